What follows belongs to an exercise in optimizing a design on an open flow for small area and a short achievable clock period; a production flow would make more cautious choices.
At most, simulation tests tie the RTL to the original design; equivalence was not proved.
Runs are listed by start time; runs that overlapped did not see each other's results, and the first one shown may already differ from the original design.
Not every run is shown, and edits may drop behaviour that the tests do not exercise.
The RTL of runs 2 to 8, 11 and 14 was laid out without a check of its function.

==> run.sh <==
#!/bin/bash
# synth_recipe.tcl (not shown) runs the flow's synth.tcl, then flattens the netlist and writes it again
# the make line also repeats each setting of config.mk as NAME=value (left out here)
make -C /OpenROAD-flow-scripts/flow DESIGN_CONFIG=/design/flow/config.mk WORK_HOME=/design/flow/orfs CLKGATE_MAP_FILE= SYNTH_SCRIPT=/design/flow/synth_recipe.tcl finish
==> config.mk <==
export PLATFORM = sky130hd
export DESIGN_NAME = ook_decoder
export DESIGN_NICKNAME = ook_decoder
export VERILOG_FILES = /design/flow/design.v
export SDC_FILE = /design/flow/constraint.sdc
export NUM_CORES = 4
export LEC_CHECK = 0
export CAP_MARGIN = 20
export CORE_MARGIN = 2
export CORE_UTILIZATION = 40
export SLEW_MARGIN = 20
==> constraint.sdc <==
create_clock -name core_clock -period 10.0 [get_ports {clk}]
set_input_delay 2.0000 -clock core_clock [delete_from_list [all_inputs] [get_ports {clk}]]
set_output_delay 2.0000 -clock core_clock [all_outputs]
set_load 0.01 [all_outputs]
==> design.v <==
module ook_assembler #(
    parameter [31:0] TOL    = 32'd100,
    parameter [31:0] W_MARK = 32'd500,
    parameter [31:0] W_ZERO = 32'd1000,
    parameter [31:0] W_ONE  = 32'd2000,
    parameter [31:0] W_GAP  = 32'd4000
) (
    input  wire        clk,
    input  wire        rst,
    input  wire        edge_valid,
    input  wire        edge_level,
    input  wire [31:0] edge_ts,
    output wire        enq,         
    output wire [63:0] enq_frame,   
    output wire        desync       
);
    reg [31:0] t0;
    reg        got_mark;
    reg [63:0] acc;
    reg [7:0]  bit_count;
    wire [31:0] d = edge_ts - t0;
    wire in_mark = (d >= W_MARK - TOL) && (d <= W_MARK + TOL);
    wire in_zero = (d >= W_ZERO - TOL) && (d <= W_ZERO + TOL);
    wire in_one  = (d >= W_ONE  - TOL) && (d <= W_ONE  + TOL);
    wire in_gap  = (d >= W_GAP  - TOL) && (d <= W_GAP  + TOL);
    wire rise     = edge_valid && edge_level && got_mark;
    wire do_bit0  = rise && in_zero;
    wire do_bit1  = rise && !in_zero && in_one;
    wire do_gap   = rise && !in_zero && !in_one && in_gap;
    assign enq       = do_gap && (bit_count == 8'd36);
    assign desync    = do_gap && (bit_count != 8'd36);
    assign enq_frame = acc;
    always @(posedge clk) begin
        if (rst) begin
            t0        <= 32'd0;
            got_mark  <= 1'b0;
            acc       <= 64'd0;
            bit_count <= 8'd0;
        end else if (edge_valid) begin
            t0 <= edge_ts;
            if (!edge_level) begin
                got_mark <= in_mark;
            end else if (do_bit0 || do_bit1) begin
                acc       <= {acc[62:0], do_bit1};
                bit_count <= bit_count + 8'd1;
            end else if (do_gap) begin
                acc       <= 64'd0;
                bit_count <= 8'd0;
            end
        end
    end
endmodule
module ook_queue #(
    parameter QCAP = 10
) (
    input  wire        clk,
    input  wire        rst,
    input  wire        enq,
    input  wire [63:0] enq_frame,
    input  wire        deq,         
    output wire        empty,
    output wire [63:0] head_frame,
    output wire        ovf          
);
    reg [63:0] mem [0:QCAP-1];
    reg [3:0]  head;
    reg [3:0]  count;
    wire full = (count == QCAP);
    assign empty      = (count == 4'd0);
    assign head_frame = mem[head];
    assign ovf        = enq && full && !deq;
    wire [4:0] tail_sum = {1'b0, head} + {1'b0, count};
    wire [3:0] tail     = (tail_sum >= QCAP) ? tail_sum - QCAP : tail_sum[3:0];
    wire [3:0] head_inc = (head == QCAP - 1) ? 4'd0 : head + 4'd1;
    always @(posedge clk) begin
        if (enq)
            mem[tail] <= enq_frame;
    end
    always @(posedge clk) begin
        if (rst) begin
            head  <= 4'd0;
            count <= 4'd0;
        end else begin
            if (deq || ovf)
                head <= head_inc;
            if (enq && !deq && !full)
                count <= count + 4'd1;
            else if (deq && !enq)
                count <= count - 4'd1;
        end
    end
endmodule
module ook_evaluator (
    input  wire        clk,
    input  wire        rst,
    input  wire        tick,
    input  wire        q_empty,
    input  wire [63:0] q_head,
    output wire        deq,
    output reg         rec_valid,
    output reg  [7:0]  rec_id,
    output reg         rec_battery_ok,
    output reg  [7:0]  rec_channel,
    output reg  [15:0] rec_temp,
    output reg  [7:0]  rec_hum
);
    localparam IDLE  = 1'b0;
    localparam DRAIN = 1'b1;
    reg        state;
    reg [63:0] ref_frame;
    reg        two_valid;
    wire mark_ok = (q_head[11:8] == 4'b1111);
    wire eq_ref  = (q_head == ref_frame);
    assign deq = (state == DRAIN) && !q_empty;
    wire accept = deq && !two_valid && mark_ok && eq_ref;
    always @(posedge clk) begin
        if (rst) begin
            state          <= IDLE;
            ref_frame      <= 64'd0;
            two_valid      <= 1'b0;
            rec_valid      <= 1'b0;
            rec_id         <= 8'd0;
            rec_battery_ok <= 1'b0;
            rec_channel    <= 8'd0;
            rec_temp       <= 16'd0;
            rec_hum        <= 8'd0;
        end else begin
            rec_valid <= accept;
            case (state)
                IDLE: begin
                    if (tick)
                        state <= DRAIN;
                end
                DRAIN: begin
                    if (q_empty) begin
                        ref_frame <= 64'd0;
                        two_valid <= 1'b0;
                        state     <= IDLE;
                    end else if (two_valid) begin
                    end else if (accept) begin
                        two_valid      <= 1'b1;
                        rec_id         <= q_head[35:28];
                        rec_battery_ok <= q_head[27];
                        rec_channel    <= {6'd0, q_head[25], 1'b0};
                        rec_temp       <= {{4{q_head[23]}}, q_head[23:12]};
                        rec_hum        <= q_head[7:0];
                    end else begin
                        ref_frame <= q_head;
                    end
                end
            endcase
        end
    end
endmodule
module ook_decoder (
    input  wire        clk,
    input  wire        rst,
    input  wire        edge_valid,
    input  wire        edge_level,
    input  wire [31:0] edge_ts,
    input  wire        tick,
    output wire        rec_valid,
    output wire [7:0]  rec_id,
    output wire        rec_battery_ok,
    output wire [7:0]  rec_channel,
    output wire [15:0] rec_temp,
    output wire [7:0]  rec_hum,
    output reg  [15:0] ovf_count,
    output reg  [15:0] desync_count
);
    wire        enq;
    wire [63:0] enq_frame;
    wire        desync;
    wire        deq;
    wire        q_empty;
    wire [63:0] q_head;
    wire        ovf;
    ook_assembler u_asm (
        .clk        (clk),
        .rst        (rst),
        .edge_valid (edge_valid),
        .edge_level (edge_level),
        .edge_ts    (edge_ts),
        .enq        (enq),
        .enq_frame  (enq_frame),
        .desync     (desync)
    );
    ook_queue u_queue (
        .clk        (clk),
        .rst        (rst),
        .enq        (enq),
        .enq_frame  (enq_frame),
        .deq        (deq),
        .empty      (q_empty),
        .head_frame (q_head),
        .ovf        (ovf)
    );
    ook_evaluator u_eval (
        .clk            (clk),
        .rst            (rst),
        .tick           (tick),
        .q_empty        (q_empty),
        .q_head         (q_head),
        .deq            (deq),
        .rec_valid      (rec_valid),
        .rec_id         (rec_id),
        .rec_battery_ok (rec_battery_ok),
        .rec_channel    (rec_channel),
        .rec_temp       (rec_temp),
        .rec_hum        (rec_hum)
    );
    always @(posedge clk) begin
        if (rst) begin
            ovf_count    <= 16'd0;
            desync_count <= 16'd0;
        end else begin
            if (ovf && ovf_count != 16'hFFFF)
                ovf_count <= ovf_count + 16'd1;
            if (desync && desync_count != 16'hFFFF)
                desync_count <= desync_count + 16'd1;
        end
    end
endmodule
==> reports/qor.yml, run 1 <==
global_routing:
  grt.overflow.total: 0
  grt_pass1_wl_um: 146000
  vias_in_the_first_global_route: 23600
  antenna_found_initial: 1
  grt_max_degree: 107
  track_usage: 0.195
logic_synthesis:
  synth_edf_count: 640
  synthesis.area_per_instance_um2: 13.9
  ys_ff_latch: 886
  synth.lib_cells_used.distinct: 78
  sequential_fraction_of_the_synthesis_area: 0.633
  synthFlopType: "sky130_fd_sc_hd__edfxtp_1"
  yosysWarningCount: 4
  async_flop_share: 0
  synthesis.area_um2: 38100
  gate_count_post_synth: 2747
route:
  route.antenna.remaining_nets: 0
  routed_via_density: 5.72
  avgRoutedWirePerCell_um: 23.2
  drt_drc_violations_left: 0
  initialDrtViolationCount: 2180
  totalWireLength_um: 96700
  route.vias.total: 23853
  detailedRoute.firstPassIterationCount: 5
placement:
  detailedPlacementHpwl_um: 59600
  placement.io_buffers: 103
  placement.cell_area_um2: 40500
  gp_congestion: 0.884
critical_path:
  r2r-end: "u_queue.mem[6][53]"
  type_of_destination_of_the_critical_path: "register"
  crit_arrival_ns: 7.38
  regToRegSetupSlack_ns: 4.47
  worstSetupStartpoint: "edge_ts[0]"
  r2r_cells: 15
  crit_required_ns: 10.28
  regToRegStartpoint: "u_asm.t0[17]"
  setup.worst_path.end: "u_queue.mem[6][53]"
  timing.critical_path.fanout_max: 64
  cp-start-kind: "primary input"
  critical_path_class: "primary input to register"
floorplan:
  boundaryPins: 111
  row_count: 113
  initial_core_util: 0.403
  fp.dieArea_um2: 97800
  core_area_um2: 94700
  dieWidth_um: 313
  die_h_um: 313
clocking:
  post_cts_hold_buffer_count: 0
  clk_latency_ns: 0.68
  worst_setup_hold_path_clk_slew_ns: 0.06
  cts_buffers: 93
  cts-root-to-sink-buffers: 3
  cts.htree.levels: 3
  clock-sinks: 886
  cts_tree: "done"
  post_cts_resized: 0
  post-cts-setup-buffer-count: 0
  ctsRootBufferMaster: "sky130_fd_sc_hd__clkbuf_16"
sta:
  fin_tns_setup_ns: 0
  worst_pin_slew_ns: 1.14
  rsz_0062_raised_after_global_routing: "no"
  report.final.hold_viol_count: 0
  timing.hold.ws_ns: 0.465
  finalClockSkew_ns: 0.0380
  final.period_utilization: 0.710
  fin_crit_ns: 7.10
  worst_slew_margin_rel: 0.241
  max_freq_mhz: 141
  timing_max_transition_violations_final: 0
  final-setup-viol-count: 0
layout:
  most_frequent_standard_cell_in_the_layout_excluding_fill_and_tap_cells: "sky130_fd_sc_hd__edfxtp_1"
  mostFrequentLayoutCells: "640 x sky130_fd_sc_hd__edfxtp_1, 242 x sky130_fd_sc_hd__dfxtp_1, 178 x sky130_fd_sc_hd__a21oi_1, 177 x sky130_fd_sc_hd__nand2_1, 177 x sky130_fd_sc_hd__mux2i_1"
  finish.instance_area_um2: 43700
  num_antenna_cells: 0
  final_stage_net_count: 2908
  utilization: 0.461
  sequential_cell_area_um2: 24200
  multiInputGateArea_um2: 13100
  flow.area_growth_from_synthesis_pct: 14.5
  fillerInstances: 8337
  layout-drive-gt1-share: 0.125
worst_hold_path:
  hold_start: "u_eval.ref_frame[63]"
  worst_hold_path_type: "register to register"
run_status:
  outcome: "complete, no violations"
job:
  max-cap-violations: 0
metal layers:
| metal | wire length, um | GRT usage | up-vias |
|---|---|---|---|
| met5 | 0 | 0 | - |
| met4 | 2250 | 0.0588 | 0 |
| met3 | 6660 | 0.0314 | 121 |
| met2 | 45100 | 0.311 | 867 |
| met1 | 42800 | 0.277 | 12146 |
| li1 | - | - | 10719 |
worst max-delay path, cell delays in order:
cell                              delay, ns
sky130_fd_sc_hd__clkdlybuf4s50_1       0.49
sky130_fd_sc_hd__inv_1                 0.05
sky130_fd_sc_hd__ha_1                  0.23
sky130_fd_sc_hd__fa_1                  0.44
sky130_fd_sc_hd__nand2b_1              0.19
sky130_fd_sc_hd__a21oi_1               0.38
sky130_fd_sc_hd__o21ai_1               0.30
sky130_fd_sc_hd__a211oi_1              0.43
sky130_fd_sc_hd__o211ai_1              0.15
sky130_fd_sc_hd__and2_1                0.21
sky130_fd_sc_hd__nor3_1                0.19
sky130_fd_sc_hd__o21a_1                0.14
sky130_fd_sc_hd__buf_4                 0.24
sky130_fd_sc_hd__nand2_1               0.22
sky130_fd_sc_hd__or4_1                 0.67
sky130_fd_sc_hd__nor2_4                0.11
sky130_fd_sc_hd__buf_4                 0.86
worst min-delay path by stage:
stage                            to  cells past startpoint
6_report       u_eval.ref_frame[63]                      2
5_1_grt        u_eval.ref_frame[63]                      2
4_1_cts        u_eval.ref_frame[63]                      2
3_5_place_dp   u_eval.ref_frame[63]                      2
3_3_place_gp   u_eval.ref_frame[63]                      2
2_1_floorplan        u_asm.got_mark                      2
registers in the layout (all words and copies together) (netlist names), 4 cells and up, named ones only:
register,cells
u_queue.mem,640
u_asm.acc,64
u_eval.ref_frame,64
u_asm.t0,32
desync_count,16
ovf_count,16
u_eval.rec_temp,12
u_asm.bit_count,8
u_eval.rec_hum,8
u_eval.rec_id,8
u_queue.count,4
u_queue.head,4
cells in the mapped netlist, types with 23 or more instances:
master                     count  area [um2]
sky130_fd_sc_hd__buf_4        27         203
sky130_fd_sc_hd__a211oi_1     36         270
sky130_fd_sc_hd__dfxtp_1     246        4920
sky130_fd_sc_hd__nor3_1       23         115
sky130_fd_sc_hd__a21oi_1     178         891
sky130_fd_sc_hd__a32o_1       53         531
sky130_fd_sc_hd__inv_1        65         244
sky130_fd_sc_hd__nor2b_1      50         313
sky130_fd_sc_hd__ha_1         42         526
sky130_fd_sc_hd__xor2_1       55         482
sky130_fd_sc_hd__mux4_2      128        2880
sky130_fd_sc_hd__mux2i_1     177        1770
sky130_fd_sc_hd__edfxtp_1    640       19200
sky130_fd_sc_hd__clkbuf_1     86         323
sky130_fd_sc_hd__nand4_1      38         238
sky130_fd_sc_hd__nand3_1      92         460
sky130_fd_sc_hd__buf_2        24         120
sky130_fd_sc_hd__o21ai_0      60         300
sky130_fd_sc_hd__nor2_1      155         582
sky130_fd_sc_hd__xnor2_1      59         517
sky130_fd_sc_hd__nand2_1     180         676
area by class of cell:
class,count,share of cell area
Sequential cell,886,0.553
Tap cell,1265,0.0363
Inverter,66,0.00567
Timing Repair Buffer,144,0.0321
Clock buffer,134,0.0608
Multi-Input combinational cell,1635,0.299
Clock inverter,42,0.0125
kinds of logic after synthesis:
| group | count (synthesis) | share of synthesized area |
|---|---|---|
| AO/OA/AOI/OAI | 480 | 0.0836 |
| XOR/XNOR | 114 | 0.0262 |
| adder cells (fa/ha/maj) | 45 | 0.0154 |
| buffers and inverters | 232 | 0.0275 |
| flip-flops | 886 | 0.633 |
| multiplexers | 327 | 0.129 |
| other | 1 | 0.0000983 |
| AND/OR/NAND/NOR | 662 | 0.0858 |
stage by stage:
stage | instances | setup WS [ns]
final | 4172 | 2.90
after global routing | 4172 | 2.60
after CTS | 4172 | 2.95
after detailed placement | 3996 | 2.25
after global placement | 3995 | 2.31
after floorplan | 2753 | 1.66
Power of run 1 is not shown: the default activity estimate is doubtful for this run.
==> inputs of run 2 (changes only) <==
==> design.v (replaced) <==
module ook_win (
    input  wire [12:0] x,
    input  wire [12:0] k,
    output wire        hit
);
    wire [4:0] k_hi1 = k[12:8] + 5'd1;
    wire [8:0] lo    = {1'b0, x[7:0]} - {1'b0, k[7:0]};
    wire       b8    = lo[8];
    wire       mid   = b8 ? (x[12:8] == k_hi1) : (x[12:8] == k[12:8]);
    assign hit = mid && (lo[7:0] <= 8'd200);
endmodule
module ook_assembler (
    input  wire        clk,
    input  wire        rst,
    input  wire        edge_valid,
    input  wire        edge_level,
    input  wire [31:0] edge_ts,
    output wire        enq,         
    output wire [63:0] enq_frame,   
    output wire        desync       
);
    reg [31:0] t0;
    reg        got_mark;
    reg [63:0] acc;
    reg [7:0]  bit_count;
    wire [18:0] t0_hi1 = t0[31:13] + 19'd1;
    wire        b13    = edge_ts[12:0] < t0[12:0];
    wire        hi_ok  = b13 ? (edge_ts[31:13] == t0_hi1) : (edge_ts[31:13] == t0[31:13]);
    wire [12:0] k_mark = t0[12:0] + 13'd400;
    wire [12:0] k_zero = t0[12:0] + 13'd900;
    wire [12:0] k_one  = t0[12:0] + 13'd1900;
    wire [12:0] k_gap  = t0[12:0] + 13'd3900;
    wire lo_mark, lo_zero, lo_one, lo_gap;
    ook_win w_mark (.x(edge_ts[12:0]), .k(k_mark), .hit(lo_mark));
    ook_win w_zero (.x(edge_ts[12:0]), .k(k_zero), .hit(lo_zero));
    ook_win w_one  (.x(edge_ts[12:0]), .k(k_one),  .hit(lo_one));
    ook_win w_gap  (.x(edge_ts[12:0]), .k(k_gap),  .hit(lo_gap));
    wire in_mark = hi_ok && lo_mark;
    wire in_zero = hi_ok && lo_zero;
    wire in_one  = hi_ok && lo_one;
    wire in_gap  = hi_ok && lo_gap;
    wire rise    = edge_valid && edge_level && got_mark;
    wire do_bit  = rise && (lo_zero || lo_one) && hi_ok;
    wire do_gap  = rise && in_gap;
    wire bc36    = (bit_count == 8'd36);
    assign enq       = do_gap && bc36;
    assign desync    = do_gap && !bc36;
    assign enq_frame = acc;
    always @(posedge clk) begin
        if (rst) begin
            t0        <= 32'd0;
            got_mark  <= 1'b0;
            acc       <= 64'd0;
            bit_count <= 8'd0;
        end else if (edge_valid) begin
            t0 <= edge_ts;
            if (!edge_level) begin
                got_mark <= in_mark;
            end else if (do_bit) begin
                acc       <= {acc[62:0], lo_one};
                bit_count <= bit_count + 8'd1;
            end else if (do_gap) begin
                acc       <= 64'd0;
                bit_count <= 8'd0;
            end
        end
    end
endmodule
module ook_queue #(
    parameter QCAP = 10
) (
    input  wire        clk,
    input  wire        rst,
    input  wire        enq,
    input  wire [63:0] enq_frame,
    input  wire        deq,         
    output wire        empty,
    output wire [63:0] head_frame,
    output wire        ovf          
);
    reg [63:0]     mem [0:QCAP-1];
    reg [QCAP-1:0] head;    
    reg [QCAP-1:0] tail;    
    reg [3:0]      count;
    wire full = (count == QCAP);
    assign empty = (count == 4'd0);
    assign ovf   = enq && full && !deq;
    wire wr = !full || enq;
    integer i;
    reg [63:0] rd;
    always @(*) begin
        rd = 64'd0;
        for (i = 0; i < QCAP; i = i + 1)
            rd = rd | (mem[i] & {64{head[i]}});
    end
    assign head_frame = rd;
    always @(posedge clk) begin
        for (i = 0; i < QCAP; i = i + 1)
            if (tail[i] && wr)
                mem[i] <= enq_frame;
    end
    wire [QCAP-1:0] head_inc = {head[QCAP-2:0], head[QCAP-1]};
    wire [QCAP-1:0] tail_inc = {tail[QCAP-2:0], tail[QCAP-1]};
    always @(posedge clk) begin
        if (rst) begin
            head  <= {{(QCAP-1){1'b0}}, 1'b1};
            tail  <= {{(QCAP-1){1'b0}}, 1'b1};
            count <= 4'd0;
        end else begin
            if (deq || ovf)
                head <= head_inc;
            if (enq)
                tail <= tail_inc;
            if (enq && !deq && !full)
                count <= count + 4'd1;
            else if (deq && !enq)
                count <= count - 4'd1;
        end
    end
endmodule
module ook_evaluator (
    input  wire        clk,
    input  wire        rst,
    input  wire        tick,
    input  wire        q_empty,
    input  wire [63:0] q_head,
    output wire        deq,
    output reg         rec_valid,
    output wire [7:0]  rec_id,
    output wire        rec_battery_ok,
    output wire [7:0]  rec_channel,
    output wire [15:0] rec_temp,
    output wire [7:0]  rec_hum
);
    reg        drain;
    reg [63:0] ref_frame;
    reg        ref_ok;
    reg        two_valid;
    reg [7:0]  r_id;
    reg        r_bat;
    reg        r_ch;
    reg [11:0] r_temp;
    reg [7:0]  r_hum;
    wire mark_ok = (q_head[11:8] == 4'b1111);
    wire eq_ref  = (q_head == ref_frame);
    assign deq = drain && !q_empty;
    wire accept = deq && !two_valid && ref_ok && mark_ok && eq_ref;
    always @(posedge clk) begin
        if (deq)
            ref_frame <= q_head;
    end
    always @(posedge clk) begin
        if (rst) begin
            drain     <= 1'b0;
            ref_ok    <= 1'b0;
            two_valid <= 1'b0;
            rec_valid <= 1'b0;
            r_id      <= 8'd0;
            r_bat     <= 1'b0;
            r_ch      <= 1'b0;
            r_temp    <= 12'd0;
            r_hum     <= 8'd0;
        end else begin
            rec_valid <= accept;
            ref_ok    <= deq;
            if (!drain) begin
                if (tick)
                    drain <= 1'b1;
            end else if (q_empty) begin
                drain     <= 1'b0;
                two_valid <= 1'b0;
            end else if (accept) begin
                two_valid <= 1'b1;
            end
            if (accept) begin
                r_id   <= q_head[35:28];
                r_bat  <= q_head[27];
                r_ch   <= q_head[25];
                r_temp <= q_head[23:12];
                r_hum  <= q_head[7:0];
            end
        end
    end
    assign rec_id         = r_id;
    assign rec_battery_ok = r_bat;
    assign rec_channel    = {6'd0, r_ch, 1'b0};
    assign rec_temp       = {{4{r_temp[11]}}, r_temp};
    assign rec_hum        = r_hum;
endmodule
module ook_decoder (
    input  wire        clk,
    input  wire        rst,
    input  wire        edge_valid,
    input  wire        edge_level,
    input  wire [31:0] edge_ts,
    input  wire        tick,
    output wire        rec_valid,
    output wire [7:0]  rec_id,
    output wire        rec_battery_ok,
    output wire [7:0]  rec_channel,
    output wire [15:0] rec_temp,
    output wire [7:0]  rec_hum,
    output reg  [15:0] ovf_count,
    output reg  [15:0] desync_count
);
    wire        enq;
    wire [63:0] enq_frame;
    wire        desync;
    wire        deq;
    wire        q_empty;
    wire [63:0] q_head;
    wire        ovf;
    ook_assembler u_asm (
        .clk        (clk),
        .rst        (rst),
        .edge_valid (edge_valid),
        .edge_level (edge_level),
        .edge_ts    (edge_ts),
        .enq        (enq),
        .enq_frame  (enq_frame),
        .desync     (desync)
    );
    ook_queue u_queue (
        .clk        (clk),
        .rst        (rst),
        .enq        (enq),
        .enq_frame  (enq_frame),
        .deq        (deq),
        .empty      (q_empty),
        .head_frame (q_head),
        .ovf        (ovf)
    );
    ook_evaluator u_eval (
        .clk            (clk),
        .rst            (rst),
        .tick           (tick),
        .q_empty        (q_empty),
        .q_head         (q_head),
        .deq            (deq),
        .rec_valid      (rec_valid),
        .rec_id         (rec_id),
        .rec_battery_ok (rec_battery_ok),
        .rec_channel    (rec_channel),
        .rec_temp       (rec_temp),
        .rec_hum        (rec_hum)
    );
    always @(posedge clk) begin
        if (rst) begin
            ovf_count    <= 16'd0;
            desync_count <= 16'd0;
        end else begin
            if (ovf && ovf_count != 16'hFFFF)
                ovf_count <= ovf_count + 16'd1;
            if (desync && desync_count != 16'hFFFF)
                desync_count <= desync_count + 16'd1;
        end
    end
endmodule
==> reports/qor.yml, run 2 <==
clocking:
  worst_setup_hold_path_clk_slew_ns: 0.06  # about the same
  clock-sinks: 899  # +1.5%
  clk_latency_ns: 0.66  # -0.02 ns
  cts_tree: "done"
  ctsRootBufferMaster: "sky130_fd_sc_hd__clkbuf_16"
  cts_buffers: 90  # -3.2%
  post_cts_resized: 0  # unchanged
  cts.htree.levels: 3  # unchanged
  cts-root-to-sink-buffers: 3  # unchanged
  post-cts-setup-buffer-count: 0  # unchanged
  post_cts_hold_buffer_count: 0  # unchanged
run_status:
  outcome: "complete, no violations"
sta:
  worst_slew_margin_rel: 0.246  # +0.00484
  worst_pin_slew_ns: 1.13  # -0.0106 ns
  fin_crit_ns: 7.67  # +0.577 ns
  finalClockSkew_ns: 0.0346  # -0.00333 ns
  final.period_utilization: 0.767  # +0.0577
  fin_tns_setup_ns: 0  # unchanged
  rsz_0062_raised_after_global_routing: "no"
  final-setup-viol-count: 0  # unchanged
  report.final.hold_viol_count: 0  # unchanged
  setup_slack_ns: 2.33  # -0.577 ns
  timing_max_transition_violations_final: 0  # unchanged
  timing.hold.ws_ns: 0.463  # -0.00134 ns
  max_freq_mhz: 130  # -7.5%
critical_path:
  crit_required_ns: 10.29  # about the same
  slowest_stage: "sky130_fd_sc_hd__clkdlybuf4s50_1"
  timing.critical_path.slowest_cell_delay_ns: 0.82  # -0.04 ns
  cp-start-kind: "primary input"
  timing.critical_path.fanout_max: 22  # -66%
  cp_cell_sequence: "clkdlybuf4s50_1 -> ha_1 -> a21oi_1 -> a31oi_1 -> a211o_1 -> or4_1 -> a222oi_1 -> nand4_1 -> or2_1 -> nor2_1 -> nor2_2 -> nor2b_4 -> buf_4"
  worstPathBufferInverterCount: 2  # -2
  critical_path_class: "primary input to register"
  type_of_destination_of_the_critical_path: "register"
  timing.critical_path.max_delay_family: "simple AND/OR/NAND/NOR gates"
  crit_arrival_ns: 7.96  # +0.58 ns
logic_synthesis:
  ys_ff_latch: 899  # +1.5%
  synth_top_area_cell: "sky130_fd_sc_hd__edfxtp_1"
  async_flop_share: 0  # unchanged
  synthFlopType: "sky130_fd_sc_hd__edfxtp_1"
  yosysWarningCount: 5  # +1
  ys_top_cells_by_count: "704 x sky130_fd_sc_hd__edfxtp_1, 216 x sky130_fd_sc_hd__nand2_1, 195 x sky130_fd_sc_hd__dfxtp_1, 189 x sky130_fd_sc_hd__a22oi_1, 125 x sky130_fd_sc_hd__nor2_1"
  sequential_fraction_of_the_synthesis_area: 0.684  # +0.0514
  synthesis.area_um2: 36600  # -4.1%
  synthesis.area_per_instance_um2: 13.6  # -1.9%
  synth.area.top_cells: "sky130_fd_sc_hd__edfxtp_1 58%, sky130_fd_sc_hd__dfxtp_1 11%, sky130_fd_sc_hd__a22oi_1 3.9%, sky130_fd_sc_hd__xnor2_1 2.7%, sky130_fd_sc_hd__nand2_1 2.2%"
  synth_edf_count: 704  # +10%
  synth.lib_cells_used.distinct: 85  # +9.0%
  gate_count_post_synth: 2686  # -2.2%
  synth_top_cell_area_share: 0.578  # +0.0738
  synthMostInstantiatedCell: "sky130_fd_sc_hd__edfxtp_1"
layout:
  most_frequent_standard_cell_in_the_layout_excluding_fill_and_tap_cells: "sky130_fd_sc_hd__edfxtp_1"
  layout_top_registers: "u_queue.mem (640), u_asm.acc (64), u_eval.ref_frame (64)"
  regMostFlops: "u_queue.mem"
  largest_register_ff_count: 640  # unchanged
  fillerInstances: 7908  # -5.1%
  flow.area_growth_from_synthesis_pct: 14.9
  layout-drive-gt1-share: 0.0826  # -0.0426
  sequential_cell_area_um2: 25100  # +3.7%
  finish.instance_area_um2: 42000  # -3.7%
  num_antenna_cells: 0  # unchanged
  mostFrequentLayoutCells: "704 x sky130_fd_sc_hd__edfxtp_1, 216 x sky130_fd_sc_hd__nand2_1, 189 x sky130_fd_sc_hd__a22oi_1, 185 x sky130_fd_sc_hd__dfxtp_1, 124 x sky130_fd_sc_hd__nor2_1"
  multiInputGateArea_um2: 10800  # -17%
  final_stage_net_count: 2857  # -1.8%
global_routing:
  grt_max_degree: 75  # -30%
  grt_pass1_wl_um: 143000  # -2.1%
  track_usage: 0.200  # +0.00419
  antenna_found_initial: 2  # +1
  vias_in_the_first_global_route: 23179  # -1.8%
  grt.overflow.total: 0  # unchanged
floorplan:
  row_count: 110  # -2.7%
  boundaryPins: 111  # unchanged
  fp.dieArea_um2: 93900  # -4.0%
  dieWidth_um: 306  # -2.0%
  die_h_um: 306  # -2.0%
  initial_core_util: 0.405  # +0.00267
  core_area_um2: 90300  # -4.7%
route:
  route.vias.total: 23434  # -1.8%
  drt_drc_violations_left: 0  # unchanged
  detailedRoute.firstPassIterationCount: 6  # +1
  totalWireLength_um: 95400  # -1.4%
  avgRoutedWirePerCell_um: 23.7  # +2.3%
  initialDrtViolationCount: 2251  # +3.3%
  routed_via_density: 5.83  # +1.9%
  route.antenna.remaining_nets: 0  # unchanged
job:
  max-cap-violations: 0  # unchanged
placement:
  placement.cell_area_um2: 38900  # -3.8%
  detailedPlacementHpwl_um: 54700  # -8.2%
  gp_congestion: 0.853  # -3.5%
  pre_cts_setup_slack_ns: 1.76  # -0.496 ns
  placement.io_buffers: 103  # unchanged
worst_hold_path:
  worst_hold_path_type: "register to register"
run 2: cell families after synthesis:
group | after synthesis | synth area share
AND/OR/NAND/NOR | 692 | 0.0955
other | 1 | 0.000102
flip-flops | 899 | 0.684
buffers and inverters | 202 | 0.0224
XOR/XNOR | 154 | 0.0369
multiplexers | 83 | 0.0229
AO/OA/AOI/OAI | 604 | 0.120
adder cells (fa/ha/maj) | 51 | 0.0178
run 2: metal layers:
metal	wire length, um	track usage	vias up	part of all wire
met5	12	0	-	0.00013
met4	2130	0.0570	2	0.022
met3	7320	0.0353	133	0.077
met2	44400	0.322	945	0.47
met1	41500	0.277	11772	0.44
li1	-	-	10582	-
run 2: per-stage QoR:
| step | std cells | utilization |
|---|---|---|
| final | 4021 | 0.466 |
| after global routing | 4021 | 0.466 |
| after CTS | 4021 | 0.466 |
| after detailed placement | 3853 | 0.431 |
| after global placement | 3853 | 0.431 |
| after floorplan | 2692 | - |
run 2: final cells by class:
type / instances / share of cell area
flip-flops and latches: 899 / 0.596
multi-input cells: 1591 / 0.258
clock buffers: 123 / 0.0596
well taps: 1176 / 0.0350
repair buffers: 142 / 0.0330
clock inverters: 45 / 0.0142
inverters: 45 / 0.00405
run 2: worst register-to-register path: stages, from the launching register on:
cell and delay [ns]:
sky130_fd_sc_hd__dfxtp_1 0.77, sky130_fd_sc_hd__inv_1 0.38, sky130_fd_sc_hd__ha_1 0.42, sky130_fd_sc_hd__a21oi_1 0.19
sky130_fd_sc_hd__a31oi_1 0.15, sky130_fd_sc_hd__a211o_1 0.38, sky130_fd_sc_hd__or4_1 0.53, sky130_fd_sc_hd__a222oi_1 0.43
sky130_fd_sc_hd__nand4_1 0.21, sky130_fd_sc_hd__or2_1 0.43, sky130_fd_sc_hd__nor2_1 0.72, sky130_fd_sc_hd__nor2_2 0.41
sky130_fd_sc_hd__nor2b_4 0.79, sky130_fd_sc_hd__buf_4 0.51
run 2: final timing paths:
path / startpoint / to / slack [ns] / depth (start not counted)
worst min register to register: u_eval.two_valid / u_eval.two_valid / 0.46 / 2
worst max register to register: u_asm.t0[8] / u_queue.mem[3][12] / 3.31 / 13
worst max-delay path: edge_ts[8] / u_queue.mem[3][12] / 2.33 / 13
worst min-delay path: u_eval.two_valid / u_eval.two_valid / 0.46 / 2
Power of run 2 is not shown: the default activity estimate is doubtful for this run.
==> inputs of run 3 (changes only) <==
--- a/config.mk
+++ b/config.mk
@@ -6,6 +6,8 @@
 export NUM_CORES = 4
 export LEC_CHECK = 0
+export ABC_CLOCK_PERIOD_IN_PS = 3000
 export CAP_MARGIN = 20
 export CORE_MARGIN = 2
 export CORE_UTILIZATION = 40
+export SETUP_SLACK_MARGIN = 5
 export SLEW_MARGIN = 20
==> reports/qor.yml, run 3 <==
sta:
  report.final.hold_viol_count: 0  # unchanged
  max_freq_mhz: 188  # +45%
  worst_slew_margin_rel: 0.239  # -0.00752
  final-setup-viol-count: 0  # unchanged
  rsz_0062_raised_after_global_routing: "yes"
  timing_max_transition_violations_final: 0  # unchanged
  final.period_utilization: 0.531  # -0.237
  worst_pin_slew_ns: 1.14  # +0.0146 ns
  fin_tns_setup_ns: 0  # unchanged
  fin_crit_ns: 5.31  # -2.37 ns
  finalClockSkew_ns: 0.0675  # +0.0329 ns
layout:
  most_frequent_standard_cell_in_the_layout_excluding_fill_and_tap_cells: "sky130_fd_sc_hd__edfxtp_1"
  mostFrequentLayoutCells: "704 x sky130_fd_sc_hd__edfxtp_1, 189 x sky130_fd_sc_hd__a22oi_1, 184 x sky130_fd_sc_hd__dfxtp_1, 177 x sky130_fd_sc_hd__nand2_1, 122 x sky130_fd_sc_hd__nor2_1"
  largest_register_ff_count: 640  # unchanged
  flow.area_growth_from_synthesis_pct: 28.6
  regMostFlops: "u_queue.mem"
  utilization: 0.521  # +0.0557
  layout-drive-gt1-share: 0.196  # +0.113
  layout_top_registers: "u_queue.mem (640), u_asm.acc (64), u_eval.ref_frame (64)"
  fillerInstances: 7228  # -8.6%
  final_stage_net_count: 3085  # +8.0%
route:
  routed_via_density: 6.03  # +3.4%
  route.vias.total: 25643  # +9.4%
  detailedRoute.firstPassIterationCount: 6  # unchanged
  drt_drc_violations_left: 0  # unchanged
  route.antenna.remaining_nets: 0  # unchanged
  totalWireLength_um: 116000  # +21%
  initialDrtViolationCount: 2916  # +30%
  avgRoutedWirePerCell_um: 27.1  # +14%
critical_path:
  crit_arrival_ns: 5.91  # -2.05 ns
  critical_path_class: "primary input to register"
  timing.critical_path.fanout_max: 10  # -55%
  cp_common_cell: "sky130_fd_sc_hd__buf_6"
  cp-start-kind: "primary input"
  timing.critical_path.max_delay_family: "buffers and inverters"
  regToRegSetupSlack_ns: 4.99  # +1.68 ns
  timing.critical_path.slowest_cell_delay_ns: 0.53  # -0.29 ns
  type_of_destination_of_the_critical_path: "register"
  slowest_stage: "sky130_fd_sc_hd__or4_1"
  worstSetupStartpoint: "edge_ts[8]"
  worstPathBufferInverterCount: 14  # +12
  crit_required_ns: 10.60  # +0.31 ns
  regToRegStartpoint: "u_asm.t0[9]"
  cp_cell_sequence: "buf_12 -> ha_4 -> a21oi_2 -> a31oi_2 -> a211o_1 -> or4_1 -> a222oi_1 -> buf_4 -> buf_6 -> buf_6 -> buf_6 -> buf_6 -> buf_6 -> buf_6 -> buf_6 -> buf_6 -> buf_6 -> nand2_4 -> nor4_4 -> buf_4 -> buf_12 -> clkbuf_16 -> nand2_1 -> a21oi_1"
global_routing:
  grt_pass1_wl_um: 162000  # +13%
  track_usage: 0.230  # +0.0304
  grt_max_degree: 91  # +21%
  vias_in_the_first_global_route: 24793  # +7.0%
  grt.overflow.total: 0  # unchanged
  antenna_found_initial: 1  # -1
clocking:
  cts.htree.levels: 3  # unchanged
  cts-root-to-sink-buffers: 3  # unchanged
  cts_tree: "done"
  worst_setup_hold_path_clk_slew_ns: 0.06  # about the same
  cts_buffers: 93  # +3.3%
  clock-sinks: 899  # unchanged
  ctsRootBufferMaster: "sky130_fd_sc_hd__clkbuf_16"
  clk_latency_ns: 0.69  # +0.03 ns
logic_synthesis:
  synthesis.area_per_instance_um2: 13.6  # unchanged
  gate_count_post_synth: 2686  # unchanged
  synthMostInstantiatedCell: "sky130_fd_sc_hd__edfxtp_1"
  yosysWarningCount: 5  # unchanged
  ys_top_cells_by_count: "704 x sky130_fd_sc_hd__edfxtp_1, 216 x sky130_fd_sc_hd__nand2_1, 195 x sky130_fd_sc_hd__dfxtp_1, 189 x sky130_fd_sc_hd__a22oi_1, 125 x sky130_fd_sc_hd__nor2_1"
  ys_ff_latch: 899  # unchanged
  synthesis.area_um2: 36600  # unchanged
  sequential_fraction_of_the_synthesis_area: 0.684  # unchanged
  synth_top_area_cell: "sky130_fd_sc_hd__edfxtp_1"
  synth_edf_count: 704  # unchanged
  synthFlopType: "sky130_fd_sc_hd__edfxtp_1"
  synth_top_cell_area_share: 0.578  # unchanged
  synth.lib_cells_used.distinct: 85  # unchanged
  synth.area.top_cells: "sky130_fd_sc_hd__edfxtp_1 58%, sky130_fd_sc_hd__dfxtp_1 11%, sky130_fd_sc_hd__a22oi_1 3.9%, sky130_fd_sc_hd__xnor2_1 2.7%, sky130_fd_sc_hd__nand2_1 2.2%"
  async_flop_share: 0  # unchanged
floorplan:
  row_count: 110  # unchanged
  boundaryPins: 111  # unchanged
  fp.dieArea_um2: 93900  # unchanged
  die_h_um: 306  # unchanged
  initial_core_util: 0.405  # unchanged
  core_area_um2: 90300  # unchanged
  dieWidth_um: 306  # unchanged
placement:
  placement.io_buffers: 103  # unchanged
  gp_congestion: 0.855  # +0.25%
  detailedPlacementHpwl_um: 56400  # +3.1%
job:
  max-cap-violations: 0  # unchanged
run_status:
  outcome: "complete, no violations"
worst_hold_path:
  hold_start: "u_eval.two_valid"
  worst_hold_path_type: "register to register"
==> run 3: worst min-delay path, cell delays in order (launching register included) <==
cell and delay (ns):
sky130_fd_sc_hd__dfxtp_1 0.30, sky130_fd_sc_hd__inv_1 0.05, sky130_fd_sc_hd__a21boi_0 0.06
==> run 3: per-stage QoR <==
stage	instances	setup slack, ns	instance area, um2	hold slack, ns
6_report	4255	4.69	47100	0.459
5_1_grt	4254	4.60	47100	0.498
4_1_cts	4181	4.78	45300	0.461
3_5_place_dp	3856	2.30	39100	0.451
3_3_place_gp	3856	2.38	39100	0.443
2_1_floorplan	2692	4.14	36900	0.433
==> run 3: layer usage <==
layer	wire length (um)	GRT usage	vias up
li1	-	-	11118
met1	46100	0.315	12957
met2	53800	0.372	1370
met3	11900	0.0448	196
met4	3590	0.0678	2
met5	11	0	-
==> run 3: kinds of logic after synthesis <==
logic type | after synthesis | share of synthesized area
AOI/OAI and AO/OA | 604 | 0.120
xor gates and xnor gates | 154 | 0.0369
adders and majority gates | 51 | 0.0178
buffers and inverters | 202 | 0.0224
DFF | 899 | 0.684
muxes | 83 | 0.0229
other | 1 | 0.000102
and+or+nand+nor | 692 | 0.0955
==> run 3: final timing paths <==
path | cells past startpoint | to
hold / removal | 2 | u_eval.two_valid
setup reg to reg | 24 | u_asm.acc[57]
hold reg to reg | 2 | u_eval.two_valid
setup / recovery | 24 | u_asm.acc[57]
==> run 3: area by class of cell <==
cell class	count	area [um2]	share of cell area
multi-input combinational	1599	11800	0.250
sequential	899	25100	0.532
inverter	45	170	0.00362
clock buffer	125	2540	0.0539
tap	1176	1470	0.0313
timing repair buffer	359	5430	0.115
clock inverter	51	631	0.0134
antenna	1	2.50	0.0000532
==> run 3: timing repair <==
item	4_1_cts	5_1_grt
endpoints found under the setup margin	796	757
hold buffers	0	0
pin swaps	45	60
resized for setup	261	180
endpoints found under the hold margin	0	0
cloned	51	36
setup buffers	98	37
Power of run 3 is not shown: the default activity estimate is doubtful for this run.
==> inputs of run 4 (changes only) <==
--- a/design.v
+++ b/design.v
@@ -23,4 +23,5 @@
     reg        got_mark;
     reg [63:0] acc;
+    reg        acc_zero;
     reg [7:0]  bit_count;
     wire [18:0] t0_hi1 = t0[31:13] + 19'd1;
@@ -51,5 +52,5 @@
             t0        <= 32'd0;
             got_mark  <= 1'b0;
-            acc       <= 64'd0;
+            acc_zero  <= 1'b1;
             bit_count <= 8'd0;
         end else if (edge_valid) begin
@@ -58,11 +59,15 @@
                 got_mark <= in_mark;
             end else if (do_bit) begin
-                acc       <= {acc[62:0], lo_one};
+                acc_zero  <= 1'b0;
                 bit_count <= bit_count + 8'd1;
             end else if (do_gap) begin
-                acc       <= 64'd0;
+                acc_zero  <= 1'b1;
                 bit_count <= 8'd0;
             end
         end
+    end
+    always @(posedge clk) begin
+        if (do_bit)
+            acc <= {acc[62:0] & {63{!acc_zero}}, lo_one};
     end
 endmodule
@@ -76,40 +81,58 @@
     input  wire        deq,         
     output wire        empty,
-    output wire [63:0] head_frame,
+    output wire [29:0] head_fields,
+    output wire        head_match,  
     output wire        ovf          
 );
-    reg [63:0]     mem [0:QCAP-1];
-    reg [QCAP-1:0] head;    
-    reg [QCAP-1:0] tail;    
-    reg [3:0]      count;
+    function [29:0] fields(input [63:0] f);
+        fields = {f[35:27], f[25], f[23:12], f[7:0]};
+    endfunction
+    reg [63:0]     newest;                  
+    reg [29:0]     fld [1:QCAP-1];          
+    reg [QCAP-1:0] match;                   
+    reg            pend;                    
+    reg [3:0]      count;                   
     wire full = (count == QCAP);
     assign empty = (count == 4'd0);
     assign ovf   = enq && full && !deq;
-    wire wr = !full || enq;
+    wire new_match = (enq_frame == newest) && (enq_frame[11:8] == 4'b1111);
     integer i;
-    reg [63:0] rd;
+    always @(posedge clk) begin
+        if (pend) begin
+            newest   <= enq_frame;
+            match[0] <= new_match;
+            fld[1]   <= fields(newest);
+            match[1] <= match[0];
+            for (i = 2; i < QCAP; i = i + 1) begin
+                fld[i]   <= fld[i-1];
+                match[i] <= match[i-1];
+            end
+        end
+    end
+    reg [29:0] h_f;
+    reg        h_m;
+    wire [3:0] hidx = count - 4'd1 - {3'd0, pend};
     always @(*) begin
-        rd = 64'd0;
-        for (i = 0; i < QCAP; i = i + 1)
-            rd = rd | (mem[i] & {64{head[i]}});
-    end
-    assign head_frame = rd;
-    always @(posedge clk) begin
-        for (i = 0; i < QCAP; i = i + 1)
-            if (tail[i] && wr)
-                mem[i] <= enq_frame;
-    end
-    wire [QCAP-1:0] head_inc = {head[QCAP-2:0], head[QCAP-1]};
-    wire [QCAP-1:0] tail_inc = {tail[QCAP-2:0], tail[QCAP-1]};
-    always @(posedge clk) begin
-        if (rst) begin
-            head  <= {{(QCAP-1){1'b0}}, 1'b1};
-            tail  <= {{(QCAP-1){1'b0}}, 1'b1};
+        if (pend && count == 4'd1) begin
+            h_f = fields(enq_frame);
+            h_m = new_match;
+        end else begin
+            h_f = fields(newest);
+            h_m = match[0];
+            for (i = 1; i < QCAP; i = i + 1)
+                if (hidx == i) begin
+                    h_f = fld[i];
+                    h_m = match[i];
+                end
+        end
+    end
+    assign head_fields = h_f;
+    assign head_match  = h_m;
+    always @(posedge clk) begin
+        if (rst) begin
+            pend  <= 1'b0;
             count <= 4'd0;
         end else begin
-            if (deq || ovf)
-                head <= head_inc;
-            if (enq)
-                tail <= tail_inc;
+            pend <= enq;
             if (enq && !deq && !full)
                 count <= count + 4'd1;
@@ -124,5 +147,6 @@
     input  wire        tick,
     input  wire        q_empty,
-    input  wire [63:0] q_head,
+    input  wire [29:0] q_fields,
+    input  wire        q_match,
     output wire        deq,
     output reg         rec_valid,
@@ -134,20 +158,9 @@
 );
     reg        drain;
-    reg [63:0] ref_frame;
     reg        ref_ok;
     reg        two_valid;
-    reg [7:0]  r_id;
-    reg        r_bat;
-    reg        r_ch;
-    reg [11:0] r_temp;
-    reg [7:0]  r_hum;
-    wire mark_ok = (q_head[11:8] == 4'b1111);
-    wire eq_ref  = (q_head == ref_frame);
+    reg [29:0] r_f;
     assign deq = drain && !q_empty;
-    wire accept = deq && !two_valid && ref_ok && mark_ok && eq_ref;
-    always @(posedge clk) begin
-        if (deq)
-            ref_frame <= q_head;
-    end
+    wire accept = deq && !two_valid && ref_ok && q_match;
     always @(posedge clk) begin
         if (rst) begin
@@ -156,9 +169,5 @@
             two_valid <= 1'b0;
             rec_valid <= 1'b0;
-            r_id      <= 8'd0;
-            r_bat     <= 1'b0;
-            r_ch      <= 1'b0;
-            r_temp    <= 12'd0;
-            r_hum     <= 8'd0;
+            r_f       <= 30'd0;
         end else begin
             rec_valid <= accept;
@@ -173,18 +182,13 @@
                 two_valid <= 1'b1;
             end
-            if (accept) begin
-                r_id   <= q_head[35:28];
-                r_bat  <= q_head[27];
-                r_ch   <= q_head[25];
-                r_temp <= q_head[23:12];
-                r_hum  <= q_head[7:0];
-            end
-        end
-    end
-    assign rec_id         = r_id;
-    assign rec_battery_ok = r_bat;
-    assign rec_channel    = {6'd0, r_ch, 1'b0};
-    assign rec_temp       = {{4{r_temp[11]}}, r_temp};
-    assign rec_hum        = r_hum;
+            if (accept)
+                r_f <= q_fields;
+        end
+    end
+    assign rec_id         = r_f[29:22];
+    assign rec_battery_ok = r_f[21];
+    assign rec_channel    = {6'd0, r_f[20], 1'b0};
+    assign rec_temp       = {{4{r_f[19]}}, r_f[19:8]};
+    assign rec_hum        = r_f[7:0];
 endmodule
 module ook_decoder (
@@ -209,5 +213,6 @@
     wire        deq;
     wire        q_empty;
-    wire [63:0] q_head;
+    wire [29:0] q_fields;
+    wire        q_match;
     wire        ovf;
     ook_assembler u_asm (
@@ -222,12 +227,13 @@
     );
     ook_queue u_queue (
-        .clk        (clk),
-        .rst        (rst),
-        .enq        (enq),
-        .enq_frame  (enq_frame),
-        .deq        (deq),
-        .empty      (q_empty),
-        .head_frame (q_head),
-        .ovf        (ovf)
+        .clk         (clk),
+        .rst         (rst),
+        .enq         (enq),
+        .enq_frame   (enq_frame),
+        .deq         (deq),
+        .empty       (q_empty),
+        .head_fields (q_fields),
+        .head_match  (q_match),
+        .ovf         (ovf)
     );
     ook_evaluator u_eval (
@@ -236,5 +242,6 @@
         .tick           (tick),
         .q_empty        (q_empty),
-        .q_head         (q_head),
+        .q_fields       (q_fields),
+        .q_match        (q_match),
         .deq            (deq),
         .rec_valid      (rec_valid),
--- a/config.mk
+++ b/config.mk
@@ -6,8 +6,7 @@
 export NUM_CORES = 4
 export LEC_CHECK = 0
-export ABC_CLOCK_PERIOD_IN_PS = 3000
 export CAP_MARGIN = 20
 export CORE_MARGIN = 2
-export CORE_UTILIZATION = 40
+export CORE_UTILIZATION = 60
 export SETUP_SLACK_MARGIN = 5
 export SLEW_MARGIN = 20
==> reports/qor.yml, run 4 <==
clocking:
  cts_tree: "done"
  clock-sinks: 521  # -42%
  ctsRootBufferMaster: "sky130_fd_sc_hd__clkbuf_16"
  cts_buffers: 52  # -44%
  cts-root-to-sink-buffers: 3  # unchanged
  worst_setup_hold_path_clk_slew_ns: 0.06  # about the same
  cts.htree.levels: 2  # -1
  clk_latency_ns: 0.60  # -0.09 ns
layout:
  regMostFlops: "u_queue.fld"
  layout_top_registers: "u_queue.fld (270), u_asm.acc (64), u_queue.newest (64)"
  sequential_cell_area_um2: 14500  # -42%
  mostFrequentLayoutCells: "408 x sky130_fd_sc_hd__edfxtp_1, 164 x sky130_fd_sc_hd__nand2_1, 120 x sky130_fd_sc_hd__nor2_1, 111 x sky130_fd_sc_hd__dfxtp_1, 93 x sky130_fd_sc_hd__xnor2_1"
  utilization: 0.707  # +0.185
  num_antenna_cells: 0  # -1
  layout.cells.non_filler: 2712  # -36%
  final_stage_net_count: 2237  # -27%
  fillerInstances: 2878  # -60%
  layout-drive-gt1-share: 0.106  # -0.0903
  multiInputGateArea_um2: 9580  # -19%
  flow.area_growth_from_synthesis_pct: 16.0
  largest_register_ff_count: 270  # -58%
  most_frequent_standard_cell_in_the_layout_excluding_fill_and_tap_cells: "sky130_fd_sc_hd__edfxtp_1"
logic_synthesis:
  synth_edf_count: 408  # -42%
  synthMostInstantiatedCell: "sky130_fd_sc_hd__edfxtp_1"
  ys_top_cells_by_count: "408 x sky130_fd_sc_hd__edfxtp_1, 165 x sky130_fd_sc_hd__nand2_1, 127 x sky130_fd_sc_hd__nor2_1, 113 x sky130_fd_sc_hd__dfxtp_1, 94 x sky130_fd_sc_hd__xnor2_1"
  synthesis.area_um2: 24300  # -34%
  ys_ff_latch: 521  # -42%
  synth_top_cell_area_share: 0.505  # -0.0725
  synth.lib_cells_used.distinct: 95  # +12%
  synth.area.top_cells: "sky130_fd_sc_hd__edfxtp_1 51%, sky130_fd_sc_hd__dfxtp_1 9.3%, sky130_fd_sc_hd__xnor2_1 3.4%, sky130_fd_sc_hd__mux2i_1 3.0%, sky130_fd_sc_hd__ha_1 2.8%"
  async_flop_share: 0  # unchanged
  synthFlopType: "sky130_fd_sc_hd__edfxtp_1"
  sequential_fraction_of_the_synthesis_area: 0.598  # -0.0859
  yosysWarningCount: 5  # unchanged
  gate_count_post_synth: 2033  # -24%
  synthesis.area_per_instance_um2: 11.9  # -12%
  synth_top_area_cell: "sky130_fd_sc_hd__edfxtp_1"
floorplan:
  fp.dieArea_um2: 42000  # -55%
  initial_core_util: 0.609  # +0.204
  boundaryPins: 111  # unchanged
  die_h_um: 205  # -33%
  core_area_um2: 39800  # -56%
  dieWidth_um: 205  # -33%
  row_count: 73  # -34%
placement:
  gp_congestion: 0.876  # +2.4%
  placed_cells: 2582  # -33%
  detailedPlacementHpwl_um: 37000  # -34%
  placement.io_buffers: 103  # unchanged
  pre_cts_setup_slack_ns: 3.09  # +0.796 ns
critical_path:
  timing.critical_path.slowest_cell_delay_ns: 0.56  # +0.03 ns
  worstPathBufferInverterCount: 3  # -11
  slowest_stage: "sky130_fd_sc_hd__or4_4"
  timing.critical_path.fanout_max: 16  # +6
  critical_path_class: "primary input to register"
  crit_arrival_ns: 5.22  # -0.69 ns
  timing.critical_path.max_delay_family: "compound AO/OA/AOI/OAI gates"
  cp_common_cell: "sky130_fd_sc_hd__a31o_1"
  type_of_destination_of_the_critical_path: "register"
  cp-start-kind: "primary input"
  cp_cell_sequence: "dlygate4sd2_1 -> ha_1 -> a2111o_1 -> a31o_1 -> a31o_4 -> a211oi_1 -> a31o_1 -> o2111ai_1 -> or4_4 -> and2_4 -> nor2_4 -> buf_12 -> buf_16"
  crit_required_ns: 10.30  # -0.30 ns
global_routing:
  grt.overflow.total: 0  # unchanged
  antenna_found_initial: 0  # -1
  grt_max_degree: 86  # -5.5%
  vias_in_the_first_global_route: 16284  # -34%
  grt_pass1_wl_um: 91700  # -43%
  track_usage: 0.282  # +0.0523
job:
  max-cap-violations: 0  # unchanged
sta:
  worst_pin_slew_ns: 1.09  # -0.0552 ns
  final.period_utilization: 0.492  # -0.0390
  final-setup-viol-count: 0  # unchanged
  setup_slack_ns: 5.08  # +0.390 ns
  max_freq_mhz: 203  # +7.9%
  fin_tns_setup_ns: 0  # unchanged
  worst_slew_margin_rel: 0.276  # +0.0368
  timing_max_transition_violations_final: 0  # unchanged
  report.final.hold_viol_count: 0  # unchanged
  fin_crit_ns: 4.92  # -0.390 ns
  finalClockSkew_ns: 0.0173  # -0.0503 ns
  rsz_0062_raised_after_global_routing: "no"
route:
  detailedRoute.firstPassIterationCount: 6  # unchanged
  routed_via_density: 6.21  # +3.1%
  drt_drc_violations_left: 0  # unchanged
  avgRoutedWirePerCell_um: 21.9  # -19%
  route.vias.total: 16843  # -34%
  route.antenna.remaining_nets: 0  # unchanged
  totalWireLength_um: 59400  # -49%
  initialDrtViolationCount: 1496  # -49%
worst_hold_path:
  worst_hold_path_type: "register to register"
run_status:
  outcome: "complete, no violations"
-- run 4: logic make-up after synthesis --
family,after synthesis,synth area share
AND/OR/NAND/NOR,637,0.133
flip-flops,521,0.598
AO/OA/AOI/OAI,421,0.117
XOR/XNOR,163,0.0607
buffers and inverters,152,0.0270
multiplexers,82,0.0343
adder cells (fa/ha/maj),56,0.0291
other,1,0.000155
-- run 4: worst paths after layout --
check	start	to	slack (ns)	depth (start not counted)
setup / recovery	edge_ts[5]	u_asm.acc[13]	5.08	13
hold / removal	u_queue.fld[7][22]	u_queue.fld[8][22]	0.44	0
setup reg to reg	u_queue.count[0]	u_eval.r_f[16]	5.30	12
hold reg to reg	u_queue.fld[7][22]	u_queue.fld[8][22]	0.44	0
-- run 4: final cells by class --
| cell class | count | share of cell area |
|---|---|---|
| repair buffers | 159 | 0.0539 |
| flip-flops and latches | 521 | 0.516 |
| multi-input cells | 1367 | 0.340 |
| clock inverters | 24 | 0.00858 |
| well taps | 525 | 0.0233 |
| inverters | 44 | 0.00623 |
| clock buffers | 72 | 0.0514 |
-- run 4: what timing repair did --
item	CTS	global route
hold buffers	0	0
gates resized for setup	52	30
cloned	3	1
pin swaps	17	13
setup buffers	22	8
setup endpoints to repair	125	101
-- run 4: layer usage --
layer  up-vias  part of all wire  GRT usage
li1       7856                 -          -
met2       568              0.48      0.461
met3        95             0.063     0.0449
met4         0             0.025     0.0809
met5         -                 0          0
met1      8324              0.43      0.394
-- run 4: through the flow --
step | hold slack [ns] | cell area (um2)
6_report | 0.436 | 28100
5_1_grt | 0.449 | 28100
4_1_cts | 0.428 | 28000
3_5_place_dp | 0.432 | 25800
3_3_place_gp | 0.430 | 25800
2_1_floorplan | 0.426 | 24500
-- run 4: worst reg2reg max path, stage by stage (launching register included) --
cell and delay (ns):
sky130_fd_sc_hd__dfxtp_1 0.51, sky130_fd_sc_hd__inv_1 0.15, sky130_fd_sc_hd__ha_1 0.26, sky130_fd_sc_hd__xnor2_1 0.72, sky130_fd_sc_hd__o21bai_1 0.23, sky130_fd_sc_hd__o22ai_1 0.18
sky130_fd_sc_hd__nand2_2 0.50, sky130_fd_sc_hd__buf_4 0.41, sky130_fd_sc_hd__o221ai_4 0.17, sky130_fd_sc_hd__o31ai_4 0.41, sky130_fd_sc_hd__buf_4 0.60, sky130_fd_sc_hd__mux2i_1 0.32
sky130_fd_sc_hd__nor2_1 0.08
Power of run 4 is not shown: the default activity estimate is doubtful for this run.
==> inputs of run 5 (changes only) <==
--- a/config.mk
+++ b/config.mk
@@ -8,5 +8,4 @@
 export CAP_MARGIN = 20
 export CORE_MARGIN = 2
-export CORE_UTILIZATION = 60
-export SETUP_SLACK_MARGIN = 5
+export CORE_UTILIZATION = 40
 export SLEW_MARGIN = 20
==> reports/qor.yml, run 5 <==
run_status:
  outcome: "complete, no violations"
floorplan:
  fp.dieArea_um2: 62600  # +49%
  die_h_um: 250  # +22%
  boundaryPins: 111  # unchanged
  initial_core_util: 0.403  # -0.206
  dieWidth_um: 250  # +22%
  row_count: 90  # +23%
  core_area_um2: 60100  # +51%
placement:
  detailedPlacementHpwl_um: 37100  # +0.34%
  placement.io_buffers: 103  # unchanged
  gp_congestion: 0.877  # +0.15%
  pre_cts_setup_slack_ns: 2.67  # -0.425 ns
  placement.cell_area_um2: 26000  # +0.68%
  placed_cells: 2840  # +10%
sta:
  fin_tns_setup_ns: 0  # unchanged
  fin_crit_ns: 6.29  # +1.38 ns
  report.final.hold_viol_count: 0  # unchanged
  final.period_utilization: 0.629  # +0.138
  worst_pin_slew_ns: 1.08  # -0.00518 ns
  timing_max_transition_violations_final: 0  # unchanged
  setup_slack_ns: 3.71  # -1.38 ns
  finalClockSkew_ns: 0.0309  # +0.0136 ns
  max_freq_mhz: 159  # -22%
  final-setup-viol-count: 0  # unchanged
  rsz_0062_raised_after_global_routing: "no"
  worst_slew_margin_rel: 0.279  # +0.00345
logic_synthesis:
  ys_ff_latch: 521  # unchanged
  yosysWarningCount: 5  # unchanged
  synthesis.area_um2: 24300  # unchanged
  share_of_the_synthesized_area_in_compound_gates_ao_oa_aoi_oai: 0.117  # unchanged
  synthMostInstantiatedCell: "sky130_fd_sc_hd__edfxtp_1"
  synth_xor_area_frac: 0.0607  # unchanged
  synthesis.area_per_instance_um2: 11.9  # unchanged
  synth_comb_area_leader: "simple AND/OR/NAND/NOR gates"
  synth_edf_count: 408  # unchanged
  ys_top_cells_by_count: "408 x sky130_fd_sc_hd__edfxtp_1, 165 x sky130_fd_sc_hd__nand2_1, 127 x sky130_fd_sc_hd__nor2_1, 113 x sky130_fd_sc_hd__dfxtp_1, 94 x sky130_fd_sc_hd__xnor2_1"
  synth.area.top_cells: "sky130_fd_sc_hd__edfxtp_1 51%, sky130_fd_sc_hd__dfxtp_1 9.3%, sky130_fd_sc_hd__xnor2_1 3.4%, sky130_fd_sc_hd__mux2i_1 3.0%, sky130_fd_sc_hd__ha_1 2.8%"
  synthFlopType: "sky130_fd_sc_hd__edfxtp_1"
  synth_top_area_cell: "sky130_fd_sc_hd__edfxtp_1"
  yosys-mux-area-fraction: 0.0343  # unchanged
  gate_count_post_synth: 2033  # unchanged
  sequential_fraction_of_the_synthesis_area: 0.598  # unchanged
  synth_top_cell_area_share: 0.505  # unchanged
  synth.lib_cells_used.distinct: 95  # unchanged
  synthSimpleGateAreaFrac: 0.133  # unchanged
  synth-adder-area-share: 0.0291  # unchanged
  async_flop_share: 0  # unchanged
layout:
  most_frequent_standard_cell_in_the_layout_excluding_fill_and_tap_cells: "sky130_fd_sc_hd__edfxtp_1"
  finish.instance_area_um2: 27800  # -1.3%
  flow.area_growth_from_synthesis_pct: 14.5
  largest_register_ff_count: 270  # unchanged
  layout_top_registers: "u_queue.fld (270), u_asm.acc (64), u_queue.newest (64)"
  layout.cells.non_filler: 2945  # +8.6%
  regMostFlops: "u_queue.fld"
  layout-drive-gt1-share: 0.0689  # -0.0367
  final_stage_net_count: 2208  # -1.3%
  mostFrequentLayoutCells: "408 x sky130_fd_sc_hd__edfxtp_1, 165 x sky130_fd_sc_hd__nand2_1, 121 x sky130_fd_sc_hd__nor2_1, 111 x sky130_fd_sc_hd__dfxtp_1, 101 x sky130_fd_sc_hd__clkdlybuf4s50_1"
global_routing:
  grt.overflow.total: 0  # unchanged
  grt_pass1_wl_um: 91600  # -0.11%
  antenna_found_initial: 1  # +1
  grt_max_degree: 91  # +5.8%
  vias_in_the_first_global_route: 16263  # -0.13%
  track_usage: 0.181  # -0.101
critical_path:
  crit_arrival_ns: 6.57  # +1.35 ns
  cp-start-kind: "primary input"
  timing.critical_path.fanout_max: 30  # +14
  critical_path_class: "primary input to register"
  type_of_destination_of_the_critical_path: "register"
  crit_required_ns: 10.27  # -0.03 ns
route:
  avgRoutedWirePerCell_um: 19.5  # -11%
  route.antenna.remaining_nets: 0  # unchanged
  initialDrtViolationCount: 1303  # -13%
  routed_via_density: 5.57  # -10%
  totalWireLength_um: 57500  # -3.1%
  drt_drc_violations_left: 0  # unchanged
  detailedRoute.firstPassIterationCount: 5  # -1
  route.vias.total: 16400  # -2.6%
clocking:
  clk_latency_ns: 0.63  # +0.03 ns
  worst_setup_hold_path_clk_slew_ns: 0.06  # about the same
  post_cts_resized: 0  # -100%
  ctsRootBufferMaster: "sky130_fd_sc_hd__clkbuf_16"
  post-cts-setup-buffer-count: 0  # -100%
  cts_buffers: 55  # +5.8%
  cts_tree: "done"
  cts-root-to-sink-buffers: 3  # unchanged
  clock-sinks: 521  # unchanged
  post_cts_hold_buffer_count: 0  # unchanged
  cts.htree.levels: 2  # unchanged
job:
  max-cap-violations: 0  # unchanged
worst_hold_path:
  worst_hold_path_type: "register to register"
run 5: layout make-up:
class	count	area [um2]
Multi-Input combinational cell	1366	9160
Tap cell	782	978
Clock buffer	80	1510
Fill cell	5509	32400
Clock inverter	23	201
Inverter	44	165
Antenna cell	1	2.50
Sequential cell	521	14500
Timing Repair Buffer	128	1230
run 5: cell families after synthesis:
kind of cell	after synthesis
fa+ha+maj	56
xor+xnor	163
mux	82
flops	521
other cells	1
simple gates	637
buf+inv	152
compound gates	421
run 5: worst paths after layout:
kind,depth (start not counted),from,to,slack [ns]
worst max register to register,12,u_asm.t0[8],u_asm.acc[49],4.77
worst min register to register,0,u_queue.fld[7][11],u_queue.fld[8][11],0.43
worst max-delay path,12,edge_ts[8],u_asm.acc[49],3.71
worst min-delay path,0,u_queue.fld[7][11],u_queue.fld[8][11],0.43
run 5: through the flow:
| step | utilization | hold WS (ns) |
|---|---|---|
| final | 0.462 | 0.433 |
| after global routing | 0.462 | 0.436 |
| after CTS | 0.461 | 0.427 |
| after detailed placement | 0.433 | 0.434 |
| after global placement | 0.433 | 0.430 |
| after floorplan | - | 0.426 |
run 5: worst max-delay path, stage by stage:
cell,delay [ns]
sky130_fd_sc_hd__clkdlybuf4s50_1,0.71
sky130_fd_sc_hd__ha_1,0.49
sky130_fd_sc_hd__nand2_1,0.05
sky130_fd_sc_hd__o21ai_0,0.24
sky130_fd_sc_hd__nor2b_1,0.64
sky130_fd_sc_hd__nor3_1,0.13
sky130_fd_sc_hd__o32ai_1,0.34
sky130_fd_sc_hd__nand3_1,0.13
sky130_fd_sc_hd__or4_1,0.49
sky130_fd_sc_hd__or2_1,0.32
sky130_fd_sc_hd__nor2_4,0.53
sky130_fd_sc_hd__buf_4,0.48
run 5: layer usage:
metal  up-vias  wire length, um  GRT usage
met5         -                0          0
met4         0              976     0.0453
met3        77             2790     0.0347
met2       365            26800      0.293
met1      8153            26900      0.252
li1       7805                -          -
Power of run 5 is not shown: the default activity estimate is doubtful for this run.
==> inputs of run 6 (changes only) <==
==> flow/run.sh (new file) <==
#!/bin/bash
# Standard layout (standard synthesis, floorplan, placement, CTS, routing),
# with post-placement/CTS/GRT timing repair aimed below the clock period.
set -euo pipefail
bash standard.sh SETUP_SLACK_MARGIN=6.5 finish > flow_standard.log 2>&1
==> standard.sh (new file) <==
#!/bin/bash
# synth_recipe.tcl (not shown) runs the flow's synth.tcl, then flattens the netlist and writes it again
# the make line also repeats each setting of config.mk as NAME=value (left out here)
make -C /OpenROAD-flow-scripts/flow DESIGN_CONFIG=/design/flow/config.mk WORK_HOME=/design/flow/orfs CLKGATE_MAP_FILE= SYNTH_SCRIPT=/design/flow/synth_recipe.tcl "${@:-finish}"
--- a/config.mk
+++ b/config.mk
@@ -8,4 +8,4 @@
 export CAP_MARGIN = 20
 export CORE_MARGIN = 2
-export CORE_UTILIZATION = 40
+export CORE_UTILIZATION = 60
 export SLEW_MARGIN = 20
removed: run.sh
==> reports/qor.yml, run 6 <==
route:
  drt_drc_violations_left: 0  # unchanged
  routed_via_density: 6.29  # +13%
  route.antenna.remaining_nets: 0  # unchanged
  avgRoutedWirePerCell_um: 22.4  # +15%
  initialDrtViolationCount: 1575  # +21%
  detailedRoute.firstPassIterationCount: 5  # unchanged
  totalWireLength_um: 62100  # +8.0%
  route.vias.total: 17416  # +6.2%
critical_path:
  timing.critical_path.slowest_cell_delay_ns: 0.44  # -0.27 ns
  crit_required_ns: 10.32  # +0.05 ns
  critical_path_class: "primary input to register"
  timing.critical_path.fanout_max: 8  # -73%
  cp-start-kind: "primary input"
  regToRegSetupSlack_ns: 5.65  # +0.88 ns
  regToRegStartpoint: "u_asm.t0[2]"
  r2r-end: "u_asm.acc[29]"
  r2r_cells: 16  # +4
  type_of_destination_of_the_critical_path: "register"
  slowest_stage: "sky130_fd_sc_hd__or4_4"
  cp_cell_sequence: "buf_6 -> ha_4 -> nor2b_4 -> o2111ai_4 -> a311oi_4 -> buf_4 -> buf_6 -> nor3_1 -> xnor2_1 -> nand3_1 -> or4_4 -> or2_4 -> nor2_4 -> buf_12 -> buf_12 -> clkbuf_16"
  crit_arrival_ns: 5.05  # -1.52 ns
clocking:
  clock-sinks: 521  # unchanged
  cts_buffers: 52  # -5.5%
  cts.htree.levels: 2  # unchanged
  cts_tree: "done"
  post_cts_hold_buffer_count: 0  # unchanged
  cts-root-to-sink-buffers: 3  # unchanged
  ctsRootBufferMaster: "sky130_fd_sc_hd__clkbuf_16"
  worst_setup_hold_path_clk_slew_ns: 0.06  # about the same
  clk_latency_ns: 0.61  # -0.02 ns
logic_synthesis:
  gate_count_post_synth: 2033  # unchanged
  ys_top_cells_by_count: "408 x sky130_fd_sc_hd__edfxtp_1, 165 x sky130_fd_sc_hd__nand2_1, 127 x sky130_fd_sc_hd__nor2_1, 113 x sky130_fd_sc_hd__dfxtp_1, 94 x sky130_fd_sc_hd__xnor2_1"
  synth.area.top_cells: "sky130_fd_sc_hd__edfxtp_1 51%, sky130_fd_sc_hd__dfxtp_1 9.3%, sky130_fd_sc_hd__xnor2_1 3.4%, sky130_fd_sc_hd__mux2i_1 3.0%, sky130_fd_sc_hd__ha_1 2.8%"
  synthesis.area_um2: 24300  # unchanged
  synth_edf_count: 408  # unchanged
  async_flop_share: 0  # unchanged
  yosysWarningCount: 5  # unchanged
  synthesis.area_per_instance_um2: 11.9  # unchanged
  synth.lib_cells_used.distinct: 95  # unchanged
  synthMostInstantiatedCell: "sky130_fd_sc_hd__edfxtp_1"
  sequential_fraction_of_the_synthesis_area: 0.598  # unchanged
  synth_top_cell_area_share: 0.505  # unchanged
  ys_ff_latch: 521  # unchanged
  synth_top_area_cell: "sky130_fd_sc_hd__edfxtp_1"
  synthFlopType: "sky130_fd_sc_hd__edfxtp_1"
layout:
  flow.area_growth_from_synthesis_pct: 21.7
  largest_register_ff_count: 270  # unchanged
  final_stage_net_count: 2291  # +3.8%
  fillerInstances: 2643  # -52%
  regMostFlops: "u_queue.fld"
  mostFrequentLayoutCells: "408 x sky130_fd_sc_hd__edfxtp_1, 159 x sky130_fd_sc_hd__nand2_1, 119 x sky130_fd_sc_hd__nor2_1, 102 x sky130_fd_sc_hd__dfxtp_1, 90 x sky130_fd_sc_hd__xnor2_1"
  layout.cells.non_filler: 2767  # -6.0%
  most_frequent_standard_cell_in_the_layout_excluding_fill_and_tap_cells: "sky130_fd_sc_hd__edfxtp_1"
  layout-drive-gt1-share: 0.168  # +0.0989
  layout_top_registers: "u_queue.fld (270), u_asm.acc (64), u_queue.newest (64)"
placement:
  detailedPlacementHpwl_um: 36200  # -2.4%
  gp_congestion: 0.918  # +4.6%
  placed_cells: 2580  # -9.2%
  pre_cts_setup_slack_ns: 3.05  # +0.377 ns
  placement.io_buffers: 103  # unchanged
worst_hold_path:
  worstHoldPathCells: 0  # unchanged
  worstHoldEndpoint: "u_queue.fld[2][20]"
  worst_hold_path_type: "register to register"
  hold_start: "u_queue.fld[1][20]"
floorplan:
  fp.dieArea_um2: 42000  # -33%
  die_h_um: 205  # -18%
  initial_core_util: 0.609  # +0.206
  core_area_um2: 39800  # -34%
  dieWidth_um: 205  # -18%
  row_count: 73  # -19%
  boundaryPins: 111  # unchanged
sta:
  timing_max_transition_violations_final: 0  # unchanged
  max_freq_mhz: 211  # +33%
  rsz_0062_raised_after_global_routing: "yes"
  worst_pin_slew_ns: 1.18  # +0.101 ns
  setup_slack_ns: 5.27  # +1.56 ns
  fin_tns_setup_ns: 0  # unchanged
  report.final.hold_viol_count: 0  # unchanged
  timing.hold.ws_ns: 0.447  # +0.0138 ns
  fin_crit_ns: 4.73  # -1.56 ns
  finalClockSkew_ns: 0.0242  # -0.00664 ns
  final.period_utilization: 0.473  # -0.156
  final-setup-viol-count: 0  # unchanged
  worst_slew_margin_rel: 0.212  # -0.0671
global_routing:
  antenna_found_initial: 0  # -1
  track_usage: 0.291  # +0.109
  grt.overflow.total: 0  # unchanged
  grt_max_degree: 200  # +120%
  vias_in_the_first_global_route: 16715  # +2.8%
  grt_pass1_wl_um: 94500  # +3.2%
job:
  max-cap-violations: 0  # unchanged
run_status:
  outcome: "complete, no violations"
-- run 6: worst max path at each step --
stage          cells past startpoint  slack [ns]       start               end
2_1_floorplan                     12        4.32  edge_ts[0]      u_asm.acc[0]
3_3_place_gp                      14        3.20  edge_ts[0]  desync_count[13]
3_5_place_dp                      14        3.05  edge_ts[0]  desync_count[13]
4_1_cts                           14        5.32  edge_ts[0]  u_queue.count[2]
5_1_grt                           14        5.17  edge_ts[0]  u_queue.count[0]
6_report                          16        5.27  edge_ts[1]     u_asm.acc[29]
-- run 6: what timing repair did --
action	4_1_cts	5_1_grt
gates cloned	9	3
gates resized for setup	249	83
endpoints found under the setup margin	192	151
pin swaps	58	31
setup buffers	64	14
-- run 6: worst max-delay path, delay by kind of cell --
family / cells / cell delay, ns
xor gates and xnor gates: 1 / 0.25
AOI/OAI and AO/OA: 2 / 0.45
and+or+nand+nor: 6 / 1.26
adders and majority gates: 1 / 0.25
buffers and inverters: 6 / 0.81
-- run 6: metrics by stage --
step                       util  instance area [um2]
after detailed placement  0.650                25900
after CTS                 0.727                28900
after global placement    0.650                25900
after floorplan               -                24600
after global routing      0.741                29500
final                     0.741                29500
-- run 6: cells by family after synthesis --
logic type,count (synthesis),share of synthesized area
AO/OA/AOI/OAI,421,0.117
XOR/XNOR,163,0.0607
adder cells (fa/ha/maj),56,0.0291
buffers and inverters,152,0.0270
flip-flops,521,0.598
multiplexers,82,0.0343
other,1,0.000155
AND/OR/NAND/NOR,637,0.133
-- run 6: final cells by class --
| type | instances | area (um2) | share of cell area |
|---|---|---|---|
| Antenna cell | 1 | 2.50 | 0.0000848 |
| Clock buffer | 80 | 1530 | 0.0518 |
| Clock inverter | 16 | 229 | 0.00776 |
| Inverter | 44 | 175 | 0.00594 |
| Multi-Input combinational cell | 1370 | 10200 | 0.345 |
| Sequential cell | 521 | 14500 | 0.493 |
| Tap cell | 525 | 657 | 0.0223 |
| Timing Repair Buffer | 210 | 2210 | 0.0749 |
-- run 6: routing by layer --
layer,track usage,share of wire,up-vias
li1,-,-,7987
met1,0.410,0.43,8673
met2,0.461,0.47,640
met3,0.0522,0.070,116
met4,0.0928,0.029,0
met5,0,0,-
Power of run 6 is not shown: the default activity estimate is doubtful for this run.
==> inputs of run 7 (changes only) <==
==> run.sh (new file) <==
#!/bin/bash
# synth_recipe.tcl (not shown) runs the flow's synth.tcl, then flattens the netlist and writes it again
# the make line also repeats each setting of config.mk as NAME=value (left out here)
make -C /OpenROAD-flow-scripts/flow DESIGN_CONFIG=/design/flow/config.mk WORK_HOME=/design/flow/orfs CLKGATE_MAP_FILE= SYNTH_SCRIPT=/design/flow/synth_recipe.tcl finish
--- a/config.mk
+++ b/config.mk
@@ -9,3 +9,6 @@
 export CORE_MARGIN = 2
 export CORE_UTILIZATION = 60
+export CTS_BUF_LIST = sky130_fd_sc_hd__clkbuf_8
+export CTS_CLUSTER_SIZE = 30
+export SETUP_SLACK_MARGIN = 5
 export SLEW_MARGIN = 20
removed: flow/run.sh
removed: standard.sh
==> reports/qor.yml, run 7 <==
critical_path:
  worstSetupPathDepth: 12  # -4
  worstPathBufferInverterCount: 2  # -4
  timing.critical_path.max_delay_family: "compound AO/OA/AOI/OAI gates"
  slowest_stage: "sky130_fd_sc_hd__or4_4"
  type_of_destination_of_the_critical_path: "register"
  crit_required_ns: 10.35  # +0.03 ns
  crit_arrival_ns: 5.27  # +0.22 ns
  timing.critical_path.slowest_cell_delay_ns: 0.49  # +0.05 ns
  timing.critical_path.fanout_max: 16  # +8
  r2r_cells: 12  # -4
  critical_path_class: "primary input to register"
  cp_common_cell: "sky130_fd_sc_hd__a31o_1"
  cp_cell_sequence: "clkdlybuf4s15_2 -> ha_4 -> a2111o_1 -> a31o_1 -> a31o_4 -> a211oi_1 -> a31o_1 -> o2111ai_1 -> or4_4 -> and2_4 -> nor2_4 -> bufbuf_16"
  cp-start-kind: "primary input"
route:
  route.antenna.remaining_nets: 0  # unchanged
  totalWireLength_um: 59900  # -3.6%
  initialDrtViolationCount: 1671  # +6.1%
  avgRoutedWirePerCell_um: 21.6  # -3.8%
  drt_drc_violations_left: 0  # unchanged
  routed_via_density: 6.15  # -2.3%
  route.vias.total: 17035  # -2.2%
  detailedRoute.firstPassIterationCount: 5  # unchanged
layout:
  layout_top_registers: "u_queue.fld (270), u_asm.acc (64), u_queue.newest (64)"
  fillerInstances: 2874  # +8.7%
  layout-drive-gt1-share: 0.122  # -0.0458
  mostFrequentLayoutCells: "408 x sky130_fd_sc_hd__edfxtp_1, 164 x sky130_fd_sc_hd__nand2_1, 120 x sky130_fd_sc_hd__nor2_1, 111 x sky130_fd_sc_hd__dfxtp_1, 95 x sky130_fd_sc_hd__clkbuf_8"
  flow.area_growth_from_synthesis_pct: 15.9
  final_stage_net_count: 2266  # -1.1%
  finish.instance_area_um2: 28100  # -4.8%
  regMostFlops: "u_queue.fld"
  utilization: 0.706  # -0.0353
  largest_register_ff_count: 270  # unchanged
  num_antenna_cells: 0  # -1
  most_frequent_standard_cell_in_the_layout_excluding_fill_and_tap_cells: "sky130_fd_sc_hd__edfxtp_1"
logic_synthesis:
  synthFlopType: "sky130_fd_sc_hd__edfxtp_1"
  sequential_fraction_of_the_synthesis_area: 0.598  # unchanged
  ys_ff_latch: 521  # unchanged
  synthesis.area_um2: 24300  # unchanged
  synthesis.area_per_instance_um2: 11.9  # unchanged
  synth.area.top_cells: "sky130_fd_sc_hd__edfxtp_1 51%, sky130_fd_sc_hd__dfxtp_1 9.3%, sky130_fd_sc_hd__xnor2_1 3.4%, sky130_fd_sc_hd__mux2i_1 3.0%, sky130_fd_sc_hd__ha_1 2.8%"
  gate_count_post_synth: 2033  # unchanged
  synth_top_cell_area_share: 0.505  # unchanged
  synth.lib_cells_used.distinct: 95  # unchanged
  async_flop_share: 0  # unchanged
  yosysWarningCount: 5  # unchanged
  synth_top_area_cell: "sky130_fd_sc_hd__edfxtp_1"
  synthMostInstantiatedCell: "sky130_fd_sc_hd__edfxtp_1"
  ys_top_cells_by_count: "408 x sky130_fd_sc_hd__edfxtp_1, 165 x sky130_fd_sc_hd__nand2_1, 127 x sky130_fd_sc_hd__nor2_1, 113 x sky130_fd_sc_hd__dfxtp_1, 94 x sky130_fd_sc_hd__xnor2_1"
  synth_edf_count: 408  # unchanged
global_routing:
  grt_pass1_wl_um: 92800  # -1.7%
  grt_max_degree: 86  # -57%
  antenna_found_initial: 0  # unchanged
  vias_in_the_first_global_route: 16541  # -1.0%
  grt.overflow.total: 0  # unchanged
  track_usage: 0.286  # -0.00497
run_status:
  outcome: "complete, no violations"
sta:
  report.final.hold_viol_count: 0  # unchanged
  timing_max_transition_violations_final: 0  # unchanged
  setup_slack_ns: 5.08  # -0.187 ns
  fin_crit_ns: 4.92  # +0.187 ns
  final-setup-viol-count: 0  # unchanged
  fin_tns_setup_ns: 0  # unchanged
  worst_slew_margin_rel: 0.271  # +0.0587
  max_freq_mhz: 203  # -3.8%
  worst_pin_slew_ns: 1.09  # -0.0881 ns
  final.period_utilization: 0.492  # +0.0187
  finalClockSkew_ns: 0.0323  # +0.00809 ns
  rsz_0062_raised_after_global_routing: "no"
floorplan:
  row_count: 73  # unchanged
  boundaryPins: 111  # unchanged
  dieWidth_um: 205  # unchanged
  die_h_um: 205  # unchanged
  core_area_um2: 39800  # unchanged
  initial_core_util: 0.609  # unchanged
  fp.dieArea_um2: 42000  # unchanged
worst_hold_path:
  worstHoldPathCells: 0  # unchanged
  worst_hold_path_type: "register to register"
placement:
  detailedPlacementHpwl_um: 37000  # +2.2%
  placement.io_buffers: 103  # unchanged
  pre_cts_setup_slack_ns: 3.09  # +0.0482 ns
  gp_congestion: 0.876  # -4.5%
  placement.cell_area_um2: 25800  # -0.17%
clocking:
  cts-root-to-sink-buffers: 3  # unchanged
  clock-sinks: 521  # unchanged
  ctsRootBufferMaster: "sky130_fd_sc_hd__clkbuf_8"
  cts_buffers: 85  # +63%
  worst_setup_hold_path_clk_slew_ns: 0.06  # about the same
  post_cts_hold_buffer_count: 0  # unchanged
  cts_tree: "done"
  cts.htree.levels: 3  # +1
  clk_latency_ns: 0.66  # +0.05 ns
job:
  max-cap-violations: 0  # unchanged
-- run 7: cell counts after synthesis --
No cell type changed its count.
-- run 7: kinds of logic after synthesis --
group | share of synthesized area
compound gates | 0.117
fa+ha+maj | 0.0291
mux | 0.0343
xor+xnor | 0.0607
buf+inv | 0.0270
simple gates | 0.133
other cells | 0.000155
flops | 0.598
-- run 7: stage by stage --
step	hold slack, ns	std cells
floorplan	0.426	2039
global placement	0.430	2582
detailed placement	0.432	2582
CTS	0.428	2763
global route	0.440	2771
finish	0.432	2771
-- run 7: area by class of cell --
class,instances,area [um2],share of cell area
sequential,521,14500,0.517
multi-input combinational,1366,9590,0.341
timing repair buffer,156,1480,0.0525
clock buffer,95,1310,0.0465
tap,525,657,0.0234
clock inverter,64,370,0.0132
inverter,44,175,0.00623
-- run 7: worst reg2reg max path, stage by stage, from the launching register on --
cell and delay (ns):
sky130_fd_sc_hd__dfxtp_1 0.51, sky130_fd_sc_hd__inv_1 0.16, sky130_fd_sc_hd__ha_1 0.26, sky130_fd_sc_hd__xnor2_1 0.72, sky130_fd_sc_hd__o21bai_1 0.23, sky130_fd_sc_hd__o22ai_1 0.17, sky130_fd_sc_hd__nand2_2 0.51, sky130_fd_sc_hd__buf_4 0.43
sky130_fd_sc_hd__o221ai_4 0.18, sky130_fd_sc_hd__o31ai_4 0.41, sky130_fd_sc_hd__buf_4 0.60, sky130_fd_sc_hd__mux2i_1 0.32, sky130_fd_sc_hd__nor2_1 0.07
-- run 7: worst paths after layout --
path / from / end / slack (ns)
hold / removal: u_queue.fld[7][22] / u_queue.fld[8][22] / 0.43
setup reg to reg: u_queue.count[0] / u_eval.r_f[7] / 5.31
setup / recovery: edge_ts[4] / u_asm.acc[33] / 5.08
hold reg to reg: u_queue.fld[7][22] / u_queue.fld[8][22] / 0.43
-- run 7: what timing repair did --
item,CTS,global route
pin swaps,20,16
setup endpoints to repair,129,100
setup buffers,19,8
hold endpoints to repair,0,0
resized for setup,54,34
gates cloned,3,0
-- run 7: routing by layer --
layer	track usage	vias up	part of all wire
met5	0	-	0
met1	0.402	8394	0.43
li1	-	7933	-
met4	0.100	0	0.027
met2	0.458	602	0.48
met3	0.0402	106	0.062
Power of run 7 is not shown: the default activity estimate is doubtful for this run.
==> inputs of run 8 (changes only) <==
--- a/design.v
+++ b/design.v
@@ -1,13 +1,2 @@
-module ook_win (
-    input  wire [12:0] x,
-    input  wire [12:0] k,
-    output wire        hit
-);
-    wire [4:0] k_hi1 = k[12:8] + 5'd1;
-    wire [8:0] lo    = {1'b0, x[7:0]} - {1'b0, k[7:0]};
-    wire       b8    = lo[8];
-    wire       mid   = b8 ? (x[12:8] == k_hi1) : (x[12:8] == k[12:8]);
-    assign hit = mid && (lo[7:0] <= 8'd200);
-endmodule
 module ook_assembler (
     input  wire        clk,
@@ -25,16 +14,67 @@
     reg        acc_zero;
     reg [7:0]  bit_count;
-    wire [18:0] t0_hi1 = t0[31:13] + 19'd1;
-    wire        b13    = edge_ts[12:0] < t0[12:0];
-    wire        hi_ok  = b13 ? (edge_ts[31:13] == t0_hi1) : (edge_ts[31:13] == t0[31:13]);
-    wire [12:0] k_mark = t0[12:0] + 13'd400;
-    wire [12:0] k_zero = t0[12:0] + 13'd900;
-    wire [12:0] k_one  = t0[12:0] + 13'd1900;
-    wire [12:0] k_gap  = t0[12:0] + 13'd3900;
-    wire lo_mark, lo_zero, lo_one, lo_gap;
-    ook_win w_mark (.x(edge_ts[12:0]), .k(k_mark), .hit(lo_mark));
-    ook_win w_zero (.x(edge_ts[12:0]), .k(k_zero), .hit(lo_zero));
-    ook_win w_one  (.x(edge_ts[12:0]), .k(k_one),  .hit(lo_one));
-    ook_win w_gap  (.x(edge_ts[12:0]), .k(k_gap),  .hit(lo_gap));
+    wire [31:0] x = edge_ts;
+    wire [12:0] bg = ~x[12:0] & t0[12:0];      
+    wire [12:0] bp = ~(x[12:0] ^ t0[12:0]);    
+    wire [12:0] g1, p1, g2, p2, g3, p3, g4;
+    genvar i;
+    generate
+        for (i = 0; i < 13; i = i + 1) begin : pfx
+            if (i >= 1) begin : s1
+                assign g1[i] = bg[i] | (bp[i] & bg[i-1]);
+                assign p1[i] = bp[i] & bp[i-1];
+            end else begin : s1z
+                assign g1[i] = bg[i];
+                assign p1[i] = bp[i];
+            end
+            if (i >= 2) begin : s2
+                assign g2[i] = g1[i] | (p1[i] & g1[i-2]);
+                assign p2[i] = p1[i] & p1[i-2];
+            end else begin : s2z
+                assign g2[i] = g1[i];
+                assign p2[i] = p1[i];
+            end
+            if (i >= 4) begin : s3
+                assign g3[i] = g2[i] | (p2[i] & g2[i-4]);
+                assign p3[i] = p2[i] & p2[i-4];
+            end else begin : s3z
+                assign g3[i] = g2[i];
+                assign p3[i] = p2[i];
+            end
+            if (i >= 8) begin : s4
+                assign g4[i] = g3[i] | (p3[i] & g3[i-8]);
+            end else begin : s4z
+                assign g4[i] = g3[i];
+            end
+        end
+    endgenerate
+    wire [12:0] d = ~bp ^ {g4[11:0], 1'b0};
+    wire        b13 = g4[12];
+    wire [18:0] xh = x[31:13];
+    wire [18:0] th = t0[31:13];
+    wire        hi_eq0 = &(xh ~^ th);
+    wire [18:0] he = xh ~^ th;
+    wire [18:0] hs = xh & ~th;
+    wire [18:0] hz = ~xh & th;
+    wire [18:0] hit1;
+    generate
+        for (i = 0; i < 19; i = i + 1) begin : inc
+            if (i == 0 && i == 18) begin : only
+                assign hit1[i] = hs[i];
+            end else if (i == 0) begin : lo
+                assign hit1[i] = hs[i] & (&he[18:i+1]);
+            end else if (i == 18) begin : hi
+                assign hit1[i] = hs[i] & (&hz[i-1:0]);
+            end else begin : mid
+                assign hit1[i] = hs[i] & (&he[18:i+1]) & (&hz[i-1:0]);
+            end
+        end
+    endgenerate
+    wire        hi_eq1 = (|hit1) | (&hz);
+    wire        hi_ok  = b13 ? hi_eq1 : hi_eq0;
+    wire lo_mark = (d >= 13'd400)  && (d <= 13'd600);
+    wire lo_zero = (d >= 13'd900)  && (d <= 13'd1100);
+    wire lo_one  = (d >= 13'd1900) && (d <= 13'd2100);
+    wire lo_gap  = (d >= 13'd3900) && (d <= 13'd4100);
     wire in_mark = hi_ok && lo_mark;
     wire in_zero = hi_ok && lo_zero;
--- a/config.mk
+++ b/config.mk
@@ -9,6 +9,4 @@
 export CORE_MARGIN = 2
 export CORE_UTILIZATION = 60
-export CTS_BUF_LIST = sky130_fd_sc_hd__clkbuf_8
-export CTS_CLUSTER_SIZE = 30
 export SETUP_SLACK_MARGIN = 5
 export SLEW_MARGIN = 20
==> reports/qor.yml, run 8 <==
global_routing:
  vias_in_the_first_global_route: 14644  # -11%
  grt_pass1_wl_um: 81300  # -12%
  grt.overflow.total: 0  # unchanged
  antenna_found_initial: 0  # unchanged
  track_usage: 0.267  # -0.0194
  grt_max_degree: 157  # +83%
layout:
  mostFrequentLayoutCells: "408 x sky130_fd_sc_hd__edfxtp_1, 124 x sky130_fd_sc_hd__nor2_1, 111 x sky130_fd_sc_hd__dfxtp_1, 95 x sky130_fd_sc_hd__clkdlybuf4s50_1, 90 x sky130_fd_sc_hd__inv_1"
  layout-drive-gt1-share: 0.154  # +0.0320
  final_stage_net_count: 2009  # -11%
  fillerInstances: 2536  # -12%
  largest_register_ff_count: 270  # unchanged
  flow.area_growth_from_synthesis_pct: 20.5
  regMostFlops: "u_queue.fld"
  layout_top_registers: "u_queue.fld (270), u_asm.acc (64), u_queue.newest (64)"
  num_antenna_cells: 0  # unchanged
  layout.cells.non_filler: 2465  # -11%
  multiInputGateArea_um2: 8410  # -12%
  most_frequent_standard_cell_in_the_layout_excluding_fill_and_tap_cells: "sky130_fd_sc_hd__edfxtp_1"
  sequential_cell_area_um2: 14500  # unchanged
  utilization: 0.732  # +0.0266
critical_path:
  cp-start-kind: "primary input"
  crit_arrival_ns: 5.46  # +0.19 ns
  critical_path_class: "primary input to register"
  timing.critical_path.fanout_max: 7  # -9
  regToRegSetupSlack_ns: 5.44  # +0.13 ns
  timing.critical_path.slowest_cell_delay_ns: 0.59  # +0.10 ns
  slowest_stage: "sky130_fd_sc_hd__or4b_4"
  type_of_destination_of_the_critical_path: "register"
  cp_cell_sequence: "buf_12 -> inv_12 -> ha_4 -> inv_2 -> fa_2 -> nand2b_4 -> a211oi_4 -> buf_4 -> o22ai_4 -> xnor2_2 -> nand4_1 -> or4b_4 -> buf_6 -> a211o_4 -> nor4_4 -> xnor2_1 -> nor2_1"
  crit_required_ns: 10.44  # +0.09 ns
sta:
  timing_max_transition_violations_final: 0  # unchanged
  worst_slew_margin_rel: 0.237  # -0.0333
  worst_pin_slew_ns: 1.14  # +0.0474 ns
  rsz_0062_raised_after_global_routing: "yes"
  final-setup-viol-count: 0  # unchanged
  final.period_utilization: 0.502  # +0.00997
  max_freq_mhz: 199  # -2.0%
  fin_crit_ns: 5.02  # +0.0997 ns
  finalClockSkew_ns: 0.0267  # -0.00562 ns
  fin_tns_setup_ns: 0  # unchanged
  report.final.hold_viol_count: 0  # unchanged
logic_synthesis:
  synth_top_cell_area_share: 0.538  # +0.0328
  synth.area.top_cells: "sky130_fd_sc_hd__edfxtp_1 54%, sky130_fd_sc_hd__dfxtp_1 9.9%, sky130_fd_sc_hd__ha_1 3.4%, sky130_fd_sc_hd__mux2i_1 2.9%, sky130_fd_sc_hd__nor2_1 2.2%"
  synthesis.area_um2: 22800  # -6.1%
  yosysWarningCount: 5  # unchanged
  ys_top_cells_by_count: "408 x sky130_fd_sc_hd__edfxtp_1, 136 x sky130_fd_sc_hd__nor2_1, 113 x sky130_fd_sc_hd__dfxtp_1, 97 x sky130_fd_sc_hd__inv_1, 90 x sky130_fd_sc_hd__a21oi_1"
  synthesis.area_per_instance_um2: 12.9  # +7.9%
  gate_count_post_synth: 1769  # -13%
  synth_top_area_cell: "sky130_fd_sc_hd__edfxtp_1"
  sequential_fraction_of_the_synthesis_area: 0.637  # +0.0389
  synth_edf_count: 408  # unchanged
  ys_ff_latch: 521  # unchanged
  synthMostInstantiatedCell: "sky130_fd_sc_hd__edfxtp_1"
  synthFlopType: "sky130_fd_sc_hd__edfxtp_1"
  async_flop_share: 0  # unchanged
  synth.lib_cells_used.distinct: 76  # -20%
clocking:
  clock-sinks: 521  # unchanged
  cts_tree: "done"
  worst_setup_hold_path_clk_slew_ns: 0.06  # about the same
  ctsRootBufferMaster: "sky130_fd_sc_hd__clkbuf_16"
  cts_buffers: 54  # -36%
  cts-root-to-sink-buffers: 3  # unchanged
  clk_latency_ns: 0.61  # -0.05 ns
  cts.htree.levels: 2  # -1
route:
  route.antenna.remaining_nets: 0  # unchanged
  drt_drc_violations_left: 0  # unchanged
  route.vias.total: 14882  # -13%
  detailedRoute.firstPassIterationCount: 6  # +1
  initialDrtViolationCount: 1294  # -23%
  totalWireLength_um: 52200  # -13%
  routed_via_density: 6.04  # -1.8%
  avgRoutedWirePerCell_um: 21.2  # -1.9%
floorplan:
  initial_core_util: 0.607  # -0.00152
  core_area_um2: 37500  # -5.9%
  dieWidth_um: 199  # -3.0%
  die_h_um: 199  # -3.0%
  row_count: 71  # -2.7%
  fp.dieArea_um2: 39500  # -6.0%
  boundaryPins: 111  # unchanged
placement:
  gp_congestion: 0.859  # -1.9%
  placed_cells: 2311  # -10%
  detailedPlacementHpwl_um: 30100  # -18%
  placement.io_buffers: 103  # unchanged
run_status:
  outcome: "complete, no violations"
worst_hold_path:
  worst_hold_path_type: "register to register"
job:
  max-cap-violations: 0  # unchanged
[run 8: cell type report]
class                      instances  area share
clock inverter                    27      0.0106
tap                              511      0.0233
timing repair buffer             171      0.0624
sequential                       521       0.529
multi-input combinational       1064       0.306
inverter                          97      0.0138
clock buffer                      74      0.0545
[run 8: worst max-delay path: cells and delay by family]
| family | cells | cell delay, ns |
|---|---|---|
| AND/OR/NAND/NOR | 5 | 1.22 |
| AO/OA/AOI/OAI | 3 | 0.83 |
| buffers and inverters | 5 | 0.54 |
| adder cells (fa/ha/maj) | 2 | 0.46 |
| XOR/XNOR | 2 | 0.37 |
[run 8: worst paths after layout]
| check | from | to | cells past startpoint |
|---|---|---|---|
| hold / removal | u_queue.fld[8][27] | u_queue.fld[9][27] | 0 |
| hold reg to reg | u_queue.fld[8][27] | u_queue.fld[9][27] | 0 |
| setup / recovery | edge_ts[0] | desync_count[7] | 17 |
| setup reg to reg | u_queue.count[0] | u_eval.r_f[15] | 12 |
[run 8: cell families (layout without fill, tap and decap cells)]
kind of cell / after synthesis / in the layout / share of synthesized area
xor+xnor: 107 / 107 / 0.0412
simple gates: 447 / 448 / 0.101
compound gates: 364 / 365 / 0.118
mux: 74 / 74 / 0.0329
fa+ha+maj: 63 / 63 / 0.0349
flops: 521 / 521 / 0.637
buf+inv: 192 / 369 / 0.0344
other cells: 1 / 7 / 0.000165
[run 8: per-layer routing]
| layer | share of wire | vias to the layer above | GRT usage |
|---|---|---|---|
| met2 | 0.49 | 450 | 0.443 |
| met1 | 0.44 | 7399 | 0.366 |
| li1 | - | 6940 | - |
| met5 | 0 | - | 0 |
| met3 | 0.051 | 93 | 0.0427 |
| met4 | 0.025 | 0 | 0.0732 |
[run 8: timing repair]
item | 4_1_cts | 5_1_grt
hold buffers | 0 | 0
gates resized for setup | 58 | 46
setup endpoints to repair | 110 | 110
cloned | 3 | 2
setup buffers | 36 | 12
pin swaps | 27 | 21
[run 8: stage by stage]
step	setup slack (ns)	area, um2	hold WS (ns)
2_1_floorplan	4.21	23400	0.420
3_3_place_gp	3.08	24800	0.427
3_5_place_dp	2.97	24800	0.433
4_1_cts	4.97	27100	0.430
5_1_grt	4.84	27400	0.457
6_report	4.98	27400	0.433
Power of run 8 is not shown: the default activity estimate is doubtful for this run.
==> inputs of run 9 (changes only) <==
--- a/design.v
+++ b/design.v
@@ -13,4 +13,7 @@
     reg [63:0] acc;
     reg        acc_zero;
+    reg        pend_v;
+    reg        pend_bit;
+    reg        pend_zero;
     reg [7:0]  bit_count;
     wire [31:0] x = edge_ts;
@@ -108,6 +111,9 @@
     end
     always @(posedge clk) begin
-        if (do_bit)
-            acc <= {acc[62:0] & {63{!acc_zero}}, lo_one};
+        pend_v    <= do_bit && !rst;
+        pend_bit  <= lo_one;
+        pend_zero <= acc_zero;
+        if (pend_v)
+            acc <= {acc[62:0] & {63{!pend_zero}}, pend_bit};
     end
 endmodule
@@ -132,7 +138,7 @@
     reg [QCAP-1:0] match;                   
     reg            pend;                    
-    reg [3:0]      count;                   
-    wire full = (count == QCAP);
-    assign empty = (count == 4'd0);
+    reg [QCAP-1:0] occ;                     
+    wire full = occ[QCAP-1];
+    assign empty = !occ[0];
     assign ovf   = enq && full && !deq;
     wire new_match = (enq_frame == newest) && (enq_frame[11:8] == 4'b1111);
@@ -150,20 +156,23 @@
         end
     end
+    wire [QCAP:0] last = {1'b0, occ} & ~{2'b0, occ[QCAP-1:1]};   
     reg [29:0] h_f;
     reg        h_m;
-    wire [3:0] hidx = count - 4'd1 - {3'd0, pend};
     always @(*) begin
-        if (pend && count == 4'd1) begin
+        h_f = 30'd0;
+        h_m = 1'b0;
+        if (pend && last[0]) begin
             h_f = fields(enq_frame);
             h_m = new_match;
-        end else begin
-            h_f = fields(newest);
-            h_m = match[0];
-            for (i = 1; i < QCAP; i = i + 1)
-                if (hidx == i) begin
-                    h_f = fld[i];
-                    h_m = match[i];
-                end
         end
+        if (pend ? last[1] : last[0]) begin
+            h_f = h_f | fields(newest);
+            h_m = h_m | match[0];
+        end
+        for (i = 1; i < QCAP; i = i + 1)
+            if (pend ? last[i+1] : last[i]) begin
+                h_f = h_f | fld[i];
+                h_m = h_m | match[i];
+            end
     end
     assign head_fields = h_f;
@@ -171,12 +180,12 @@
     always @(posedge clk) begin
         if (rst) begin
-            pend  <= 1'b0;
-            count <= 4'd0;
+            pend <= 1'b0;
+            occ  <= {QCAP{1'b0}};
         end else begin
             pend <= enq;
             if (enq && !deq && !full)
-                count <= count + 4'd1;
+                occ <= {occ[QCAP-2:0], 1'b1};
             else if (deq && !enq)
-                count <= count - 4'd1;
+                occ <= {1'b0, occ[QCAP-1:1]};
         end
     end
@@ -292,4 +301,17 @@
         .rec_hum        (rec_hum)
     );
+    wire [15:0] ovf_inc, desync_inc;
+    genvar k;
+    generate
+        for (k = 0; k < 16; k = k + 1) begin : inc
+            if (k == 0) begin : b0
+                assign ovf_inc[k]    = ~ovf_count[k];
+                assign desync_inc[k] = ~desync_count[k];
+            end else begin : bk
+                assign ovf_inc[k]    = ovf_count[k]    ^ (&ovf_count[k-1:0]);
+                assign desync_inc[k] = desync_count[k] ^ (&desync_count[k-1:0]);
+            end
+        end
+    endgenerate
     always @(posedge clk) begin
         if (rst) begin
@@ -297,8 +319,8 @@
             desync_count <= 16'd0;
         end else begin
-            if (ovf && ovf_count != 16'hFFFF)
-                ovf_count <= ovf_count + 16'd1;
-            if (desync && desync_count != 16'hFFFF)
-                desync_count <= desync_count + 16'd1;
+            if (ovf && !(&ovf_count))
+                ovf_count <= ovf_inc;
+            if (desync && !(&desync_count))
+                desync_count <= desync_inc;
         end
     end
==> flow/run.sh (new file) <==
#!/bin/bash
# Standard layout (standard.sh: standard synthesis, floorplan,
# placement, CTS, routing) with two changes: the post-placement, post-CTS
# and post-route timing repair aims for a margin below the clock period,
# and the port buffers are a small plain buffer cell.
set -euo pipefail
bash standard.sh SETUP_SLACK_MARGIN=6.5 \
  "BUFFER_PORTS_ARGS=-buffer_cell sky130_fd_sc_hd__buf_2" finish > flow_standard.log 2>&1
==> standard.sh (new file) <==
#!/bin/bash
# synth_recipe.tcl (not shown) runs the flow's synth.tcl, then flattens the netlist and writes it again
# the make line also repeats each setting of config.mk as NAME=value (left out here)
make -C /OpenROAD-flow-scripts/flow DESIGN_CONFIG=/design/flow/config.mk WORK_HOME=/design/flow/orfs CLKGATE_MAP_FILE= SYNTH_SCRIPT=/design/flow/synth_recipe.tcl "${@:-finish}"
--- a/config.mk
+++ b/config.mk
@@ -9,4 +9,3 @@
 export CORE_MARGIN = 2
 export CORE_UTILIZATION = 60
-export SETUP_SLACK_MARGIN = 5
 export SLEW_MARGIN = 20
removed: run.sh
==> reports/qor.yml, run 9 <==
layout:
  num_antenna_cells: 0  # unchanged
  layout_top_registers: "u_queue.fld (270), u_asm.acc (64), u_queue.newest (64)"
  flow.area_growth_from_synthesis_pct: 17.7
  regMostFlops: "u_queue.fld"
  most_frequent_standard_cell_in_the_layout_excluding_fill_and_tap_cells: "sky130_fd_sc_hd__edfxtp_1"
  mostFrequentLayoutCells: "408 x sky130_fd_sc_hd__edfxtp_1, 119 x sky130_fd_sc_hd__dfxtp_1, 101 x sky130_fd_sc_hd__buf_2, 71 x sky130_fd_sc_hd__inv_1, 69 x sky130_fd_sc_hd__nor2_1"
  largest_register_ff_count: 270  # unchanged
  utilization: 0.718  # -0.0142
  final_stage_net_count: 1862  # -7.3%
  layout-drive-gt1-share: 0.212  # +0.0583
sta:
  worst_pin_slew_ns: 1.02  # -0.117 ns
  setup_slack_ns: 5.35  # +0.372 ns
  report.final.hold_viol_count: 0  # unchanged
  final.period_utilization: 0.465  # -0.0372
  rsz_0062_raised_after_global_routing: "yes"
  final-setup-viol-count: 0  # unchanged
  worst_slew_margin_rel: 0.317  # +0.0796
  timing_max_transition_violations_final: 0  # unchanged
  fin_crit_ns: 4.65  # -0.372 ns
  fin_tns_setup_ns: 0  # unchanged
  max_freq_mhz: 215  # +8.0%
  finalClockSkew_ns: 0.0152  # -0.0115 ns
floorplan:
  boundaryPins: 111  # unchanged
  row_count: 70  # -1.4%
  fp.dieArea_um2: 38800  # -1.9%
  core_area_um2: 36600  # -2.3%
  die_h_um: 197  # -0.95%
  initial_core_util: 0.610  # +0.00261
  dieWidth_um: 197  # -0.95%
critical_path:
  crit_arrival_ns: 5.16  # -0.30 ns
  r2r-end: "ovf_count[12]"
  critical_path_class: "primary input to register"
  timing.critical_path.fanout_max: 7  # unchanged
  regToRegSetupSlack_ns: 6.53  # +1.09 ns
  type_of_destination_of_the_critical_path: "register"
  cp-start-kind: "primary input"
  regToRegStartpoint: "u_asm.t0[0]"
  crit_required_ns: 10.52  # +0.08 ns
  r2r_cells: 14  # +2
route:
  totalWireLength_um: 52600  # +0.74%
  route.vias.total: 14441  # -3.0%
  route.antenna.remaining_nets: 0  # unchanged
  routed_via_density: 6.34  # +5.1%
  drt_drc_violations_left: 0  # unchanged
  detailedRoute.firstPassIterationCount: 8  # +2
  initialDrtViolationCount: 1360  # +5.1%
  avgRoutedWirePerCell_um: 23.1  # +9.1%
placement:
  pre_cts_setup_slack_ns: 3.90  # +0.930 ns
  detailedPlacementHpwl_um: 28700  # -4.9%
  placement.io_buffers: 103  # unchanged
  gp_congestion: 0.812  # -5.5%
logic_synthesis:
  synthesis.area_per_instance_um2: 13.8  # +7.0%
  yosysWarningCount: 5  # unchanged
  synth.lib_cells_used.distinct: 86  # +13%
  ys_top_cells_by_count: "408 x sky130_fd_sc_hd__edfxtp_1, 122 x sky130_fd_sc_hd__dfxtp_1, 74 x sky130_fd_sc_hd__inv_1, 71 x sky130_fd_sc_hd__nor2_1, 69 x sky130_fd_sc_hd__nor2b_1"
  synth_top_cell_area_share: 0.549  # +0.0105
  synthesis.area_um2: 22300  # -1.9%
  synth_edf_count: 408  # unchanged
  gate_count_post_synth: 1621  # -8.4%
  synth_top_area_cell: "sky130_fd_sc_hd__edfxtp_1"
  synth.area.top_cells: "sky130_fd_sc_hd__edfxtp_1 55%, sky130_fd_sc_hd__dfxtp_1 11%, sky130_fd_sc_hd__ha_1 3.4%, sky130_fd_sc_hd__a22oi_1 2.2%, sky130_fd_sc_hd__xnor2_1 2.0%"
  async_flop_share: 0  # unchanged
  synthMostInstantiatedCell: "sky130_fd_sc_hd__edfxtp_1"
  ys_ff_latch: 530  # +1.7%
  synthFlopType: "sky130_fd_sc_hd__edfxtp_1"
  sequential_fraction_of_the_synthesis_area: 0.658  # +0.0206
clocking:
  cts_tree: "done"
  worst_setup_hold_path_clk_slew_ns: 0.06  # about the same
  ctsRootBufferMaster: "sky130_fd_sc_hd__clkbuf_16"
  cts_buffers: 53  # -1.9%
  cts.htree.levels: 2  # unchanged
  clk_latency_ns: 0.60  # about the same
  cts-root-to-sink-buffers: 3  # unchanged
  clock-sinks: 530  # +1.7%
global_routing:
  vias_in_the_first_global_route: 14145  # -3.4%
  grt_pass1_wl_um: 80200  # -1.3%
  grt.overflow.total: 0  # unchanged
  antenna_found_initial: 0  # unchanged
  track_usage: 0.270  # +0.00385
  grt_max_degree: 108  # -31%
run_status:
  outcome: "complete, no violations"
worst_hold_path:
  worstHoldPathCells: 0  # unchanged
  worstHoldEndpoint: "u_asm.pend_zero"
  worst_hold_path_type: "register to register"
  hold_start: "u_asm.acc_zero"
job:
  max-cap-violations: 0  # unchanged
==> run 9: cell count changes in the layout (fill, tap and decap cells not counted), sizes merged, moves of 29 or more <==
cell / change
buf: +100
clkdlybuf4s50: -95
nor2: -67
a22oi: +32
a41o: +30
a222oi: +29
xor2: -29
==> run 9: how the worst max path moves through the flow <==
stage,end,slack (ns),from,cells past startpoint
after global routing,ovf_count[12],5.23,edge_ts[0],16
after CTS,ovf_count[3],5.42,edge_ts[0],16
after detailed placement,u_queue.occ[3],3.90,edge_ts[0],14
after floorplan,u_queue.occ[2],5.13,edge_ts[0],13
after global placement,u_queue.occ[5],3.98,edge_ts[0],14
final,ovf_count[12],5.35,edge_ts[0],16
==> run 9: metrics by stage <==
step / std cells / area [um2] / hold slack, ns
2_1_floorplan: 1627 / 22600 / 0.331
3_3_place_gp: 2127 / 23500 / 0.339
3_5_place_dp: 2127 / 23500 / 0.341
4_1_cts: 2267 / 26000 / 0.348
5_1_grt: 2276 / 26300 / 0.353
6_report: 2276 / 26300 / 0.348
==> run 9: critical path, stage by stage <==
cell	delay, ns
sky130_fd_sc_hd__buf_12	0.11
sky130_fd_sc_hd__inv_12	0.04
sky130_fd_sc_hd__ha_4	0.12
sky130_fd_sc_hd__inv_2	0.04
sky130_fd_sc_hd__fa_2	0.33
sky130_fd_sc_hd__and2b_2	0.27
sky130_fd_sc_hd__nand3_2	0.08
sky130_fd_sc_hd__o32a_1	0.29
sky130_fd_sc_hd__o31a_1	0.29
sky130_fd_sc_hd__a211oi_4	0.32
sky130_fd_sc_hd__o2111a_2	0.29
sky130_fd_sc_hd__buf_12	0.14
sky130_fd_sc_hd__o2111ai_4	0.18
sky130_fd_sc_hd__buf_6	0.22
sky130_fd_sc_hd__or3_4	0.32
sky130_fd_sc_hd__a21oi_2	0.12
==> run 9: what timing repair did <==
item,in CTS,in global routing
hold buffers,0,0
setup buffers,37,9
pin swaps,27,24
resized for setup,67,36
cloned,3,0
setup endpoints to repair,87,85
==> run 9: layout make-up <==
class / count / area, um2
clock inverters: 27 / 399
flip-flops and latches: 530 / 14700
clock buffers: 73 / 1530
multi-input cells: 933 / 7580
well taps: 468 / 586
fillers: 2482 / 10300
inverters: 75 / 295
repair buffers: 170 / 1190
==> run 9: cell families (layout without fill, tap and decap cells) <==
family	count (synthesis)	count (layout)	synth area share
other	1	7	0.000168
XOR/XNOR	77	77	0.0309
flip-flops	530	530	0.658
buffers and inverters	166	345	0.0313
AO/OA/AOI/OAI	368	370	0.131
multiplexers	51	51	0.0234
adder cells (fa/ha/maj)	62	62	0.0351
AND/OR/NAND/NOR	366	366	0.0901
==> run 9: metal layers <==
metal / routed length (um) / up-vias / GRT usage
met5: 0 / - / 0
met4: 1110 / 0 / 0.0863
met3: 3770 / 86 / 0.0406
met2: 23800 / 551 / 0.412
met1: 24000 / 7249 / 0.404
li1: - / 6555 / -
Power of run 9 is not shown: the default activity estimate is doubtful for this run.
==> inputs of run 10 (changes only) <==
--- a/flow/run.sh
+++ b/flow/run.sh
@@ -5,4 +5,4 @@
 # and the port buffers are a small plain buffer cell.
 set -euo pipefail
-bash standard.sh SETUP_SLACK_MARGIN=6.5 \
+bash standard.sh SETUP_SLACK_MARGIN=5 \
   "BUFFER_PORTS_ARGS=-buffer_cell sky130_fd_sc_hd__buf_2" finish > flow_standard.log 2>&1
==> reports/qor.yml, run 10 <==
sta:
  timing.hold.ws_ns: 0.345  # -0.00241 ns
  final-setup-viol-count: 0  # unchanged
  timing_max_transition_violations_final: 0  # unchanged
  max_freq_mhz: 208  # -3.6%
  final.period_utilization: 0.482  # +0.0172
  finalClockSkew_ns: 0.0197  # +0.00453 ns
  report.final.hold_viol_count: 0  # unchanged
  fin_tns_setup_ns: 0  # unchanged
  rsz_0062_raised_after_global_routing: "no"
  fin_crit_ns: 4.82  # +0.172 ns
  worst_pin_slew_ns: 1.28  # +0.254 ns
  worst_slew_margin_rel: 0.144  # -0.173
critical_path:
  timing.critical_path.slowest_cell_delay_ns: 0.48  # +0.15 ns
  crit_required_ns: 10.52  # about the same
  timing.critical_path.max_delay_family: "simple AND/OR/NAND/NOR gates"
  crit_arrival_ns: 5.33  # +0.17 ns
  timing.critical_path.fanout_max: 9  # +2
  critical_path_class: "primary input to register"
  regToRegStartpoint: "u_asm.t0[0]"
  type_of_destination_of_the_critical_path: "register"
  cp-start-kind: "primary input"
  worstSetupStartpoint: "edge_ts[0]"
  worstPathBufferInverterCount: 4  # -1
  cp_cell_sequence: "buf_2 -> inv_1 -> ha_1 -> inv_1 -> fa_1 -> and2b_2 -> o2111ai_4 -> and4_1 -> nor4_4 -> nand4_2 -> nor4_4 -> buf_6 -> o2111ai_4 -> or4_1 -> a21oi_1"
  slowest_stage: "sky130_fd_sc_hd__or4_1"
placement:
  gp_congestion: 0.814  # +0.21%
  placement.io_buffers: 103  # unchanged
  detailedPlacementHpwl_um: 27700  # -3.4%
layout:
  mostFrequentLayoutCells: "408 x sky130_fd_sc_hd__edfxtp_1, 119 x sky130_fd_sc_hd__dfxtp_1, 102 x sky130_fd_sc_hd__buf_2, 74 x sky130_fd_sc_hd__inv_1, 70 x sky130_fd_sc_hd__nor2_1"
  regMostFlops: "u_queue.fld"
  fillerInstances: 2623  # +5.7%
  most_frequent_standard_cell_in_the_layout_excluding_fill_and_tap_cells: "sky130_fd_sc_hd__edfxtp_1"
  layout_top_registers: "u_queue.fld (270), u_asm.acc (64), u_queue.newest (64)"
  final_stage_net_count: 1823  # -2.1%
  flow.area_growth_from_synthesis_pct: 13.0
  layout-drive-gt1-share: 0.151  # -0.0613
  largest_register_ff_count: 270  # unchanged
clocking:
  ctsRootBufferMaster: "sky130_fd_sc_hd__clkbuf_16"
  cts_tree: "done"
  worst_setup_hold_path_clk_slew_ns: 0.06  # about the same
  clock-sinks: 530  # unchanged
  cts-root-to-sink-buffers: 3  # unchanged
  post_cts_hold_buffer_count: 0  # unchanged
  clk_latency_ns: 0.61  # about the same
  cts.htree.levels: 2  # unchanged
  cts_buffers: 53  # unchanged
route:
  avgRoutedWirePerCell_um: 22.0  # -4.7%
  detailedRoute.firstPassIterationCount: 7  # -1
  routed_via_density: 6.31  # -0.60%
  route.antenna.remaining_nets: 0  # unchanged
  initialDrtViolationCount: 1232  # -9.4%
  drt_drc_violations_left: 0  # unchanged
  route.vias.total: 14102  # -2.3%
  totalWireLength_um: 49300  # -6.3%
logic_synthesis:
  synth_top_area_cell: "sky130_fd_sc_hd__edfxtp_1"
  async_flop_share: 0  # unchanged
  synth_edf_count: 408  # unchanged
  synthFlopType: "sky130_fd_sc_hd__edfxtp_1"
  yosysWarningCount: 5  # unchanged
  synth_top_cell_area_share: 0.549  # unchanged
  synth.lib_cells_used.distinct: 86  # unchanged
  synthesis.area_per_instance_um2: 13.8  # unchanged
  sequential_fraction_of_the_synthesis_area: 0.658  # unchanged
  synthMostInstantiatedCell: "sky130_fd_sc_hd__edfxtp_1"
  gate_count_post_synth: 1621  # unchanged
  ys_top_cells_by_count: "408 x sky130_fd_sc_hd__edfxtp_1, 122 x sky130_fd_sc_hd__dfxtp_1, 74 x sky130_fd_sc_hd__inv_1, 71 x sky130_fd_sc_hd__nor2_1, 69 x sky130_fd_sc_hd__nor2b_1"
  synthesis.area_um2: 22300  # unchanged
  ys_ff_latch: 530  # unchanged
  synth.area.top_cells: "sky130_fd_sc_hd__edfxtp_1 55%, sky130_fd_sc_hd__dfxtp_1 11%, sky130_fd_sc_hd__ha_1 3.4%, sky130_fd_sc_hd__a22oi_1 2.2%, sky130_fd_sc_hd__xnor2_1 2.0%"
global_routing:
  grt_max_degree: 196  # +81%
  grt.overflow.total: 0  # unchanged
  vias_in_the_first_global_route: 13466  # -4.8%
  antenna_found_initial: 1  # +1
  track_usage: 0.251  # -0.0196
  grt_pass1_wl_um: 75100  # -6.4%
run_status:
  outcome: "complete, no violations"
floorplan:
  initial_core_util: 0.610  # unchanged
  die_h_um: 197  # unchanged
  fp.dieArea_um2: 38800  # unchanged
  row_count: 70  # unchanged
  dieWidth_um: 197  # unchanged
  boundaryPins: 111  # unchanged
  core_area_um2: 36600  # unchanged
job:
  max-cap-violations: 0  # unchanged
worst_hold_path:
  worst_hold_path_type: "register to register"
  hold_start: "u_asm.acc_zero"
[run 10: cell counts after synthesis]
No cell type changed its count.
[run 10: area by class of cell]
class                      instances  area, um2  share of cell area
sequential                       530      14700               0.583
multi-input combinational        934       7130               0.282
clock buffer                      78       1510              0.0599
timing repair buffer             130        744              0.0295
tap                              468        586              0.0232
inverter                          75        282              0.0112
clock inverter                    20        280              0.0111
antenna                            1       2.50           0.0000992
[run 10: path summary, 6_finish.rpt]
| path | slack (ns) | end | cells after the start |
|---|---|---|---|
| worst max-delay path | 5.18 | ovf_count[11] | 15 |
| worst min-delay path | 0.35 | u_asm.pend_zero | 0 |
| worst max register to register | 6.40 | ovf_count[11] | 13 |
| worst min register to register | 0.35 | u_asm.pend_zero | 0 |
[run 10: kinds of logic (layout without fill, tap and decap cells)]
logic type | Yosys count | after routing | share of synthesized area
AOI/OAI and AO/OA | 368 | 371 | 0.131
and+or+nand+nor | 366 | 366 | 0.0901
other | 1 | 8 | 0.000168
adders and majority gates | 62 | 62 | 0.0351
buffers and inverters | 166 | 303 | 0.0313
DFF | 530 | 530 | 0.658
muxes | 51 | 51 | 0.0234
xor gates and xnor gates | 77 | 77 | 0.0309
[run 10: timing repair]
item                                   CTS  global route
cloned                                   0             3
resized for setup                        1             9
pin swaps                                0             6
endpoints found under the hold margin    0             0
setup buffers                            0             8
setup endpoints to repair               39            49
[run 10: routing by layer]
layer	vias to the layer above	share of wire	global-route usage
li1	6481	-	-
met1	7022	0.43	0.349
met2	518	0.48	0.406
met3	81	0.068	0.0447
met4	0	0.024	0.0774
met5	-	0	0
[run 10: stage by stage]
stage / util / cell area [um2] / setup WS (ns) / std cells
final: 0.689 / 25200 / 5.18 / 2236
after global routing: 0.689 / 25200 / 4.99 / 2235
after CTS: 0.684 / 25100 / 4.84 / 2224
after detailed placement: 0.636 / 23300 / 4.04 / 2126
after global placement: 0.636 / 23300 / 4.06 / 2126
after floorplan: - / 22400 / 5.02 / 1627
Power of run 10 is not shown: the default activity estimate is doubtful for this run.
==> inputs of run 11 (changes only) <==
--- a/design.v
+++ b/design.v
@@ -16,5 +16,6 @@
     reg        pend_bit;
     reg        pend_zero;
-    reg [7:0]  bit_count;
+    reg        pend_gap;
+    reg [7:0]  bit_count;   
     wire [31:0] x = edge_ts;
     wire [12:0] bg = ~x[12:0] & t0[12:0];      
@@ -87,5 +88,5 @@
     wire do_bit  = rise && (lo_zero || lo_one) && hi_ok;
     wire do_gap  = rise && in_gap;
-    wire bc36    = (bit_count == 8'd36);
+    wire bc36    = !pend_gap && (pend_v ? (bit_count == 8'd35) : (bit_count == 8'd36));
     assign enq       = do_gap && bc36;
     assign desync    = do_gap && !bc36;
@@ -96,5 +97,4 @@
             got_mark  <= 1'b0;
             acc_zero  <= 1'b1;
-            bit_count <= 8'd0;
         end else if (edge_valid) begin
             t0 <= edge_ts;
@@ -103,8 +103,6 @@
             end else if (do_bit) begin
                 acc_zero  <= 1'b0;
-                bit_count <= bit_count + 8'd1;
             end else if (do_gap) begin
                 acc_zero  <= 1'b1;
-                bit_count <= 8'd0;
             end
         end
@@ -112,8 +110,13 @@
     always @(posedge clk) begin
         pend_v    <= do_bit && !rst;
+        pend_gap  <= do_gap && !rst;
         pend_bit  <= lo_one;
         pend_zero <= acc_zero;
         if (pend_v)
             acc <= {acc[62:0] & {63{!pend_zero}}, pend_bit};
+        if (rst || pend_gap)
+            bit_count <= 8'd0;
+        else if (pend_v)
+            bit_count <= bit_count + 8'd1;
     end
 endmodule
@@ -138,5 +141,6 @@
     reg [QCAP-1:0] match;                   
     reg            pend;                    
-    reg [QCAP-1:0] occ;                     
+    reg [QCAP-1:0] occ_m;                   
+    wire [QCAP-1:0] occ = pend ? {occ_m[QCAP-2:0], 1'b1} : occ_m;
     wire full = occ[QCAP-1];
     assign empty = !occ[0];
@@ -156,5 +160,5 @@
         end
     end
-    wire [QCAP:0] last = {1'b0, occ} & ~{2'b0, occ[QCAP-1:1]};   
+    wire [QCAP:0] last = ({1'b0, occ} & ~{2'b0, occ[QCAP-1:1]}) & {(QCAP+1){!rst}};
     reg [29:0] h_f;
     reg        h_m;
@@ -180,12 +184,9 @@
     always @(posedge clk) begin
         if (rst) begin
-            pend <= 1'b0;
-            occ  <= {QCAP{1'b0}};
+            pend  <= 1'b0;
+            occ_m <= {QCAP{1'b0}};
         end else begin
-            pend <= enq;
-            if (enq && !deq && !full)
-                occ <= {occ[QCAP-2:0], 1'b1};
-            else if (deq && !enq)
-                occ <= {1'b0, occ[QCAP-1:1]};
+            pend  <= enq;
+            occ_m <= deq ? {1'b0, occ[QCAP-1:1]} : occ;
         end
     end
@@ -218,5 +219,4 @@
             two_valid <= 1'b0;
             rec_valid <= 1'b0;
-            r_f       <= 30'd0;
         end else begin
             rec_valid <= accept;
@@ -231,8 +231,10 @@
                 two_valid <= 1'b1;
             end
-            if (accept)
-                r_f <= q_fields;
         end
     end
+    always @(posedge clk) begin
+        if (rst || accept)
+            r_f <= q_fields;
+    end
     assign rec_id         = r_f[29:22];
     assign rec_battery_ok = r_f[21];
--- a/flow/run.sh
+++ b/flow/run.sh
@@ -5,4 +5,4 @@
 # and the port buffers are a small plain buffer cell.
 set -euo pipefail
-bash standard.sh SETUP_SLACK_MARGIN=5 \
+bash standard.sh SETUP_SLACK_MARGIN=5.5 \
   "BUFFER_PORTS_ARGS=-buffer_cell sky130_fd_sc_hd__buf_2" finish > flow_standard.log 2>&1
==> reports/qor.yml, run 11 <==
clocking:
  cts_buffers: 52  # -1.9%
  cts_tree: "done"
  clk_latency_ns: 0.60  # about the same
  clock-sinks: 531  # +0.19%
  cts-root-to-sink-buffers: 3  # unchanged
  cts.htree.levels: 2  # unchanged
  worst_setup_hold_path_clk_slew_ns: 0.06  # about the same
  ctsRootBufferMaster: "sky130_fd_sc_hd__clkbuf_16"
placement:
  gp_congestion: 0.841  # +3.3%
  placed_cells: 2073  # -2.5%
  placement.io_buffers: 103  # unchanged
  detailedPlacementHpwl_um: 26700  # -3.7%
  pre_cts_setup_slack_ns: 4.52  # +0.483 ns
global_routing:
  groute.layer.met3.usage: 0.0375  # -0.00718
  grtUsageMet2: 0.407  # +0.00105
  grt_max_degree: 213  # +8.7%
  antenna_found_initial: 1  # unchanged
  grt_pass1_wl_um: 74000  # -1.5%
  grt.overflow.total: 0  # unchanged
  top_usage_layer: "met2"
  vias_in_the_first_global_route: 12920  # -4.1%
  track_usage: 0.250  # -0.000529
  gr_util_met1: 0.354  # +0.00474
layout:
  layout-drive-gt1-share: 0.173  # +0.0217
  layout_top_registers: "u_queue.fld (270), u_asm.acc (64), u_queue.newest (64)"
  mostFrequentLayoutCells: "438 x sky130_fd_sc_hd__edfxtp_1, 101 x sky130_fd_sc_hd__buf_2, 90 x sky130_fd_sc_hd__dfxtp_1, 78 x sky130_fd_sc_hd__nor2_1, 75 x sky130_fd_sc_hd__inv_1"
  flow.area_growth_from_synthesis_pct: 15.2
  layout.cells.non_filler: 2199  # -1.7%
  fillerInstances: 2529  # -3.6%
  final_stage_net_count: 1785  # -2.1%
  largest_register_ff_count: 270  # unchanged
  most_frequent_standard_cell_in_the_layout_excluding_fill_and_tap_cells: "sky130_fd_sc_hd__edfxtp_1"
  regMostFlops: "u_queue.fld"
critical_path:
  critical_path_class: "primary input to register"
  crit_arrival_ns: 4.98  # -0.35 ns
  cp-start-kind: "primary input"
  crit_required_ns: 10.52  # about the same
  timing.critical_path.fanout_max: 6  # -3
  type_of_destination_of_the_critical_path: "register"
route:
  detailedRoute.firstPassIterationCount: 7  # unchanged
  avgRoutedWirePerCell_um: 22.1  # +0.31%
  route.vias.total: 13604  # -3.5%
  initialDrtViolationCount: 1274  # +3.4%
  totalWireLength_um: 48600  # -1.3%
  route.antenna.remaining_nets: 0  # unchanged
  routed_via_density: 6.19  # -1.9%
  drt_drc_violations_left: 0  # unchanged
floorplan:
  boundaryPins: 111  # unchanged
  die_h_um: 196  # -0.54%
  dieWidth_um: 196  # -0.54%
  initial_core_util: 0.606  # -0.00376
  core_area_um2: 36400  # -0.48%
  row_count: 70  # unchanged
  fp.dieArea_um2: 38400  # -1.1%
logic_synthesis:
  synthFlopType: "sky130_fd_sc_hd__edfxtp_1"
  async_flop_share: 0  # unchanged
  synth_edf_count: 438  # +7.4%
  synth.lib_cells_used.distinct: 81  # -5.8%
  synthMostInstantiatedCell: "sky130_fd_sc_hd__edfxtp_1"
  synth_top_area_cell: "sky130_fd_sc_hd__edfxtp_1"
  yosysWarningCount: 5  # unchanged
  synth_top_cell_area_share: 0.595  # +0.0468
  synthesis.area_um2: 22100  # -1.1%
  gate_count_post_synth: 1562  # -3.6%
  synthesis.area_per_instance_um2: 14.1  # +2.6%
  ys_ff_latch: 531  # +0.19%
  sequential_fraction_of_the_synthesis_area: 0.680  # +0.0218
  ys_top_cells_by_count: "438 x sky130_fd_sc_hd__edfxtp_1, 93 x sky130_fd_sc_hd__dfxtp_1, 81 x sky130_fd_sc_hd__nor2_1, 78 x sky130_fd_sc_hd__inv_1, 65 x sky130_fd_sc_hd__nor2b_1"
  synth.area.top_cells: "sky130_fd_sc_hd__edfxtp_1 60%, sky130_fd_sc_hd__dfxtp_1 8.4%, sky130_fd_sc_hd__ha_1 3.4%, sky130_fd_sc_hd__mux2i_1 2.0%, sky130_fd_sc_hd__xor2_1 1.9%"
sta:
  worst_slew_margin_rel: 0.180  # +0.0364
  timing.hold.ws_ns: 0.352  # +0.00695 ns
  rsz_0062_raised_after_global_routing: "yes"
  setup_slack_ns: 5.54  # +0.354 ns
  max_freq_mhz: 224  # +7.9%
  final.period_utilization: 0.446  # -0.0354
  timing_max_transition_violations_final: 0  # unchanged
  fin_tns_setup_ns: 0  # unchanged
  fin_crit_ns: 4.46  # -0.354 ns
  worst_pin_slew_ns: 1.23  # -0.0487 ns
  final-setup-viol-count: 0  # unchanged
  finalClockSkew_ns: 0.0212  # +0.00141 ns
  report.final.hold_viol_count: 0  # unchanged
run_status:
  outcome: "complete, no violations"
job:
  max-cap-violations: 0  # unchanged
worst_hold_path:
  worst_hold_path_type: "register to register"
==> run 11: changes by cell type after synthesis, moves of 16 or more <==
cell                       before  now
sky130_fd_sc_hd__a41o_1        30    0
sky130_fd_sc_hd__xor2_1        23   49
sky130_fd_sc_hd__and3_1        19   35
sky130_fd_sc_hd__edfxtp_1     408  438
sky130_fd_sc_hd__dfxtp_1      122   93
sky130_fd_sc_hd__a21oi_1       67   43
sky130_fd_sc_hd__xnor2_1       52   24
==> run 11: layout make-up <==
class                   count  area [um2]  share of cell area
clock buffers              64        1360              0.0533
flip-flops and latches    531       15000               0.590
multi-input cells         883        6850               0.269
clock inverters            33         395              0.0155
diodes                      1        2.50           0.0000983
well taps                 468         586              0.0230
repair buffers            141         926              0.0364
inverters                  78         305              0.0120
==> run 11: cells by family after synthesis <==
group / count (synthesis) / synth area share
multiplexers: 50 / 0.0229
XOR/XNOR: 75 / 0.0304
buffers and inverters: 160 / 0.0307
flip-flops: 531 / 0.680
other: 1 / 0.000170
AND/OR/NAND/NOR: 382 / 0.0936
AO/OA/AOI/OAI: 302 / 0.108
adder cells (fa/ha/maj): 61 / 0.0349
==> run 11: final timing paths <==
| check | cells after the start | to | startpoint | slack [ns] |
|---|---|---|---|---|
| hold / removal | 0 | u_asm.pend_zero | u_asm.acc_zero | 0.35 |
| setup / recovery | 16 | desync_count[9] | edge_ts[0] | 5.54 |
| hold reg to reg | 0 | u_asm.pend_zero | u_asm.acc_zero | 0.35 |
| setup reg to reg | 8 | u_eval.r_f[10] | u_asm.acc[28] | 5.94 |
==> run 11: what timing repair did <==
item | 4_1_cts | 5_1_grt
pin swaps | 9 | 14
setup buffers | 13 | 9
gates cloned | 5 | 1
hold buffers | 0 | 0
setup endpoints to repair | 60 | 66
resized for setup | 21 | 33
==> run 11: critical path, stage by stage <==
cell and delay [ns]:
sky130_fd_sc_hd__buf_12 0.11, sky130_fd_sc_hd__inv_12 0.04, sky130_fd_sc_hd__ha_4 0.14, sky130_fd_sc_hd__inv_2 0.04, sky130_fd_sc_hd__fa_2 0.34, sky130_fd_sc_hd__and2b_2 0.28
sky130_fd_sc_hd__o21ai_4 0.10, sky130_fd_sc_hd__buf_6 0.13, sky130_fd_sc_hd__a211oi_4 0.37, sky130_fd_sc_hd__a211oi_2 0.11, sky130_fd_sc_hd__nor4_4 0.28, sky130_fd_sc_hd__buf_6 0.17
sky130_fd_sc_hd__o2111ai_4 0.21, sky130_fd_sc_hd__buf_6 0.20, sky130_fd_sc_hd__or3_4 0.32, sky130_fd_sc_hd__a21oi_2 0.13
==> run 11: metal layers <==
layer | share of wire | up-vias | wire length (um)
met2 | 0.49 | 406 | 23700
met5 | 0.00027 | - | 13
met1 | 0.43 | 6875 | 21100
met3 | 0.056 | 75 | 2720
li1 | - | 6246 | -
met4 | 0.022 | 2 | 1090
==> run 11: through the flow <==
| step | area (um2) | utilization |
|---|---|---|
| final | 25400 | 0.698 |
| after global routing | 25400 | 0.698 |
| after floorplan | 22200 | - |
| after CTS | 25200 | 0.691 |
| after detailed placement | 23100 | 0.635 |
| after global placement | 23100 | 0.635 |
Power of run 11 is not shown: the default activity estimate is doubtful for this run.
==> inputs of run 12 (changes only) <==
--- a/design.v
+++ b/design.v
@@ -1,22 +1,10 @@
-module ook_assembler (
-    input  wire        clk,
-    input  wire        rst,
-    input  wire        edge_valid,
-    input  wire        edge_level,
-    input  wire [31:0] edge_ts,
-    output wire        enq,         
-    output wire [63:0] enq_frame,   
-    output wire        desync       
+module ook_window (
+    input  wire [31:0] x,
+    input  wire [31:0] t0,
+    output wire        in_mark,
+    output wire        in_bit,    
+    output wire        lo_one,    
+    output wire        in_gap
 );
-    reg [31:0] t0;
-    reg        got_mark;
-    reg [63:0] acc;
-    reg        acc_zero;
-    reg        pend_v;
-    reg        pend_bit;
-    reg        pend_zero;
-    reg        pend_gap;
-    reg [7:0]  bit_count;   
-    wire [31:0] x = edge_ts;
     wire [12:0] bg = ~x[12:0] & t0[12:0];      
     wire [12:0] bp = ~(x[12:0] ^ t0[12:0]);    
@@ -79,16 +67,43 @@
     wire lo_mark = (d >= 13'd400)  && (d <= 13'd600);
     wire lo_zero = (d >= 13'd900)  && (d <= 13'd1100);
-    wire lo_one  = (d >= 13'd1900) && (d <= 13'd2100);
+    assign lo_one = (d >= 13'd1900) && (d <= 13'd2100);
     wire lo_gap  = (d >= 13'd3900) && (d <= 13'd4100);
-    wire in_mark = hi_ok && lo_mark;
-    wire in_zero = hi_ok && lo_zero;
-    wire in_one  = hi_ok && lo_one;
-    wire in_gap  = hi_ok && lo_gap;
-    wire rise    = edge_valid && edge_level && got_mark;
-    wire do_bit  = rise && (lo_zero || lo_one) && hi_ok;
-    wire do_gap  = rise && in_gap;
-    wire bc36    = !pend_gap && (pend_v ? (bit_count == 8'd35) : (bit_count == 8'd36));
-    assign enq       = do_gap && bc36;
-    assign desync    = do_gap && !bc36;
+    assign in_mark = hi_ok && lo_mark;
+    assign in_bit  = hi_ok && (lo_zero || lo_one);
+    assign in_gap  = hi_ok && lo_gap;
+endmodule
+module ook_assembler (
+    input  wire        clk,
+    input  wire        rst,
+    input  wire        edge_valid,
+    input  wire        edge_level,
+    input  wire [31:0] edge_ts,
+    input  wire        do_bit,      
+    input  wire        do_gap,      
+    output wire        in_mark,
+    output wire        in_bit,
+    output wire        in_gap,
+    output reg         got_mark,
+    output wire        bc36,        
+    output wire [63:0] enq_frame    
+);
+    reg [31:0] t0;
+    reg [63:0] acc;
+    reg        acc_zero;
+    reg        pend_v;
+    reg        pend_bit;
+    reg        pend_zero;
+    reg        pend_gap;
+    reg [7:0]  bit_count;   
+    wire lo_one;
+    ook_window u_win (
+        .x       (edge_ts),
+        .t0      (t0),
+        .in_mark (in_mark),
+        .in_bit  (in_bit),
+        .lo_one  (lo_one),
+        .in_gap  (in_gap)
+    );
+    assign bc36      = !pend_gap && (pend_v ? (bit_count == 8'd35) : (bit_count == 8'd36));
     assign enq_frame = acc;
     always @(posedge clk) begin
@@ -130,4 +145,5 @@
     input  wire        deq,         
     output wire        empty,
+    output wire        full,
     output wire [29:0] head_fields,
     output wire        head_match,  
@@ -143,5 +159,5 @@
     reg [QCAP-1:0] occ_m;                   
     wire [QCAP-1:0] occ = pend ? {occ_m[QCAP-2:0], 1'b1} : occ_m;
-    wire full = occ[QCAP-1];
+    assign full = occ[QCAP-1];
     assign empty = !occ[0];
     assign ovf   = enq && full && !deq;
@@ -243,4 +259,27 @@
     assign rec_hum        = r_f[7:0];
 endmodule
+module ook_events (
+    input  wire rst,
+    input  wire edge_valid,
+    input  wire edge_level,
+    input  wire got_mark,
+    input  wire in_bit,
+    input  wire in_gap,
+    input  wire bc36,
+    input  wire ovf_ok,       
+    input  wire desync_ok,    
+    output wire do_bit,
+    output wire do_gap,
+    output wire enq,
+    output wire ovf_en,       
+    output wire desync_en     
+);
+    wire rise = edge_valid && edge_level && got_mark;
+    assign do_bit    = rise && in_bit;
+    assign do_gap    = rise && in_gap;
+    assign enq       = do_gap && bc36;
+    assign ovf_en    = rst || (do_gap && bc36 && ovf_ok);
+    assign desync_en = rst || (do_gap && !bc36 && desync_ok);
+endmodule
 module ook_decoder (
     input  wire        clk,
@@ -259,9 +298,10 @@
     output reg  [15:0] desync_count
 );
-    wire        enq;
+    wire        in_mark, in_bit, in_gap, got_mark, bc36;
+    wire        do_bit, do_gap, enq, ovf_en, desync_en;
     wire [63:0] enq_frame;
-    wire        desync;
     wire        deq;
     wire        q_empty;
+    wire        q_full;
     wire [29:0] q_fields;
     wire        q_match;
@@ -273,7 +313,28 @@
         .edge_level (edge_level),
         .edge_ts    (edge_ts),
+        .do_bit     (do_bit),
+        .do_gap     (do_gap),
+        .in_mark    (in_mark),
+        .in_bit     (in_bit),
+        .in_gap     (in_gap),
+        .got_mark   (got_mark),
+        .bc36       (bc36),
+        .enq_frame  (enq_frame)
+    );
+    ook_events u_ev (
+        .rst        (rst),
+        .edge_valid (edge_valid),
+        .edge_level (edge_level),
+        .got_mark   (got_mark),
+        .in_bit     (in_bit),
+        .in_gap     (in_gap),
+        .bc36       (bc36),
+        .ovf_ok     (q_full && !deq && !(&ovf_count)),
+        .desync_ok  (!(&desync_count)),
+        .do_bit     (do_bit),
+        .do_gap     (do_gap),
         .enq        (enq),
-        .enq_frame  (enq_frame),
-        .desync     (desync)
+        .ovf_en     (ovf_en),
+        .desync_en  (desync_en)
     );
     ook_queue u_queue (
@@ -284,4 +345,5 @@
         .deq         (deq),
         .empty       (q_empty),
+        .full        (q_full),
         .head_fields (q_fields),
         .head_match  (q_match),
@@ -317,13 +379,8 @@
     endgenerate
     always @(posedge clk) begin
-        if (rst) begin
-            ovf_count    <= 16'd0;
-            desync_count <= 16'd0;
-        end else begin
-            if (ovf && !(&ovf_count))
-                ovf_count <= ovf_inc;
-            if (desync && !(&desync_count))
-                desync_count <= desync_inc;
-        end
+        if (ovf_en)
+            ovf_count <= ovf_inc & {16{!rst}};
+        if (desync_en)
+            desync_count <= desync_inc & {16{!rst}};
     end
 endmodule
--- a/config.mk
+++ b/config.mk
@@ -10,2 +10,3 @@
 export CORE_UTILIZATION = 60
 export SLEW_MARGIN = 20
+export SYNTH_HIERARCHICAL = 1
==> reports/qor.yml, run 12 <==
global_routing:
  grtUsageMet2: 0.390  # -0.0168
  vias_in_the_first_global_route: 12930  # +0.077%
  gr_util_met1: 0.350  # -0.00368
  top_usage_layer: "met2"
  antenna_found_initial: 0  # -1
  groute.layer.met3.usage: 0.0555  # +0.0181
  grt.overflow.total: 0  # unchanged
  track_usage: 0.247  # -0.00332
  grt_pass1_wl_um: 73500  # -0.72%
  grt_max_degree: 187  # -12%
worst_hold_path:
  worst_hold_path_type: "register to register"
  worstHoldEndpoint: "u_asm.pend_zero"
  worstHoldPathCells: 0  # unchanged
  hold_start: "u_asm.acc_zero"
sta:
  max_freq_mhz: 215  # -4.0%
  rsz_0062_raised_after_global_routing: "yes"
  worst_slew_margin_rel: 0.287  # +0.107
  timing_max_transition_violations_final: 0  # unchanged
  finalClockSkew_ns: 0.0212  # +0.0000550 ns
  report.final.hold_viol_count: 0  # unchanged
  worst_pin_slew_ns: 1.07  # -0.161 ns
  final.period_utilization: 0.465  # +0.0184
  fin_crit_ns: 4.65  # +0.184 ns
  final-setup-viol-count: 0  # unchanged
  fin_tns_setup_ns: 0  # unchanged
layout:
  regMostFlops: "u_queue.fld"
  layout_top_registers: "u_queue.fld (270), u_asm.acc (64), u_queue.newest (64)"
  largest_register_ff_count: 270  # unchanged
  utilization: 0.688  # -0.0101
  most_frequent_standard_cell_in_the_layout_excluding_fill_and_tap_cells: "sky130_fd_sc_hd__edfxtp_1"
  layout-drive-gt1-share: 0.160  # -0.0133
  mostFrequentLayoutCells: "470 x sky130_fd_sc_hd__edfxtp_1, 101 x sky130_fd_sc_hd__buf_2, 90 x sky130_fd_sc_hd__nor2_1, 78 x sky130_fd_sc_hd__nor2b_1, 74 x sky130_fd_sc_hd__xnor2_1"
  flow.area_growth_from_synthesis_pct: 12.5
  final_stage_net_count: 1749  # -2.0%
run_status:
  outcome: "complete, no violations"
floorplan:
  die_h_um: 198  # +0.94%
  row_count: 70  # unchanged
  dieWidth_um: 198  # +0.94%
  boundaryPins: 111  # unchanged
  initial_core_util: 0.612  # +0.00576
  core_area_um2: 36800  # +0.96%
  fp.dieArea_um2: 39100  # +1.9%
placement:
  gp_congestion: 0.841  # about the same
  placement.io_buffers: 103  # unchanged
  detailedPlacementHpwl_um: 27700  # +3.8%
route:
  avgRoutedWirePerCell_um: 21.9  # -0.93%
  totalWireLength_um: 47500  # -2.3%
  initialDrtViolationCount: 1206  # -5.3%
  routed_via_density: 6.13  # -0.96%
  route.vias.total: 13284  # -2.4%
  route.antenna.remaining_nets: 0  # unchanged
  detailedRoute.firstPassIterationCount: 6  # -1
  drt_drc_violations_left: 0  # unchanged
logic_synthesis:
  gate_count_post_synth: 1531  # -2.0%
  yosysWarningCount: 11  # +6
  synthesis.area_um2: 22500  # +1.9%
  synthesis.area_per_instance_um2: 14.7  # +4.0%
critical_path:
  r2r_cells: 8  # unchanged
  timing.critical_path.max_delay_family: "simple AND/OR/NAND/NOR gates"
  crit_arrival_ns: 4.93  # -0.05 ns
  timing.critical_path.fanout_max: 8  # +2
  cp_cell_sequence: "buf_12 -> inv_12 -> ha_4 -> fa_2 -> a211oi_4 -> o211a_1 -> o211ai_2 -> or4_4 -> or4_4 -> a21boi_2 -> and4_4 -> a31o_4"
  crit_required_ns: 10.28  # -0.24 ns
  cp-start-kind: "primary input"
  type_of_destination_of_the_critical_path: "register"
  worstPathBufferInverterCount: 2  # -4
  critical_path_class: "primary input to register"
  slowest_stage: "sky130_fd_sc_hd__or4_4"
  timing.critical_path.slowest_cell_delay_ns: 0.51  # +0.14 ns
  regToRegStartpoint: "u_asm.acc[32]"
  cp_common_cell: "sky130_fd_sc_hd__or4_4"
  r2r-end: "u_eval.r_f[7]"
  regToRegSetupSlack_ns: 6.40  # +0.46 ns
clocking:
  ctsRootBufferMaster: "sky130_fd_sc_hd__clkbuf_16"
  clock-sinks: 531  # unchanged
  clk_latency_ns: 0.59  # about the same
  cts_tree: "done"
  post_cts_hold_buffer_count: 0  # unchanged
  worst_setup_hold_path_clk_slew_ns: 0.06  # about the same
  cts-root-to-sink-buffers: 3  # unchanged
  cts_buffers: 55  # +5.8%
  cts.htree.levels: 2  # unchanged
job:
  max-cap-violations: 0  # unchanged
[run 12: cell types whose count changed in the layout (fill, tap and decap cells not counted), moves of 11 or more]
cell / before / now
sky130_fd_sc_hd__xnor2_1: 23 / 74
sky130_fd_sc_hd__dfxtp_1: 90 / 58
sky130_fd_sc_hd__edfxtp_1: 438 / 470
sky130_fd_sc_hd__xor2_1: 49 / 18
sky130_fd_sc_hd__a21oi_1: 41 / 17
sky130_fd_sc_hd__or3_1: 20 / 6
sky130_fd_sc_hd__nor2b_1: 65 / 78
sky130_fd_sc_hd__o21ai_1: 14 / 1
sky130_fd_sc_hd__nor2_1: 78 / 90
sky130_fd_sc_hd__and3_1: 35 / 24
sky130_fd_sc_hd__nand2_1: 60 / 49
[run 12: area by class of cell]
cell class	instances	area, um2
fill	2572	11500
inverter	74	293
sequential	531	15300
multi-input combinational	863	6700
clock inverter	33	210
tap	468	586
antenna	1	2.50
clock buffer	70	1450
timing repair buffer	128	733
[run 12: worst max path at each step]
stage / from / end / slack [ns] / cells past startpoint
2_1_floorplan: edge_ts[0] / ovf_count[0] / 4.99 / 11
3_3_place_gp: edge_ts[0] / ovf_count[4] / 4.51 / 13
3_5_place_dp: edge_ts[0] / ovf_count[4] / 4.48 / 13
4_1_cts: edge_ts[0] / ovf_count[13] / 5.32 / 13
5_1_grt: edge_ts[0] / ovf_count[12] / 5.22 / 13
6_report: edge_ts[0] / ovf_count[13] / 5.35 / 12
[run 12: worst reg2reg max path, stage by stage (launching register included)]
cell and delay [ns]:
sky130_fd_sc_hd__edfxtp_1 0.45, sky130_fd_sc_hd__xnor2_1 0.42, sky130_fd_sc_hd__nand4_1 0.21, sky130_fd_sc_hd__nor4_1 0.53, sky130_fd_sc_hd__nand4_1 0.33, sky130_fd_sc_hd__o31ai_4 0.42, sky130_fd_sc_hd__nand2_2 0.15, sky130_fd_sc_hd__o31ai_4 0.23
sky130_fd_sc_hd__buf_4 0.45
[run 12: timing repair]
action                                  CTS  global route
pin swaps                                11             5
cloned                                    2             0
gates resized for setup                   7            11
setup buffers                             7             0
endpoints found under the setup margin   34            36
[run 12: through the flow]
step	setup WS, ns	area, um2	cells	hold slack, ns
after floorplan	4.99	22600	1537	0.331
after global placement	4.51	23500	2055	0.339
after global routing	5.22	25300	2167	0.365
after detailed placement	4.48	23500	2055	0.342
final	5.35	25300	2168	0.349
after CTS	5.32	25300	2167	0.351
[run 12: routing by layer]
metal | vias up | routed length [um]
li1 | 6164 | -
met4 | 0 | 810
met5 | - | 0
met2 | 468 | 22500
met3 | 61 | 3640
met1 | 6591 | 20500
Power of run 12 is not shown: the default activity estimate is doubtful for this run.
==> inputs of run 13 (changes only) <==
--- a/config.mk
+++ b/config.mk
@@ -10,3 +10,2 @@
 export CORE_UTILIZATION = 60
 export SLEW_MARGIN = 20
-export SYNTH_HIERARCHICAL = 1
==> reports/qor.yml, run 13 <==
run_status:
  outcome: "complete, no violations"
layout:
  flow.area_growth_from_synthesis_pct: 14.6
  largest_register_ff_count: 270  # unchanged
  layout_top_registers: "u_queue.fld (270), u_asm.acc (64), u_queue.newest (64)"
  fillerInstances: 2544  # -1.1%
  num_antenna_cells: 0  # -1
  most_frequent_standard_cell_in_the_layout_excluding_fill_and_tap_cells: "sky130_fd_sc_hd__edfxtp_1"
  regMostFlops: "u_queue.fld"
  layout-drive-gt1-share: 0.164  # +0.00474
  final_stage_net_count: 1707  # -2.4%
  mostFrequentLayoutCells: "470 x sky130_fd_sc_hd__edfxtp_1, 101 x sky130_fd_sc_hd__buf_2, 97 x sky130_fd_sc_hd__nor2_1, 74 x sky130_fd_sc_hd__nor2b_1, 59 x sky130_fd_sc_hd__inv_1"
sta:
  timing_max_transition_violations_final: 0  # unchanged
  report.final.hold_viol_count: 0  # unchanged
  max_freq_mhz: 221  # +2.6%
  worst_pin_slew_ns: 1.10  # +0.0351 ns
  finalClockSkew_ns: 0.0171  # -0.00412 ns
  fin_tns_setup_ns: 0  # unchanged
  final-setup-viol-count: 0  # unchanged
  final.period_utilization: 0.453  # -0.0116
  worst_slew_margin_rel: 0.264  # -0.0234
  rsz_0062_raised_after_global_routing: "yes"
  fin_crit_ns: 4.53  # -0.116 ns
logic_synthesis:
  yosys-mux-area-fraction: 0.0185
  share_of_the_synthesized_area_in_compound_gates_ao_oa_aoi_oai: 0.0930
  synth_xor_area_frac: 0.0414
  synth.area.top_cells: "sky130_fd_sc_hd__edfxtp_1 64%, sky130_fd_sc_hd__dfxtp_1 5.6%, sky130_fd_sc_hd__ha_1 3.4%, sky130_fd_sc_hd__nor2b_1 2.1%, sky130_fd_sc_hd__xor2_1 2.1%"
  synthMostInstantiatedCell: "sky130_fd_sc_hd__edfxtp_1"
  sequential_fraction_of_the_synthesis_area: 0.700
  synthSimpleGateAreaFrac: 0.0867
  synth_top_cell_area_share: 0.644
  synth_top_area_cell: "sky130_fd_sc_hd__edfxtp_1"
  async_flop_share: 0
  synthFlopType: "sky130_fd_sc_hd__edfxtp_1"
  gate_count_post_synth: 1484  # -3.1%
  ys_top_cells_by_count: "470 x sky130_fd_sc_hd__edfxtp_1, 98 x sky130_fd_sc_hd__nor2_1, 75 x sky130_fd_sc_hd__nor2b_1, 62 x sky130_fd_sc_hd__inv_1, 61 x sky130_fd_sc_hd__dfxtp_1"
  synthesis.area_per_instance_um2: 14.8  # +0.43%
  synth_comb_area_leader: "compound AO/OA/AOI/OAI gates"
  synth_edf_count: 470
  yosysWarningCount: 5  # -6
  synthesis.area_um2: 21900  # -2.7%
  ys_ff_latch: 531
  synth-adder-area-share: 0.0352
  synth.lib_cells_used.distinct: 71
route:
  totalWireLength_um: 46400  # -2.4%
  route.antenna.remaining_nets: 0  # unchanged
  avgRoutedWirePerCell_um: 21.9  # about the same
  detailedRoute.firstPassIterationCount: 5  # -1
  route.vias.total: 12881  # -3.0%
  initialDrtViolationCount: 1409  # +17%
  routed_via_density: 6.08  # -0.74%
  drt_drc_violations_left: 0  # unchanged
floorplan:
  die_h_um: 195  # -1.3%
  core_area_um2: 36300  # -1.4%
  boundaryPins: 111  # unchanged
  dieWidth_um: 195  # -1.3%
  initial_core_util: 0.604  # -0.00759
  fp.dieArea_um2: 38100  # -2.6%
  row_count: 70  # unchanged
clocking:
  cts_buffers: 54  # -1.8%
  ctsRootBufferMaster: "sky130_fd_sc_hd__clkbuf_16"
  clock-sinks: 531  # unchanged
  cts-root-to-sink-buffers: 3  # unchanged
  worst_setup_hold_path_clk_slew_ns: 0.06  # about the same
  cts_tree: "done"
  cts.htree.levels: 2  # unchanged
  clk_latency_ns: 0.59  # about the same
critical_path:
  cp-start-kind: "primary input"
  crit_arrival_ns: 4.83  # -0.10 ns
  timing.critical_path.max_delay_family: "compound AO/OA/AOI/OAI gates"
  cp_cell_sequence: "buf_12 -> inv_12 -> ha_4 -> inv_2 -> fa_2 -> nand2b_4 -> a21oi_4 -> a2111oi_4 -> buf_4 -> o21ba_4 -> xor2_4 -> or3_4 -> nor3b_4 -> o21ai_4 -> o41ai_4 -> buf_4 -> clkbuf_16"
  type_of_destination_of_the_critical_path: "register"
  timing.critical_path.slowest_cell_delay_ns: 0.38  # -0.13 ns
  critical_path_class: "primary input to register"
  slowest_stage: "sky130_fd_sc_hd__fa_2"
  timing.critical_path.fanout_max: 8  # unchanged
  cp_common_cell: "sky130_fd_sc_hd__buf_4"
  worstPathBufferInverterCount: 6  # +4
  crit_required_ns: 10.30  # +0.02 ns
global_routing:
  grt_max_degree: 198  # +5.9%
  grt.overflow.total: 0  # unchanged
  grt_pass1_wl_um: 71900  # -2.1%
  vias_in_the_first_global_route: 12658  # -2.1%
  track_usage: 0.245  # -0.00148
  antenna_found_initial: 2  # +2
job:
  max-cap-violations: 0  # unchanged
placement:
  placement.io_buffers: 103  # unchanged
  detailedPlacementHpwl_um: 26000  # -6.2%
  gp_congestion: 0.810  # -3.7%
worst_hold_path:
  worst_hold_path_type: "register to register"
## run 13: worst paths after layout
kind | from | endpoint | slack [ns] | depth (start not counted)
hold reg to reg | u_asm.acc_zero | u_asm.pend_zero | 0.34 | 0
hold / removal | u_asm.acc_zero | u_asm.pend_zero | 0.34 | 0
setup reg to reg | u_asm.acc[18] | u_eval.r_f[10] | 6.33 | 9
setup / recovery | edge_ts[0] | ovf_count[12] | 5.47 | 17
## run 13: final cells by class
| type | count | area [um2] | share of cell area |
|---|---|---|---|
| Sequential cell | 531 | 15300 | 0.611 |
| Clock buffer | 62 | 1410 | 0.0562 |
| Timing Repair Buffer | 135 | 892 | 0.0355 |
| Tap cell | 468 | 586 | 0.0233 |
| Multi-Input combinational cell | 825 | 6250 | 0.249 |
| Inverter | 62 | 245 | 0.00976 |
| Clock inverter | 35 | 382 | 0.0152 |
## run 13: per-stage QoR
step / setup slack, ns / std cells / cell area [um2] / utilization / hold WS [ns]
final: 5.47 / 2118 / 25100 / 0.693 / 0.343
after global placement: 4.38 / 2004 / 23000 / 0.634 / 0.334
after CTS: 5.44 / 2114 / 25000 / 0.691 / 0.346
after floorplan: 4.92 / 1490 / 22000 / - / 0.331
after detailed placement: 4.31 / 2004 / 23000 / 0.634 / 0.338
after global routing: 5.39 / 2118 / 25100 / 0.693 / 0.356
## run 13: kinds of logic (layout without fill, tap and decap cells)
kind of cell	after synthesis	in the layout
flops	531	531
simple gates	363	364
compound gates	251	251
buf+inv	135	294
xor+xnor	102	102
fa+ha+maj	61	61
mux	40	40
other cells	1	7
## run 13: worst register-to-register path, cell delays in order, from the launching register on
cell                       delay (ns)
sky130_fd_sc_hd__edfxtp_1        0.56
sky130_fd_sc_hd__xnor2_1         0.39
sky130_fd_sc_hd__nand4_1         0.19
sky130_fd_sc_hd__nor4_1          0.32
sky130_fd_sc_hd__nand3_1         0.12
sky130_fd_sc_hd__nor4_1          0.59
sky130_fd_sc_hd__a21oi_1         0.20
sky130_fd_sc_hd__nor4b_2         0.58
sky130_fd_sc_hd__or2_4           0.23
sky130_fd_sc_hd__buf_12          0.17
## run 13: layer usage
metal  GRT usage  share of wire  vias up  wire length (um)
met5           0        0.00063        -                29
met1       0.348           0.43     6360             19900
met3      0.0470          0.075       70              3470
met4      0.0744          0.024        4              1130
met2       0.390           0.47      519             21800
li1            -              -     5928                 -
## run 13: timing repair
item / 4_1_cts / 5_1_grt
resized for setup: 19 / 8
hold buffers: 0 / 0
pin swaps: 13 / 9
cloned: 2 / 0
setup buffers: 11 / 4
setup endpoints to repair: 62 / 62
Power of run 13 is not shown: the default activity estimate is doubtful for this run.
==> inputs of run 14 (changes only) <==
--- a/design.v
+++ b/design.v
@@ -7,66 +7,39 @@
     output wire        in_gap
 );
-    wire [12:0] bg = ~x[12:0] & t0[12:0];      
-    wire [12:0] bp = ~(x[12:0] ^ t0[12:0]);    
-    wire [12:0] g1, p1, g2, p2, g3, p3, g4;
+    wire [8:0] dl9 = {1'b0, x[7:0]} - {1'b0, t0[7:0]};
+    wire [7:0] dl  = dl9[7:0];
+    wire       b8  = dl9[8];
+    wire [4:0] xh5 = x[12:8];
+    wire [4:0] th5 = t0[12:8];
+    function automatic dh_is(input [4:0] xv, input [4:0] tv, input [4:0] k);
+        dh_is = (xv == tv + k);
+    endfunction
+    wire dh1  = b8 ? dh_is(xh5, th5, 5'd2)  : dh_is(xh5, th5, 5'd1);
+    wire dh2  = b8 ? dh_is(xh5, th5, 5'd3)  : dh_is(xh5, th5, 5'd2);
+    wire dh3  = b8 ? dh_is(xh5, th5, 5'd4)  : dh_is(xh5, th5, 5'd3);
+    wire dh4  = b8 ? dh_is(xh5, th5, 5'd5)  : dh_is(xh5, th5, 5'd4);
+    wire dh7  = b8 ? dh_is(xh5, th5, 5'd8)  : dh_is(xh5, th5, 5'd7);
+    wire dh8  = b8 ? dh_is(xh5, th5, 5'd9)  : dh_is(xh5, th5, 5'd8);
+    wire dh15 = b8 ? dh_is(xh5, th5, 5'd16) : dh_is(xh5, th5, 5'd15);
+    wire dh16 = b8 ? dh_is(xh5, th5, 5'd17) : dh_is(xh5, th5, 5'd16);
+    wire b13 = x[12:0] < t0[12:0];
     genvar i;
-    generate
-        for (i = 0; i < 13; i = i + 1) begin : pfx
-            if (i >= 1) begin : s1
-                assign g1[i] = bg[i] | (bp[i] & bg[i-1]);
-                assign p1[i] = bp[i] & bp[i-1];
-            end else begin : s1z
-                assign g1[i] = bg[i];
-                assign p1[i] = bp[i];
-            end
-            if (i >= 2) begin : s2
-                assign g2[i] = g1[i] | (p1[i] & g1[i-2]);
-                assign p2[i] = p1[i] & p1[i-2];
-            end else begin : s2z
-                assign g2[i] = g1[i];
-                assign p2[i] = p1[i];
-            end
-            if (i >= 4) begin : s3
-                assign g3[i] = g2[i] | (p2[i] & g2[i-4]);
-                assign p3[i] = p2[i] & p2[i-4];
-            end else begin : s3z
-                assign g3[i] = g2[i];
-                assign p3[i] = p2[i];
-            end
-            if (i >= 8) begin : s4
-                assign g4[i] = g3[i] | (p3[i] & g3[i-8]);
-            end else begin : s4z
-                assign g4[i] = g3[i];
-            end
-        end
-    endgenerate
-    wire [12:0] d = ~bp ^ {g4[11:0], 1'b0};
-    wire        b13 = g4[12];
     wire [18:0] xh = x[31:13];
     wire [18:0] th = t0[31:13];
     wire        hi_eq0 = &(xh ~^ th);
-    wire [18:0] he = xh ~^ th;
-    wire [18:0] hs = xh & ~th;
-    wire [18:0] hz = ~xh & th;
-    wire [18:0] hit1;
+    wire [18:0] hD = xh ^ th;
+    wire [17:0] hc1, hc2;
     generate
-        for (i = 0; i < 19; i = i + 1) begin : inc
-            if (i == 0 && i == 18) begin : only
-                assign hit1[i] = hs[i];
-            end else if (i == 0) begin : lo
-                assign hit1[i] = hs[i] & (&he[18:i+1]);
-            end else if (i == 18) begin : hi
-                assign hit1[i] = hs[i] & (&hz[i-1:0]);
-            end else begin : mid
-                assign hit1[i] = hs[i] & (&he[18:i+1]) & (&hz[i-1:0]);
-            end
+        for (i = 0; i < 18; i = i + 1) begin : inc
+            assign hc1[i] = !hD[i+1] | (hD[i] & th[i]);
+            assign hc2[i] = !hD[i] | hD[i+1] | !th[i];
         end
     endgenerate
-    wire        hi_eq1 = (|hit1) | (&hz);
+    wire        hi_eq1 = hD[0] & (&hc1) & (&hc2);
     wire        hi_ok  = b13 ? hi_eq1 : hi_eq0;
-    wire lo_mark = (d >= 13'd400)  && (d <= 13'd600);
-    wire lo_zero = (d >= 13'd900)  && (d <= 13'd1100);
-    assign lo_one = (d >= 13'd1900) && (d <= 13'd2100);
-    wire lo_gap  = (d >= 13'd3900) && (d <= 13'd4100);
+    wire lo_mark = (dh1  && dl >= 8'h90) || (dh2  && dl <= 8'h58);
+    wire lo_zero = (dh3  && dl >= 8'h84) || (dh4  && dl <= 8'h4C);
+    assign lo_one = (dh7  && dl >= 8'h6C) || (dh8  && dl <= 8'h34);
+    wire lo_gap  = (dh15 && dl >= 8'h3C) || (dh16 && dl <= 8'h04);
     assign in_mark = hi_ok && lo_mark;
     assign in_bit  = hi_ok && (lo_zero || lo_one);
==> flow/run.sh (replaced) <==
#!/bin/bash
# The standard layout (standard.sh), with these changes:
# - synthesis leaves adders to ABC instead of mapping them to the
#   library's half/full adder cells (ADDER_MAP_FILE empty), so that the
#   timestamp window logic is built as shallow logic;
# - the timing repair after placement, CTS and global routing aims for a
#   margin below the clock period;
# - the port buffers are a small plain buffer cell.
set -euo pipefail
bash standard.sh ADDER_MAP_FILE= SETUP_SLACK_MARGIN=6 \
  "BUFFER_PORTS_ARGS=-buffer_cell sky130_fd_sc_hd__buf_2" finish > flow_standard.log 2>&1
--- a/config.mk
+++ b/config.mk
@@ -9,3 +9,5 @@
 export CORE_MARGIN = 2
 export CORE_UTILIZATION = 60
+export CTS_CLUSTER_DIAMETER = 100
+export CTS_CLUSTER_SIZE = 20
 export SLEW_MARGIN = 20
==> reports/qor.yml, run 14 <==
sta:
  fin_tns_setup_ns: 0  # unchanged
  rsz_0062_raised_after_global_routing: "yes"
  max_freq_mhz: 227  # +3.1%
  final.period_utilization: 0.440  # -0.0135
  finalClockSkew_ns: 0.0306  # +0.0135 ns
  timing_max_transition_violations_final: 0  # unchanged
  worst_pin_slew_ns: 1.17  # +0.0661 ns
  fin_crit_ns: 4.40  # -0.135 ns
  final-setup-viol-count: 0  # unchanged
  timing.hold.ws_ns: 0.351  # +0.00780 ns
  worst_slew_margin_rel: 0.220  # -0.0441
  report.final.hold_viol_count: 0  # unchanged
logic_synthesis:
  synth_edf_count: 470  # unchanged
  synth_top_area_cell: "sky130_fd_sc_hd__edfxtp_1"
  sequential_fraction_of_the_synthesis_area: 0.691  # -0.00883
  synth.lib_cells_used.distinct: 84  # +18%
  gate_count_post_synth: 1550  # +4.4%
  ys_top_cells_by_count: "470 x sky130_fd_sc_hd__edfxtp_1, 128 x sky130_fd_sc_hd__nor2_1, 85 x sky130_fd_sc_hd__nor2b_1, 70 x sky130_fd_sc_hd__xor2_1, 66 x sky130_fd_sc_hd__xnor2_1"
  async_flop_share: 0  # unchanged
  synthFlopType: "sky130_fd_sc_hd__edfxtp_1"
  synth_top_cell_area_share: 0.636  # -0.00813
  synth.area.top_cells: "sky130_fd_sc_hd__edfxtp_1 64%, sky130_fd_sc_hd__dfxtp_1 5.5%, sky130_fd_sc_hd__xor2_1 2.8%, sky130_fd_sc_hd__xnor2_1 2.6%, sky130_fd_sc_hd__nor2b_1 2.4%"
  synthesis.area_per_instance_um2: 14.3  # -3.0%
  ys_ff_latch: 531  # unchanged
  synthMostInstantiatedCell: "sky130_fd_sc_hd__edfxtp_1"
  yosysWarningCount: 6  # +1
  synthesis.area_um2: 22200  # +1.3%
floorplan:
  core_area_um2: 36500  # +0.72%
  initial_core_util: 0.608  # +0.00333
  row_count: 70  # unchanged
  die_h_um: 196  # +0.63%
  fp.dieArea_um2: 38600  # +1.3%
  boundaryPins: 111  # unchanged
  dieWidth_um: 196  # +0.63%
critical_path:
  critical_path_class: "primary input to register"
  crit_arrival_ns: 4.71  # -0.12 ns
  timing.critical_path.fanout_max: 12  # +4
  type_of_destination_of_the_critical_path: "register"
  cp-start-kind: "primary input"
  crit_required_ns: 10.32  # +0.02 ns
route:
  routed_via_density: 6.23  # +2.4%
  avgRoutedWirePerCell_um: 22.4  # +2.4%
  totalWireLength_um: 47700  # +2.8%
  route.vias.total: 13238  # +2.8%
  initialDrtViolationCount: 1312  # -6.9%
  drt_drc_violations_left: 0  # unchanged
  route.antenna.remaining_nets: 0  # unchanged
  detailedRoute.firstPassIterationCount: 6  # +1
global_routing:
  grt.overflow.total: 0  # unchanged
  track_usage: 0.247  # +0.00149
  antenna_found_initial: 1  # -1
  vias_in_the_first_global_route: 12688  # +0.24%
  grt_pass1_wl_um: 73600  # +2.4%
  grt_max_degree: 187  # -5.6%
clocking:
  worst_setup_hold_path_clk_slew_ns: 0.08  # +0.02 ns
  cts_tree: "done"
  clock-sinks: 531  # unchanged
  clk_latency_ns: 0.62  # +0.03 ns
  cts_buffers: 30  # -44%
  cts-root-to-sink-buffers: 3  # unchanged
  post_cts_hold_buffer_count: 0  # unchanged
  ctsRootBufferMaster: "sky130_fd_sc_hd__clkbuf_16"
  cts.htree.levels: 1  # -1
layout:
  flow.area_growth_from_synthesis_pct: 10.1
  most_frequent_standard_cell_in_the_layout_excluding_fill_and_tap_cells: "sky130_fd_sc_hd__edfxtp_1"
  largest_register_ff_count: 270  # unchanged
  layout_top_registers: "u_queue.fld (270), u_asm.acc (64), u_queue.newest (64)"
  num_antenna_cells: 0  # unchanged
  layout-drive-gt1-share: 0.143  # -0.0212
  regMostFlops: "u_queue.fld"
  mostFrequentLayoutCells: "470 x sky130_fd_sc_hd__edfxtp_1, 127 x sky130_fd_sc_hd__nor2_1, 99 x sky130_fd_sc_hd__buf_2, 84 x sky130_fd_sc_hd__nor2b_1, 68 x sky130_fd_sc_hd__xor2_1"
  final_stage_net_count: 1685  # -1.3%
placement:
  placement.io_buffers: 103  # unchanged
  detailedPlacementHpwl_um: 27600  # +6.2%
  gp_congestion: 0.840  # +3.8%
run_status:
  outcome: "complete, no violations"
job:
  max-cap-violations: 0  # unchanged
worst_hold_path:
  worst_hold_path_type: "register to register"
## run 14: cell types whose count changed after synthesis, moves of 19 or more
| cell | previous run | this run |
|---|---|---|
| sky130_fd_sc_hd__ha_1 | 60 | 0 |
| sky130_fd_sc_hd__nor2_1 | 98 | 128 |
| sky130_fd_sc_hd__nand2b_1 | 4 | 30 |
| sky130_fd_sc_hd__a22oi_1 | 36 | 13 |
| sky130_fd_sc_hd__xnor2_1 | 47 | 66 |
| sky130_fd_sc_hd__inv_1 | 62 | 10 |
## run 14: kinds of logic (layout without fill, tap and decap cells)
| family | after synthesis | count (layout) | share of synthesized area |
|---|---|---|---|
| AOI/OAI and AO/OA | 274 | 274 | 0.101 |
| buffers and inverters | 95 | 195 | 0.0187 |
| xor gates and xnor gates | 139 | 139 | 0.0559 |
| and+or+nand+nor | 456 | 457 | 0.108 |
| DFF | 531 | 531 | 0.691 |
| adders and majority gates | 3 | 3 | 0.00135 |
| other | 1 | 7 | 0.000169 |
| muxes | 51 | 51 | 0.0234 |
## run 14: cell type report
cell class	instances	area [um2]
multi-input combinational	931	6700
sequential	531	15300
inverter	10	37.5
clock buffer	39	785
fill	2678	12100
tap	468	586
clock inverter	2	41.3
timing repair buffer	144	936
## run 14: through the flow
stage	setup WS (ns)	std cells	cell area (um2)	util
detailed placement	4.70	2060	23200	0.635
finish	5.60	2125	24400	0.669
global route	5.58	2125	24400	0.669
CTS	5.60	2120	24300	0.665
floorplan	5.36	1556	22300	-
global placement	4.76	2060	23200	0.635
## run 14: what timing repair did
action	CTS	global route
cloned	1	0
setup buffers	18	5
endpoints found under the setup margin	66	53
pin swaps	4	6
gates resized for setup	21	19
## run 14: critical path, cell delays in order
cell and delay [ns]:
sky130_fd_sc_hd__buf_8 0.10, sky130_fd_sc_hd__xor2_2 0.14, sky130_fd_sc_hd__nand4b_1 0.20, sky130_fd_sc_hd__or4_4 0.51, sky130_fd_sc_hd__or4_4 0.44, sky130_fd_sc_hd__a41o_1 0.23, sky130_fd_sc_hd__o21ai_2 0.07, sky130_fd_sc_hd__nand4_1 0.17
sky130_fd_sc_hd__a311o_2 0.48, sky130_fd_sc_hd__o21bai_4 0.21, sky130_fd_sc_hd__buf_12 0.16
## run 14: path summary, 6_finish.rpt
kind | from | endpoint | slack (ns) | cells past startpoint
min reg2reg | u_asm.acc_zero | u_asm.pend_zero | 0.35 | 0
min | u_asm.acc_zero | u_asm.pend_zero | 0.35 | 0
max | edge_ts[23] | desync_count[10] | 5.60 | 11
max reg2reg | u_asm.acc[19] | u_eval.r_f[0] | 6.50 | 8
## run 14: layer usage
| metal | track usage | vias to the layer above | routed length (um) |
|---|---|---|---|
| li1 | - | 6167 | - |
| met1 | 0.357 | 6534 | 20700 |
| met2 | 0.396 | 458 | 22600 |
| met3 | 0.0395 | 77 | 3130 |
| met4 | 0.0648 | 2 | 1270 |
| met5 | 0 | - | 13 |
Power of run 14 is not shown: the default activity estimate is doubtful for this run.
==> inputs of run 15 (changes only) <==
==> design.v: back to that of run 12 <==
==> reports/qor.yml, run 15 <==
run_status:
  outcome: "complete, no violations"
floorplan:
  core_area_um2: 36300  # -0.72%
  dieWidth_um: 195  # -0.60%
  die_h_um: 195  # -0.60%
  boundaryPins: 111  # unchanged
  fp.dieArea_um2: 38100  # -1.2%
  initial_core_util: 0.605  # -0.00305
  row_count: 70  # unchanged
critical_path:
  r2r_cells: 9  # +1
  timing.critical_path.slowest_cell_delay_ns: 0.32  # -0.19 ns
  type_of_destination_of_the_critical_path: "register"
  crit_arrival_ns: 4.46  # -0.25 ns
  cp-start-kind: "primary input"
  cp_common_cell: "sky130_fd_sc_hd__buf_6"
  r2r-end: "u_eval.r_f[15]"
  regToRegSetupSlack_ns: 6.48  # -0.02 ns
  critical_path_class: "primary input to register"
  worstPathBufferInverterCount: 4  # +2
  cp_cell_sequence: "buf_6 -> nand2b_4 -> o221a_4 -> o31a_4 -> o221ai_4 -> buf_6 -> maj3_4 -> xor2_4 -> nor2_2 -> and4_4 -> o21ai_4 -> o21bai_4 -> buf_6 -> buf_16"
  crit_required_ns: 10.35  # +0.03 ns
  timing.critical_path.max_delay_family: "compound AO/OA/AOI/OAI gates"
  regToRegStartpoint: "u_asm.acc[18]"
  timing.critical_path.fanout_max: 7  # -5
  slowest_stage: "sky130_fd_sc_hd__o31a_4"
layout:
  layout-drive-gt1-share: 0.158  # +0.0148
  most_frequent_standard_cell_in_the_layout_excluding_fill_and_tap_cells: "sky130_fd_sc_hd__edfxtp_1"
  mostFrequentLayoutCells: "470 x sky130_fd_sc_hd__edfxtp_1, 113 x sky130_fd_sc_hd__nor2_1, 96 x sky130_fd_sc_hd__buf_2, 82 x sky130_fd_sc_hd__xnor2_1, 80 x sky130_fd_sc_hd__nor2b_1"
  final_stage_net_count: 1648  # -2.2%
  layout_top_registers: "u_queue.fld (270), u_asm.acc (64), u_queue.newest (64)"
  regMostFlops: "u_queue.fld"
  largest_register_ff_count: 270  # unchanged
  fillerInstances: 2635  # -1.6%
  flow.area_growth_from_synthesis_pct: 11.3
logic_synthesis:
  ys_top_cells_by_count: "470 x sky130_fd_sc_hd__edfxtp_1, 115 x sky130_fd_sc_hd__nor2_1, 85 x sky130_fd_sc_hd__xnor2_1, 82 x sky130_fd_sc_hd__nor2b_1, 61 x sky130_fd_sc_hd__dfxtp_1"
  synth.area.top_cells: "sky130_fd_sc_hd__edfxtp_1 64%, sky130_fd_sc_hd__dfxtp_1 5.6%, sky130_fd_sc_hd__xnor2_1 3.4%, sky130_fd_sc_hd__nor2b_1 2.3%, sky130_fd_sc_hd__nor2_1 2.0%"
  synth_top_cell_area_share: 0.644  # +0.00784
  ys_ff_latch: 531  # unchanged
  synth_top_area_cell: "sky130_fd_sc_hd__edfxtp_1"
  synthFlopType: "sky130_fd_sc_hd__edfxtp_1"
  synthesis.area_um2: 21900  # -1.2%
  yosysWarningCount: 5  # -1
  gate_count_post_synth: 1501  # -3.2%
  sequential_fraction_of_the_synthesis_area: 0.699  # +0.00851
  synthMostInstantiatedCell: "sky130_fd_sc_hd__edfxtp_1"
  async_flop_share: 0  # unchanged
  synth.lib_cells_used.distinct: 87  # +3.6%
  synthesis.area_per_instance_um2: 14.6  # +2.0%
  synth_edf_count: 470  # unchanged
global_routing:
  grt_max_degree: 163  # -13%
  track_usage: 0.241  # -0.00553
  antenna_found_initial: 1  # unchanged
  vias_in_the_first_global_route: 12617  # -0.56%
  grt_pass1_wl_um: 71600  # -2.8%
  grt.overflow.total: 0  # unchanged
route:
  drt_drc_violations_left: 0  # unchanged
  avgRoutedWirePerCell_um: 21.9  # -2.4%
  detailedRoute.firstPassIterationCount: 6  # unchanged
  routed_via_density: 6.14  # -1.4%
  route.vias.total: 12927  # -2.3%
  totalWireLength_um: 46100  # -3.4%
  initialDrtViolationCount: 1193  # -9.1%
  route.antenna.remaining_nets: 0  # unchanged
sta:
  fin_crit_ns: 4.11  # -0.291 ns
  max_freq_mhz: 244  # +7.1%
  timing_max_transition_violations_final: 0  # unchanged
  rsz_0062_raised_after_global_routing: "yes"
  report.final.hold_viol_count: 0  # unchanged
  fin_tns_setup_ns: 0  # unchanged
  finalClockSkew_ns: 0.0160  # -0.0146 ns
  timing.hold.ws_ns: 0.350  # -0.000898 ns
  final.period_utilization: 0.411  # -0.0291
  final-setup-viol-count: 0  # unchanged
  worst_pin_slew_ns: 1.05  # -0.124 ns
  worst_slew_margin_rel: 0.303  # +0.0828
worst_hold_path:
  worstHoldPathCells: 0  # unchanged
  worst_hold_path_type: "register to register"
  worstHoldEndpoint: "u_asm.pend_zero"
  hold_start: "u_asm.acc_zero"
clocking:
  clock-sinks: 531  # unchanged
  clk_latency_ns: 0.59  # -0.03 ns
  cts-root-to-sink-buffers: 3  # unchanged
  worst_setup_hold_path_clk_slew_ns: 0.08  # about the same
  cts_tree: "done"
  cts_buffers: 30  # unchanged
  cts.htree.levels: 1  # unchanged
  ctsRootBufferMaster: "sky130_fd_sc_hd__clkbuf_16"
  post_cts_hold_buffer_count: 0  # unchanged
placement:
  placement.io_buffers: 103  # unchanged
  gp_congestion: 0.799  # -4.9%
  detailedPlacementHpwl_um: 26000  # -5.7%
job:
  max-cap-violations: 0  # unchanged
-- run 15: per-layer routing --
layer / part of all wire / up-vias / GRT usage / wire [um]
met5: 0 / - / 0 / 0
met4: 0.015 / 0 / 0.0509 / 687
met3: 0.075 / 60 / 0.0347 / 3450
met2: 0.49 / 493 / 0.396 / 22400
met1: 0.42 / 6390 / 0.349 / 19600
li1: - / 5984 / - / -
-- run 15: timing repair --
item / in CTS / in global routing
setup buffers: 18 / 10
gates resized for setup: 28 / 28
pin swaps: 2 / 6
setup endpoints to repair: 64 / 65
gates cloned: 2 / 0
-- run 15: how the worst max path moves through the flow --
| stage | from | end | slack (ns) | cells after the start |
|---|---|---|---|---|
| after CTS | edge_ts[1] | ovf_count[8] | 5.93 | 13 |
| after detailed placement | edge_ts[17] | desync_count[4] | 4.92 | 11 |
| after global routing | edge_ts[1] | ovf_count[1] | 5.79 | 14 |
| after global placement | edge_ts[17] | desync_count[0] | 5.02 | 11 |
| after floorplan | u_queue.pend | u_eval.r_f[0] | 5.29 | 9 |
| final | edge_ts[0] | ovf_count[1] | 5.89 | 14 |
-- run 15: metrics by stage --
step	util	cell area [um2]	cells	worst slack, ns
after floorplan	-	22000	1507	5.29
final	0.673	24400	2104	5.89
after detailed placement	0.634	23000	2017	4.92
after CTS	0.666	24200	2093	5.93
after global placement	0.634	23000	2017	5.02
after global routing	0.673	24400	2103	5.79
-- run 15: layout make-up --
type / instances / area, um2 / area share
diodes: 1 / 2.50 / 0.000103
well taps: 468 / 586 / 0.0240
inverters: 21 / 81.3 / 0.00333
flip-flops and latches: 531 / 15300 / 0.629
clock inverters: 1 / 11.3 / 0.000462
repair buffers: 149 / 1030 / 0.0421
clock buffers: 55 / 866 / 0.0355
multi-input cells: 878 / 6480 / 0.266
-- run 15: cells by family (layout without fill, tap and decap cells) --
| kind of cell | after synthesis | after routing | share of synthesized area |
|---|---|---|---|
| other | 1 | 8 | 0.000171 |
| and+or+nand+nor | 437 | 438 | 0.110 |
| muxes | 42 | 42 | 0.0194 |
| AOI/OAI and AO/OA | 249 | 249 | 0.0932 |
| buffers and inverters | 99 | 226 | 0.0199 |
| DFF | 531 | 531 | 0.699 |
| xor gates and xnor gates | 136 | 136 | 0.0553 |
| adders and majority gates | 6 | 6 | 0.00291 |
-- run 15: worst register-to-register path: stages (launching register included) --
cell	delay, ns
sky130_fd_sc_hd__edfxtp_1	0.49
sky130_fd_sc_hd__xor2_1	0.22
sky130_fd_sc_hd__nor4_1	0.45
sky130_fd_sc_hd__nand4_1	0.19
sky130_fd_sc_hd__nor4_1	0.30
sky130_fd_sc_hd__nand3_1	0.14
sky130_fd_sc_hd__nor4_2	0.35
sky130_fd_sc_hd__a21oi_1	0.14
sky130_fd_sc_hd__or4b_4	0.61
sky130_fd_sc_hd__nand2b_4	0.29
Power of run 15 is not shown: the default activity estimate is doubtful for this run.
==> inputs of run 16 (changes only) <==
==> flow/run.sh (replaced) <==
#!/bin/bash
# The standard layout (standard.sh), with these changes:
# - synthesis leaves adders to ABC instead of mapping them to the
#   library's half/full adder cells (ADDER_MAP_FILE empty), and does not
#   use the slow 3- and 4-input OR/AND/majority and 2111 cells, so that the
#   timestamp window logic is built as shallow logic;
# - the timing repair after placement, CTS and global routing aims for a
#   margin below the clock period;
# - the port buffers are a small plain buffer cell.
set -euo pipefail
# the platform's don't-use list, plus the slow cells
DU=$(make -s -C "$FLOW_HOME" DESIGN_CONFIG="$PWD/config.mk" WORK_HOME="$PWD/orfs" print-DONT_USE_CELLS | sed -n 's/^DONT_USE_CELLS: //p')
LIB="$FLOW_HOME/platforms/sky130hd/lib/sky130_fd_sc_hd__tt_025C_1v80.lib"
EXTRA=$(grep -oE 'cell \("?sky130_fd_sc_hd__(or3|or3b|or4|or4b|or4bb|and4|and4b|and4bb|a2111o|a2111oi|o2111a|o2111ai|maj3)_[0-9]+' "$LIB" | sed -E 's/cell \("?//' | tr '\n' ' ')
[ -n "$DU" ] || { echo "no platform dont-use list" >&2; exit 1; }
echo "DONT_USE_CELLS=$DU $EXTRA" > flow_dont_use.log
bash standard.sh ADDER_MAP_FILE= SETUP_SLACK_MARGIN=6 "DONT_USE_CELLS=$DU $EXTRA" \
  "BUFFER_PORTS_ARGS=-buffer_cell sky130_fd_sc_hd__buf_2" finish > flow_standard.log 2>&1
==> reports/qor.yml, run 16 <==
worst_hold_path:
  worst_hold_path_type: "register to register"
logic_synthesis:
  synth_top_area_cell: "sky130_fd_sc_hd__edfxtp_1"
  yosysWarningCount: 5  # unchanged
  ys_ff_latch: 531  # unchanged
  gate_count_post_synth: 1500  # -0.067%
  synth.area.top_cells: "sky130_fd_sc_hd__edfxtp_1 64%, sky130_fd_sc_hd__dfxtp_1 5.5%, sky130_fd_sc_hd__xnor2_1 2.8%, sky130_fd_sc_hd__xor2_1 2.3%, sky130_fd_sc_hd__nor2b_1 2.2%"
  sequential_fraction_of_the_synthesis_area: 0.695  # -0.00405
  synth_edf_count: 470  # unchanged
  synthMostInstantiatedCell: "sky130_fd_sc_hd__edfxtp_1"
  async_flop_share: 0  # unchanged
  synthesis.area_um2: 22100  # +0.58%
  ys_top_cells_by_count: "470 x sky130_fd_sc_hd__edfxtp_1, 114 x sky130_fd_sc_hd__nor2_1, 79 x sky130_fd_sc_hd__nor2b_1, 70 x sky130_fd_sc_hd__xnor2_1, 61 x sky130_fd_sc_hd__dfxtp_1"
  synthesis.area_per_instance_um2: 14.7  # +0.65%
  synth_top_cell_area_share: 0.640  # -0.00372
  synth.lib_cells_used.distinct: 84  # -3.4%
  synthFlopType: "sky130_fd_sc_hd__edfxtp_1"
sta:
  fin_tns_setup_ns: 0  # unchanged
  fin_crit_ns: 4.12  # +0.0108 ns
  finalClockSkew_ns: 0.0172  # +0.00123 ns
  max_freq_mhz: 243  # -0.26%
  final-setup-viol-count: 0  # unchanged
  report.final.hold_viol_count: 0  # unchanged
  timing_max_transition_violations_final: 0  # unchanged
  worst_pin_slew_ns: 1.07  # +0.0212 ns
  worst_slew_margin_rel: 0.288  # -0.0141
  final.period_utilization: 0.412  # +0.00108
  rsz_0062_raised_after_global_routing: "yes"
floorplan:
  row_count: 70  # unchanged
  die_h_um: 196  # +0.28%
  core_area_um2: 36400  # +0.48%
  fp.dieArea_um2: 38300  # +0.57%
  dieWidth_um: 196  # +0.28%
  boundaryPins: 111  # unchanged
  initial_core_util: 0.605  # about the same
layout:
  most_frequent_standard_cell_in_the_layout_excluding_fill_and_tap_cells: "sky130_fd_sc_hd__edfxtp_1"
  regMostFlops: "u_queue.fld"
  num_antenna_cells: 0  # -1
  final_stage_net_count: 1648  # unchanged
  utilization: 0.676  # +0.00329
  layout.cells.non_filler: 2103  # -0.048%
  mostFrequentLayoutCells: "470 x sky130_fd_sc_hd__edfxtp_1, 114 x sky130_fd_sc_hd__nor2_1, 98 x sky130_fd_sc_hd__buf_2, 75 x sky130_fd_sc_hd__nor2b_1, 68 x sky130_fd_sc_hd__xnor2_1"
  flow.area_growth_from_synthesis_pct: 11.7
  largest_register_ff_count: 270  # unchanged
  fillerInstances: 2618  # -0.65%
  layout-drive-gt1-share: 0.165  # +0.00734
  layout_top_registers: "u_queue.fld (270), u_asm.acc (64), u_queue.newest (64)"
clocking:
  clock-sinks: 531  # unchanged
  worst_setup_hold_path_clk_slew_ns: 0.08  # about the same
  cts_buffers: 30  # unchanged
  clk_latency_ns: 0.59  # about the same
  cts.htree.levels: 1  # unchanged
  cts_tree: "done"
  ctsRootBufferMaster: "sky130_fd_sc_hd__clkbuf_16"
  cts-root-to-sink-buffers: 3  # unchanged
global_routing:
  grt.overflow.total: 0  # unchanged
  vias_in_the_first_global_route: 12487  # -1.0%
  grt_pass1_wl_um: 71100  # -0.63%
  antenna_found_initial: 1  # unchanged
  grt_max_degree: 197  # +21%
  track_usage: 0.238  # -0.00287
route:
  route.vias.total: 13084  # +1.2%
  avgRoutedWirePerCell_um: 22.0  # +0.63%
  drt_drc_violations_left: 0  # unchanged
  route.antenna.remaining_nets: 0  # unchanged
  initialDrtViolationCount: 1280  # +7.3%
  detailedRoute.firstPassIterationCount: 5  # -1
  routed_via_density: 6.22  # +1.3%
  totalWireLength_um: 46300  # +0.58%
critical_path:
  crit_arrival_ns: 4.43  # -0.03 ns
  critical_path_class: "primary input to register"
  crit_required_ns: 10.31  # -0.04 ns
  type_of_destination_of_the_critical_path: "register"
  timing.critical_path.fanout_max: 8  # +1
  cp-start-kind: "primary input"
placement:
  detailedPlacementHpwl_um: 25900  # -0.58%
  placement.io_buffers: 103  # unchanged
  placed_cells: 2018  # +0.050%
  gp_congestion: 0.801  # +0.25%
job:
  max-cap-violations: 0  # unchanged
run_status:
  outcome: "complete, no violations"
## run 16: cell types whose count changed in the layout (fill, tap and decap cells not counted), moves of 12 or more
| cell | delta |
|---|---|
| sky130_fd_sc_hd__a22oi_1 | -30 |
| sky130_fd_sc_hd__and3_1 | -21 |
| sky130_fd_sc_hd__nand2b_1 | +15 |
| sky130_fd_sc_hd__a221oi_1 | +14 |
| sky130_fd_sc_hd__nand3_1 | +14 |
| sky130_fd_sc_hd__xnor2_1 | -14 |
| sky130_fd_sc_hd__a22o_1 | +13 |
| sky130_fd_sc_hd__inv_1 | -12 |
| sky130_fd_sc_hd__xor2_1 | +12 |
## run 16: area by class of cell
| class | count | area, um2 | share of cell area |
|---|---|---|---|
| tap | 468 | 586 | 0.0238 |
| clock inverter | 2 | 13.8 | 0.000559 |
| sequential | 531 | 15300 | 0.623 |
| multi-input combinational | 892 | 6710 | 0.272 |
| clock buffer | 54 | 862 | 0.0350 |
| inverter | 9 | 37.5 | 0.00152 |
| timing repair buffer | 147 | 1080 | 0.0438 |
## run 16: layer usage
metal | global-route usage | vias to the layer above | routed length (um)
li1 | - | 6045 | -
met1 | 0.356 | 6574 | 20500
met2 | 0.379 | 400 | 22000
met3 | 0.0316 | 63 | 2950
met4 | 0.0556 | 2 | 862
met5 | 0 | - | 13
## run 16: per-stage QoR
step	worst slack [ns]	hold slack [ns]	instance area [um2]
floorplan	5.54	0.331	22200
global placement	4.89	0.334	23100
detailed placement	4.81	0.352	23100
CTS	5.98	0.363	24300
global route	5.77	0.370	24600
finish	5.88	0.353	24600
## run 16: worst max-delay path, cell delays in order
cell and delay (ns):
sky130_fd_sc_hd__buf_8 0.11, sky130_fd_sc_hd__xor2_4 0.15, sky130_fd_sc_hd__nor4_4 0.30, sky130_fd_sc_hd__nand3_1 0.15, sky130_fd_sc_hd__nand3b_1 0.32, sky130_fd_sc_hd__nand3b_1 0.24
sky130_fd_sc_hd__nor4b_4 0.14, sky130_fd_sc_hd__nor3b_4 0.17, sky130_fd_sc_hd__nand4bb_4 0.21, sky130_fd_sc_hd__o21bai_4 0.22, sky130_fd_sc_hd__o21ai_4 0.21, sky130_fd_sc_hd__clkbuf_16 0.19
## run 16: final timing paths
kind	slack [ns]	cells after the start	startpoint	endpoint
setup / recovery	5.88	12	edge_ts[28]	ovf_count[12]
hold / removal	0.35	0	u_asm.acc_zero	u_asm.pend_zero
setup reg to reg	6.44	10	u_queue.pend	u_eval.r_f[9]
hold reg to reg	0.35	0	u_asm.acc_zero	u_asm.pend_zero
## run 16: kinds of logic after synthesis
group,after synthesis,synth area share
flops,531,0.695
simple gates,440,0.114
buf+inv,84,0.0175
xor+xnor,130,0.0520
mux,42,0.0194
compound gates,272,0.102
other cells,1,0.000170
## run 16: timing repair
| item | CTS | global route |
|---|---|---|
| pin swaps | 8 | 13 |
| hold buffers | 0 | 0 |
| endpoints found under the setup margin | 62 | 65 |
| cloned | 1 | 3 |
| setup buffers | 17 | 8 |
| resized for setup | 27 | 35 |
Power of run 16 is not shown: the default activity estimate is doubtful for this run.
==> inputs of run 17 (changes only) <==
--- a/design.v
+++ b/design.v
@@ -137,5 +137,6 @@
 endmodule
 module ook_queue #(
-    parameter QCAP = 10
+    parameter QCAP = 10,
+    parameter NRUN = 5
 ) (
     input  wire        clk,
@@ -154,48 +155,86 @@
     endfunction
     reg [63:0]     newest;                  
-    reg [29:0]     fld [1:QCAP-1];          
     reg [QCAP-1:0] match;                   
+    reg [QCAP-1:1] rend;                    
     reg            pend;                    
     reg [QCAP-1:0] occ_m;                   
     wire [QCAP-1:0] occ = pend ? {occ_m[QCAP-2:0], 1'b1} : occ_m;
-    assign full = occ[QCAP-1];
+    assign full  = occ[QCAP-1];
     assign empty = !occ[0];
     assign ovf   = enq && full && !deq;
     wire new_match = (enq_frame == newest) && (enq_frame[11:8] == 4'b1111);
+    wire [QCAP:0] last = {1'b0, occ} & ~{2'b0, occ[QCAP-1:1]};   
+    wire          head_pend = pend && last[0];
+    reg           h_m;
+    reg           h_rend;
     integer i;
+    always @(*) begin
+        h_m    = head_pend && new_match;
+        h_rend = 1'b0;
+        if (pend ? last[1] : last[0])
+            h_m = h_m | match[0];
+        for (i = 1; i < QCAP; i = i + 1)
+            if (pend ? last[i+1] : last[i]) begin
+                h_m    = h_m | match[i];
+                h_rend = h_rend | rend[i];
+            end
+    end
+    assign head_match = h_m;
+    wire push     = pend && !new_match && match[0] && (occ[2] || (occ[1] && !deq));
+    wire pop_deq  = deq && h_rend;
+    wire pop_drop = pend && occ_m[QCAP-1] && rend[QCAP-1];
     always @(posedge clk) begin
         if (pend) begin
             newest   <= enq_frame;
             match[0] <= new_match;
-            fld[1]   <= fields(newest);
             match[1] <= match[0];
+            rend[1]  <= push;
             for (i = 2; i < QCAP; i = i + 1) begin
-                fld[i]   <= fld[i-1];
                 match[i] <= match[i-1];
+                rend[i]  <= rend[i-1];
             end
         end
     end
-    wire [QCAP:0] last = ({1'b0, occ} & ~{2'b0, occ[QCAP-1:1]}) & {(QCAP+1){!rst}};
-    reg [29:0] h_f;
-    reg        h_m;
-    always @(*) begin
-        h_f = 30'd0;
-        h_m = 1'b0;
-        if (pend && last[0]) begin
-            h_f = fields(enq_frame);
-            h_m = new_match;
-        end
-        if (pend ? last[1] : last[0]) begin
-            h_f = h_f | fields(newest);
-            h_m = h_m | match[0];
-        end
-        for (i = 1; i < QCAP; i = i + 1)
-            if (pend ? last[i+1] : last[i]) begin
-                h_f = h_f | fld[i];
-                h_m = h_m | match[i];
+    reg [29:0]     rf [0:NRUN-1];
+    reg [NRUN-1:0] rf_head;
+    reg [NRUN-1:0] rf_tail;
+    reg [NRUN-1:0] rf_used;    
+    always @(posedge clk) begin
+        for (i = 0; i < NRUN; i = i + 1)
+            if (push && rf_tail[i])
+                rf[i] <= fields(newest);
+    end
+    wire [NRUN-1:0] head_1 = {rf_head[NRUN-2:0], rf_head[NRUN-1]};
+    wire [NRUN-1:0] head_2 = {rf_head[NRUN-3:0], rf_head[NRUN-1:NRUN-2]};
+    wire [NRUN:0]   used_p = push ? {rf_used, 1'b1} : {1'b0, rf_used};
+    always @(posedge clk) begin
+        if (rst) begin
+            rf_head <= {{(NRUN-1){1'b0}}, 1'b1};
+            rf_tail <= {{(NRUN-1){1'b0}}, 1'b1};
+            rf_used <= {NRUN{1'b0}};
+        end else begin
+            if (push)
+                rf_tail <= {rf_tail[NRUN-2:0], rf_tail[NRUN-1]};
+            if (pop_deq && pop_drop) begin
+                rf_head <= head_2;
+                rf_used <= used_p[NRUN:2];
+            end else if (pop_deq || pop_drop) begin
+                rf_head <= head_1;
+                rf_used <= used_p[NRUN:1];
+            end else begin
+                rf_used <= used_p[NRUN-1:0];
             end
+        end
+    end
+    reg [29:0] rf_f;
+    always @(*) begin
+        rf_f = 30'd0;
+        for (i = 0; i < NRUN; i = i + 1)
+            if (rf_head[i])
+                rf_f = rf_f | rf[i];
     end
-    assign head_fields = h_f;
-    assign head_match  = h_m;
+    assign head_fields = rst       ? 30'd0 :
+                         head_pend ? fields(enq_frame) :
+                         rf_used[0] ? rf_f : fields(newest);
     always @(posedge clk) begin
         if (rst) begin
==> flow/run.sh (replaced) <==
#!/bin/bash
# The standard layout (standard.sh), with these changes:
# - synthesis leaves adders to ABC instead of mapping them to the
#   library's half/full adder cells (ADDER_MAP_FILE empty), so that the
#   timestamp window logic is built as shallow logic;
# - the timing repair after placement, CTS and global routing aims for a
#   margin below the clock period;
# - the port buffers are a small plain buffer cell.
set -euo pipefail
bash standard.sh ADDER_MAP_FILE= SETUP_SLACK_MARGIN=5.5 \
  "BUFFER_PORTS_ARGS=-buffer_cell sky130_fd_sc_hd__buf_2" finish > flow_standard.log 2>&1
==> reports/qor.yml, run 17 <==
run_status:
  outcome: "complete, no violations"
route:
  drt_drc_violations_left: 0  # unchanged
  avgRoutedWirePerCell_um: 20.2  # -8.5%
  totalWireLength_um: 40100  # -14%
  route.antenna.remaining_nets: 0  # unchanged
  route.vias.total: 12018  # -8.1%
  initialDrtViolationCount: 971  # -24%
  routed_via_density: 6.05  # -2.7%
  detailedRoute.firstPassIterationCount: 5  # unchanged
clocking:
  cts.htree.levels: 1  # unchanged
  cts-root-to-sink-buffers: 3  # unchanged
  post_cts_hold_buffer_count: 0  # unchanged
  cts_tree: "done"
  cts_buffers: 25  # -17%
  clk_latency_ns: 0.55  # -0.04 ns
  worst_setup_hold_path_clk_slew_ns: 0.09  # about the same
  ctsRootBufferMaster: "sky130_fd_sc_hd__clkbuf_16"
  clock-sinks: 435  # -18%
critical_path:
  regToRegSetupSlack_ns: 6.12  # -0.32 ns
  crit_required_ns: 10.26  # -0.05 ns
  critical_path_class: "primary input to register"
  r2r_cells: 9  # -1
  cp-start-kind: "primary input"
  type_of_destination_of_the_critical_path: "register"
  crit_arrival_ns: 4.69  # +0.26 ns
  timing.critical_path.fanout_max: 8  # unchanged
global_routing:
  grtUsageMet2: 0.411  # +0.0316
  grt.overflow.total: 0  # unchanged
  grt_pass1_wl_um: 62900  # -12%
  track_usage: 0.240  # +0.00155
  groute.layer.met3.usage: 0.0241  # -0.00748
  vias_in_the_first_global_route: 11462  # -8.2%
  antenna_found_initial: 0  # -1
  gr_util_met1: 0.338  # -0.0183
  grt_max_degree: 81  # -59%
  top_usage_layer: "met2"
logic_synthesis:
  synth_top_cell_area_share: 0.566  # -0.0739
  ys_top_cells_by_count: "359 x sky130_fd_sc_hd__edfxtp_1, 198 x sky130_fd_sc_hd__nor2_1, 101 x sky130_fd_sc_hd__xnor2_1, 87 x sky130_fd_sc_hd__nor2b_1, 76 x sky130_fd_sc_hd__dfxtp_1"
  synthesis.area_um2: 19000  # -14%
  synth.area.top_cells: "sky130_fd_sc_hd__edfxtp_1 57%, sky130_fd_sc_hd__dfxtp_1 8.0%, sky130_fd_sc_hd__xnor2_1 4.6%, sky130_fd_sc_hd__nor2_1 3.9%, sky130_fd_sc_hd__nor2b_1 2.9%"
  synth_top_area_cell: "sky130_fd_sc_hd__edfxtp_1"
  synthMostInstantiatedCell: "sky130_fd_sc_hd__edfxtp_1"
  synth.lib_cells_used.distinct: 82  # -2.4%
  gate_count_post_synth: 1488  # -0.80%
  ys_ff_latch: 435  # -18%
  sequential_fraction_of_the_synthesis_area: 0.646  # -0.0493
  synthesis.area_per_instance_um2: 12.8  # -13%
  yosysWarningCount: 5  # unchanged
  synth_edf_count: 359  # -24%
  async_flop_share: 0  # unchanged
  synthFlopType: "sky130_fd_sc_hd__edfxtp_1"
sta:
  final-setup-viol-count: 0  # unchanged
  fin_crit_ns: 4.43  # +0.313 ns
  worst_pin_slew_ns: 0.979  # -0.0888 ns
  finalClockSkew_ns: 0.0317  # +0.0144 ns
  max_freq_mhz: 226  # -7.1%
  report.final.hold_viol_count: 0  # unchanged
  final.period_utilization: 0.443  # +0.0313
  timing_max_transition_violations_final: 0  # unchanged
  rsz_0062_raised_after_global_routing: "yes"
  worst_slew_margin_rel: 0.348  # +0.0592
  fin_tns_setup_ns: 0  # unchanged
layout:
  num_antenna_cells: 0  # unchanged
  layout_top_registers: "u_queue.rf (150), u_asm.acc (64), u_queue.newest (64)"
  largest_register_ff_count: 150  # -44%
  finish.instance_area_um2: 20800  # -15%
  regMostFlops: "u_queue.rf"
  most_frequent_standard_cell_in_the_layout_excluding_fill_and_tap_cells: "sky130_fd_sc_hd__edfxtp_1"
  mostFrequentLayoutCells: "359 x sky130_fd_sc_hd__edfxtp_1, 197 x sky130_fd_sc_hd__nor2_1, 99 x sky130_fd_sc_hd__xnor2_1, 99 x sky130_fd_sc_hd__buf_2, 85 x sky130_fd_sc_hd__nor2b_1"
  flow.area_growth_from_synthesis_pct: 9.38
  layout-drive-gt1-share: 0.138  # -0.0275
  final_stage_net_count: 1603  # -2.7%
placement:
  detailedPlacementHpwl_um: 23500  # -9.2%
  placement.io_buffers: 103  # unchanged
  gp_congestion: 0.847  # +5.7%
  placement.cell_area_um2: 19900  # -14%
floorplan:
  boundaryPins: 111  # unchanged
  fp.dieArea_um2: 33200  # -13%
  die_h_um: 182  # -6.9%
  row_count: 65  # -7.1%
  dieWidth_um: 182  # -6.9%
  initial_core_util: 0.607  # +0.00133
  core_area_um2: 31400  # -14%
worst_hold_path:
  worst_hold_path_type: "register to register"
  worstHoldPathCells: 0  # unchanged
job:
  max-cap-violations: 0  # unchanged
[run 17: changes by cell type after synthesis, moves of 10 or more]
cell,change
sky130_fd_sc_hd__a21oi_1,+36
sky130_fd_sc_hd__a221oi_1,-48
sky130_fd_sc_hd__a22o_1,-53
sky130_fd_sc_hd__a22oi_1,+20
sky130_fd_sc_hd__a311oi_1,+30
sky130_fd_sc_hd__clkbuf_1,+10
sky130_fd_sc_hd__dfxtp_1,+15
sky130_fd_sc_hd__edfxtp_1,-111
sky130_fd_sc_hd__inv_1,+25
sky130_fd_sc_hd__nand3_1,-23
sky130_fd_sc_hd__nor2_1,+84
sky130_fd_sc_hd__xnor2_1,+31
sky130_fd_sc_hd__xor2_1,-29
[run 17: final timing paths]
path,from,endpoint
hold / removal,u_asm.acc_zero,u_asm.pend_zero
setup reg to reg,u_queue.newest[19],u_eval.r_f[8]
setup / recovery,edge_ts[6],desync_count[5]
hold reg to reg,u_asm.acc_zero,u_asm.pend_zero
[run 17: cell families after synthesis]
family                     count (synthesis)  share of synthesized area
AOI/OAI and AO/OA                        258                      0.104
adders and majority gates                  4                    0.00230
muxes                                     56                     0.0302
xor gates and xnor gates                 132                     0.0611
DFF                                      435                      0.646
other                                      1                   0.000197
buffers and inverters                    118                     0.0258
and+or+nand+nor                          484                      0.130
[run 17: area by class of cell]
cell class              count  area (um2)
repair buffers            127         729
flip-flops and latches    435       12300
inverters                  34         128
clock inverters             1        6.26
multi-input cells         943        6450
well taps                 402         503
clock buffers              44         697
fillers                  2391       10600
[run 17: critical path: stages]
cell and delay [ns]:
sky130_fd_sc_hd__buf_8 0.09, sky130_fd_sc_hd__nor2b_4 0.03, sky130_fd_sc_hd__maj3_2 0.33, sky130_fd_sc_hd__a2111oi_4 0.45, sky130_fd_sc_hd__a21oi_2 0.12, sky130_fd_sc_hd__maj3_2 0.37
sky130_fd_sc_hd__xnor2_4 0.15, sky130_fd_sc_hd__or4_4 0.54, sky130_fd_sc_hd__o21bai_4 0.27, sky130_fd_sc_hd__a41o_4 0.34
[run 17: metal layers]
layer  vias up  share of wire
li1       5715              -
met1      5922           0.44
met2       344           0.49
met3        37          0.053
met4         0          0.016
met5         -              0
[run 17: stage by stage]
step / hold slack (ns) / setup WS (ns) / instances / util
2_1_floorplan: 0.331 / 5.13 / 1494 / -
3_3_place_gp: 0.335 / 4.80 / 1930 / 0.634
3_5_place_dp: 0.351 / 4.73 / 1930 / 0.634
4_1_cts: 0.380 / 5.50 / 1981 / 0.660
5_1_grt: 0.374 / 5.47 / 1986 / 0.664
6_report: 0.383 / 5.57 / 1986 / 0.664
[run 17: repair_timing]
action | in CTS | in global routing
setup buffers | 4 | 5
pin swaps | 4 | 11
gates cloned | 2 | 0
hold endpoints to repair | 0 | 0
setup endpoints to repair | 32 | 36
resized for setup | 7 | 18
Power of run 17 is not shown: the default activity estimate is doubtful for this run.
==> inputs of run 18 (changes only) <==
--- a/flow/run.sh
+++ b/flow/run.sh
@@ -8,4 +8,4 @@
 # - the port buffers are a small plain buffer cell.
 set -euo pipefail
-bash standard.sh ADDER_MAP_FILE= SETUP_SLACK_MARGIN=5.5 \
+bash standard.sh ADDER_MAP_FILE= SETUP_SLACK_MARGIN=6 \
   "BUFFER_PORTS_ARGS=-buffer_cell sky130_fd_sc_hd__buf_2" finish > flow_standard.log 2>&1
==> reports/qor.yml, run 18 <==
floorplan:
  core_area_um2: 31400  # unchanged
  dieWidth_um: 182  # unchanged
  fp.dieArea_um2: 33200  # unchanged
  boundaryPins: 111  # unchanged
  row_count: 65  # unchanged
  initial_core_util: 0.607  # unchanged
  die_h_um: 182  # unchanged
layout:
  largest_register_ff_count: 150  # unchanged
  flow.area_growth_from_synthesis_pct: 10.4
  mostFrequentLayoutCells: "359 x sky130_fd_sc_hd__edfxtp_1, 197 x sky130_fd_sc_hd__nor2_1, 98 x sky130_fd_sc_hd__xnor2_1, 98 x sky130_fd_sc_hd__buf_2, 82 x sky130_fd_sc_hd__nor2b_1"
  num_antenna_cells: 0  # unchanged
  regMostFlops: "u_queue.rf"
  layout_top_registers: "u_queue.rf (150), u_asm.acc (64), u_queue.newest (64)"
  most_frequent_standard_cell_in_the_layout_excluding_fill_and_tap_cells: "sky130_fd_sc_hd__edfxtp_1"
  layout-drive-gt1-share: 0.152  # +0.0140
  final_stage_net_count: 1615  # +0.75%
logic_synthesis:
  synthesis.area_um2: 19000  # unchanged
  yosysWarningCount: 5  # unchanged
  ys_top_cells_by_count: "359 x sky130_fd_sc_hd__edfxtp_1, 198 x sky130_fd_sc_hd__nor2_1, 101 x sky130_fd_sc_hd__xnor2_1, 87 x sky130_fd_sc_hd__nor2b_1, 76 x sky130_fd_sc_hd__dfxtp_1"
  share_of_the_synthesized_area_in_compound_gates_ao_oa_aoi_oai: 0.104  # unchanged
  synthMostInstantiatedCell: "sky130_fd_sc_hd__edfxtp_1"
  synth_top_area_cell: "sky130_fd_sc_hd__edfxtp_1"
  yosys-mux-area-fraction: 0.0302  # unchanged
  synth.area.top_cells: "sky130_fd_sc_hd__edfxtp_1 57%, sky130_fd_sc_hd__dfxtp_1 8.0%, sky130_fd_sc_hd__xnor2_1 4.6%, sky130_fd_sc_hd__nor2_1 3.9%, sky130_fd_sc_hd__nor2b_1 2.9%"
  synth.lib_cells_used.distinct: 82  # unchanged
  synthSimpleGateAreaFrac: 0.130  # unchanged
  synth_edf_count: 359  # unchanged
  synth_top_cell_area_share: 0.566  # unchanged
  async_flop_share: 0  # unchanged
  ys_ff_latch: 435  # unchanged
  synthFlopType: "sky130_fd_sc_hd__edfxtp_1"
  gate_count_post_synth: 1488  # unchanged
  synthesis.area_per_instance_um2: 12.8  # unchanged
  synth_xor_area_frac: 0.0611  # unchanged
  sequential_fraction_of_the_synthesis_area: 0.646  # unchanged
  synth_comb_area_leader: "simple AND/OR/NAND/NOR gates"
  synth-adder-area-share: 0.00230  # unchanged
clocking:
  clock-sinks: 435  # unchanged
  cts-root-to-sink-buffers: 3  # unchanged
  cts.htree.levels: 1  # unchanged
  worst_setup_hold_path_clk_slew_ns: 0.08  # about the same
  ctsRootBufferMaster: "sky130_fd_sc_hd__clkbuf_16"
  clk_latency_ns: 0.54  # about the same
  cts_buffers: 25  # unchanged
  cts_tree: "done"
route:
  routed_via_density: 6.04  # -0.15%
  route.antenna.remaining_nets: 0  # unchanged
  drt_drc_violations_left: 0  # unchanged
  avgRoutedWirePerCell_um: 20.5  # +1.5%
  initialDrtViolationCount: 1028  # +5.9%
  detailedRoute.firstPassIterationCount: 5  # unchanged
  totalWireLength_um: 40900  # +2.1%
  route.vias.total: 12072  # +0.45%
critical_path:
  crit_required_ns: 10.24  # -0.02 ns
  crit_arrival_ns: 4.59  # -0.10 ns
  cp-start-kind: "primary input"
  timing.critical_path.fanout_max: 8  # unchanged
  type_of_destination_of_the_critical_path: "register"
  critical_path_class: "primary input to register"
run_status:
  outcome: "complete, no violations"
placement:
  detailedPlacementHpwl_um: 23700  # +0.89%
  placement.io_buffers: 103  # unchanged
  gp_congestion: 0.854  # +0.83%
worst_hold_path:
  worst_hold_path_type: "register to register"
sta:
  worst_slew_margin_rel: 0.317  # -0.0310
  final-setup-viol-count: 0  # unchanged
  worst_pin_slew_ns: 1.03  # +0.0465 ns
  finalClockSkew_ns: 0.0138  # -0.0178 ns
  report.final.hold_viol_count: 0  # unchanged
  final.period_utilization: 0.435  # -0.00811
  max_freq_mhz: 230  # +1.9%
  fin_tns_setup_ns: 0  # unchanged
  fin_crit_ns: 4.35  # -0.0811 ns
  timing_max_transition_violations_final: 0  # unchanged
  rsz_0062_raised_after_global_routing: "yes"
global_routing:
  grt_pass1_wl_um: 64200  # +2.2%
  vias_in_the_first_global_route: 11715  # +2.2%
  antenna_found_initial: 0  # unchanged
  track_usage: 0.245  # +0.00516
  grt.overflow.total: 0  # unchanged
  grt_max_degree: 76  # -6.2%
job:
  max-cap-violations: 0  # unchanged
==> run 18: cell counts after synthesis <==
No cell type changed its count.
==> run 18: through the flow <==
| stage | hold WS, ns | cell area [um2] | setup slack [ns] | utilization | instances |
|---|---|---|---|---|---|
| finish | 0.356 | 21000 | 5.65 | 0.670 | 1998 |
| global route | 0.368 | 21000 | 5.56 | 0.670 | 1998 |
| CTS | 0.360 | 20800 | 5.64 | 0.664 | 1991 |
| detailed placement | 0.347 | 19900 | 4.71 | 0.634 | 1931 |
| global placement | 0.337 | 19900 | 4.79 | 0.634 | 1931 |
| floorplan | 0.331 | 19100 | 5.13 | - | 1494 |
==> run 18: area by class of cell <==
cell class	count	area [um2]
Multi-Input combinational cell	943	6540
Clock buffer	44	697
Timing Repair Buffer	139	833
Clock inverter	1	6.26
Inverter	34	128
Tap cell	402	503
Fill cell	2375	10400
Sequential cell	435	12300
==> run 18: worst max-delay path, stage by stage <==
cell and delay [ns]:
sky130_fd_sc_hd__buf_8 0.08, sky130_fd_sc_hd__inv_2 0.03, sky130_fd_sc_hd__maj3_2 0.33, sky130_fd_sc_hd__a2111oi_4 0.37, sky130_fd_sc_hd__buf_4 0.21, sky130_fd_sc_hd__a211oi_2 0.07
sky130_fd_sc_hd__a211o_1 0.32, sky130_fd_sc_hd__or4_4 0.55, sky130_fd_sc_hd__o21bai_4 0.27, sky130_fd_sc_hd__a41o_4 0.34
==> run 18: worst paths after layout <==
| check | from | end | slack (ns) | cells past startpoint |
|---|---|---|---|---|
| max | edge_ts[7] | desync_count[3] | 5.65 | 10 |
| min | u_asm.acc_zero | u_asm.pend_zero | 0.36 | 0 |
| max reg2reg | u_queue.newest[19] | u_eval.r_f[6] | 6.36 | 9 |
| min reg2reg | u_asm.acc_zero | u_asm.pend_zero | 0.36 | 0 |
==> run 18: routing by layer <==
| layer | vias to the layer above | global-route usage | wire length, um |
|---|---|---|---|
| met5 | - | 0 | 0 |
| met4 | 0 | 0.0503 | 786 |
| li1 | 5744 | - | - |
| met2 | 315 | 0.418 | 20000 |
| met3 | 61 | 0.0243 | 2050 |
| met1 | 5952 | 0.347 | 18000 |
==> run 18: kinds of logic after synthesis <==
| kind of cell | count (synthesis) |
|---|---|
| other | 1 |
| AO/OA/AOI/OAI | 258 |
| multiplexers | 56 |
| AND/OR/NAND/NOR | 484 |
| adder cells (fa/ha/maj) | 4 |
| XOR/XNOR | 132 |
| buffers and inverters | 118 |
| flip-flops | 435 |
==> run 18: what timing repair did <==
action	CTS	global route
pin swaps	18	13
gates resized for setup	24	24
setup buffers	13	7
hold buffers	0	0
setup endpoints to repair	37	68
cloned	2	0
Power of run 18 is not shown: the default activity estimate is doubtful for this run.
==> inputs of run 19 (changes only) <==
==> flow/run.sh (replaced) <==
#!/bin/bash
# The standard layout (standard.sh), with these changes:
# - synthesis leaves adders to ABC instead of mapping them to the
#   library's half/full adder cells (ADDER_MAP_FILE empty), and does not
#   use the slow 3- and 4-input OR/AND/majority and 2111 cells, so that the
#   timestamp window logic is built as shallow logic;
# - the timing repair after placement, CTS and global routing aims for a
#   margin below the clock period;
# - the port buffers are a small plain buffer cell.
set -euo pipefail
# the platform's don't-use list, plus the slow cells
DU=$(make -s -C "$FLOW_HOME" DESIGN_CONFIG="$PWD/config.mk" WORK_HOME="$PWD/orfs" print-DONT_USE_CELLS | sed -n 's/^DONT_USE_CELLS: //p')
LIB="$FLOW_HOME/platforms/sky130hd/lib/sky130_fd_sc_hd__tt_025C_1v80.lib"
EXTRA=$(grep -oE 'cell \("?sky130_fd_sc_hd__(or3|or3b|or4|or4b|or4bb|and4|and4b|and4bb|a2111o|a2111oi|o2111a|o2111ai|maj3)_[0-9]+' "$LIB" | sed -E 's/cell \("?//' | tr '\n' ' ')
[ -n "$DU" ] || { echo "no platform dont-use list" >&2; exit 1; }
echo "DONT_USE_CELLS=$DU $EXTRA" > flow_dont_use.log
bash standard.sh ADDER_MAP_FILE= SETUP_SLACK_MARGIN=6 "DONT_USE_CELLS=$DU $EXTRA" \
  "BUFFER_PORTS_ARGS=-buffer_cell sky130_fd_sc_hd__buf_2" finish > flow_standard.log 2>&1
==> reports/qor.yml, run 19 <==
placement:
  gp_congestion: 0.875  # +2.5%
  placement.io_buffers: 103  # unchanged
  detailedPlacementHpwl_um: 24500  # +3.4%
route:
  route.antenna.remaining_nets: 0  # unchanged
  avgRoutedWirePerCell_um: 20.6  # +0.64%
  drt_drc_violations_left: 0  # unchanged
  totalWireLength_um: 41600  # +1.7%
  initialDrtViolationCount: 1217  # +18%
  detailedRoute.firstPassIterationCount: 6  # +1
  routed_via_density: 6.10  # +1.0%
  route.vias.total: 12328  # +2.1%
floorplan:
  die_h_um: 183  # +0.59%
  initial_core_util: 0.611  # +0.00417
  row_count: 65  # unchanged
  core_area_um2: 31600  # +0.52%
  dieWidth_um: 183  # +0.59%
  boundaryPins: 111  # unchanged
  fp.dieArea_um2: 33600  # +1.2%
global_routing:
  grt_max_degree: 70  # -7.9%
  grt.overflow.total: 0  # unchanged
  grt_pass1_wl_um: 64500  # +0.42%
  track_usage: 0.245  # +0.000252
  antenna_found_initial: 0  # unchanged
  vias_in_the_first_global_route: 11682  # -0.28%
layout:
  num_antenna_cells: 0  # unchanged
  flow.area_growth_from_synthesis_pct: 10.1
  most_frequent_standard_cell_in_the_layout_excluding_fill_and_tap_cells: "sky130_fd_sc_hd__edfxtp_1"
  final_stage_net_count: 1637  # +1.4%
  mostFrequentLayoutCells: "359 x sky130_fd_sc_hd__edfxtp_1, 198 x sky130_fd_sc_hd__nor2_1, 99 x sky130_fd_sc_hd__buf_2, 94 x sky130_fd_sc_hd__xnor2_1, 77 x sky130_fd_sc_hd__nor2b_1"
  layout_top_registers: "u_queue.rf (150), u_asm.acc (64), u_queue.newest (64)"
  layout-drive-gt1-share: 0.153  # +0.00103
  regMostFlops: "u_queue.rf"
  largest_register_ff_count: 150  # unchanged
sta:
  final-setup-viol-count: 0  # unchanged
  fin_crit_ns: 4.27  # -0.0745 ns
  finalClockSkew_ns: 0.0122  # -0.00161 ns
  final.period_utilization: 0.427  # -0.00745
  max_freq_mhz: 234  # +1.7%
  report.final.hold_viol_count: 0  # unchanged
  rsz_0062_raised_after_global_routing: "yes"
  worst_pin_slew_ns: 1.02  # -0.00816 ns
  timing_max_transition_violations_final: 0  # unchanged
  fin_tns_setup_ns: 0  # unchanged
  worst_slew_margin_rel: 0.322  # +0.00544
logic_synthesis:
  yosysWarningCount: 5  # unchanged
  sequential_fraction_of_the_synthesis_area: 0.638  # -0.00772
  gate_count_post_synth: 1510  # +1.5%
  synth_edf_count: 359  # unchanged
  synth_top_cell_area_share: 0.559  # -0.00676
  synth.area.top_cells: "sky130_fd_sc_hd__edfxtp_1 56%, sky130_fd_sc_hd__dfxtp_1 7.9%, sky130_fd_sc_hd__xnor2_1 4.4%, sky130_fd_sc_hd__nor2_1 3.9%, sky130_fd_sc_hd__nor2b_1 2.6%"
  synthFlopType: "sky130_fd_sc_hd__edfxtp_1"
  synth_top_area_cell: "sky130_fd_sc_hd__edfxtp_1"
  ys_ff_latch: 435  # unchanged
  synthesis.area_um2: 19300  # +1.2%
  synth.lib_cells_used.distinct: 87  # +6.1%
  ys_top_cells_by_count: "359 x sky130_fd_sc_hd__edfxtp_1, 199 x sky130_fd_sc_hd__nor2_1, 97 x sky130_fd_sc_hd__xnor2_1, 79 x sky130_fd_sc_hd__nor2b_1, 76 x sky130_fd_sc_hd__dfxtp_1"
  synthesis.area_per_instance_um2: 12.8  # -0.27%
  async_flop_share: 0  # unchanged
  synthMostInstantiatedCell: "sky130_fd_sc_hd__edfxtp_1"
critical_path:
  crit_required_ns: 10.26  # +0.02 ns
  worstPathBufferInverterCount: 4  # +1
  timing.critical_path.max_delay_family: "compound AO/OA/AOI/OAI gates"
  timing.critical_path.slowest_cell_delay_ns: 0.37  # -0.18 ns
  cp_cell_sequence: "buf_12 -> or2b_1 -> o211a_1 -> o311a_4 -> a21oi_4 -> buf_6 -> mux2i_4 -> a21bo_2 -> nor4_4 -> o211ai_4 -> buf_4 -> o21bai_4 -> buf_12"
  regToRegStartpoint: "u_asm.acc[38]"
  crit_arrival_ns: 4.54  # -0.05 ns
  critical_path_class: "primary input to register"
  regToRegSetupSlack_ns: 6.23  # -0.13 ns
  cp-start-kind: "primary input"
  timing.critical_path.fanout_max: 16  # +8
  slowest_stage: "sky130_fd_sc_hd__o311a_4"
  type_of_destination_of_the_critical_path: "register"
  cp_common_cell: "sky130_fd_sc_hd__buf_12"
  worstSetupStartpoint: "edge_ts[2]"
clocking:
  worst_setup_hold_path_clk_slew_ns: 0.09  # about the same
  cts_tree: "done"
  cts_buffers: 25  # unchanged
  cts.htree.levels: 1  # unchanged
  ctsRootBufferMaster: "sky130_fd_sc_hd__clkbuf_16"
  clk_latency_ns: 0.54  # about the same
  cts-root-to-sink-buffers: 3  # unchanged
  post_cts_hold_buffer_count: 0  # unchanged
  clock-sinks: 435  # unchanged
worst_hold_path:
  hold_start: "u_asm.acc_zero"
  worst_hold_path_type: "register to register"
job:
  max-cap-violations: 0  # unchanged
run_status:
  outcome: "complete, no violations"
==> run 19: changes by cell type in the layout (fill, tap and decap cells not counted), sizes merged, moves of 5 or more <==
cell     previous run  this run
a211oi              7        14
or4                 5         0
a21oi              64        58
a2111oi             7         0
nor4                7        12
nor3               17        24
or2b                1         6
nand2b             18        24
a22oi              35        42
nor2b              88        81
==> run 19: routing by layer <==
| metal | vias to the layer above | share of wire | track usage |
|---|---|---|---|
| met5 | - | 0 | 0 |
| met4 | 0 | 0.018 | 0.0477 |
| met3 | 46 | 0.060 | 0.0278 |
| met2 | 371 | 0.47 | 0.392 |
| met1 | 6084 | 0.46 | 0.370 |
| li1 | 5827 | - | - |
==> run 19: worst paths after layout <==
kind         depth (start not counted)              end
min reg2reg                          0  u_asm.pend_zero
min                                  0  u_asm.pend_zero
max                                 13     ovf_count[8]
max reg2reg                          9   u_eval.r_f[26]
==> run 19: cell type report <==
| class | instances | area, um2 |
|---|---|---|
| flip-flops and latches | 435 | 12300 |
| fillers | 2378 | 10300 |
| multi-input cells | 966 | 6690 |
| repair buffers | 140 | 872 |
| clock buffers | 45 | 722 |
| well taps | 402 | 503 |
| inverters | 32 | 120 |
==> run 19: cell families after synthesis <==
logic type | after synthesis | share of synthesized area
AND/OR/NAND/NOR | 504 | 0.137
flip-flops | 435 | 0.638
AO/OA/AOI/OAI | 268 | 0.109
XOR/XNOR | 126 | 0.0576
buffers and inverters | 116 | 0.0265
multiplexers | 60 | 0.0319
other | 1 | 0.000195
==> run 19: worst reg2reg max path: cells and delay by family, from the launching register on <==
kind,cells,cell delay [ns]
AO/OA/AOI/OAI,1,0.10
XOR/XNOR,1,0.45
buffers and inverters,1,0.22
flip-flops,1,0.46
AND/OR/NAND/NOR,6,2.22
==> run 19: stage by stage <==
| stage | worst slack [ns] | util | cell area, um2 | hold slack (ns) | cells |
|---|---|---|---|---|---|
| floorplan | 5.40 | - | 19400 | 0.331 | 1516 |
| global placement | 4.88 | 0.637 | 20100 | 0.336 | 1951 |
| detailed placement | 4.84 | 0.637 | 20100 | 0.337 | 1951 |
| CTS | 5.78 | 0.669 | 21100 | 0.364 | 2016 |
| global route | 5.65 | 0.673 | 21200 | 0.371 | 2020 |
| finish | 5.73 | 0.673 | 21200 | 0.366 | 2020 |
==> run 19: what timing repair did <==
action                                  4_1_cts  5_1_grt
endpoints found under the setup margin       65       51
gates resized for setup                      18       14
setup buffers                                18        4
pin swaps                                    10        3
cloned                                        2        0
Power of run 19 is not shown: the default activity estimate is doubtful for this run.
==> inputs of run 20 (changes only) <==
==> flow/run.sh (replaced) <==
#!/bin/bash
# The standard layout (standard.sh), with these changes:
# - synthesis leaves adders to ABC instead of mapping them to the
#   library's half/full adder cells (ADDER_MAP_FILE empty), so that the
#   timestamp window logic is built as shallow logic;
# - the timing repair after placement, CTS and global routing aims for a
#   margin below the clock period;
# - the port buffers are a small plain buffer cell.
set -euo pipefail
bash standard.sh ADDER_MAP_FILE= SETUP_SLACK_MARGIN=6 \
  "BUFFER_PORTS_ARGS=-buffer_cell sky130_fd_sc_hd__buf_2" finish > flow_standard.log 2>&1
--- a/config.mk
+++ b/config.mk
@@ -12,2 +12,3 @@
 export CTS_CLUSTER_SIZE = 20
 export SLEW_MARGIN = 20
+export SYNTH_HIERARCHICAL = 1
==> reports/qor.yml, run 20 <==
critical_path:
  timing.critical_path.fanout_max: 8  # -8
  crit_arrival_ns: 4.95  # +0.41 ns
  cp-start-kind: "primary input"
  crit_required_ns: 10.25  # about the same
  type_of_destination_of_the_critical_path: "register"
  critical_path_class: "primary input to register"
placement:
  gp_congestion: 0.853  # -2.5%
  pre_cts_setup_slack_ns: 4.39  # -0.449 ns
  placement.io_buffers: 103  # unchanged
  detailedPlacementHpwl_um: 24300  # -1.0%
  placement.cell_area_um2: 20000  # -0.51%
layout:
  layout_top_registers: "u_queue.rf (150), u_asm.acc (64), u_queue.newest (64)"
  layout-drive-gt1-share: 0.156  # +0.00314
  most_frequent_standard_cell_in_the_layout_excluding_fill_and_tap_cells: "sky130_fd_sc_hd__edfxtp_1"
  flow.area_growth_from_synthesis_pct: 10.1  # about the same
  largest_register_ff_count: 150  # unchanged
  sequential_cell_area_um2: 12300  # unchanged
  finish.instance_area_um2: 21100  # -0.73%
  regMostFlops: "u_queue.rf"
  multiInputGateArea_um2: 6600  # -1.5%
  num_antenna_cells: 0  # unchanged
  fillerInstances: 2354  # -1.0%
  final_stage_net_count: 1597  # -2.4%
  utilization: 0.670  # -0.00319
  mostFrequentLayoutCells: "359 x sky130_fd_sc_hd__edfxtp_1, 147 x sky130_fd_sc_hd__nor2_1, 98 x sky130_fd_sc_hd__buf_2, 85 x sky130_fd_sc_hd__nor2b_1, 74 x sky130_fd_sc_hd__xor2_1"
logic_synthesis:
  yosysWarningCount: 11  # +6
  gate_count_post_synth: 1468  # -2.8%
  synthesis.area_um2: 19100  # -0.66%
  synthesis.area_per_instance_um2: 13.0  # +2.2%
worst_hold_path:
  worst_hold_path_type: "register to register"
sta:
  worst_slew_margin_rel: 0.318  # -0.00439
  finalClockSkew_ns: 0.0134  # +0.00123 ns
  max_freq_mhz: 213  # -9.0%
  fin_crit_ns: 4.70  # +0.425 ns
  worst_pin_slew_ns: 1.02  # +0.00658 ns
  rsz_0062_raised_after_global_routing: "yes"
  fin_tns_setup_ns: 0  # unchanged
  final.period_utilization: 0.470  # +0.0425
  final-setup-viol-count: 0  # unchanged
  timing_max_transition_violations_final: 0  # unchanged
  setup_slack_ns: 5.30  # -0.425 ns
  report.final.hold_viol_count: 0  # unchanged
run_status:
  outcome: "complete, no violations"
route:
  routed_via_density: 6.13  # +0.41%
  initialDrtViolationCount: 1090  # -10%
  route.vias.total: 12139  # -1.5%
  route.antenna.remaining_nets: 0  # unchanged
  totalWireLength_um: 41300  # -0.87%
  avgRoutedWirePerCell_um: 20.8  # +1.1%
  drt_drc_violations_left: 0  # unchanged
  detailedRoute.firstPassIterationCount: 5  # -1
global_routing:
  antenna_found_initial: 0  # unchanged
  grt.overflow.total: 0  # unchanged
  grt_pass1_wl_um: 64400  # -0.14%
  vias_in_the_first_global_route: 11734  # +0.45%
  track_usage: 0.244  # -0.00119
  grt_max_degree: 81  # +16%
floorplan:
  boundaryPins: 111  # unchanged
  initial_core_util: 0.608  # -0.00244
  dieWidth_um: 183  # -0.32%
  core_area_um2: 31500  # -0.26%
  fp.dieArea_um2: 33400  # -0.64%
  row_count: 65  # unchanged
  die_h_um: 183  # -0.32%
clocking:
  worst_setup_hold_path_clk_slew_ns: 0.08  # about the same
  clk_latency_ns: 0.55  # about the same
  cts.htree.levels: 1  # unchanged
  cts_buffers: 25  # unchanged
  cts-root-to-sink-buffers: 3  # unchanged
  cts_tree: "done"
  ctsRootBufferMaster: "sky130_fd_sc_hd__clkbuf_16"
  clock-sinks: 435  # unchanged
job:
  max-cap-violations: 0  # unchanged
-- run 20: worst paths after layout --
| path | startpoint | depth (start not counted) | endpoint | slack, ns |
|---|---|---|---|---|
| hold / removal | u_asm.acc_zero | 0 | u_asm.pend_zero | 0.35 |
| setup / recovery | edge_ts[2] | 12 | ovf_count[8] | 5.30 |
| setup reg to reg | u_queue.newest[14] | 7 | u_queue.rf[0][7] | 6.13 |
| hold reg to reg | u_asm.acc_zero | 0 | u_asm.pend_zero | 0.35 |
-- run 20: cell type report --
type | count | share of cell area
Sequential cell | 435 | 0.585
Timing Repair Buffer | 137 | 0.0394
Clock inverter | 2 | 0.000772
Inverter | 30 | 0.00534
Clock buffer | 44 | 0.0331
Tap cell | 402 | 0.0239
Multi-Input combinational cell | 931 | 0.313
-- run 20: repair_timing --
action	CTS	global route
hold buffers	0	0
resized for setup	16	17
cloned	3	0
pin swaps	19	11
endpoints found under the hold margin	0	0
endpoints found under the setup margin	111	68
setup buffers	13	8
-- run 20: critical path, cell delays in order --
cell                      delay (ns)
sky130_fd_sc_hd__buf_8          0.10
sky130_fd_sc_hd__and2b_1        0.17
sky130_fd_sc_hd__or4b_4         0.52
sky130_fd_sc_hd__a21o_4         0.23
sky130_fd_sc_hd__a31oi_4        0.15
sky130_fd_sc_hd__a41o_1         0.25
sky130_fd_sc_hd__xor2_2         0.18
sky130_fd_sc_hd__xor2_1         0.10
sky130_fd_sc_hd__or4b_4         0.54
sky130_fd_sc_hd__a21oi_2        0.16
sky130_fd_sc_hd__and4_4         0.30
sky130_fd_sc_hd__a31o_4         0.26
-- run 20: routing by layer --
layer / GRT usage / part of all wire / vias to the layer above
li1: - / - / 5755
met3: 0.0303 / 0.061 / 41
met5: 0 / 0 / -
met2: 0.410 / 0.48 / 331
met1: 0.348 / 0.44 / 6012
met4: 0.0468 / 0.015 / 0
-- run 20: through the flow --
stage	std cells	hold WS [ns]
4_1_cts	1973	0.345
3_3_place_gp	1911	0.337
5_1_grt	1981	0.351
6_report	1981	0.346
3_5_place_dp	1911	0.334
2_1_floorplan	1474	0.331
Power of run 20 is not shown: the default activity estimate is doubtful for this run.
==> inputs of run 21 (changes only) <==
--- a/design.v
+++ b/design.v
@@ -68,5 +68,9 @@
     wire lo_zero = (d >= 13'd900)  && (d <= 13'd1100);
     assign lo_one = (d >= 13'd1900) && (d <= 13'd2100);
-    wire lo_gap  = (d >= 13'd3900) && (d <= 13'd4100);
+    wire [12:0] g_lo = t0[12:0] + 13'd3900;
+    wire [12:0] g_hi = t0[12:0] + 13'd4100;
+    wire        g_ge = x[12:0] >= g_lo;
+    wire        g_le = x[12:0] <= g_hi;
+    wire lo_gap  = (g_lo <= g_hi) ? (g_ge && g_le) : (g_ge || g_le);
     assign in_mark = hi_ok && lo_mark;
     assign in_bit  = hi_ok && (lo_zero || lo_one);
--- a/flow/run.sh
+++ b/flow/run.sh
@@ -8,4 +8,4 @@
 # - the port buffers are a small plain buffer cell.
 set -euo pipefail
-bash standard.sh ADDER_MAP_FILE= SETUP_SLACK_MARGIN=6 \
+bash standard.sh ADDER_MAP_FILE= SETUP_SLACK_MARGIN=6.5 \
   "BUFFER_PORTS_ARGS=-buffer_cell sky130_fd_sc_hd__buf_2" finish > flow_standard.log 2>&1
--- a/config.mk
+++ b/config.mk
@@ -12,3 +12,2 @@
 export CTS_CLUSTER_SIZE = 20
 export SLEW_MARGIN = 20
-export SYNTH_HIERARCHICAL = 1
==> reports/qor.yml, run 21 <==
floorplan:
  dieWidth_um: 184  # +0.79%
  boundaryPins: 111  # unchanged
  initial_core_util: 0.614  # +0.00514
  row_count: 65  # unchanged
  fp.dieArea_um2: 33900  # +1.6%
  die_h_um: 184  # +0.79%
  core_area_um2: 31700  # +0.78%
critical_path:
  r2r-end: "ovf_count[15]"
  regToRegSetupSlack_ns: 6.18  # +0.05 ns
  critical_path_class: "primary input to register"
  crit_arrival_ns: 4.49  # -0.46 ns
  crit_required_ns: 10.28  # +0.03 ns
  r2r_cells: 12  # +5
  cp-start-kind: "primary input"
  setup.worst_path.end: "ovf_count[15]"
  regToRegStartpoint: "u_asm.t0[2]"
  worstSetupStartpoint: "edge_ts[8]"
  type_of_destination_of_the_critical_path: "register"
  timing.critical_path.fanout_max: 8  # unchanged
run_status:
  outcome: "complete, no violations"
logic_synthesis:
  synth.area.top_cells: "sky130_fd_sc_hd__edfxtp_1 55%, sky130_fd_sc_hd__dfxtp_1 7.8%, sky130_fd_sc_hd__nor2_1 4.1%, sky130_fd_sc_hd__xnor2_1 3.2%, sky130_fd_sc_hd__nor2b_1 2.9%"
  ys_top_cells_by_count: "359 x sky130_fd_sc_hd__edfxtp_1, 210 x sky130_fd_sc_hd__nor2_1, 90 x sky130_fd_sc_hd__nor2b_1, 77 x sky130_fd_sc_hd__clkbuf_1, 76 x sky130_fd_sc_hd__dfxtp_1"
  synth_edf_count: 359
  synthesis.area_per_instance_um2: 12.2  # -6.3%
  synthMostInstantiatedCell: "sky130_fd_sc_hd__edfxtp_1"
  async_flop_share: 0
  synthFlopType: "sky130_fd_sc_hd__edfxtp_1"
  gate_count_post_synth: 1593  # +8.5%
  ys_ff_latch: 435
  synth_top_area_cell: "sky130_fd_sc_hd__edfxtp_1"
  sequential_fraction_of_the_synthesis_area: 0.632
  synth.lib_cells_used.distinct: 76
  synthesis.area_um2: 19500  # +1.6%
  synth_top_cell_area_share: 0.554
  yosysWarningCount: 5  # -6
layout:
  final_stage_net_count: 1721  # +7.8%
  flow.area_growth_from_synthesis_pct: 12.2
  regMostFlops: "u_queue.rf"
  layout-drive-gt1-share: 0.164  # +0.00862
  layout_top_registers: "u_queue.rf (150), u_asm.acc (64), u_queue.newest (64)"
  largest_register_ff_count: 150  # unchanged
  mostFrequentLayoutCells: "359 x sky130_fd_sc_hd__edfxtp_1, 207 x sky130_fd_sc_hd__nor2_1, 96 x sky130_fd_sc_hd__buf_2, 80 x sky130_fd_sc_hd__nor2b_1"
  fillerInstances: 2368  # +0.59%
  most_frequent_standard_cell_in_the_layout_excluding_fill_and_tap_cells: "sky130_fd_sc_hd__edfxtp_1"
  num_antenna_cells: 0  # unchanged
sta:
  worst_pin_slew_ns: 0.975  # -0.0480 ns
  final.period_utilization: 0.421  # -0.0492
  timing_max_transition_violations_final: 0  # unchanged
  report.final.hold_viol_count: 0  # unchanged
  rsz_0062_raised_after_global_routing: "yes"
  max_freq_mhz: 238  # +12%
  finalClockSkew_ns: 0.0246  # +0.0112 ns
  fin_crit_ns: 4.21  # -0.492 ns
  worst_slew_margin_rel: 0.350  # +0.0320
  fin_tns_setup_ns: 0  # unchanged
  final-setup-viol-count: 0  # unchanged
clocking:
  cts_buffers: 25  # unchanged
  clock-sinks: 435  # unchanged
  post_cts_hold_buffer_count: 0  # unchanged
  ctsRootBufferMaster: "sky130_fd_sc_hd__clkbuf_16"
  clk_latency_ns: 0.56  # about the same
  cts.htree.levels: 1  # unchanged
  cts_tree: "done"
  worst_setup_hold_path_clk_slew_ns: 0.08  # about the same
  cts-root-to-sink-buffers: 3  # unchanged
route:
  totalWireLength_um: 43600  # +5.7%
  initialDrtViolationCount: 1127  # +3.4%
  detailedRoute.firstPassIterationCount: 6  # +1
  route.antenna.remaining_nets: 0  # unchanged
  avgRoutedWirePerCell_um: 20.7  # -0.57%
  route.vias.total: 12918  # +6.4%
  routed_via_density: 6.14  # +0.15%
  drt_drc_violations_left: 0  # unchanged
global_routing:
  grt_max_degree: 74  # -8.6%
  antenna_found_initial: 1  # +1
  grt_pass1_wl_um: 67900  # +5.4%
  grt.overflow.total: 0  # unchanged
  track_usage: 0.257  # +0.0126
  vias_in_the_first_global_route: 12441  # +6.0%
job:
  max-cap-violations: 0  # unchanged
placement:
  placement.io_buffers: 103  # unchanged
  gp_congestion: 0.876  # +2.6%
  detailedPlacementHpwl_um: 26000  # +7.2%
worst_hold_path:
  worst_hold_path_type: "register to register"
==> run 21: cell types whose count changed in the layout (fill, tap and decap cells not counted), moves of 12 or more <==
| cell | previous run | this run |
|---|---|---|
| sky130_fd_sc_hd__nor2_1 | 147 | 207 |
| sky130_fd_sc_hd__xor2_1 | 74 | 61 |
| sky130_fd_sc_hd__or4_1 | 15 | 2 |
| sky130_fd_sc_hd__nand3_1 | 16 | 36 |
| sky130_fd_sc_hd__xnor2_1 | 37 | 62 |
| sky130_fd_sc_hd__nor3_1 | 4 | 16 |
| sky130_fd_sc_hd__nor4_1 | 31 | 12 |
| sky130_fd_sc_hd__nand2_1 | 44 | 58 |
==> run 21: cell type report <==
type	count	area (um2)	area share
clock inverter	3	17.5	0.000802
tap	402	503	0.0230
multi-input combinational	1029	7090	0.325
sequential	435	12300	0.564
clock buffer	43	693	0.0318
inverter	39	153	0.00699
timing repair buffer	154	1050	0.0483
==> run 21: critical path, cell delays in order <==
cell	delay (ns)
sky130_fd_sc_hd__buf_12	0.09
sky130_fd_sc_hd__nor2b_4	0.04
sky130_fd_sc_hd__maj3_2	0.31
sky130_fd_sc_hd__maj3_2	0.34
sky130_fd_sc_hd__o21ai_4	0.15
sky130_fd_sc_hd__o21ai_4	0.09
sky130_fd_sc_hd__maj3_2	0.32
sky130_fd_sc_hd__mux2i_2	0.20
sky130_fd_sc_hd__nand4_1	0.16
sky130_fd_sc_hd__a211o_4	0.38
sky130_fd_sc_hd__o21bai_4	0.17
sky130_fd_sc_hd__buf_12	0.12
sky130_fd_sc_hd__buf_16	0.11
==> run 21: repair_timing <==
item | in CTS | in global routing
setup endpoints to repair | 232 | 152
resized for setup | 61 | 37
pin swaps | 11 | 20
cloned | 2 | 1
setup buffers | 25 | 11
==> run 21: kinds of logic (layout without fill, tap and decap cells) <==
kind of cell,after synthesis,in the layout,share of synthesized area
AND/OR/NAND/NOR,543,544,0.141
flip-flops,435,435,0.632
AO/OA/AOI/OAI,295,295,0.111
buffers and inverters,136,239,0.0287
XOR/XNOR,131,131,0.0590
multiplexers,46,46,0.0242
adder cells (fa/ha/maj),6,6,0.00315
other,1,7,0.000193
==> run 21: worst min path at each step <==
stage                     cells after the start  slack, ns              end           start
after floorplan                               0       0.33  u_asm.pend_zero  u_asm.acc_zero
after global placement                        0       0.34  u_asm.pend_zero  u_asm.acc_zero
after detailed placement                      0       0.34  u_asm.pend_zero  u_asm.acc_zero
after CTS                                     0       0.35  u_asm.pend_zero  u_asm.acc_zero
after global routing                          0       0.36  u_asm.pend_zero  u_asm.acc_zero
final                                         0       0.35  u_asm.pend_zero  u_asm.acc_zero
==> run 21: through the flow <==
step	utilization	setup WS [ns]	area [um2]	hold slack (ns)	cells
6_report	0.688	5.79	21800	0.350	2105
5_1_grt	0.688	5.70	21800	0.359	2105
4_1_cts	0.679	5.79	21500	0.351	2093
3_3_place_gp	0.640	4.96	20300	0.336	2020
3_5_place_dp	0.640	4.92	20300	0.340	2020
2_1_floorplan	-	5.55	19600	0.331	1599
==> run 21: layer usage <==
| metal | track usage | vias up | part of all wire | wire (um) |
|---|---|---|---|---|
| met5 | 0 | - | 0.00030 | 13 |
| met4 | 0.0448 | 2 | 0.014 | 599 |
| met3 | 0.0375 | 48 | 0.064 | 2790 |
| met2 | 0.445 | 397 | 0.49 | 21500 |
| met1 | 0.351 | 6358 | 0.43 | 18700 |
| li1 | - | 6113 | - | - |
Power of run 21 is not shown: the default activity estimate is doubtful for this run.
==> inputs of run 22 (changes only) <==
--- a/flow/run.sh
+++ b/flow/run.sh
@@ -8,4 +8,4 @@
 # - the port buffers are a small plain buffer cell.
 set -euo pipefail
-bash standard.sh ADDER_MAP_FILE= SETUP_SLACK_MARGIN=6.5 \
+bash standard.sh ADDER_MAP_FILE= SETUP_SLACK_MARGIN=6 \
   "BUFFER_PORTS_ARGS=-buffer_cell sky130_fd_sc_hd__buf_2" finish > flow_standard.log 2>&1
--- a/config.mk
+++ b/config.mk
@@ -8,5 +8,5 @@
 export CAP_MARGIN = 20
 export CORE_MARGIN = 2
-export CORE_UTILIZATION = 60
+export CORE_UTILIZATION = 70
 export CTS_CLUSTER_DIAMETER = 100
 export CTS_CLUSTER_SIZE = 20
==> reports/qor.yml, run 22 <==
worst_hold_path:
  worst_hold_path_type: "register to register"
  hold_start: "u_asm.acc_zero"
  worstHoldPathCells: 0  # unchanged
route:
  routed_via_density: 6.26  # +2.0%
  route.vias.total: 12887  # -0.24%
  route.met3.wl_um: 2670  # -4.4%
  routed.top_layer: "met4"
  route.antenna.remaining_nets: 0  # unchanged
  routed-wl-met2_um: 19800  # -7.6%
  totalWireLength_um: 40800  # -6.4%
  avgRoutedWirePerCell_um: 19.8  # -4.3%
  detailedRoute.firstPassIterationCount: 5  # -1
  detail_route.wirelength.met1_um: 17300  # -7.3%
  initialDrtViolationCount: 1397  # +24%
  drt_drc_violations_left: 0  # unchanged
layout:
  mostFrequentLayoutCells: "359 x sky130_fd_sc_hd__edfxtp_1, 209 x sky130_fd_sc_hd__nor2_1, 97 x sky130_fd_sc_hd__buf_2, 82 x sky130_fd_sc_hd__nor2b_1"
  multiInputGateArea_um2: 6900  # -2.7%
  regMostFlops: "u_queue.rf"
  most_frequent_standard_cell_in_the_layout_excluding_fill_and_tap_cells: "sky130_fd_sc_hd__edfxtp_1"
  sequential_cell_area_um2: 12300  # about the same
  flow.area_growth_from_synthesis_pct: 10.1
  layout_top_registers: "u_queue.rf (150), u_asm.acc (64), u_queue.newest (64)"
  fillerInstances: 1733  # -27%
  largest_register_ff_count: 150  # unchanged
  finish.instance_area_um2: 21400  # -1.9%
  num_antenna_cells: 0  # unchanged
  layout-drive-gt1-share: 0.140  # -0.0246
  final_stage_net_count: 1698  # -1.3%
clocking:
  cts_tree: "done"
  clock-sinks: 435  # unchanged
  worst_setup_hold_path_clk_slew_ns: 0.09  # about the same
  cts_buffers: 26  # +4.0%
  cts.htree.levels: 1  # unchanged
  ctsRootBufferMaster: "sky130_fd_sc_hd__clkbuf_16"
  cts-root-to-sink-buffers: 3  # unchanged
  clk_latency_ns: 0.56  # about the same
logic_synthesis:
  synthesis.area_um2: 19500  # unchanged
  synthMostInstantiatedCell: "sky130_fd_sc_hd__edfxtp_1"
  synth_top_cell_area_share: 0.554  # unchanged
  gate_count_post_synth: 1593  # unchanged
  synth.lib_cells_used.distinct: 76  # unchanged
  ys_ff_latch: 435  # unchanged
  synth_edf_count: 359  # unchanged
  async_flop_share: 0  # unchanged
  synthFlopType: "sky130_fd_sc_hd__edfxtp_1"
  synth.area.top_cells: "sky130_fd_sc_hd__edfxtp_1 55%, sky130_fd_sc_hd__dfxtp_1 7.8%, sky130_fd_sc_hd__nor2_1 4.1%, sky130_fd_sc_hd__xnor2_1 3.2%, sky130_fd_sc_hd__nor2b_1 2.9%"
  sequential_fraction_of_the_synthesis_area: 0.632  # unchanged
  synthesis.area_per_instance_um2: 12.2  # unchanged
  ys_top_cells_by_count: "359 x sky130_fd_sc_hd__edfxtp_1, 210 x sky130_fd_sc_hd__nor2_1, 90 x sky130_fd_sc_hd__nor2b_1, 77 x sky130_fd_sc_hd__clkbuf_1, 76 x sky130_fd_sc_hd__dfxtp_1"
  synth_top_area_cell: "sky130_fd_sc_hd__edfxtp_1"
  yosysWarningCount: 5  # unchanged
sta:
  finalClockSkew_ns: 0.0336  # +0.00896 ns
  final.period_utilization: 0.425  # +0.00454
  max_freq_mhz: 235  # -1.1%
  fin_crit_ns: 4.25  # +0.0454 ns
  timing_max_transition_violations_final: 0  # unchanged
  fin_tns_setup_ns: 0  # unchanged
  worst_slew_margin_rel: 0.246  # -0.104
  rsz_0062_raised_after_global_routing: "yes"
  report.final.hold_viol_count: 0  # unchanged
  final-setup-viol-count: 0  # unchanged
  worst_pin_slew_ns: 1.13  # +0.151 ns
floorplan:
  fp.dieArea_um2: 29100  # -14%
  dieWidth_um: 171  # -7.3%
  initial_core_util: 0.706  # +0.0927
  boundaryPins: 111  # unchanged
  row_count: 61  # -6.2%
  core_area_um2: 27600  # -13%
  die_h_um: 171  # -7.3%
critical_path:
  cp_common_cell: "sky130_fd_sc_hd__maj3_2"
  regToRegSetupSlack_ns: 6.19  # about the same
  r2r_cells: 11  # -1
  critical_path_class: "primary input to register"
  regToRegStartpoint: "u_asm.t0[3]"
  cp-start-kind: "primary input"
  timing.critical_path.slowest_cell_delay_ns: 0.42  # +0.04 ns
  crit_required_ns: 10.28  # about the same
  worstSetupStartpoint: "edge_ts[9]"
  type_of_destination_of_the_critical_path: "register"
  crit_arrival_ns: 4.53  # +0.04 ns
  slowest_stage: "sky130_fd_sc_hd__a211o_4"
  timing.critical_path.fanout_max: 11  # +3
  cp_cell_sequence: "buf_6 -> inv_6 -> maj3_2 -> maj3_2 -> o21ai_2 -> o21ai_2 -> maj3_2 -> mux2i_2 -> nand4_1 -> a211o_4 -> o21bai_4 -> clkbuf_16"
job:
  max-cap-violations: 0  # unchanged
placement:
  detailedPlacementHpwl_um: 25000  # -4.0%
  gp_congestion: 0.865  # -1.3%
  placement.cell_area_um2: 20200  # -0.28%
  placement.io_buffers: 103  # unchanged
global_routing:
  grt_pass1_wl_um: 63600  # -6.4%
  antenna_found_initial: 0  # -1
  grt_max_degree: 79  # +6.8%
  track_usage: 0.278  # +0.0215
  grt.overflow.total: 0  # unchanged
  vias_in_the_first_global_route: 12183  # -2.1%
run_status:
  outcome: "complete, no violations"
## run 22: layout make-up
class / count / share of cell area
flip-flops and latches: 435 / 0.575
multi-input cells: 1028 / 0.322
repair buffers: 131 / 0.0376
clock buffers: 45 / 0.0337
well taps: 378 / 0.0221
inverters: 39 / 0.00707
clock inverters: 3 / 0.00228
## run 22: worst paths after layout
path,endpoint
setup / recovery,desync_count[13]
hold / removal,u_asm.pend_zero
setup reg to reg,desync_count[13]
hold reg to reg,u_asm.pend_zero
## run 22: kinds of logic after synthesis
kind of cell             share of synthesized area
flip-flops                                   0.632
multiplexers                                0.0242
other                                     0.000193
AND/OR/NAND/NOR                              0.141
XOR/XNOR                                    0.0590
AO/OA/AOI/OAI                                0.111
buffers and inverters                       0.0287
adder cells (fa/ha/maj)                    0.00315
## run 22: critical path: cells and delay by family
family	cells	cell delay (ns)
muxes	1	0.22
adders and majority gates	3	0.94
and+or+nand+nor	1	0.16
AOI/OAI and AO/OA	4	0.85
buffers and inverters	3	0.34
## run 22: what timing repair did
action | in CTS | in global routing
cloned | 0 | 1
hold buffers | 0 | 0
resized for setup | 10 | 46
pin swaps | 2 | 18
endpoints found under the setup margin | 210 | 37
setup buffers | 4 | 11
endpoints found under the hold margin | 0 | 0
## run 22: metal layers
layer / GRT usage / up-vias
met5: 0 / -
met4: 0.0758 / 0
met3: 0.0356 / 71
met2: 0.468 / 491
met1: 0.387 / 6273
li1: - / 6052
## run 22: stage by stage
step / hold WS (ns) / setup slack, ns / utilization / instances
after floorplan: 0.331 / 5.55 / - / 1599
after global placement: 0.338 / 5.03 / 0.735 / 1995
after detailed placement: 0.349 / 4.98 / 0.735 / 1995
after CTS: 0.360 / 5.80 / 0.766 / 2047
after global routing: 0.363 / 5.64 / 0.777 / 2059
final: 0.360 / 5.75 / 0.777 / 2059
Power of run 22 is not shown: the default activity estimate is doubtful for this run.
==> inputs of run 23 (changes only) <==
--- a/flow/run.sh
+++ b/flow/run.sh
@@ -9,3 +9,3 @@
 set -euo pipefail
 bash standard.sh ADDER_MAP_FILE= SETUP_SLACK_MARGIN=6 \
-  "BUFFER_PORTS_ARGS=-buffer_cell sky130_fd_sc_hd__buf_2" finish > flow_standard.log 2>&1
+  "BUFFER_PORTS_ARGS=-buffer_cell sky130_fd_sc_hd__buf_1" finish > flow_standard.log 2>&1
==> reports/qor.yml, run 23 <==
layout:
  num_antenna_cells: 0  # unchanged
  mostFrequentLayoutCells: "359 x sky130_fd_sc_hd__edfxtp_1, 209 x sky130_fd_sc_hd__nor2_1, 87 x sky130_fd_sc_hd__buf_1, 82 x sky130_fd_sc_hd__nor2b_1, 68 x sky130_fd_sc_hd__dfxtp_1"
  layout_top_registers: "u_queue.rf (150), u_asm.acc (64), u_queue.newest (64)"
  final_stage_net_count: 1716  # +1.1%
  finish.instance_area_um2: 21600  # +0.76%
  layout-drive-gt1-share: 0.102  # -0.0373
  utilization: 0.783  # +0.00590
  fillerInstances: 1715  # -1.0%
  flow.area_growth_from_synthesis_pct: 10.9
  most_frequent_standard_cell_in_the_layout_excluding_fill_and_tap_cells: "sky130_fd_sc_hd__edfxtp_1"
  largest_register_ff_count: 150  # unchanged
  regMostFlops: "u_queue.rf"
logic_synthesis:
  synth_top_cell_area_share: 0.554  # unchanged
  share_of_the_synthesized_area_in_compound_gates_ao_oa_aoi_oai: 0.111  # unchanged
  yosys-mux-area-fraction: 0.0242  # unchanged
  synthesis.area_um2: 19500  # unchanged
  synthesis.area_per_instance_um2: 12.2  # unchanged
  synth.area.top_cells: "sky130_fd_sc_hd__edfxtp_1 55%, sky130_fd_sc_hd__dfxtp_1 7.8%, sky130_fd_sc_hd__nor2_1 4.1%, sky130_fd_sc_hd__xnor2_1 3.2%, sky130_fd_sc_hd__nor2b_1 2.9%"
  ys_ff_latch: 435  # unchanged
  synth_comb_area_leader: "simple AND/OR/NAND/NOR gates"
  synth-adder-area-share: 0.00315  # unchanged
  gate_count_post_synth: 1593  # unchanged
  synthSimpleGateAreaFrac: 0.141  # unchanged
  sequential_fraction_of_the_synthesis_area: 0.632  # unchanged
  async_flop_share: 0  # unchanged
  synth_xor_area_frac: 0.0590  # unchanged
  synthMostInstantiatedCell: "sky130_fd_sc_hd__edfxtp_1"
  synth_edf_count: 359  # unchanged
  synth_top_area_cell: "sky130_fd_sc_hd__edfxtp_1"
  yosysWarningCount: 5  # unchanged
  synthFlopType: "sky130_fd_sc_hd__edfxtp_1"
  synth.lib_cells_used.distinct: 76  # unchanged
  ys_top_cells_by_count: "359 x sky130_fd_sc_hd__edfxtp_1, 210 x sky130_fd_sc_hd__nor2_1, 90 x sky130_fd_sc_hd__nor2b_1, 77 x sky130_fd_sc_hd__clkbuf_1, 76 x sky130_fd_sc_hd__dfxtp_1"
global_routing:
  vias_in_the_first_global_route: 12223  # +0.33%
  antenna_found_initial: 0  # unchanged
  grt.overflow.total: 0  # unchanged
  track_usage: 0.281  # +0.00266
  grt_max_degree: 67  # -15%
  grt_pass1_wl_um: 64000  # +0.72%
critical_path:
  crit_required_ns: 10.28  # about the same
  slowest_stage: "sky130_fd_sc_hd__a211o_4"
  timing.critical_path.max_delay_family: "compound AO/OA/AOI/OAI gates"
  timing.critical_path.fanout_max: 8  # -3
  cp-start-kind: "primary input"
  type_of_destination_of_the_critical_path: "register"
  cp_cell_sequence: "buf_8 -> nor2b_4 -> a21oi_2 -> o31a_1 -> and4b_2 -> o21ai_2 -> maj3_2 -> mux2i_2 -> nand4_1 -> a211o_4 -> o21bai_4 -> clkbuf_16"
  crit_arrival_ns: 4.46  # -0.07 ns
  timing.critical_path.slowest_cell_delay_ns: 0.39  # -0.03 ns
  worstPathBufferInverterCount: 2  # -1
  critical_path_class: "primary input to register"
route:
  detailedRoute.firstPassIterationCount: 6  # +1
  initialDrtViolationCount: 1380  # -1.2%
  avgRoutedWirePerCell_um: 20.0  # +1.2%
  drt_drc_violations_left: 0  # unchanged
  route.antenna.remaining_nets: 0  # unchanged
  totalWireLength_um: 41600  # +2.0%
  routed_via_density: 6.29  # +0.43%
  route.vias.total: 13049  # +1.3%
clocking:
  worst_setup_hold_path_clk_slew_ns: 0.08  # about the same
  cts_tree: "done"
  cts_buffers: 26  # unchanged
  clock-sinks: 435  # unchanged
  clk_latency_ns: 0.55  # about the same
  cts.htree.levels: 1  # unchanged
  cts-root-to-sink-buffers: 3  # unchanged
  ctsRootBufferMaster: "sky130_fd_sc_hd__clkbuf_16"
sta:
  timing_max_transition_violations_final: 0  # unchanged
  rsz_0062_raised_after_global_routing: "yes"
  worst_slew_margin_rel: 0.282  # +0.0368
  report.final.hold_viol_count: 0  # unchanged
  final.period_utilization: 0.418  # -0.00701
  fin_crit_ns: 4.18  # -0.0701 ns
  finalClockSkew_ns: 0.0142  # -0.0194 ns
  worst_pin_slew_ns: 1.07  # -0.0549 ns
  fin_tns_setup_ns: 0  # unchanged
  setup_slack_ns: 5.82  # +0.0701 ns
  final-setup-viol-count: 0  # unchanged
  max_freq_mhz: 239  # +1.7%
job:
  max-cap-violations: 0  # unchanged
floorplan:
  core_area_um2: 27600  # unchanged
  row_count: 61  # unchanged
  fp.dieArea_um2: 29100  # unchanged
  dieWidth_um: 171  # unchanged
  initial_core_util: 0.706  # unchanged
  die_h_um: 171  # unchanged
  boundaryPins: 111  # unchanged
placement:
  placement.io_buffers: 103  # unchanged
  gp_congestion: 0.867  # +0.29%
  pre_cts_setup_slack_ns: 4.83  # -0.154 ns
  detailedPlacementHpwl_um: 24700  # -1.1%
  placement.cell_area_um2: 20100  # -0.56%
run_status:
  outcome: "complete, no violations"
worst_hold_path:
  worst_hold_path_type: "register to register"
==> run 23: changes by cell type in the layout (fill, tap and decap cells not counted), sizes merged <==
cell / change
buf: +13
clkbuf: +5
clkinv: -2
inv: +1
==> run 23: timing repair <==
action / 4_1_cts / 5_1_grt
endpoints found under the setup margin: 85 / 219
setup buffers: 25 / 6
hold buffers: 0 / 0
gates resized for setup: 55 / 49
cloned: 1 / 0
pin swaps: 16 / 22
==> run 23: kinds of logic after synthesis <==
| logic type | count (synthesis) |
|---|---|
| xor+xnor | 131 |
| buf+inv | 136 |
| flops | 435 |
| fa+ha+maj | 6 |
| mux | 46 |
| simple gates | 543 |
| other cells | 1 |
| compound gates | 295 |
==> run 23: final cells by class <==
class	count	area, um2	share of cell area
Multi-Input combinational cell	1028	6990	0.324
Clock buffer	45	743	0.0344
Clock inverter	2	32.5	0.00151
Tap cell	378	473	0.0219
Timing Repair Buffer	149	880	0.0408
Sequential cell	435	12300	0.571
Inverter	39	151	0.00702
==> run 23: final timing paths <==
path	cells after the start	endpoint	startpoint	slack, ns
max	12	desync_count[15]	edge_ts[0]	5.82
max reg2reg	11	desync_count[15]	u_asm.t0[2]	6.20
min	0	u_asm.pend_zero	u_asm.acc_zero	0.35
min reg2reg	0	u_asm.pend_zero	u_asm.acc_zero	0.35
==> run 23: through the flow <==
| step | hold slack, ns | instances |
|---|---|---|
| after floorplan | 0.331 | 1599 |
| after global placement | 0.338 | 1997 |
| after detailed placement | 0.337 | 1997 |
| after CTS | 0.347 | 2070 |
| after global routing | 0.361 | 2076 |
| final | 0.346 | 2076 |
==> run 23: per-layer routing <==
metal,share of wire,track usage,routed length (um),vias up
met5,0,0,0,-
met4,0.021,0.0695,870,0
met3,0.070,0.0377,2910,61
met2,0.49,0.474,20400,533
met1,0.42,0.392,17500,6355
li1,-,-,-,6100
Power of run 23 is not shown: the default activity estimate is doubtful for this run.
==> inputs of run 24 (changes only) <==
--- a/flow/run.sh
+++ b/flow/run.sh
@@ -9,3 +9,3 @@
 set -euo pipefail
 bash standard.sh ADDER_MAP_FILE= SETUP_SLACK_MARGIN=6 \
-  "BUFFER_PORTS_ARGS=-buffer_cell sky130_fd_sc_hd__buf_1" finish > flow_standard.log 2>&1
+  "BUFFER_PORTS_ARGS=-buffer_cell sky130_fd_sc_hd__buf_2" finish > flow_standard.log 2>&1
--- a/config.mk
+++ b/config.mk
@@ -8,5 +8,5 @@
 export CAP_MARGIN = 20
 export CORE_MARGIN = 2
-export CORE_UTILIZATION = 70
+export CORE_UTILIZATION = 60
 export CTS_CLUSTER_DIAMETER = 100
 export CTS_CLUSTER_SIZE = 20
==> reports/qor.yml, run 24 <==
logic_synthesis:
  synthesis.area_um2: 19500  # unchanged
  synthMostInstantiatedCell: "sky130_fd_sc_hd__edfxtp_1"
  yosysWarningCount: 5  # unchanged
  synth_top_cell_area_share: 0.554  # unchanged
  synth_edf_count: 359  # unchanged
  async_flop_share: 0  # unchanged
  sequential_fraction_of_the_synthesis_area: 0.632  # unchanged
  gate_count_post_synth: 1593  # unchanged
  synth_top_area_cell: "sky130_fd_sc_hd__edfxtp_1"
  synthFlopType: "sky130_fd_sc_hd__edfxtp_1"
  synthesis.area_per_instance_um2: 12.2  # unchanged
  ys_ff_latch: 435  # unchanged
  ys_top_cells_by_count: "359 x sky130_fd_sc_hd__edfxtp_1, 210 x sky130_fd_sc_hd__nor2_1, 90 x sky130_fd_sc_hd__nor2b_1, 77 x sky130_fd_sc_hd__clkbuf_1, 76 x sky130_fd_sc_hd__dfxtp_1"
  synth.area.top_cells: "sky130_fd_sc_hd__edfxtp_1 55%, sky130_fd_sc_hd__dfxtp_1 7.8%, sky130_fd_sc_hd__nor2_1 4.1%, sky130_fd_sc_hd__xnor2_1 3.2%, sky130_fd_sc_hd__nor2b_1 2.9%"
  synth.lib_cells_used.distinct: 76  # unchanged
placement:
  placement.cell_area_um2: 20300  # +0.71%
  placement.io_buffers: 103  # unchanged
  placed_cells: 2019  # +1.1%
  gp_congestion: 0.855  # -1.4%
  detailedPlacementHpwl_um: 24900  # +0.73%
critical_path:
  cp-start-kind: "primary input"
  timing.critical_path.fanout_max: 8  # unchanged
  regToRegStartpoint: "u_asm.t0[3]"
  regToRegSetupSlack_ns: 6.17  # -0.03 ns
  crit_arrival_ns: 4.48  # +0.02 ns
  r2r-end: "ovf_count[1]"
  type_of_destination_of_the_critical_path: "register"
  critical_path_class: "primary input to register"
  worstSetupStartpoint: "edge_ts[0]"
  r2r_cells: 11  # unchanged
  crit_required_ns: 10.28  # about the same
  setup.worst_path.end: "ovf_count[1]"
floorplan:
  fp.dieArea_um2: 33900  # +16%
  dieWidth_um: 184  # +7.8%
  core_area_um2: 31700  # +15%
  boundaryPins: 111  # unchanged
  row_count: 65  # +6.6%
  die_h_um: 184  # +7.8%
  initial_core_util: 0.614  # -0.0927
route:
  routed_via_density: 6.06  # -3.6%
  totalWireLength_um: 41300  # -0.86%
  drt_drc_violations_left: 0  # unchanged
  detailedRoute.firstPassIterationCount: 8  # +2
  avgRoutedWirePerCell_um: 19.8  # -1.2%
  route.antenna.remaining_nets: 0  # unchanged
  initialDrtViolationCount: 1174  # -15%
  route.vias.total: 12627  # -3.2%
clocking:
  cts-root-to-sink-buffers: 3  # unchanged
  clock-sinks: 435  # unchanged
  ctsRootBufferMaster: "sky130_fd_sc_hd__clkbuf_16"
  cts_buffers: 26  # unchanged
  cts.htree.levels: 1  # unchanged
  clk_latency_ns: 0.55  # about the same
  post_cts_hold_buffer_count: 0  # unchanged
  worst_setup_hold_path_clk_slew_ns: 0.08  # about the same
  cts_tree: "done"
layout:
  finish.instance_area_um2: 21400  # -0.81%
  mostFrequentLayoutCells: "359 x sky130_fd_sc_hd__edfxtp_1, 209 x sky130_fd_sc_hd__nor2_1, 97 x sky130_fd_sc_hd__buf_2, 81 x sky130_fd_sc_hd__nor2b_1, 69 x sky130_fd_sc_hd__xnor2_1"
  regMostFlops: "u_queue.rf"
  layout_top_registers: "u_queue.rf (150), u_asm.acc (64), u_queue.newest (64)"
  flow.area_growth_from_synthesis_pct: 10.0
  final_stage_net_count: 1698  # -1.0%
  layout.cells.non_filler: 2083  # +0.34%
  largest_register_ff_count: 150  # unchanged
  num_antenna_cells: 0  # unchanged
  layout-drive-gt1-share: 0.137  # +0.0343
  most_frequent_standard_cell_in_the_layout_excluding_fill_and_tap_cells: "sky130_fd_sc_hd__edfxtp_1"
sta:
  worst_slew_margin_rel: 0.302  # +0.0197
  timing.hold.ws_ns: 0.350  # +0.00371 ns
  timing_max_transition_violations_final: 0  # unchanged
  fin_crit_ns: 4.20  # +0.0190 ns
  rsz_0062_raised_after_global_routing: "yes"
  worst_pin_slew_ns: 1.04  # -0.0295 ns
  final-setup-viol-count: 0  # unchanged
  finalClockSkew_ns: 0.0177  # +0.00345 ns
  max_freq_mhz: 238  # -0.45%
  report.final.hold_viol_count: 0  # unchanged
  final.period_utilization: 0.420  # +0.00190
  fin_tns_setup_ns: 0  # unchanged
worst_hold_path:
  worst_hold_path_type: "register to register"
global_routing:
  vias_in_the_first_global_route: 11876  # -2.8%
  grt_max_degree: 76  # +13%
  grt_pass1_wl_um: 64700  # +1.0%
  grt.overflow.total: 0  # unchanged
  antenna_found_initial: 0  # unchanged
  track_usage: 0.243  # -0.0384
job:
  max-cap-violations: 0  # unchanged
run_status:
  outcome: "complete, no violations"
-- run 24: changes by cell type in the layout (fill, tap and decap cells not counted), moves of 3 or more --
cell | before | now
sky130_fd_sc_hd__nor2b_2 | 0 | 3
sky130_fd_sc_hd__buf_1 | 87 | 0
sky130_fd_sc_hd__buf_6 | 8 | 2
sky130_fd_sc_hd__buf_2 | 4 | 97
sky130_fd_sc_hd__clkbuf_2 | 3 | 0
sky130_fd_sc_hd__o21ai_1 | 8 | 3
sky130_fd_sc_hd__buf_4 | 39 | 27
sky130_fd_sc_hd__o21ai_0 | 23 | 29
-- run 24: critical path, cell delays in order --
cell and delay (ns):
sky130_fd_sc_hd__buf_8 0.10, sky130_fd_sc_hd__nor2b_4 0.16, sky130_fd_sc_hd__a21oi_4 0.09, sky130_fd_sc_hd__o31a_1 0.31
sky130_fd_sc_hd__and4b_1 0.23, sky130_fd_sc_hd__o21ai_2 0.20, sky130_fd_sc_hd__maj3_2 0.24, sky130_fd_sc_hd__mux2i_2 0.22
sky130_fd_sc_hd__nand4_1 0.15, sky130_fd_sc_hd__a211o_4 0.38, sky130_fd_sc_hd__o21bai_4 0.20, sky130_fd_sc_hd__clkbuf_16 0.19
-- run 24: metal layers --
| metal | share of wire | vias up | track usage |
|---|---|---|---|
| met5 | 0 | - | 0 |
| met4 | 0.014 | 0 | 0.0442 |
| met3 | 0.056 | 42 | 0.0259 |
| met2 | 0.47 | 350 | 0.399 |
| met1 | 0.46 | 6170 | 0.357 |
| li1 | - | 6065 | - |
-- run 24: cell type report --
type                    count  area (um2)
repair buffers            131         798
clock buffers              46         747
fillers                  2391       10300
inverters                  39         151
multi-input cells        1028        6860
clock inverters             2        27.5
well taps                 402         503
flip-flops and latches    435       12300
-- run 24: worst min-delay path by stage --
stage                              start  slack, ns  cells past startpoint         endpoint
after floorplan           u_asm.acc_zero       0.33                      0  u_asm.pend_zero
after global placement    u_asm.acc_zero       0.34                      0  u_asm.pend_zero
after detailed placement  u_asm.acc_zero       0.33                      0  u_asm.pend_zero
after CTS                 u_asm.acc_zero       0.35                      0  u_asm.pend_zero
after global routing      u_asm.acc_zero       0.37                      0  u_asm.pend_zero
final                     u_asm.acc_zero       0.35                      0  u_asm.pend_zero
-- run 24: per-stage QoR --
stage,util,setup slack [ns]
6_report,0.675,5.80
5_1_grt,0.675,5.71
4_1_cts,0.668,5.81
3_5_place_dp,0.639,4.91
3_3_place_gp,0.639,4.99
2_1_floorplan,-,5.55
-- run 24: logic make-up (layout without fill, tap and decap cells) --
group | after synthesis | after routing | share of synthesized area
AO/OA/AOI/OAI | 295 | 295 | 0.111
XOR/XNOR | 131 | 131 | 0.0590
adder cells (fa/ha/maj) | 6 | 6 | 0.00315
buffers and inverters | 136 | 218 | 0.0287
flip-flops | 435 | 435 | 0.632
multiplexers | 46 | 46 | 0.0242
other | 1 | 7 | 0.000193
AND/OR/NAND/NOR | 543 | 543 | 0.141
-- run 24: repair_timing --
item / CTS / global route
cloned: 0 / 1
resized for setup: 15 / 31
hold endpoints to repair: 0 / 0
setup buffers: 8 / 7
pin swaps: 5 / 12
setup endpoints to repair: 182 / 38
Power of run 24 is not shown: the default activity estimate is doubtful for this run.
==> inputs of run 25 (changes only) <==
==> flow/run.sh (replaced) <==
#!/bin/bash
# The standard layout (standard.sh), with these changes:
# - synthesis leaves adders to ABC instead of mapping them to the
#   library's half/full adder cells (ADDER_MAP_FILE empty), so that the
#   timestamp window logic is built as shallow logic, and ABC maps for a
#   heavier load per gate;
# - the timing repair after placement, CTS and global routing aims for a
#   margin below the clock period;
# - the port buffers are a small plain buffer cell.
set -euo pipefail
bash standard.sh ADDER_MAP_FILE= ABC_LOAD_IN_FF=30 SETUP_SLACK_MARGIN=6 \
  "BUFFER_PORTS_ARGS=-buffer_cell sky130_fd_sc_hd__buf_2" finish > flow_standard.log 2>&1
==> reports/qor.yml, run 25 <==
global_routing:
  grt.overflow.total: 0  # unchanged
  grt_max_degree: 83  # +9.2%
  vias_in_the_first_global_route: 12090  # +1.8%
  grt_pass1_wl_um: 65800  # +1.7%
  track_usage: 0.242  # -0.000767
  antenna_found_initial: 0  # unchanged
critical_path:
  critical_path_class: "primary input to register"
  cp_cell_sequence: "buf_6 -> nor2b_4 -> a21oi_4 -> o31a_1 -> and4b_1 -> o21ai_2 -> maj3_2 -> mux2i_2 -> nand4_1 -> a211o_4 -> o21bai_4 -> buf_12 -> buf_16"
  timing.critical_path.slowest_cell_delay_ns: 0.40  # +0.02 ns
  slowest_stage: "sky130_fd_sc_hd__a211o_4"
  type_of_destination_of_the_critical_path: "register"
  timing.critical_path.fanout_max: 8  # unchanged
  crit_arrival_ns: 4.50  # +0.02 ns
  cp-start-kind: "primary input"
  crit_required_ns: 10.29  # about the same
layout:
  largest_register_ff_count: 150  # unchanged
  layout.cells.non_filler: 2129  # +2.2%
  finish.instance_area_um2: 21600  # +1.1%
  mostFrequentLayoutCells: "359 x sky130_fd_sc_hd__edfxtp_1, 208 x sky130_fd_sc_hd__nor2_1, 96 x sky130_fd_sc_hd__buf_2, 81 x sky130_fd_sc_hd__nor2b_1, 71 x sky130_fd_sc_hd__dfxtp_1"
  final_stage_net_count: 1704  # +0.35%
  layout-drive-gt1-share: 0.145  # +0.00781
  utilization: 0.665  # -0.00947
  regMostFlops: "u_queue.rf"
  layout_top_registers: "u_queue.rf (150), u_asm.acc (64), u_queue.newest (64)"
  flow.area_growth_from_synthesis_pct: 9.17
  num_antenna_cells: 0  # unchanged
  most_frequent_standard_cell_in_the_layout_excluding_fill_and_tap_cells: "sky130_fd_sc_hd__edfxtp_1"
floorplan:
  initial_core_util: 0.610  # -0.00401
  boundaryPins: 111  # unchanged
  fp.dieArea_um2: 34500  # +1.9%
  dieWidth_um: 186  # +0.93%
  core_area_um2: 32500  # +2.6%
  row_count: 66  # +1.5%
  die_h_um: 186  # +0.93%
logic_synthesis:
  synthesis.area_um2: 19800  # +1.9%
  synth_top_area_cell: "sky130_fd_sc_hd__edfxtp_1"
  synthesis.area_per_instance_um2: 11.9  # -2.7%
  ys_top_cells_by_count: "359 x sky130_fd_sc_hd__edfxtp_1, 209 x sky130_fd_sc_hd__nor2_1, 153 x sky130_fd_sc_hd__clkbuf_1, 90 x sky130_fd_sc_hd__nor2b_1, 76 x sky130_fd_sc_hd__dfxtp_1"
  synth_top_cell_area_share: 0.544  # -0.0104
  synth.area.top_cells: "sky130_fd_sc_hd__edfxtp_1 54%, sky130_fd_sc_hd__dfxtp_1 7.7%, sky130_fd_sc_hd__nor2_1 4.0%, sky130_fd_sc_hd__xnor2_1 3.1%, sky130_fd_sc_hd__clkbuf_1 2.9%"
  gate_count_post_synth: 1669  # +4.8%
  ys_ff_latch: 435  # unchanged
  async_flop_share: 0  # unchanged
  synth_edf_count: 359  # unchanged
  yosysWarningCount: 5  # unchanged
  synthFlopType: "sky130_fd_sc_hd__edfxtp_1"
  sequential_fraction_of_the_synthesis_area: 0.620  # -0.0118
  synth.lib_cells_used.distinct: 82  # +7.9%
  synthMostInstantiatedCell: "sky130_fd_sc_hd__edfxtp_1"
clocking:
  cts_buffers: 26  # unchanged
  cts_tree: "done"
  clk_latency_ns: 0.56  # about the same
  worst_setup_hold_path_clk_slew_ns: 0.09  # about the same
  cts-root-to-sink-buffers: 3  # unchanged
  post_cts_hold_buffer_count: 0  # unchanged
  clock-sinks: 435  # unchanged
  ctsRootBufferMaster: "sky130_fd_sc_hd__clkbuf_16"
  cts.htree.levels: 1  # unchanged
sta:
  final.period_utilization: 0.422  # +0.00152
  final-setup-viol-count: 0  # unchanged
  max_freq_mhz: 237  # -0.36%
  report.final.hold_viol_count: 0  # unchanged
  finalClockSkew_ns: 0.0172  # -0.000485 ns
  worst_slew_margin_rel: 0.296  # -0.00614
  fin_crit_ns: 4.22  # +0.0152 ns
  rsz_0062_raised_after_global_routing: "yes"
  fin_tns_setup_ns: 0  # unchanged
  timing_max_transition_violations_final: 0  # unchanged
  worst_pin_slew_ns: 1.06  # +0.0141 ns
route:
  routed_via_density: 5.98  # -1.3%
  totalWireLength_um: 41800  # +1.3%
  route.vias.total: 12732  # +0.83%
  route.antenna.remaining_nets: 0  # unchanged
  initialDrtViolationCount: 1299  # +11%
  detailedRoute.firstPassIterationCount: 5  # -3
  avgRoutedWirePerCell_um: 19.6  # -0.86%
  drt_drc_violations_left: 0  # unchanged
placement:
  gp_congestion: 0.867  # +1.3%
  detailedPlacementHpwl_um: 25300  # +1.9%
  placement.cell_area_um2: 20400  # +0.54%
  placed_cells: 2062  # +2.1%
  placement.io_buffers: 103  # unchanged
worst_hold_path:
  worst_hold_path_type: "register to register"
run_status:
  outcome: "complete, no violations"
job:
  max-cap-violations: 0  # unchanged
run 25: cell type report:
class | count | area (um2)
inverters | 39 | 154
repair buffers | 137 | 902
flip-flops and latches | 435 | 12300
well taps | 442 | 553
clock inverters | 3 | 43.8
clock buffers | 45 | 722
fillers | 2494 | 10900
multi-input cells | 1028 | 6960
run 25: logic make-up after synthesis:
| group | synth area share |
|---|---|
| adders and majority gates | 0.00309 |
| and+or+nand+nor | 0.140 |
| other | 0.000189 |
| AOI/OAI and AO/OA | 0.111 |
| xor gates and xnor gates | 0.0579 |
| DFF | 0.620 |
| buffers and inverters | 0.0435 |
| muxes | 0.0237 |
run 25: what timing repair did:
action                     CTS  global route
setup buffers               13             4
resized for setup           31            31
cloned                       1             1
setup endpoints to repair   35            36
pin swaps                    6             7
run 25: worst paths after layout:
check / from / slack (ns) / end / cells past startpoint
max: edge_ts[1] / 5.78 / ovf_count[0] / 13
max reg2reg: u_asm.t0[2] / 6.26 / ovf_count[0] / 12
min reg2reg: u_asm.acc_zero / 0.35 / u_asm.pend_zero / 0
min: u_asm.acc_zero / 0.35 / u_asm.pend_zero / 0
run 25: critical path, delay by kind of cell:
family	cells	cell delay (ns)
multiplexers	1	0.22
buffers and inverters	3	0.35
adder cells (fa/ha/maj)	1	0.22
AND/OR/NAND/NOR	3	0.59
AO/OA/AOI/OAI	5	1.11
run 25: metrics by stage:
stage | hold slack [ns] | setup WS, ns
finish | 0.353 | 5.78
global placement | 0.335 | 4.82
global route | 0.367 | 5.69
floorplan | 0.331 | 5.52
detailed placement | 0.341 | 4.76
CTS | 0.353 | 5.76
run 25: layer usage:
layer	vias to the layer above	wire [um]	global-route usage
met5	-	0	0
met4	0	510	0.0428
met3	44	2480	0.0303
met2	371	20300	0.408
met1	6253	18500	0.343
li1	6064	-	-
Power of run 25 is not shown: the default activity estimate is doubtful for this run.
==> inputs of run 26 (changes only) <==
--- a/flow/run.sh
+++ b/flow/run.sh
@@ -9,4 +9,4 @@
 # - the port buffers are a small plain buffer cell.
 set -euo pipefail
-bash standard.sh ADDER_MAP_FILE= ABC_LOAD_IN_FF=30 SETUP_SLACK_MARGIN=6 \
+bash standard.sh ADDER_MAP_FILE= ABC_LOAD_IN_FF=15 SETUP_SLACK_MARGIN=6 \
   "BUFFER_PORTS_ARGS=-buffer_cell sky130_fd_sc_hd__buf_2" finish > flow_standard.log 2>&1
==> reports/qor.yml, run 26 <==
run_status:
  outcome: "complete, no violations"
route:
  detailedRoute.firstPassIterationCount: 6  # +1
  totalWireLength_um: 42100  # +0.66%
  route.vias.total: 12672  # -0.47%
  drt_drc_violations_left: 0  # unchanged
  route.antenna.remaining_nets: 0  # unchanged
  routed_via_density: 5.95  # -0.52%
  avgRoutedWirePerCell_um: 19.8  # +0.61%
  initialDrtViolationCount: 989  # -24%
clocking:
  cts-root-to-sink-buffers: 3  # unchanged
  cts_buffers: 25  # -3.8%
  ctsRootBufferMaster: "sky130_fd_sc_hd__clkbuf_16"
  clock-sinks: 435  # unchanged
  worst_setup_hold_path_clk_slew_ns: 0.09  # about the same
  cts.htree.levels: 1  # unchanged
  cts_tree: "done"
  clk_latency_ns: 0.56  # about the same
logic_synthesis:
  synth.lib_cells_used.distinct: 78  # -4.9%
  yosysWarningCount: 5  # unchanged
  synthesis.area_per_instance_um2: 12.2  # +2.6%
  async_flop_share: 0  # unchanged
  ys_top_cells_by_count: "359 x sky130_fd_sc_hd__edfxtp_1, 209 x sky130_fd_sc_hd__nor2_1, 90 x sky130_fd_sc_hd__nor2b_1, 82 x sky130_fd_sc_hd__clkbuf_1, 76 x sky130_fd_sc_hd__dfxtp_1"
  synthFlopType: "sky130_fd_sc_hd__edfxtp_1"
  synth_top_cell_area_share: 0.553  # +0.00896
  sequential_fraction_of_the_synthesis_area: 0.631  # +0.0102
  synthMostInstantiatedCell: "sky130_fd_sc_hd__edfxtp_1"
  ys_ff_latch: 435  # unchanged
  synthesis.area_um2: 19500  # -1.6%
  gate_count_post_synth: 1601  # -4.1%
  synth.area.top_cells: "sky130_fd_sc_hd__edfxtp_1 55%, sky130_fd_sc_hd__dfxtp_1 7.8%, sky130_fd_sc_hd__nor2_1 4.0%, sky130_fd_sc_hd__xnor2_1 3.1%, sky130_fd_sc_hd__nor2b_1 2.9%"
  synth_edf_count: 359  # unchanged
  synth_top_area_cell: "sky130_fd_sc_hd__edfxtp_1"
placement:
  detailedPlacementHpwl_um: 25200  # -0.51%
  gp_congestion: 0.881  # +1.7%
  placement.io_buffers: 103  # unchanged
  placed_cells: 2058  # -0.19%
layout:
  largest_register_ff_count: 150  # unchanged
  most_frequent_standard_cell_in_the_layout_excluding_fill_and_tap_cells: "sky130_fd_sc_hd__edfxtp_1"
  mostFrequentLayoutCells: "359 x sky130_fd_sc_hd__edfxtp_1, 206 x sky130_fd_sc_hd__nor2_1, 96 x sky130_fd_sc_hd__buf_2, 82 x sky130_fd_sc_hd__nor2b_1, 68 x sky130_fd_sc_hd__xnor2_1"
  layout.cells.non_filler: 2130  # +0.047%
  flow.area_growth_from_synthesis_pct: 10.8
  layout_top_registers: "u_queue.rf (150), u_asm.acc (64), u_queue.newest (64)"
  final_stage_net_count: 1705  # +0.059%
  layout-drive-gt1-share: 0.151  # +0.00593
  regMostFlops: "u_queue.rf"
critical_path:
  regToRegStartpoint: "u_asm.t0[2]"
  worstSetupStartpoint: "edge_ts[0]"
  type_of_destination_of_the_critical_path: "register"
  cp-start-kind: "primary input"
  crit_arrival_ns: 4.37  # -0.13 ns
  crit_required_ns: 10.28  # about the same
  critical_path_class: "primary input to register"
  r2r_cells: 11  # -1
  timing.critical_path.fanout_max: 13  # +5
global_routing:
  vias_in_the_first_global_route: 12236  # +1.2%
  grt.overflow.total: 0  # unchanged
  grt_pass1_wl_um: 66100  # +0.46%
  track_usage: 0.250  # +0.00766
  grt_max_degree: 69  # -17%
  antenna_found_initial: 1  # +1
sta:
  worst_pin_slew_ns: 1.05  # -0.00454 ns
  fin_tns_setup_ns: 0  # unchanged
  finalClockSkew_ns: 0.0158  # -0.00139 ns
  report.final.hold_viol_count: 0  # unchanged
  rsz_0062_raised_after_global_routing: "yes"
  max_freq_mhz: 244  # +2.9%
  final.period_utilization: 0.410  # -0.0121
  timing.hold.ws_ns: 0.340  # -0.0129 ns
  worst_slew_margin_rel: 0.296  # about the same
  timing_max_transition_violations_final: 0  # unchanged
  fin_crit_ns: 4.10  # -0.121 ns
  final-setup-viol-count: 0  # unchanged
worst_hold_path:
  worstHoldPathCells: 0  # unchanged
  worst_hold_path_type: "register to register"
  hold_start: "u_asm.acc_zero"
job:
  max-cap-violations: 0  # unchanged
floorplan:
  boundaryPins: 111  # unchanged
  row_count: 66  # unchanged
  fp.dieArea_um2: 34000  # -1.6%
  initial_core_util: 0.604  # -0.00528
  dieWidth_um: 184  # -0.80%
  core_area_um2: 32300  # -0.76%
  die_h_um: 184  # -0.80%
[run 26: routing by layer]
layer | vias to the layer above | part of all wire | track usage
met1 | 6190 | 0.44 | 0.340
met3 | 56 | 0.058 | 0.0352
met5 | - | 0.00026 | 0
met4 | 2 | 0.023 | 0.0662
met2 | 350 | 0.48 | 0.423
li1 | 6074 | - | -
[run 26: cell families after synthesis]
group / Yosys count / synth area share
compound gates: 295 / 0.112
xor+xnor: 131 / 0.0588
fa+ha+maj: 6 / 0.00314
buf+inv: 144 / 0.0303
flops: 435 / 0.631
mux: 46 / 0.0241
other cells: 1 / 0.000192
simple gates: 543 / 0.141
[run 26: final timing paths]
check	endpoint	slack, ns
worst max-delay path	ovf_count[13]	5.90
worst min-delay path	u_asm.pend_zero	0.34
worst max register to register	ovf_count[13]	6.31
worst min register to register	u_asm.pend_zero	0.34
[run 26: critical path, cell delays in order]
cell                       delay (ns)
sky130_fd_sc_hd__buf_8           0.10
sky130_fd_sc_hd__nor2b_4         0.17
sky130_fd_sc_hd__a21oi_4         0.09
sky130_fd_sc_hd__o31a_1          0.30
sky130_fd_sc_hd__and4b_1         0.23
sky130_fd_sc_hd__o21ai_2         0.15
sky130_fd_sc_hd__maj3_2          0.21
sky130_fd_sc_hd__mux2i_2         0.22
sky130_fd_sc_hd__nand4_1         0.16
sky130_fd_sc_hd__a211o_4         0.40
sky130_fd_sc_hd__o21bai_4        0.17
sky130_fd_sc_hd__buf_12          0.16
[run 26: timing repair]
item,in CTS,in global routing
hold buffers,0,0
pin swaps,7,6
gates cloned,0,0
setup buffers,21,4
gates resized for setup,47,28
setup endpoints to repair,85,71
[run 26: per-stage QoR]
stage / area, um2 / util / setup WS [ns]
2_1_floorplan: 19600 / - / 5.54
3_3_place_gp: 20300 / 0.630 / 4.92
3_5_place_dp: 20300 / 0.630 / 4.79
4_1_cts: 21400 / 0.664 / 5.87
5_1_grt: 21600 / 0.669 / 5.82
6_report: 21600 / 0.670 / 5.90
[run 26: final cells by class]
class / count / area (um2)
fillers: 2474 / 10700
flip-flops and latches: 435 / 12300
well taps: 442 / 553
inverters: 39 / 151
diodes: 1 / 2.50
repair buffers: 139 / 887
clock inverters: 2 / 38.8
multi-input cells: 1028 / 6970
clock buffers: 44 / 697
Power of run 26 is not shown: the default activity estimate is doubtful for this run.

-- static timing again, ports no longer ideal --
How much do the figures lean on ideal ports? The routed layouts below were timed once more, with nothing changed but the port constraints.
Step 1 (the two cells are an assumption about what drives the block):
set clk [get_ports {clk}]
set_driving_cell -lib_cell sky130_fd_sc_hd__clkbuf_16 $clk
set_driving_cell -lib_cell sky130_fd_sc_hd__buf_2 [delete_from_list [all_inputs] $clk]
Step 2 adds t to the input delays and takes it off the output delays; t is the mean of the earliest and latest rising clock arrival at the registers after step 1. Input paths then give back, and output paths get back, about the clock's delay inside the block.
Slacks: ideal ports / drivers / drivers and shift; pairs: ideal ports / drivers.
| run | shift t [ns] | slack for setup (ns) | worst setup path after step 2 | worst register clock-pin slew, ns | cell pins on the clock port's net |
|---|---|---|---|---|---|
| run 1 | 0.732 | 2.903 / 2.948 / 2.215 | input to register | 0.06 / 0.06 | 1 |
| run 2 | 0.711 | 2.326 / 2.369 / 1.658 | input to register | 0.06 / 0.06 | 1 |
| run 3 | 0.722 | 4.692 / 4.711 / 3.989 | input to register | 0.07 / 0.07 | 1 |
| run 4 | 0.651 | 5.082 / 5.124 / 4.473 | input to register | 0.07 / 0.07 | 1 |
| run 5 | 0.675 | 3.705 / 3.742 / 3.067 | input to register | 0.06 / 0.06 | 1 |
| run 6 | 0.657 | 5.269 / 5.275 / 4.617 | input to register | 0.07 / 0.07 | 1 |
| run 7 | 0.693 | 5.082 / 5.114 / 4.421 | input to register | 0.07 / 0.07 | 1 |
| run 8 | 0.650 | 4.983 / 4.981 / 4.331 | input to register | 0.06 / 0.06 | 1 |
| run 9 | 0.649 | 5.355 / 5.363 / 4.713 | input to register | 0.07 / 0.07 | 1 |
| run 10 | 0.655 | 5.183 / 5.224 / 4.570 | input to register | 0.06 / 0.06 | 1 |
| run 11 | 0.644 | 5.537 / 5.549 / 4.905 | input to register | 0.07 / 0.07 | 1 |
| run 12 | 0.641 | 5.353 / 5.348 / 4.707 | input to register | 0.06 / 0.06 | 1 |
| run 13 | 0.633 | 5.468 / 5.470 / 4.838 | input to register | 0.06 / 0.06 | 1 |
| run 14 | 0.659 | 5.603 / 5.621 / 4.963 | input to register | 0.09 / 0.09 | 1 |
| run 15 | 0.635 | 5.894 / 5.919 / 5.284 | input to register | 0.09 / 0.09 | 1 |
| run 16 | 0.643 | 5.883 / 5.893 / 5.250 | input to register | 0.09 / 0.09 | 1 |
| run 17 | 0.589 | 5.570 / 5.572 / 4.983 | input to register | 0.09 / 0.09 | 1 |
| run 18 | 0.581 | 5.651 / 5.653 / 5.072 | input to register | 0.09 / 0.09 | 1 |
| run 19 | 0.595 | 5.726 / 5.729 / 5.134 | input to register | 0.09 / 0.09 | 1 |
| run 20 | 0.597 | 5.301 / 5.312 / 4.716 | input to register | 0.09 / 0.09 | 1 |
| run 21 | 0.599 | 5.793 / 5.785 / 5.186 | input to register | 0.09 / 0.09 | 1 |
| run 22 | 0.603 | 5.748 / 5.746 / 5.143 | input to register | 0.09 / 0.09 | 1 |
| run 23 | 0.599 | 5.818 / 5.833 / 5.234 | input to register | 0.09 / 0.09 | 1 |
| run 24 | 0.600 | 5.799 / 5.813 / 5.213 | input to register | 0.09 / 0.09 | 1 |
| run 25 | 0.606 | 5.784 / 5.801 / 5.195 | input to register | 0.09 / 0.09 | 1 |
| run 26 | 0.599 | 5.905 / 5.912 / 5.314 | input to register | 0.09 / 0.09 | 1 |
After both steps setup and hold are still met in every run listed. For run 3, which loses most, drivers alone change the setup slack by +0.019 ns; drivers and shift together by -0.703 ns.
